What follows belongs to an exercise in optimizing a design on an open flow for small area; a production flow would make more cautious choices.
Where RTL was checked, it was by simulation tests only, not by an equivalence proof against the original.
Runs are listed by start time; runs that overlapped did not see each other's results, and the first one shown may already differ from the original design.
Not every run is shown, and edits may drop behaviour that the tests do not exercise.
Only the layout flow was run in run 2; the RTL was not checked for function there.
Power figures rest on the tool's default switching activity, not on a simulated workload.

==> design.v <==
module weird64 (
    input  wire        clk,
    input  wire        rst,
    input  wire        bus_valid,
    input  wire        bus_write,
    input  wire [7:0]  bus_addr,
    input  wire [2:0]  bus_size,
    input  wire [31:0] bus_wdata,
    output reg  [31:0] bus_rdata,
    output wire        bus_err,
    output wire        irq
);
    localparam [1:0] C_ILL = 2'd0, C_ENC = 2'd1, C_DEC = 2'd2, C_CFG = 2'd3;
    reg         busy, done, drop, done_ie;
    reg  [2:0]  ei_code;
    reg  [4:0]  ei_pos;
    reg  [7:0]  ei_byte;
    reg  [31:0] val_lo, val_hi, res_lo, res_hi, in_len, salt_len;
    reg  [3:0]  out_len;
    reg  [127:0] in_text;        
    reg  [127:0] salt;
    reg  [255:0] perm;
    reg  [64:0] out_sym;         
    reg  [159:0] ap;             
    reg  [64:0]  as_;            
    reg  [3:0]   as_len;         
    reg  [1:0]  cmd;
    reg         ph;
    reg  [4:0]  cnt;
    reg  [3:0]  kidx;
    reg  [64:0] work;
    integer i;
    wire errf = ~busy & (ei_code != 3'd0);
    wire bad_access = (bus_size != 3'd4) || (bus_addr[1:0] != 2'b00);
    assign bus_err  = bus_valid & bad_access;
    wire wr = bus_valid & bus_write & ~bad_access;
    assign irq = done & done_ie;
    function [7:0] asc;
        input [4:0] x;
        begin
            if (x < 5'd10)      asc = 8'h30 + {3'd0, x};
            else if (x < 5'd18) asc = 8'h41 + {3'd0, x - 5'd10};
            else if (x < 5'd20) asc = 8'h4A + {3'd0, x - 5'd18};
            else if (x < 5'd22) asc = 8'h4D + {3'd0, x - 5'd20};
            else if (x < 5'd27) asc = 8'h50 + {3'd0, x - 5'd22};
            else                asc = 8'h56 + {3'd0, x - 5'd27};
        end
    endfunction
    reg [31:0] ot_word;
    integer m;
    always @(*) begin
        ot_word = 32'h0;
        for (m = 0; m < 4; m = m + 1) begin : ot_b
            reg [3:0] si;
            reg [4:0] sx;
            si = {bus_addr[3:2], m[1:0]};
            sx = out_sym[64 - 5*si -: 5];
            if (si < out_len) ot_word[8*m +: 8] = asc(sx);
        end
    end
    always @(*) begin
        bus_rdata = 32'h0;
        if (!bad_access) begin
            case (bus_addr[7:2])
                6'h00: bus_rdata = 32'h5745_0007;
                6'h02: bus_rdata = {28'h0, drop, errf, done, busy};
                6'h03: bus_rdata = {31'h0, done_ie};
                6'h04: bus_rdata = {8'h0, ei_byte, 3'h0, ei_pos, 5'h0, ei_code};
                6'h05: bus_rdata = val_lo;
                6'h06: bus_rdata = val_hi;
                6'h07: bus_rdata = res_lo;
                6'h08: bus_rdata = res_hi;
                6'h09: bus_rdata = in_len;
                6'h0A: bus_rdata = {28'h0, out_len};
                6'h0B: bus_rdata = salt_len;
                6'h0C, 6'h0D, 6'h0E, 6'h0F: bus_rdata = in_text[32*bus_addr[3:2] +: 32];
                6'h10, 6'h11, 6'h12, 6'h13: bus_rdata = ot_word;
                6'h14, 6'h15, 6'h16, 6'h17: bus_rdata = salt[32*bus_addr[3:2] +: 32];
                6'h18, 6'h19, 6'h1A, 6'h1B,
                6'h1C, 6'h1D, 6'h1E, 6'h1F: bus_rdata = perm[32*bus_addr[4:2] +: 32];
                default: bus_rdata = 32'h0;
            endcase
        end
    end
    wire is_data_reg = (bus_addr == 8'h14) || (bus_addr == 8'h18) ||
                       (bus_addr == 8'h24) || (bus_addr == 8'h2C) ||
                       (bus_addr[7:4] == 4'h3) || (bus_addr[7:4] == 4'h5) ||
                       (bus_addr[7:5] == 3'b011);
    wire wr_ctrl   = wr && (bus_addr == 8'h04);
    wire wr_data   = wr && is_data_reg;
    wire wr_stage  = wr_data && !busy;
    wire accept    = wr_ctrl && !busy && (bus_wdata != 32'h0);
    wire [4:0] key = as_[5*kidx +: 5];
    wire [3:0] kidx_next = (kidx + 4'd1 == as_len) ? 4'd0 : kidx + 4'd1;
    wire [4:0] pidx = ph ? ~cnt : cnt;
    wire [7:0] eb = (cmd == C_CFG) ? perm[8*pidx +: 8] : in_text[8*cnt[3:0] +: 8];
    wire [7:0] ub = (eb >= 8'h61 && eb <= 8'h7A) ? eb - 8'h20 : eb;
    reg        b_canon, b_alike, b_check;
    reg  [4:0] b_k;
    always @(*) begin
        b_canon = 1'b1; b_alike = 1'b0; b_check = 1'b0;
        b_k = 5'd0;
        if (ub >= 8'h30 && ub <= 8'h39)      b_k = ub[4:0] - 5'h10;          
        else if (ub >= 8'h41 && ub <= 8'h48) b_k = ub[4:0] - 5'h01 + 5'd10;  
        else if (ub == 8'h4A || ub == 8'h4B) b_k = ub[4:0] - 5'h0A + 5'd18;  
        else if (ub == 8'h4D || ub == 8'h4E) b_k = ub[4:0] - 5'h0D + 5'd20;  
        else if (ub >= 8'h50 && ub <= 8'h54) b_k = ub[4:0] - 5'h10 + 5'd22;  
        else if (ub >= 8'h56 && ub <= 8'h5A) b_k = ub[4:0] - 5'h16 + 5'd27;  
        else begin
            b_canon = 1'b0;
            if (ub == 8'h4F) begin b_alike = 1'b1; b_k = 5'd0; end
            else if (ub == 8'h49 || ub == 8'h4C) begin b_alike = 1'b1; b_k = 5'd1; end
            else if (eb == 8'h24 || eb == 8'h2A || eb == 8'h3D ||
                     eb == 8'h55 || eb == 8'h75 || eb == 8'h7E) b_check = 1'b1;
        end
    end
    reg [4:0] inv;
    integer c;
    always @(*) begin
        inv = 5'd0;
        for (c = 0; c < 32; c = c + 1)
            if (ap[5*c +: 5] == b_k) inv = inv | c[4:0];
    end
    wire seen = work[b_k];
    wire [63:0] v = {val_hi, val_lo};
    wire [64:0] vx = {1'b0, v};
    wire [4:0]  dig = vx[5*cnt[3:0] +: 5];
    wire [4:0]  e_sym = ap[5*(dig ^ key) +: 5];
    wire [4:0]  w_in = (cmd == C_ENC) ? e_sym : (inv ^ key);
    wire [64:0] w_sh = {work[59:0], w_in};
    reg        cmpl, c_fail;
    reg [2:0]  c_code;
    reg [4:0]  c_pos;
    reg [7:0]  c_byte;
    reg        do_shift, do_seen, do_load;
    always @(*) begin
        cmpl = 1'b0; c_fail = 1'b0;
        c_code = 3'd0; c_pos = 5'd0; c_byte = 8'h0;
        do_shift = 1'b0; do_seen = 1'b0; do_load = 1'b0;
        if (busy) begin
            case (cmd)
                C_ILL: begin
                    cmpl = 1'b1; c_fail = 1'b1; c_code = 3'd7;
                end
                C_ENC: begin
                    if (ph) begin
                        do_shift = 1'b1;
                        if (work[60]) cmpl = 1'b1;
                    end
                end
                C_DEC: begin
                    if (in_len == 32'h0) begin
                        cmpl = 1'b1; c_fail = 1'b1; c_code = 3'd1;
                    end else if (in_len[31:4] != 28'h0 || in_len[3:0] > 4'd13) begin
                        cmpl = 1'b1; c_fail = 1'b1; c_code = 3'd2;
                    end else if (b_check) begin
                        cmpl = 1'b1; c_fail = 1'b1; c_code = 3'd4;
                        c_pos = cnt; c_byte = eb;
                    end else if (!b_canon && !b_alike) begin
                        cmpl = 1'b1; c_fail = 1'b1; c_code = 3'd3;
                        c_pos = cnt; c_byte = eb;
                    end else begin
                        do_shift = 1'b1;
                        if (cnt[3:0] + 4'd1 == in_len[3:0]) cmpl = 1'b1;
                    end
                end
                C_CFG: begin
                    if ((!ph || cnt == 5'd0) && (!b_canon || seen)) begin
                        cmpl = 1'b1; c_fail = 1'b1; c_code = 3'd5;
                        c_pos = pidx; c_byte = eb;
                    end else if (!ph) begin
                        do_seen = 1'b1;
                    end else if (cnt == 5'd0 && salt_len == 32'h0) begin
                        cmpl = 1'b1; c_fail = 1'b1; c_code = 3'd6;
                    end else begin
                        do_load = 1'b1;
                        if (cnt == 5'd31) cmpl = 1'b1;
                    end
                end
            endcase
        end
    end
    wire [31:0] wd0 = rst ? 32'h0 : bus_wdata;
    wire [31:0] wd1 = rst ? 32'h1 : bus_wdata;
    localparam [255:0] PERM_RST = {32'h5A59_5857, 32'h5654_5352, 32'h5150_4E4D, 32'h4B4A_4847,
                                   32'h4645_4443, 32'h4241_3938, 32'h3736_3534, 32'h3332_3130};
    wire a_vlo  = bus_addr == 8'h14;
    wire a_vhi  = bus_addr == 8'h18;
    wire a_ilen = bus_addr == 8'h24;
    wire a_slen = bus_addr == 8'h2C;
    always @(posedge clk) if (rst | (wr_stage & a_vlo))  val_lo   <= wd0;
    always @(posedge clk) if (rst | (wr_stage & a_vhi))  val_hi   <= wd0;
    always @(posedge clk) if (rst | (wr_stage & a_ilen)) in_len   <= wd0;
    always @(posedge clk) if (rst | (wr_stage & a_slen)) salt_len <= wd1;
    genvar g;
    generate
        for (g = 0; g < 4; g = g + 1) begin : g_w4
            always @(posedge clk)
                if (rst | (wr_stage & bus_addr[7:4] == 4'h3 & bus_addr[3:2] == g))
                    in_text[32*g +: 32] <= wd0;
            always @(posedge clk)
                if (rst | (wr_stage & bus_addr[7:4] == 4'h5 & bus_addr[3:2] == g))
                    salt[32*g +: 32] <= wd0;
        end
        for (g = 0; g < 8; g = g + 1) begin : g_w8
            always @(posedge clk)
                if (rst | (wr_stage & bus_addr[7:5] == 3'b011 & bus_addr[4:2] == g))
                    perm[32*g +: 32] <= rst ? PERM_RST[32*g +: 32] : bus_wdata;
        end
    endgenerate
    always @(posedge clk) begin
        if (rst) begin
            busy <= 1'b0; done <= 1'b0; drop <= 1'b0; done_ie <= 1'b0;
        end else begin
            if (wr && bus_addr == 8'h0C) done_ie <= bus_wdata[0];
            if (wr && bus_addr == 8'h08) begin
                if (bus_wdata[1]) done <= 1'b0;
                if (bus_wdata[3]) drop <= 1'b0;
            end
            if ((wr_ctrl || wr_data) && busy) drop <= 1'b1;
            if (accept) begin
                busy <= 1'b1;
                done <= 1'b0;
            end
            if (cmpl) begin
                busy <= 1'b0;
                done <= 1'b1;
            end
        end
    end
    always @(posedge clk)
        if (rst | cmpl) begin
            ei_code <= rst ? 3'h0 : c_code;
            ei_pos  <= rst ? 5'h0 : c_pos;
            ei_byte <= rst ? 8'h0 : c_byte;
        end
    wire res_we = cmpl & (cmd == C_DEC);
    always @(posedge clk)
        if (rst | res_we) begin
            res_lo <= (rst | c_fail) ? 32'h0 : w_sh[31:0];
            res_hi <= (rst | c_fail) ? 32'h0 : w_sh[63:32];
        end
    wire enc_done = cmpl & (cmd == C_ENC);
    always @(posedge clk) if (rst | enc_done) out_len <= rst ? 4'h0 : cnt[3:0] - 4'd3;
    always @(posedge clk) if (enc_done) out_sym <= w_sh;
    reg [159:0] ap_rst;
    always @(*) for (i = 0; i < 32; i = i + 1) ap_rst[5*i +: 5] = i[4:0];
    always @(posedge clk) if (rst | do_load) ap <= rst ? ap_rst : {ap[154:0], b_k};
    wire cfg_done = do_load & cmpl;
    reg [64:0] salt5;
    always @(*) for (i = 0; i < 13; i = i + 1) salt5[5*i +: 5] = salt[8*i +: 5];
    always @(posedge clk)
        if (rst | cfg_done) begin
            as_    <= rst ? 65'h0 : salt5;
            as_len <= rst ? 4'd1 : (salt_len > 32'd13) ? 4'd13 : salt_len[3:0];
        end
    always @(posedge clk) begin
        if (accept) begin
            cmd  <= (bus_wdata[31:2] == 30'h0) ? bus_wdata[1:0] : C_ILL;
            ph   <= 1'b0;
            cnt  <= (bus_wdata == 32'h1) ? 5'd12 : 5'd0;
        end else if (busy) begin
            if (cmd == C_ENC) begin
                if (!ph) begin
                    if (dig != 5'd0 || cnt[3:0] == 4'd0) ph <= 1'b1;
                    else cnt <= cnt - 5'd1;
                end else begin
                    cnt <= cnt - 5'd1;
                end
            end else if (do_seen) begin
                if (cnt == 5'd30) begin ph <= 1'b1; cnt <= 5'd0; end
                else cnt <= cnt + 5'd1;
            end else begin
                cnt <= cnt + 5'd1;
            end
        end
    end
    always @(posedge clk)
        if (accept | do_shift) kidx <= accept ? 4'd0 : kidx_next;
    reg [31:0] seen_set;
    always @(*) for (i = 0; i < 32; i = i + 1) seen_set[i] = (b_k == i[4:0]);
    always @(posedge clk) begin
        if (accept)        work <= {64'h0, bus_wdata == 32'h1};
        else if (do_shift) work <= w_sh;
        else if (do_seen)  work[31:0] <= work[31:0] | seen_set;
    end
endmodule
==> run.sh <==
#!/bin/bash
# synth_recipe.tcl (not shown) runs the flow's synth.tcl, then flattens the netlist and writes it again
# the make line also repeats each setting of config.mk as NAME=value (left out here)
make -C /OpenROAD-flow-scripts/flow DESIGN_CONFIG=/design/flow/config.mk WORK_HOME=/design/flow/orfs CLKGATE_MAP_FILE= SYNTH_SCRIPT=/design/flow/synth_recipe.tcl finish
==> config.mk <==
export PLATFORM = sky130hd
export DESIGN_NAME = weird64
export DESIGN_NICKNAME = weird64
export VERILOG_FILES = /design/flow/design.v
export SDC_FILE = /design/flow/constraint.sdc
export NUM_CORES = 4
export LEC_CHECK = 0
export CAP_MARGIN = 20
export CORE_MARGIN = 2
export CORE_UTILIZATION = 40
export SLEW_MARGIN = 20
==> constraint.sdc <==
create_clock -name core_clock -period 15.0 [get_ports {clk}]
set_input_delay 3.0000 -clock core_clock [delete_from_list [all_inputs] [get_ports {clk}]]
set_output_delay 3.0000 -clock core_clock [all_outputs]
set_load 0.01 [all_outputs]
==> results of run 1 <==
registers in the layout, indices dropped and copies added (netlist names), 2 cells and up:
| register | cells |
|---|---|
| out_sym | 65 |
| res_lo | 32 |
| as_ | 65 |
| kidx | 4 |
| res_hi | 32 |
| in_len | 32 |
| in_text | 128 |
| cmd | 2 |
| val_hi | 32 |
| ei_code | 3 |
| out_len | 4 |
| salt | 128 |
| as_len | 4 |
| ei_pos | 5 |
| ei_byte | 8 |
| ap | 160 |
| val_lo | 32 |
| work | 61 |
| cnt | 5 |
| salt_len | 32 |
| perm | 256 |
worst reg2reg max path, stage by stage (launching register included):
cell       delay, ns
edfxtp_1        0.48
buf_4           0.47
buf_4           0.75
mux2i_1         0.30
a311oi_1        0.18
nand4_1         0.18
o31ai_1         0.09
nor3_1          0.92
and2_1          0.44
inv_1           0.28
ha_1            0.36
nand2b_1        0.24
a2111oi_2       0.50
nand2_1         0.16
a41oi_1         0.39
o211a_1         0.36
a211oi_4        0.14
a221oi_4        0.31
buf_4           0.67
mux2_1          0.46
a311o_1         0.37
a31oi_1         0.19
nand4_2         0.32
nand3_1         0.30
nand2_1         0.24
nand2_4         0.41
buf_4           0.79
cell usage in the layout (no fill, tap or decap), types with 32 or more instances in the layout:
master and instances:
and2_1 85, nor4_1 37, mux4_2 351, buf_4 115, a31oi_1 41, ha_1 84, nor2_1 185, a22oi_1 129
clkdlybuf4s50_1 77, o221ai_1 32, inv_1 69, clkbuf_16 117, a21oi_1 212, nand3_1 86, o21ai_0 109, nor2b_1 226
dfxtp_1 65, edfxtp_1 1030, a211oi_1 33, xnor2_1 180, nand2_1 311, nor3_1 48, or2_2 114, xor2_1 36
mux2i_1 251
cell families after synthesis:
logic type	count (synthesis)	synth area share (%)
AO/OA/AOI/OAI	866	10.08
multiplexers	617	17.55
flip-flops	1095	53.43
AND/OR/NAND/NOR	1268	10.90
XOR/XNOR	221	3.233
buffers and inverters	399	3.043
adder cells (fa/ha/maj)	85	1.763
per-layer routing:
metal	GRT usage (%)	vias to the layer above	part of all wire (%)
met3	6.486	463	10
li1	-	17800	-
met5	0	-	0.014
met1	36.77	21680	39
met4	13.29	4	5.7
met2	41.44	2468	45
worst paths after layout:
path	from	end	slack [ns]	cells after the start
worst max-delay path	bus_addr[2]	bus_rdata[10]	2.64	20
worst min-delay path	work[59]	out_sym[64]	0.43	0
worst max register to register	cnt[1]	ap[126]	4.32	26
worst min register to register	work[59]	out_sym[64]	0.43	0
cell usage after synthesis (85+ instances only):
master / number
nor2_1: 187
mux4_2: 351
nand2_1: 325
a21oi_1: 213
mux2i_1: 251
and2_1: 85
a22oi_1: 129
nand3_1: 86
nor2b_1: 235
or2_2: 114
clkbuf_1: 193
o21ai_0: 115
edfxtp_1: 1030
ha_1: 85
xnor2_1: 183
area by class of cell:
cell class | count | area, sq um | share of cell area, %
repair buffers | 201 | 1842 | 2.730
well taps | 2016 | 2522 | 3.739
clock buffers | 134 | 2992 | 4.434
inverters | 77 | 289.0 | 0.4284
flip-flops and latches | 1095 | 32230 | 47.77
multi-input cells | 3057 | 26550 | 39.36
diodes | 2 | 5.005 | 0.007418
clock inverters | 85 | 1032 | 1.530
power groups by stage:
stage,logic (uW),clock network (uW),registers (uW)
3_5_place_dp,933,0,3760
3_3_place_gp,930,0,3750
6_report,952,3040,3700
2_1_floorplan,625,0,3690
5_1_grt,1010,3170,3720
4_1_cts,938,3060,3700
per-stage QoR:
step	util [%]	total power (uW)	setup slack, ns
6_report	45.05	7694	2.644
5_1_grt	45.04	7896	2.093
4_1_cts	44.97	7697	2.390
3_5_place_dp	42.29	4692	2.411
3_3_place_gp	42.21	4684	2.427
2_1_floorplan	-	4319	2.483
==> run summary, run 1 <==
CP max stage delay 0.56 ns; max_cap viols 0; Worst-path clk slew 0.06 ns; Gates resized, CTS repair 0; kind of critical path primary input to output pin; DP Area 0.06333 sq mm; EDFF count, synth around 1000; worst hold slack 0.4303 ns; sequential share of power 48.1%; PwrDens 114.0 mW/mm^2; num rows 142; H-tree levels 3; Gate Count Post-Synth 4551; Arrival @ worst endpoint 9.36 ns; first-pass iteration count of the detailed router 7; Nets 4681; Root Driver clkbuf_16; critical-path cell list buf_8 > clkinv_1 > buf_4 > ha_4 > buf_16 > mux4_2 > mux4_2 > a211oi_1 > a21oi_1 > ha_1 > xor2_1 > ha_1 > mux2_2 > o21ai_0 > o2bb2ai_1 > nand2_1 > o21ai_0 > a21oi_1 > nor2_1 > clkdlybuf4s50_1; die area approximately 0.15 sq mm; clock share of power 39.5%; sw frac 26.39%; Yosys cell types 106; Die Y 392.4 um; antenna viol nets, final 0; total gr overflow 0; Post-CTS Setup Bufs 0; RSZ-0062 raised after global routing false; Clock Tree Buf Depth 3; FF+latch count, synth 1095; fmax 0.08093 GHz; largest net degree at the start of global routing 147; initial antenna violation count 19; switching power 2030 uW; CP top delay family buffers and inverters; Crit-path slowest cell clkdlybuf4s50_1; vias in the first global route about 40000; hold buffer count at CTS 0; Final Skew ~0.11 ns; WL per Instance 31.93 um; starting density of the core 40.28%; CTS Sinks 1095; Layout Cells excl Fill 6667; DIE WIDTH 392.4 um; CP max FO 86; core box area between 0.1 and 0.15 sq mm; Port Buf Inserts 80; vias per cell 6.361; Initial DRC Count 5837; Max Slew Vio Count 0; Ports 81; area leader, netlist edfxtp_1; Seq/Total Area, Yosys a little over half; Num CTS Buffers 117; Comb pwr share 12.4%; final hold viol count 0; P_int 5664 uW; first-pass GRT wire length just over 300000 um; Crit. End Element output pin; Post-Route WL 212900 um; final setup vio count 0; Worst Hold Class flip-flop to flip-flop; fin area 0.06747 sq mm; Tmin final 12.36 ns; max_slew headroom 13.73%; Critical Path RT 12.00 ns; Synth area leaders edfxtp_1 (51%), mux4_2 (13%), mux2i_1 (4.2%), xnor2_1 (2.7%), nor2b_1 (2.4%); dpl cells 6443; status timing/DRC/antenna clean; GRT Util Overall 27.30%; Layout area overhead 11.84%; via count 42410; Ys Warns 1; Post-DP HPWL 149000 um; TNS Setup 0 ns; layout cell share with drive strength beyond 1 a little under a fifth; CTS tree done; Worst VDD drop 112.0 uV; crit start category primary input; Fillers between 10000 and 15000; CP Buf/Inv Count 5; LEAKAGE 0.02286 uW; ys flop type edfxtp_1; worst skew pair latency 0.81 ns; drt drc 0; synthesized area per cell between 10 and 15 sq um; Yosys top cell area share between 50 and 60%; Worst Tran Pin Value around 1.3 ns; RePlAce Congestion between 1 and 1.5; async set-reset flop share out of synthesis 0%; Post-Syn Area ~0.060 sq mm; post-route clock period utilization 82.37%
==> run 2: changes to the inputs <==
--- a/design.v
+++ b/design.v
@@ -11,6 +11,58 @@
     output wire        irq
 );
     localparam [1:0] C_ILL = 2'd0, C_ENC = 2'd1, C_DEC = 2'd2, C_CFG = 2'd3;
+    function [4:0] dcode;
+        input [3:0] d;
+        begin
+            case (d)
+                4'd0: dcode = 5'h00; 4'd1: dcode = 5'h1D; 4'd2: dcode = 5'h1E;
+                4'd3: dcode = 5'h1F; 4'd4: dcode = 5'h1C; 4'd5: dcode = 5'h15;
+                4'd6: dcode = 5'h1B; 4'd7: dcode = 5'h0F; 4'd8: dcode = 5'h0C;
+                default: dcode = 5'h09;
+            endcase
+        end
+    endfunction
+    function [7:0] casc;
+        input [4:0] x;
+        begin
+            case (x)
+                5'h00: casc = "0"; 5'h1D: casc = "1"; 5'h1E: casc = "2";
+                5'h1F: casc = "3"; 5'h1C: casc = "4"; 5'h15: casc = "5";
+                5'h1B: casc = "6"; 5'h0F: casc = "7"; 5'h0C: casc = "8";
+                5'h09: casc = "9";
+                default: casc = {3'b010, x};
+            endcase
+        end
+    endfunction
+    function [4:0] ccode;
+        input [4:0] i;
+        begin
+            if (i < 5'd10)      ccode = dcode(i[3:0]);
+            else if (i < 5'd18) ccode = i - 5'd9;     
+            else if (i < 5'd20) ccode = i - 5'd8;     
+            else if (i < 5'd22) ccode = i - 5'd7;     
+            else if (i < 5'd27) ccode = i - 5'd6;     
+            else                ccode = i - 5'd5;     
+        end
+    endfunction
+    function [4:0] cidx;
+        input [4:0] x;
+        begin
+            case (x)
+                5'h00: cidx = 5'd0; 5'h1D: cidx = 5'd1; 5'h1E: cidx = 5'd2;
+                5'h1F: cidx = 5'd3; 5'h1C: cidx = 5'd4; 5'h15: cidx = 5'd5;
+                5'h1B: cidx = 5'd6; 5'h0F: cidx = 5'd7; 5'h0C: cidx = 5'd8;
+                5'h09: cidx = 5'd9;
+                default: begin
+                    if (x < 5'h09)      cidx = x + 5'd9;    
+                    else if (x < 5'h0D) cidx = x + 5'd8;    
+                    else if (x < 5'h10) cidx = x + 5'd7;    
+                    else if (x < 5'h16) cidx = x + 5'd6;    
+                    else                cidx = x + 5'd5;    
+                end
+            endcase
+        end
+    endfunction
     reg         busy, done, drop, done_ie;
     reg  [2:0]  ei_code;
     reg  [4:0]  ei_pos;
@@ -21,6 +73,7 @@
     reg  [127:0] salt;
     reg  [255:0] perm;
     reg  [64:0] out_sym;         
+    reg          cfg_def;        
     reg  [159:0] ap;             
     reg  [64:0]  as_;            
     reg  [3:0]   as_len;         
@@ -28,24 +81,14 @@
     reg         ph;
     reg  [4:0]  cnt;
     reg  [3:0]  kidx;
-    reg  [64:0] work;
+    reg  [5:0]  r;               
+    reg  [65:0] work;
     integer i;
     wire errf = ~busy & (ei_code != 3'd0);
     wire bad_access = (bus_size != 3'd4) || (bus_addr[1:0] != 2'b00);
     assign bus_err  = bus_valid & bad_access;
     wire wr = bus_valid & bus_write & ~bad_access;
     assign irq = done & done_ie;
-    function [7:0] asc;
-        input [4:0] x;
-        begin
-            if (x < 5'd10)      asc = 8'h30 + {3'd0, x};
-            else if (x < 5'd18) asc = 8'h41 + {3'd0, x - 5'd10};
-            else if (x < 5'd20) asc = 8'h4A + {3'd0, x - 5'd18};
-            else if (x < 5'd22) asc = 8'h4D + {3'd0, x - 5'd20};
-            else if (x < 5'd27) asc = 8'h50 + {3'd0, x - 5'd22};
-            else                asc = 8'h56 + {3'd0, x - 5'd27};
-        end
-    endfunction
     reg [31:0] ot_word;
     integer m;
     always @(*) begin
@@ -55,7 +98,7 @@
             reg [4:0] sx;
             si = {bus_addr[3:2], m[1:0]};
             sx = out_sym[64 - 5*si -: 5];
-            if (si < out_len) ot_word[8*m +: 8] = asc(sx);
+            if (si < out_len) ot_word[8*m +: 8] = casc(sx);
         end
     end
     always @(*) begin
@@ -90,7 +133,7 @@
     wire wr_data   = wr && is_data_reg;
     wire wr_stage  = wr_data && !busy;
     wire accept    = wr_ctrl && !busy && (bus_wdata != 32'h0);
-    wire [4:0] key = as_[5*kidx +: 5];
+    wire [4:0] key = cfg_def ? 5'd0 : as_[5*kidx +: 5];
     wire [3:0] kidx_next = (kidx + 4'd1 == as_len) ? 4'd0 : kidx + 4'd1;
     wire [4:0] pidx = ph ? ~cnt : cnt;
     wire [7:0] eb = (cmd == C_CFG) ? perm[8*pidx +: 8] : in_text[8*cnt[3:0] +: 8];
@@ -98,36 +141,49 @@
     reg        b_canon, b_alike, b_check;
     reg  [4:0] b_k;
     always @(*) begin
-        b_canon = 1'b1; b_alike = 1'b0; b_check = 1'b0;
-        b_k = 5'd0;
-        if (ub >= 8'h30 && ub <= 8'h39)      b_k = ub[4:0] - 5'h10;          
-        else if (ub >= 8'h41 && ub <= 8'h48) b_k = ub[4:0] - 5'h01 + 5'd10;  
-        else if (ub == 8'h4A || ub == 8'h4B) b_k = ub[4:0] - 5'h0A + 5'd18;  
-        else if (ub == 8'h4D || ub == 8'h4E) b_k = ub[4:0] - 5'h0D + 5'd20;  
-        else if (ub >= 8'h50 && ub <= 8'h54) b_k = ub[4:0] - 5'h10 + 5'd22;  
-        else if (ub >= 8'h56 && ub <= 8'h5A) b_k = ub[4:0] - 5'h16 + 5'd27;  
-        else begin
-            b_canon = 1'b0;
-            if (ub == 8'h4F) begin b_alike = 1'b1; b_k = 5'd0; end
-            else if (ub == 8'h49 || ub == 8'h4C) begin b_alike = 1'b1; b_k = 5'd1; end
-            else if (eb == 8'h24 || eb == 8'h2A || eb == 8'h3D ||
-                     eb == 8'h55 || eb == 8'h75 || eb == 8'h7E) b_check = 1'b1;
+        b_canon = 1'b0; b_alike = 1'b0; b_check = 1'b0;
+        b_k = ub[4:0];
+        if (ub >= 8'h30 && ub <= 8'h39) begin
+            b_canon = 1'b1; b_k = dcode(ub[3:0]);
+        end else if (ub >= 8'h41 && ub <= 8'h5A) begin
+            if (ub == 8'h4F) begin b_alike = 1'b1; b_k = dcode(4'd0); end
+            else if (ub == 8'h49 || ub == 8'h4C) begin b_alike = 1'b1; b_k = dcode(4'd1); end
+            else if (ub == 8'h55) b_check = 1'b1;
+            else b_canon = 1'b1;
+        end else if (eb == 8'h24 || eb == 8'h2A || eb == 8'h3D || eb == 8'h7E) begin
+            b_check = 1'b1;
         end
     end
-    reg [4:0] inv;
+    wire [4:0] tap [0:7];
+    genvar g;
+    generate
+        for (g = 0; g < 8; g = g + 1) begin : g_tap
+            assign tap[g] = ap[20*g +: 5];
+        end
+    endgenerate
+    reg [2:0] inv_t;
+    reg       inv_hit;
     integer c;
     always @(*) begin
-        inv = 5'd0;
-        for (c = 0; c < 32; c = c + 1)
-            if (ap[5*c +: 5] == b_k) inv = inv | c[4:0];
+        inv_t = 3'd0; inv_hit = 1'b0;
+        for (c = 0; c < 8; c = c + 1)
+            if (tap[c] == b_k) begin
+                inv_t = inv_t | c[2:0];
+                inv_hit = 1'b1;
+            end
     end
+    wire [4:0] inv    = cfg_def ? cidx(b_k) : {inv_t, 2'b00} - r[4:0];
+    wire       i_hit  = cfg_def | inv_hit;
     wire seen = work[b_k];
     wire [63:0] v = {val_hi, val_lo};
     wire [64:0] vx = {1'b0, v};
     wire [4:0]  dig = vx[5*cnt[3:0] +: 5];
-    wire [4:0]  e_sym = ap[5*(dig ^ key) +: 5];
+    wire [4:0]  e_idx = dig ^ key;
+    wire [4:0]  e_pos = e_idx + r[4:0];
+    wire [4:0]  e_sym = cfg_def ? ccode(e_idx) : tap[e_pos[4:2]];
+    wire        e_hit = cfg_def | (e_pos[1:0] == 2'b00);
     wire [4:0]  w_in = (cmd == C_ENC) ? e_sym : (inv ^ key);
-    wire [64:0] w_sh = {work[59:0], w_in};
+    wire [65:0] w_sh = {work[60:0], w_in};
     reg        cmpl, c_fail;
     reg [2:0]  c_code;
     reg [4:0]  c_pos;
@@ -143,26 +199,26 @@
                     cmpl = 1'b1; c_fail = 1'b1; c_code = 3'd7;
                 end
                 C_ENC: begin
-                    if (ph) begin
-                        do_shift = 1'b1;
-                        if (work[60]) cmpl = 1'b1;
-                    end
+                    if (ph && !work[65] && (cnt[4] || e_hit)) do_shift = 1'b1;
+                    if (r == 6'd63) cmpl = 1'b1;
                 end
                 C_DEC: begin
                     if (in_len == 32'h0) begin
-                        cmpl = 1'b1; c_fail = 1'b1; c_code = 3'd1;
+                        c_fail = 1'b1; c_code = 3'd1;
                     end else if (in_len[31:4] != 28'h0 || in_len[3:0] > 4'd13) begin
-                        cmpl = 1'b1; c_fail = 1'b1; c_code = 3'd2;
-                    end else if (b_check) begin
-                        cmpl = 1'b1; c_fail = 1'b1; c_code = 3'd4;
-                        c_pos = cnt; c_byte = eb;
-                    end else if (!b_canon && !b_alike) begin
-                        cmpl = 1'b1; c_fail = 1'b1; c_code = 3'd3;
-                        c_pos = cnt; c_byte = eb;
-                    end else begin
-                        do_shift = 1'b1;
-                        if (cnt[3:0] + 4'd1 == in_len[3:0]) cmpl = 1'b1;
+                        c_fail = 1'b1; c_code = 3'd2;
+                    end else if (cnt[3:0] != in_len[3:0]) begin
+                        if (b_check) begin
+                            c_fail = 1'b1; c_code = 3'd4;
+                            c_pos = cnt; c_byte = eb;
+                        end else if (!b_canon && !b_alike) begin
+                            c_fail = 1'b1; c_code = 3'd3;
+                            c_pos = cnt; c_byte = eb;
+                        end else if (i_hit) begin
+                            do_shift = 1'b1;
+                        end
                     end
+                    if (r == 6'd63) cmpl = 1'b1;
                 end
                 C_CFG: begin
                     if ((!ph || cnt == 5'd0) && (!b_canon || seen)) begin
@@ -192,7 +248,6 @@
     always @(posedge clk) if (rst | (wr_stage & a_vhi))  val_hi   <= wd0;
     always @(posedge clk) if (rst | (wr_stage & a_ilen)) in_len   <= wd0;
     always @(posedge clk) if (rst | (wr_stage & a_slen)) salt_len <= wd1;
-    genvar g;
     generate
         for (g = 0; g < 4; g = g + 1) begin : g_w4
             always @(posedge clk)
@@ -237,22 +292,24 @@
     wire res_we = cmpl & (cmd == C_DEC);
     always @(posedge clk)
         if (rst | res_we) begin
-            res_lo <= (rst | c_fail) ? 32'h0 : w_sh[31:0];
-            res_hi <= (rst | c_fail) ? 32'h0 : w_sh[63:32];
+            res_lo <= (rst | c_fail) ? 32'h0 : work[31:0];
+            res_hi <= (rst | c_fail) ? 32'h0 : work[63:32];
         end
     wire enc_done = cmpl & (cmd == C_ENC);
-    always @(posedge clk) if (rst | enc_done) out_len <= rst ? 4'h0 : cnt[3:0] - 4'd3;
-    always @(posedge clk) if (enc_done) out_sym <= w_sh;
-    reg [159:0] ap_rst;
-    always @(*) for (i = 0; i < 32; i = i + 1) ap_rst[5*i +: 5] = i[4:0];
-    always @(posedge clk) if (rst | do_load) ap <= rst ? ap_rst : {ap[154:0], b_k};
+    always @(posedge clk) if (rst | enc_done) out_len <= rst ? 4'h0 : cnt[3:0] - 4'd2;
+    always @(posedge clk) if (enc_done) out_sym <= work[64:0];
     wire cfg_done = do_load & cmpl;
+    always @(posedge clk) if (rst | cfg_done) cfg_def <= rst;
+    wire enc_dec_w = (bus_wdata == 32'h1) || (bus_wdata == 32'h2);
+    wire rot = (accept & enc_dec_w) | (busy & (cmd == C_ENC || cmd == C_DEC));
+    always @(posedge clk) if (do_load | rot) ap <= {ap[154:0], do_load ? b_k : ap[159:155]};
+    always @(posedge clk) if (accept | rot) r <= accept ? 6'd1 : r + 6'd1;
     reg [64:0] salt5;
     always @(*) for (i = 0; i < 13; i = i + 1) salt5[5*i +: 5] = salt[8*i +: 5];
     always @(posedge clk)
-        if (rst | cfg_done) begin
-            as_    <= rst ? 65'h0 : salt5;
-            as_len <= rst ? 4'd1 : (salt_len > 32'd13) ? 4'd13 : salt_len[3:0];
+        if (cfg_done) begin
+            as_    <= salt5;
+            as_len <= (salt_len > 32'd13) ? 4'd13 : salt_len[3:0];
         end
     always @(posedge clk) begin
         if (accept) begin
@@ -264,9 +321,11 @@
                 if (!ph) begin
                     if (dig != 5'd0 || cnt[3:0] == 4'd0) ph <= 1'b1;
                     else cnt <= cnt - 5'd1;
-                end else begin
+                end else if (do_shift) begin
                     cnt <= cnt - 5'd1;
                 end
+            end else if (cmd == C_DEC) begin
+                if (do_shift) cnt <= cnt + 5'd1;
             end else if (do_seen) begin
                 if (cnt == 5'd30) begin ph <= 1'b1; cnt <= 5'd0; end
                 else cnt <= cnt + 5'd1;
@@ -280,7 +339,7 @@
     reg [31:0] seen_set;
     always @(*) for (i = 0; i < 32; i = i + 1) seen_set[i] = (b_k == i[4:0]);
     always @(posedge clk) begin
-        if (accept)        work <= {64'h0, bus_wdata == 32'h1};
+        if (accept)        work <= {65'h0, bus_wdata == 32'h1};
         else if (do_shift) work <= w_sh;
         else if (do_seen)  work[31:0] <= work[31:0] | seen_set;
     end
==> config.mk (replaced) <==
export PLATFORM = sky130hd
export DESIGN_NAME = weird64
export DESIGN_NICKNAME = weird64
export VERILOG_FILES = /design/flow/design.v
export SDC_FILE = /design/flow/constraint.sdc
export NUM_CORES = 4
export LEC_CHECK = 0
export CAP_MARGIN = 0
export CORE_MARGIN = 2
export CORE_UTILIZATION = 70
export CTS_BUF_LIST = sky130_fd_sc_hd__clkbuf_8
export SLEW_MARGIN = 0
==> run 2 against run 1 <==
Now fails the layout checks on capacitance limit, slew limit. Global-route usage up 20 points. Critical path depth shrank 5. First-iteration DRC count is 51% higher. Wire length is 8.0% lower. Maximum frequency increased by 3.6%. Clock skew shrank 0.042 ns. Non-clock buffer count fell by 43. Final area shrank 9.8%. Worst hold slack got worse by 0.018 ns. Die area fell by 46%. Sequential share of layout area rose by 5.7 points. Largest cell class unchanged.
==> run summary, run 2 <==
initial antenna violation count 13; XOR/XNOR Fraction of Synth Area 1.250%; area leader, netlist edfxtp_1; Fail Reasons capacitance limit, slew limit; kind of critical path primary input to output pin; Arrival @ worst endpoint 8.93 ns; first-pass iteration count of the detailed router 10; dpl cells 4945; Post-CTS Setup Bufs 0; most frequent cell after synthesis edfxtp_1; WL per Instance 37.13 um; starting density of the core roughly 70%; vias in the first global route just under 40000; r2r setup slk 4.89 ns; die area 0.08236 sq mm; mux share of post-synthesis cell area 15.23%; CP max FO 43; Initial DRC Count 8835; Root Driver clkbuf_8; most frequent cells in the layout edfxtp_1 (1037), nand2_1 (274), mux4_2 (262); Crit. End Element output pin; hold_sp ap[15]; Nets 4175; Max Slew Vio Count 12; Worst Tran Pin Value 1.605 ns; via count 41860; Fillers 4566; Worst Hold Class flip-flop to flip-flop; vias per cell between 7 and 8; TNS Setup 0 ns; max reg flops 256; Synth area leaders edfxtp_1 (56%), mux4_2 (11%), mux2i_1 (2.7%), dfxtp_1 (2.5%), nand2_1 (1.9%); CTS Sinks roughly 1100; drt drc 0; layout cell share with drive strength beyond 1 17.38%; FF+latch count, synth 1107; num rows 103; total gr overflow 0; Worst VDD drop 123.6 uV; async set-reset flop share out of synthesis 0%; Critical Path RT 12.00 ns; Yosys cell types 120; final hold viol count 0; GRT Util Overall 47.46%; CTS tree done; first-pass GRT wire length between 200000 and 300000 um; most common cell after layout, fill and taps aside edfxtp_1; Hold Crit Depth 0; largest net degree at the start of global routing approximately 160; PwrDens 112.7 mW/mm^2; ys flop type edfxtp_1; Largest Register perm; Post-Syn Area roughly 0.056 sq mm; post-route clock period utilization between 70% and 80%; Seq/Total Area, Yosys 58.05%; Largest regs perm: 256 flops, ap: 160 flops; Num CTS Buffers 171; Tmin final 11.93 ns; RePlAce Congestion 1.068; crit start category primary input; max_cap viols 1; status finished with violations; worst skew pair latency 0.89 ns; Worst-path clk slew about 0.07 ns; synthesized area per cell 13.96 sq um; Post-Route WL 195800 um; synthesized-area fraction occupied by adder cells around 1.4%; Post-DP HPWL roughly 130000 um; simple-gate portion of the synthesized area 8.966%; hold path endpoint ap[20]; core box area about 0.079 sq mm; worst r2r dst ap[84]; R2R cell count 22; fmax 0.08382 GHz; DIE WIDTH 287.0 um; Layout area overhead 8.574%; DP Area 0.05746 sq mm; antenna viol nets, final 0; largest family of logic cells by synthesized area multiplexers; final setup vio count 0; LEAKAGE around 0.021 uW; Final Skew 0.06797 ns; Clock Tree Buf Depth 3; EDFF count, synth 1037; H-tree levels 4; Yosys top cell area share roughly 56%; Layout Cells excl Fill 5272; hold buffer count at CTS 0; max_slew headroom -7.245%; Die Y 287.0 um; Gates resized, CTS repair 0; final core area utilization 76.91%; Port Buf Inserts 80; Gate Count Post-Synth 4016; RSZ-0062 raised after global routing false; r2r startpoint cnt[1]; fin area 0.06086 sq mm; Ys Warns 1; complex-gate fraction of the synthesized area roughly an eighth; commonest cells in the netlist edfxtp_1 (1037), nand2_1 (277), mux4_2 (262); Ports 81
## run 2: changes by cell type after synthesis, moves of 44 or more
cell      change
a221o_1      +49
a22oi_1      -60
clkbuf_1     -58
mux2_1       +53
mux2i_1     -101
mux4_2       -89
nand2_1      -48
nor2b_1     -152
o21ai_0      +44
or2_2        -80
xnor2_1     -130
## run 2: per-layer routing
metal | wire length [um] | track usage [%] | vias up
li1 | - | - | 16250
met1 | 62910 | 61.68 | 20040
met2 | 81930 | 67.51 | 4568
met3 | 34840 | 19.60 | 978
met4 | 15860 | 27.73 | 16
met5 | 211 | 1.105 | -
## run 2: layout make-up
class	instances	area, sq um	area share, %
Antenna cell	11	27.53	0.04523
Clock buffer	177	2436	4.003
Clock inverter	139	940.9	1.546
Inverter	66	250.2	0.4112
Multi-Input combinational cell	2564	21930	36.03
Sequential cell	1107	32540	53.47
Tap cell	1050	1314	2.159
Timing Repair Buffer	158	1419	2.331
## run 2: metrics by stage
step                      power (uW)  hold WS, ns  setup slack (ns)
after CTS                       6786       0.4177             3.297
after detailed placement        4320       0.4045             3.281
after global placement          4288       0.4006             3.475
after global routing            6976       0.4199             2.810
final                           6859       0.4118             3.070
after floorplan                 4040       0.4003             4.377
## run 2: power by group
part / switching [uW] / total (uW) / internal, uW
Clock: 1300 / 2550 / 1250
Sequential: 142 / 3690 / 3550
Combinational: 399 / 624 / 225
Total: 1840 / 6860 / 5020
## run 2: worst max path at each step
stage	start	endpoint	slack, ns	cells after the start
after floorplan	bus_addr[3]	bus_rdata[12]	4.38	18
after detailed placement	bus_addr[2]	bus_rdata[13]	3.28	15
after global placement	bus_addr[2]	bus_rdata[12]	3.48	15
after global routing	bus_addr[2]	bus_rdata[13]	2.81	15
final	bus_addr[3]	bus_rdata[5]	3.07	15
after CTS	bus_addr[2]	bus_rdata[13]	3.30	15
## run 2: cell families (layout without fill, tap and decap cells)
family,Yosys count,after routing
simple gates,977,977
flops,1107,1107
buf+inv,345,540
other cells,0,11
xor+xnor,80,80
compound gates,934,934
fa+ha+maj,60,60
mux,513,513
## run 2: worst max-delay path, cell delays in order
cell and delay, ns:
buf_4 0.22, buf_4 0.37, inv_2 0.13, buf_4 0.56, ha_1 0.64, or4_1 0.23, nand3b_1 0.15, nor2_4 0.72
buf_4 0.71, mux4_2 0.38, mux2i_1 0.09, o221ai_1 0.88, a21oi_1 0.09, nor2_1 0.14, clkdlybuf4s50_1 0.54
==> run 3: changes to the inputs <==
--- a/design.v
+++ b/design.v
@@ -68,6 +68,7 @@
     reg  [4:0]  ei_pos;
     reg  [7:0]  ei_byte;
     reg  [31:0] val_lo, val_hi, res_lo, res_hi, in_len, salt_len;
+    reg         res_z;           
     reg  [3:0]  out_len;
     reg  [127:0] in_text;        
     reg  [127:0] salt;
@@ -81,50 +82,94 @@
     reg         ph;
     reg  [4:0]  cnt;
     reg  [3:0]  kidx;
-    reg  [5:0]  r;               
-    reg  [65:0] work;
+    reg  [4:0]  r;               
+    reg  [64:0] work;
     integer i;
     wire errf = ~busy & (ei_code != 3'd0);
     wire bad_access = (bus_size != 3'd4) || (bus_addr[1:0] != 2'b00);
     assign bus_err  = bus_valid & bad_access;
     wire wr = bus_valid & bus_write & ~bad_access;
     assign irq = done & done_ie;
-    reg [31:0] ot_word;
-    integer m;
-    always @(*) begin
-        ot_word = 32'h0;
-        for (m = 0; m < 4; m = m + 1) begin : ot_b
-            reg [3:0] si;
-            reg [4:0] sx;
-            si = {bus_addr[3:2], m[1:0]};
-            sx = out_sym[64 - 5*si -: 5];
-            if (si < out_len) ot_word[8*m +: 8] = casc(sx);
+    wire [3:0] sel_w;
+    genvar g;
+    generate
+        for (g = 0; g < 4; g = g + 1) begin : g_selw
+            assign sel_w[g] = bus_addr[3:2] == g;
         end
-    end
+    endgenerate
+    wire [31:0] ot_word;
+    wire [3:0]  ot_en;
+    generate
+        for (g = 0; g < 4; g = g + 1) begin : g_lane
+            localparam NS = (g == 0) ? 4 : 3;
+            wire [4:0] sx;
+            genvar b;
+            for (b = 0; b < 5; b = b + 1) begin : g_b
+                wire [NS-1:0] d;
+                genvar k;
+                for (k = 0; k < NS; k = k + 1) begin : g_k
+                    assign d[k] = out_sym[64 - 5*(4*k + g) - 4 + b];
+                end
+                w64_ao #(.N(NS)) u_ao (.sel(sel_w[NS-1:0]), .d(d), .y(sx[b]));
+            end
+            assign ot_word[8*g +: 8] = casc(sx);
+            assign ot_en[g] = ({bus_addr[3:2], 2'b00} + g) < out_len;
+        end
+    endgenerate
+    wire ok = ~bad_access;
+    wire [5:0] wa = bus_addr[7:2];
+    localparam NR = 23;
+    wire [NR-1:0] rsel;
+    wire [32*NR-1:0] rdat;
+    assign rsel[0] = ok & (wa == 6'h05);  assign rdat[0*32 +: 32] = val_lo;
+    assign rsel[1] = ok & (wa == 6'h06);  assign rdat[1*32 +: 32] = val_hi;
+    assign rsel[2] = ok & ~res_z & (wa == 6'h07);  assign rdat[2*32 +: 32] = res_lo;
+    assign rsel[3] = ok & ~res_z & (wa == 6'h08);  assign rdat[3*32 +: 32] = res_hi;
+    assign rsel[4] = ok & (wa == 6'h09);  assign rdat[4*32 +: 32] = in_len;
+    assign rsel[5] = ok & (wa == 6'h0B);  assign rdat[5*32 +: 32] = salt_len;
+    generate
+        for (g = 0; g < 4; g = g + 1) begin : g_r4
+            assign rsel[6+g]  = ok & (wa == 6'h0C + g);
+            assign rdat[(6+g)*32 +: 32]  = in_text[32*g +: 32];
+            assign rsel[10+g] = ok & (wa == 6'h14 + g);
+            assign rdat[(10+g)*32 +: 32] = salt[32*g +: 32];
+        end
+        for (g = 0; g < 8; g = g + 1) begin : g_r8
+            assign rsel[14+g] = ok & (wa == 6'h18 + g);
+            assign rdat[(14+g)*32 +: 32] = perm[32*g +: 32];
+        end
+    endgenerate
+    wire s_ot = ok & (wa[5:2] == 4'h4);
+    assign rsel[22] = 1'b0;
+    assign rdat[22*32 +: 32] = ot_word;
+    wire [31:0] ao_rd;
+    generate
+        for (g = 0; g < 32; g = g + 1) begin : g_rd
+            wire [NR-1:0] d;
+            wire [NR-1:0] sl;
+            genvar k;
+            for (k = 0; k < NR; k = k + 1) begin : g_k
+                assign d[k] = rdat[32*k + g];
+            end
+            assign sl = {s_ot & ot_en[g/8], rsel[NR-2:0]};
+            w64_ao #(.N(NR)) u_ao (.sel(sl), .d(d), .y(ao_rd[g]));
+        end
+    endgenerate
+    reg [31:0] small_rd;
     always @(*) begin
-        bus_rdata = 32'h0;
-        if (!bad_access) begin
-            case (bus_addr[7:2])
-                6'h00: bus_rdata = 32'h5745_0007;
-                6'h02: bus_rdata = {28'h0, drop, errf, done, busy};
-                6'h03: bus_rdata = {31'h0, done_ie};
-                6'h04: bus_rdata = {8'h0, ei_byte, 3'h0, ei_pos, 5'h0, ei_code};
-                6'h05: bus_rdata = val_lo;
-                6'h06: bus_rdata = val_hi;
-                6'h07: bus_rdata = res_lo;
-                6'h08: bus_rdata = res_hi;
-                6'h09: bus_rdata = in_len;
-                6'h0A: bus_rdata = {28'h0, out_len};
-                6'h0B: bus_rdata = salt_len;
-                6'h0C, 6'h0D, 6'h0E, 6'h0F: bus_rdata = in_text[32*bus_addr[3:2] +: 32];
-                6'h10, 6'h11, 6'h12, 6'h13: bus_rdata = ot_word;
-                6'h14, 6'h15, 6'h16, 6'h17: bus_rdata = salt[32*bus_addr[3:2] +: 32];
-                6'h18, 6'h19, 6'h1A, 6'h1B,
-                6'h1C, 6'h1D, 6'h1E, 6'h1F: bus_rdata = perm[32*bus_addr[4:2] +: 32];
-                default: bus_rdata = 32'h0;
+        small_rd = 32'h0;
+        if (ok) begin
+            case (wa)
+                6'h00: small_rd = 32'h5745_0007;
+                6'h02: small_rd = {28'h0, drop, errf, done, busy};
+                6'h03: small_rd = {31'h0, done_ie};
+                6'h04: small_rd = {8'h0, ei_byte, 3'h0, ei_pos, 5'h0, ei_code};
+                6'h0A: small_rd = {28'h0, out_len};
+                default: small_rd = 32'h0;
             endcase
         end
     end
+    always @(*) bus_rdata = ao_rd | small_rd;
     wire is_data_reg = (bus_addr == 8'h14) || (bus_addr == 8'h18) ||
                        (bus_addr == 8'h24) || (bus_addr == 8'h2C) ||
                        (bus_addr[7:4] == 4'h3) || (bus_addr[7:4] == 4'h5) ||
@@ -133,10 +178,50 @@
     wire wr_data   = wr && is_data_reg;
     wire wr_stage  = wr_data && !busy;
     wire accept    = wr_ctrl && !busy && (bus_wdata != 32'h0);
-    wire [4:0] key = cfg_def ? 5'd0 : as_[5*kidx +: 5];
+    wire [12:0] sel_k;
+    wire [4:0]  key_a;
+    generate
+        for (g = 0; g < 13; g = g + 1) begin : g_key
+            assign sel_k[g] = kidx == g;
+        end
+        for (g = 0; g < 5; g = g + 1) begin : g_keyb
+            wire [12:0] d;
+            genvar k;
+            for (k = 0; k < 13; k = k + 1) begin : g_k
+                assign d[k] = as_[5*k + g];
+            end
+            w64_ao #(.N(13)) u_ao (.sel(sel_k), .d(d), .y(key_a[g]));
+        end
+    endgenerate
+    wire [4:0] key = cfg_def ? 5'd0 : key_a;
     wire [3:0] kidx_next = (kidx + 4'd1 == as_len) ? 4'd0 : kidx + 4'd1;
     wire [4:0] pidx = ph ? ~cnt : cnt;
-    wire [7:0] eb = (cmd == C_CFG) ? perm[8*pidx +: 8] : in_text[8*cnt[3:0] +: 8];
+    wire        cfg = cmd == C_CFG;
+    wire [15:0] sel_c;           
+    wire [44:0] sel_b;           
+    wire [7:0]  eb;
+    generate
+        for (g = 0; g < 16; g = g + 1) begin : g_selc
+            assign sel_c[g] = cnt[3:0] == g;
+        end
+        for (g = 0; g < 32; g = g + 1) begin : g_selp
+            assign sel_b[g] = cfg & (pidx == g);
+        end
+        for (g = 0; g < 13; g = g + 1) begin : g_selt
+            assign sel_b[32+g] = ~cfg & sel_c[g];
+        end
+        for (g = 0; g < 8; g = g + 1) begin : g_eb
+            wire [44:0] d;
+            genvar k;
+            for (k = 0; k < 32; k = k + 1) begin : g_kp
+                assign d[k] = perm[8*k + g];
+            end
+            for (k = 0; k < 13; k = k + 1) begin : g_kt
+                assign d[32+k] = in_text[8*k + g];
+            end
+            w64_ao #(.N(45)) u_ao (.sel(sel_b), .d(d), .y(eb[g]));
+        end
+    endgenerate
     wire [7:0] ub = (eb >= 8'h61 && eb <= 8'h7A) ? eb - 8'h20 : eb;
     reg        b_canon, b_alike, b_check;
     reg  [4:0] b_k;
@@ -155,7 +240,6 @@
         end
     end
     wire [4:0] tap [0:7];
-    genvar g;
     generate
         for (g = 0; g < 8; g = g + 1) begin : g_tap
             assign tap[g] = ap[20*g +: 5];
@@ -174,16 +258,48 @@
     end
     wire [4:0] inv    = cfg_def ? cidx(b_k) : {inv_t, 2'b00} - r[4:0];
     wire       i_hit  = cfg_def | inv_hit;
-    wire seen = work[b_k];
+    wire [31:0] seen_set;        
+    generate
+        for (g = 0; g < 32; g = g + 1) begin : g_ss
+            assign seen_set[g] = b_k == g;
+        end
+    endgenerate
+    wire seen;
+    w64_ao #(.N(32)) u_seen (.sel(seen_set), .d(work[31:0]), .y(seen));
     wire [63:0] v = {val_hi, val_lo};
     wire [64:0] vx = {1'b0, v};
-    wire [4:0]  dig = vx[5*cnt[3:0] +: 5];
+    wire [4:0]  dig;
+    generate
+        for (g = 0; g < 5; g = g + 1) begin : g_dig
+            wire [12:0] d;
+            genvar k;
+            for (k = 0; k < 13; k = k + 1) begin : g_k
+                assign d[k] = vx[5*k + g];
+            end
+            w64_ao #(.N(13)) u_ao (.sel(sel_c[12:0]), .d(d), .y(dig[g]));
+        end
+    endgenerate
     wire [4:0]  e_idx = dig ^ key;
     wire [4:0]  e_pos = e_idx + r[4:0];
-    wire [4:0]  e_sym = cfg_def ? ccode(e_idx) : tap[e_pos[4:2]];
+    wire [7:0]  sel_e;
+    wire [4:0]  e_tap;
+    generate
+        for (g = 0; g < 8; g = g + 1) begin : g_sele
+            assign sel_e[g] = e_pos[4:2] == g;
+        end
+        for (g = 0; g < 5; g = g + 1) begin : g_etap
+            wire [7:0] d;
+            genvar k;
+            for (k = 0; k < 8; k = k + 1) begin : g_k
+                assign d[k] = tap[k][g];
+            end
+            w64_ao #(.N(8)) u_ao (.sel(sel_e), .d(d), .y(e_tap[g]));
+        end
+    endgenerate
+    wire [4:0]  e_sym = cfg_def ? ccode(e_idx) : e_tap;
     wire        e_hit = cfg_def | (e_pos[1:0] == 2'b00);
     wire [4:0]  w_in = (cmd == C_ENC) ? e_sym : (inv ^ key);
-    wire [65:0] w_sh = {work[60:0], w_in};
+    wire [64:0] w_sh = {work[59:0], w_in};
     reg        cmpl, c_fail;
     reg [2:0]  c_code;
     reg [4:0]  c_pos;
@@ -199,26 +315,26 @@
                     cmpl = 1'b1; c_fail = 1'b1; c_code = 3'd7;
                 end
                 C_ENC: begin
-                    if (ph && !work[65] && (cnt[4] || e_hit)) do_shift = 1'b1;
-                    if (r == 6'd63) cmpl = 1'b1;
+                    if (ph && (cnt[4] || e_hit)) begin
+                        do_shift = 1'b1;
+                        if (work[60]) cmpl = 1'b1;
+                    end
                 end
                 C_DEC: begin
                     if (in_len == 32'h0) begin
-                        c_fail = 1'b1; c_code = 3'd1;
+                        cmpl = 1'b1; c_fail = 1'b1; c_code = 3'd1;
                     end else if (in_len[31:4] != 28'h0 || in_len[3:0] > 4'd13) begin
-                        c_fail = 1'b1; c_code = 3'd2;
-                    end else if (cnt[3:0] != in_len[3:0]) begin
-                        if (b_check) begin
-                            c_fail = 1'b1; c_code = 3'd4;
-                            c_pos = cnt; c_byte = eb;
-                        end else if (!b_canon && !b_alike) begin
-                            c_fail = 1'b1; c_code = 3'd3;
-                            c_pos = cnt; c_byte = eb;
-                        end else if (i_hit) begin
-                            do_shift = 1'b1;
-                        end
+                        cmpl = 1'b1; c_fail = 1'b1; c_code = 3'd2;
+                    end else if (b_check) begin
+                        cmpl = 1'b1; c_fail = 1'b1; c_code = 3'd4;
+                        c_pos = cnt; c_byte = eb;
+                    end else if (!b_canon && !b_alike) begin
+                        cmpl = 1'b1; c_fail = 1'b1; c_code = 3'd3;
+                        c_pos = cnt; c_byte = eb;
+                    end else if (i_hit) begin
+                        do_shift = 1'b1;
+                        if (cnt[3:0] + 4'd1 == in_len[3:0]) cmpl = 1'b1;
                     end
-                    if (r == 6'd63) cmpl = 1'b1;
                 end
                 C_CFG: begin
                     if ((!ph || cnt == 5'd0) && (!b_canon || seen)) begin
@@ -290,20 +406,19 @@
             ei_byte <= rst ? 8'h0 : c_byte;
         end
     wire res_we = cmpl & (cmd == C_DEC);
+    always @(posedge clk) if (rst | res_we) res_z <= rst | c_fail;
     always @(posedge clk)
-        if (rst | res_we) begin
-            res_lo <= (rst | c_fail) ? 32'h0 : work[31:0];
-            res_hi <= (rst | c_fail) ? 32'h0 : work[63:32];
+        if (res_we) begin
+            res_lo <= w_sh[31:0];
+            res_hi <= w_sh[63:32];
         end
     wire enc_done = cmpl & (cmd == C_ENC);
-    always @(posedge clk) if (rst | enc_done) out_len <= rst ? 4'h0 : cnt[3:0] - 4'd2;
-    always @(posedge clk) if (enc_done) out_sym <= work[64:0];
+    always @(posedge clk) if (rst | enc_done) out_len <= rst ? 4'h0 : cnt[3:0] - 4'd3;
+    always @(posedge clk) if (enc_done) out_sym <= w_sh;
     wire cfg_done = do_load & cmpl;
     always @(posedge clk) if (rst | cfg_done) cfg_def <= rst;
-    wire enc_dec_w = (bus_wdata == 32'h1) || (bus_wdata == 32'h2);
-    wire rot = (accept & enc_dec_w) | (busy & (cmd == C_ENC || cmd == C_DEC));
-    always @(posedge clk) if (do_load | rot) ap <= {ap[154:0], do_load ? b_k : ap[159:155]};
-    always @(posedge clk) if (accept | rot) r <= accept ? 6'd1 : r + 6'd1;
+    always @(posedge clk) ap <= {ap[154:0], do_load ? b_k : ap[159:155]};
+    always @(posedge clk) r <= cfg_done ? 5'd0 : r + 5'd1;
     reg [64:0] salt5;
     always @(*) for (i = 0; i < 13; i = i + 1) salt5[5*i +: 5] = salt[8*i +: 5];
     always @(posedge clk)
@@ -336,11 +451,79 @@
     end
     always @(posedge clk)
         if (accept | do_shift) kidx <= accept ? 4'd0 : kidx_next;
-    reg [31:0] seen_set;
-    always @(*) for (i = 0; i < 32; i = i + 1) seen_set[i] = (b_k == i[4:0]);
-    always @(posedge clk) begin
-        if (accept)        work <= {65'h0, bus_wdata == 32'h1};
-        else if (do_shift) work <= w_sh;
-        else if (do_seen)  work[31:0] <= work[31:0] | seen_set;
-    end
+    generate
+        for (g = 0; g < 65; g = g + 1) begin : g_work
+            wire en = accept | do_shift | ((g < 32) ? (do_seen & seen_set[g % 32]) : 1'b0);
+            wire dn = accept ? ((g == 0) ? (bus_wdata == 32'h1) : 1'b0) : (do_shift ? w_sh[g] : 1'b1);
+            always @(posedge clk) if (en) work[g] <= dn;
+        end
+    endgenerate
+endmodule
+module w64_ao #(parameter N = 3) (
+    input  wire [N-1:0] sel,
+    input  wire [N-1:0] d,
+    output wire         y
+);
+    localparam G = (N + 2) / 3;         
+    localparam H = (G + 3) / 4;         
+    wire [G-1:0] lo;
+    wire [H-1:0] hi;
+    genvar i;
+    generate
+        for (i = 0; i < G; i = i + 1) begin : g_lo
+            if (3*i + 2 < N) begin : g3
+                w64_aoi222 u (.a1(sel[3*i]), .a2(d[3*i]), .b1(sel[3*i+1]), .b2(d[3*i+1]),
+                              .c1(sel[3*i+2]), .c2(d[3*i+2]), .y(lo[i]));
+            end else if (3*i + 1 < N) begin : g2
+                w64_aoi222 u (.a1(sel[3*i]), .a2(d[3*i]), .b1(sel[3*i+1]), .b2(d[3*i+1]),
+                              .c1(sel[3*i]), .c2(d[3*i]), .y(lo[i]));
+            end else begin : g1
+                w64_nand2 u (.a(sel[3*i]), .b(d[3*i]), .y(lo[i]));
+            end
+        end
+        for (i = 0; i < H; i = i + 1) begin : g_hi
+            if (4*i + 3 < G) begin : g4
+                w64_nand4 u (.a(lo[4*i]), .b(lo[4*i+1]), .c(lo[4*i+2]), .d(lo[4*i+3]), .y(hi[i]));
+            end else if (4*i + 2 < G) begin : g3
+                w64_nand3 u (.a(lo[4*i]), .b(lo[4*i+1]), .c(lo[4*i+2]), .y(hi[i]));
+            end else if (4*i + 1 < G) begin : g2
+                w64_nand2 u (.a(lo[4*i]), .b(lo[4*i+1]), .y(hi[i]));
+            end else begin : g1
+                w64_inv u (.a(lo[4*i]), .y(hi[i]));
+            end
+        end
+        if (H == 1) begin : g_y1
+            assign y = hi[0];
+        end else if (H == 2) begin : g_y2
+            w64_or2 u (.a(hi[0]), .b(hi[1]), .y(y));
+        end else if (H == 3) begin : g_y3
+            w64_or3 u (.a(hi[0]), .b(hi[1]), .c(hi[2]), .y(y));
+        end else begin : g_y4
+            w64_or4 u (.a(hi[0]), .b(hi[1]), .c(hi[2]), .d(hi[3]), .y(y));
+        end
+    endgenerate
+endmodule
+module w64_aoi222 (input wire a1, a2, b1, b2, c1, c2, output wire y);
+    assign y = ~((a1 & a2) | (b1 & b2) | (c1 & c2));
+endmodule
+module w64_nand4 (input wire a, b, c, d, output wire y);
+    assign y = ~(a & b & c & d);
+endmodule
+module w64_nand3 (input wire a, b, c, output wire y);
+    assign y = ~(a & b & c);
+endmodule
+module w64_nand2 (input wire a, b, output wire y);
+    assign y = ~(a & b);
+endmodule
+module w64_inv (input wire a, output wire y);
+    assign y = ~a;
+endmodule
+module w64_or2 (input wire a, b, output wire y);
+    assign y = a | b;
+endmodule
+module w64_or3 (input wire a, b, c, output wire y);
+    assign y = a | b | c;
+endmodule
+module w64_or4 (input wire a, b, c, d, output wire y);
+    assign y = a | b | c | d;
 endmodule
==> config.mk (replaced) <==
export PLATFORM = sky130hd
export DESIGN_NAME = weird64
export DESIGN_NICKNAME = weird64
export VERILOG_FILES = /design/flow/design.v
export SDC_FILE = /design/flow/constraint.sdc
export NUM_CORES = 4
export LEC_CHECK = 0
export CAP_MARGIN = 20
export CORE_MARGIN = 2
export CORE_UTILIZATION = 50
export CTS_BUF_LIST = sky130_fd_sc_hd__clkbuf_16
export CTS_CLUSTER_DIAMETER = 60
export CTS_CLUSTER_SIZE = 24
export SLEW_MARGIN = 20
export SYNTH_HIERARCHICAL = 1
==> run 3 against run 2 <==
Now clean on timing, DRC and antenna. Maximum frequency is 3.0% higher. Synthesized cell count is 21% lower. Via count is 14% lower. Wire length is 4.4% higher. Critical path depth stayed put. Setup slack better by 0.35 ns.
==> run summary, run 3 <==
status timing/DRC/antenna clean; fmax 0.08634 GHz; antenna viol nets, final 0; first-pass iteration count of the detailed router 14; starting density of the core approximately 50%; Critical Path RT 12.00 ns; CP max FO 22; LEAKAGE 0.01773 uW; final setup vio count 0; Gates resized, CTS repair 0; drt drc 0; Clock Tree Buf Depth 3; Worst-path clk slew 0.09 ns; P_int approximately 4800 uW; Arrival @ worst endpoint roughly 8.6 ns; Comb pwr share 5.7%; CP max stage delay 0.73 ns; first-pass GRT wire length 273400 um; Tmin final around 12 ns; Gate Count Post-Synth 3172; layout cell share with drive strength beyond 1 between 10% and 20%; clock share of power 39.4%; vias in the first global route 32310; post-route clock period utilization 77.21%; sequential share of power between 50% and 60%; Num CTS Buffers 86; Yosys cell types 90; Post-CTS Setup Bufs 0; PwrDens around 130 mW/mm^2; Yosys top cell area share 61.29%; RSZ-0062 raised after global routing false; max_cap viols 0; num rows 110; TNS Setup 0 ns; Worst VDD drop 136.9 uV; most frequent cell after synthesis edfxtp_1; largest net degree at the start of global routing 96; worst skew pair latency 0.71 ns; area leader, netlist edfxtp_1; Post-DP HPWL 150000 um; most frequent cells in the layout edfxtp_1 (932), a222oi_1 (462), dfxtp_1 (170); synthesized area per cell 14.40 sq um; r2r setup slk 4.52 ns; sw frac 26.35%; Seq/Total Area, Yosys 68.74%; Largest Register perm; H-tree levels 3; Worst Tran Pin Value 1.390 ns; critical-path cell list clkdlybuf4s50_1 > inv_1 > nand2_1 > inv_1 > a222oi_1 > nand2_1 > and2_1 > maj3_1 > nand2_1 > o21ai_0 > or2_2 > a222oi_1 > nand4_1 > or2_1 > clkdlybuf4s50_1; Port Buf Inserts 80; Layout area overhead 14.00%; final hold viol count 0; max_slew headroom between 6 and 7%; GRT Util Overall 42.73%; async set-reset flop share out of synthesis 0%; Synth area leaders edfxtp_1 (61%), a222oi_1 (10%), dfxtp_1 (7.5%), nand4_1 (1.6%), nor2_1 (1.4%); CTS tree done; max reg flops 256; Ports 81; Die Y 306.2 um; initial antenna violation count 18; kind of critical path primary input to output pin; ys flop type edfxtp_1; Nets roughly 3500; Post-Syn Area 0.04567 sq mm; Crit. End Element output pin; Final Skew 0.03859 ns; DIE WIDTH slightly above 300 um; Largest regs perm: 256 flops, ap: 160 flops; Worst Hold Class flip-flop to flip-flop; Post-Route WL ~200000 um; WL per Instance between 40 and 50 um; vias per cell 7.786; Initial DRC Count 10350; commonest cells in the netlist edfxtp_1 (932), a222oi_1 (462), nor2_1 (171); core box area 0.09029 sq mm; CTS Sinks between 1000 and 1500; Root Driver clkbuf_16; EDFF count, synth 932; Ys Warns 7; final core area utilization 57.66%; die area 0.09376 sq mm; most common cell after layout, fill and taps aside edfxtp_1; Crit-path slowest cell nand2_1; via count 36010; Max Slew Vio Count 0; total gr overflow 0; hold buffer count at CTS 0; most frequent cell on the critical path nand2_1; FF+latch count, synth 1102; crit start category primary input; RePlAce Congestion 1.084; switching power 1729 uW
run 3: final cells by class:
| type | instances | area (sq um) |
|---|---|---|
| inverter | 87 | 326.6 |
| fill | 7107 | 38230 |
| clock buffer | 89 | 2227 |
| sequential | 1102 | 31390 |
| multi-input combinational | 1880 | 13870 |
| antenna | 11 | 27.53 |
| tap | 1176 | 1471 |
| timing repair buffer | 212 | 1779 |
| clock inverter | 68 | 968.4 |
run 3: kinds of logic (layout without fill, tap and decap cells):
group | count (synthesis) | after routing | share of synthesized area [%]
AO/OA/AOI/OAI | 902 | 902 | 16.89
XOR/XNOR | 60 | 60 | 1.151
adder cells (fa/ha/maj) | 52 | 52 | 1.425
buffers and inverters | 194 | 456 | 1.732
flip-flops | 1102 | 1102 | 68.74
multiplexers | 9 | 9 | 0.2055
other | 1 | 16 | 0.008212
AND/OR/NAND/NOR | 852 | 852 | 9.847
run 3: per-layer routing:
metal / share of wire [%] / global-route usage [%] / vias to the layer above
met5: 0.14 / 1.085 / -
met4: 6.8 / 20.84 / 16
met3: 18 / 19.49 / 704
met2: 40 / 59.34 / 3687
met1: 35 / 56.52 / 17660
li1: - / - / 13950
run 3: Yosys stat by module (local to each module, per instance), a selection:
module / times used / area (sq um) / cells inside
w64_nand3: 14 / 5.005 / 1
w64_or2: 42 / 6.256 / 1
w64_or4: 8 / 7.507 / 1
w64_nand4: 100 / 6.256 / 1
w64_nand2: 20 / 3.754 / 1
weird64: 1 / 39850 / 2500
w64_inv: 25 / 3.754 / 1
w64_or3: 1 / 6.256 / 1
w64_aoi222: 462 / 10.01 / 1
run 3: power groups by stage:
stage / logic [uW] / clock network [uW] / registers [uW]
6_report: 376 / 2580 / 3600
5_1_grt: 386 / 2700 / 3610
4_1_cts: 357 / 2590 / 3590
3_5_place_dp: 356 / 0 / 3660
3_3_place_gp: 351 / 0 / 3660
2_1_floorplan: 194 / 0 / 3590
run 3: through the flow:
stage	power, uW	instances	setup WS, ns	instance area, sq um	hold WS (ns)
2_1_floorplan	3786	3176	5.016	45680	0.3096
3_3_place_gp	4009	4443	3.766	48690	0.3101
3_5_place_dp	4014	4452	3.654	48770	0.3121
4_1_cts	6537	4609	3.631	51960	0.3224
5_1_grt	6690	4614	3.240	52030	0.3214
6_report	6563	4625	3.418	52060	0.3191
run 3: critical path, delay by kind of cell:
kind                       cells  cell delay, ns
adders and majority gates      1            0.38
and+or+nand+nor                7            2.28
AOI/OAI and AO/OA              3            1.10
buffers and inverters          4            1.80
run 3: final timing paths:
| path | end | cells past startpoint | from |
|---|---|---|---|
| worst min register to register | ap[42] | 0 | ap[37] |
| worst max-delay path | bus_rdata[4] | 15 | bus_addr[2] |
| worst min-delay path | ap[42] | 0 | ap[37] |
| worst max register to register | as_[55] | 25 | cnt[0] |
==> run 4: changes to the inputs <==
==> flow/run.sh (new file) <==
#!/bin/bash
# The standard layout (standard.sh: the standard flow's synthesis, floorplan, placement,
# CTS, routing), with two changes passed to the ORFS scripts:
# - the port buffers are the smallest buffer cell (buf_1) rather than the one
#   buffer_ports picks by default;
# - CTS inserts no dummy loads and uses clkbuf_8 buffers.
# The whole make output goes to flow_make.log in this folder; each ORFS step
# also keeps its own log under orfs/logs/.
set -euo pipefail
export BUFFER_PORTS_ARGS="-buffer_cell sky130_fd_sc_hd__buf_1"
export CTS_ARGS="-sink_clustering_enable -repair_clock_nets -dont_use_dummy_load -buf_list sky130_fd_sc_hd__clkbuf_8 -sink_clustering_size 14 -sink_clustering_max_diameter 50"
bash standard.sh > flow_make.log 2>&1
==> standard.sh (new file) <==
#!/bin/bash
# synth_recipe.tcl (not shown) runs the flow's synth.tcl, then flattens the netlist and writes it again
# the make line also repeats each setting of config.mk as NAME=value (left out here)
make -C /OpenROAD-flow-scripts/flow DESIGN_CONFIG=/design/flow/config.mk WORK_HOME=/design/flow/orfs CLKGATE_MAP_FILE= SYNTH_SCRIPT=/design/flow/synth_recipe.tcl "${@:-finish}"
--- a/config.mk
+++ b/config.mk
@@ -8,8 +8,5 @@
 export CAP_MARGIN = 20
 export CORE_MARGIN = 2
 export CORE_UTILIZATION = 50
-export CTS_BUF_LIST = sky130_fd_sc_hd__clkbuf_16
-export CTS_CLUSTER_DIAMETER = 60
-export CTS_CLUSTER_SIZE = 24
 export SLEW_MARGIN = 20
 export SYNTH_HIERARCHICAL = 1
removed: run.sh
==> run 4 against run 3 <==
Utilization down 2.2 points. Count of clock-buffer cells in the layout up 28. Global-route usage down 0.65 points. Sequential share of layout area up 2.4 points. Largest power group unchanged.
==> run summary, run 4 <==
status timing/DRC/antenna clean; kind of critical path primary input to output pin; Gates resized, CTS repair 0; die area 0.09376 sq mm; hold buffer count at CTS 0; CTS tree done; total gr overflow 0; RePlAce Congestion 1.113; Crit. End Element output pin; Yosys top cell area share 61.29%; LEAKAGE ~0.017 uW; Max Slew Vio Count 0; most frequent cells in the layout edfxtp_1 (932), a222oi_1 (462), dfxtp_1 (170); critical-path cell list buf_1 > or2_2 > inv_1 > a222oi_1 > inv_1 > maj3_1 > nand2_1 > o21ai_0 > or2_2 > a222oi_1 > nand4_1 > or2_1 > a21o_1 > buf_1; PwrDens approximately 110 mW/mm^2; Layout area overhead 9.598%; Root Driver clkbuf_8; GRT Util Overall 42.07%; num rows 110; crit start category primary input; fin worst setup slack around 3.2 ns; first-pass iteration count of the detailed router 19; area leader, netlist edfxtp_1; vias in the first global route 32450; H-tree levels 3; Final Skew 0.09299 ns; commonest cells in the netlist edfxtp_1 (932), a222oi_1 (462), nor2_1 (171); synthesized area per cell around 14 sq um; Seq/Total Area, Yosys 68.74%; Initial DRC Count 9716; Layout Cells excl Fill 4597; Largest Register perm; drt drc 0; Post-Route WL 201300 um; Gate Count Post-Synth 3172; Tot Pwr approximately 5700 uW; Tmin final 11.84 ns; CTS Sinks 1102; final setup vio count 0; Worst VDD drop 87.79 uV; worst skew pair latency 0.84 ns; Worst Hold Class flip-flop to flip-flop; worst hold slack 0.3029 ns; initial antenna violation count 11; vias per cell between 7 and 8; dpl cells around 4500; Largest regs perm: 256 flops, ap: 160 flops; Post-DP HPWL roughly 150000 um; Post-Syn Area between 0.04 and 0.05 sq mm; async set-reset flop share out of synthesis 0%; Post-CTS Setup Bufs 0; Yosys cell types 90; Ys Warns 7; fmax 0.08445 GHz; largest net degree at the start of global routing 96; DIE WIDTH 306.2 um; TNS Setup 0 ns; Fillers 7400; Clock Tree Buf Depth 3; WL per Instance 43.79 um; core box area 0.09029 sq mm; post-route clock period utilization about four fifths; Arrival @ worst endpoint 8.84 ns; layout cell share with drive strength beyond 1 11.27%; Nets 3504; Port Buf Inserts 80; Synth area leaders edfxtp_1 (61%), a222oi_1 (10%), dfxtp_1 (7.5%), nand4_1 (1.6%), nor2_1 (1.4%); Place WS 3.437 ns; final hold viol count 0; most frequent cell after synthesis edfxtp_1; starting density of the core 50.58%; FF+latch count, synth 1102; Worst Tran Pin Value about 1.3 ns; via count ~36000; max_slew headroom about a tenth; antenna viol nets, final 0; max reg flops approximately 260; CP max FO 22; max_cap viols 0; most common cell after layout, fill and taps aside edfxtp_1; RSZ-0062 raised after global routing false; Worst-path clk slew around 0.080 ns; EDFF count, synth between 900 and 1000; CP max stage delay about 1.1 ns; Ports between 80 and 90; Critical Path RT ~12 ns; Num CTS Buffers approximately 120; first-pass GRT wire length ~270000 um; ys flop type edfxtp_1; Die Y 306.2 um; Crit-path slowest cell a222oi_1
-- run 4: cell type report --
class	instances	area, sq um	share of cell area [%]
antenna	15	37.54	0.07500
clock buffer	117	1610	3.217
inverter	87	326.6	0.6525
multi-input combinational	1880	13860	27.69
sequential	1102	31390	62.72
tap	1176	1471	2.940
timing repair buffer	220	1353	2.702
-- run 4: worst max-delay path: cells and delay by family --
family	cells	cell delay (ns)
compound gates	4	2.14
simple gates	5	1.76
buf+inv	4	1.42
fa+ha+maj	1	0.47
-- run 4: logic make-up (layout without fill, tap and decap cells) --
kind of cell,after synthesis,in the layout,share of synthesized area [%]
DFF,1102,1102,68.74
AOI/OAI and AO/OA,902,902,16.89
and+or+nand+nor,852,852,9.847
buffers and inverters,194,424,1.732
xor gates and xnor gates,60,60,1.151
adders and majority gates,52,52,1.425
muxes,9,9,0.2055
other,1,20,0.008212
-- run 4: worst paths after layout --
kind / startpoint / endpoint / slack [ns] / cells after the start
setup / recovery: bus_addr[3] / bus_rdata[12] / 3.16 / 14
hold / removal: ap[112] / ap[117] / 0.30 / 0
setup reg to reg: ph / as_[17] / 4.44 / 23
hold reg to reg: ap[112] / ap[117] / 0.30 / 0
-- run 4: Yosys stat by module, one instance, submodules excluded, a selection --
module	flip-flops and latches	cells inside
w64_aoi222	0	1
w64_nand3	0	1
w64_nand4	0	1
w64_or2	0	1
w64_or3	0	1
w64_or4	0	1
weird64	1102	2500
-- run 4: per-layer routing --
metal | part of all wire [%] | up-vias | global-route usage, %
met5 | 0.12 | - | 1.602
met4 | 7.0 | 14 | 21.90
met3 | 17 | 710 | 18.55
met2 | 41 | 3491 | 59.35
met1 | 35 | 17620 | 54.65
li1 | - | 13870 | -
-- run 4: stage by stage --
| step | area [sq um] | utilization [%] |
|---|---|---|
| 4_1_cts | 49950 | 55.33 |
| 2_1_floorplan | 45680 | - |
| 3_5_place_dp | 48340 | 53.54 |
| 3_3_place_gp | 48300 | 53.50 |
| 5_1_grt | 50020 | 55.40 |
| 6_report | 50050 | 55.43 |
-- run 4: report_power, final --
group          switching [uW]  internal, uW
Clock                     991           687
Combinational             283          89.1
Sequential                128          3480
Total                    1400          4250
==> run 5: changes to the inputs <==
==> run.sh (new file) <==
#!/bin/bash
# synth_recipe.tcl (not shown) runs the flow's synth.tcl, then flattens the netlist and writes it again
# the make line also repeats each setting of config.mk as NAME=value (left out here)
make -C /OpenROAD-flow-scripts/flow DESIGN_CONFIG=/design/flow/config.mk WORK_HOME=/design/flow/orfs CLKGATE_MAP_FILE= SYNTH_SCRIPT=/design/flow/synth_recipe.tcl finish
--- a/config.mk
+++ b/config.mk
@@ -8,5 +8,8 @@
 export CAP_MARGIN = 20
 export CORE_MARGIN = 2
 export CORE_UTILIZATION = 50
+export CTS_BUF_LIST = sky130_fd_sc_hd__clkbuf_8
+export CTS_CLUSTER_DIAMETER = 50
+export CTS_CLUSTER_SIZE = 14
 export SLEW_MARGIN = 20
 export SYNTH_HIERARCHICAL = 1
removed: flow/run.sh
removed: standard.sh
==> run 5 against run 4 <==
Still clean on timing, DRC and antenna. Clock skew is 0.026 ns lower. Final area rose by 2.7%. Synthesized cell count stayed put. Register-to-register slack worse by 0.05 ns. Critical endpoint is now bus_rdata[4].
==> run summary, run 5 <==
status timing/DRC/antenna clean; worst skew pair latency 0.85 ns; post-route clock period utilization 76.98%; Tmin final 11.55 ns; die area 0.09376 sq mm; via count 36180; ys flop type edfxtp_1; Reg area 0.03139 sq mm; num rows 110; Post-Route WL ~200000 um; Layout area overhead 12.52%; first-pass GRT wire length 274300 um; Ys Warns 7; final hold viol count 0; Gate Count Post-Synth 3172; Synth area leaders edfxtp_1 (61%), a222oi_1 (10%), dfxtp_1 (7.5%), nand4_1 (1.6%), nor2_1 (1.4%); Worst Hold Class flip-flop to flip-flop; antenna viol nets, final 0; async set-reset flop share out of synthesis 0%; Hold Crit Depth 0; max_slew headroom between 8 and 9%; largest net degree at the start of global routing 96; Initial DRC Count ~10000; Crit. End Element output pin; Worst setup startpoint bus_addr[2]; Max Slew Vio Count 0; CP max FO 22; core box area 0.09029 sq mm; most common cell after layout, fill and taps aside edfxtp_1; synthesized area per cell 14.40 sq um; most frequent cells in the layout edfxtp_1 (932), a222oi_1 (462), dfxtp_1 (170); fmax 0.08660 GHz; Yosys cell types 90; Post-DP HPWL ~150000 um; Port Buf Inserts 80; PwrDens around 120 mW/mm^2; R2R cell count 28; Final Skew 0.06709 ns; Arrival @ worst endpoint 8.55 ns; WL per Instance between 40 and 50 um; initial antenna violation count 18; vias per cell between 7 and 8; Post-Syn Area 0.04567 sq mm; Worst Tran Pin Value 1.374 ns; worst hold slack around 0.30 ns; max_cap viols 0; layout cell share with drive strength beyond 1 12.84%; CTS tree done; TNS Setup 0 ns; CTS Sinks 1102; Largest Register perm; Worst-path clk slew about 0.080 ns; drt drc 0; kind of critical path primary input to output pin; r2r startpoint cnt[0]; area leader, netlist edfxtp_1; Die Y 306.2 um; final setup vio count 0; Clock Tree Buf Depth 3; total gr overflow 0; Fillers 7221; crit start category primary input; Root Driver clkbuf_8; Ports roughly 80; DIE WIDTH 306.2 um; commonest cells in the netlist edfxtp_1 (932), a222oi_1 (462), nor2_1 (171); Critical Path RT 12.00 ns; RSZ-0062 raised after global routing false; Worst VDD drop 85.42 uV; Post-CTS Setup Bufs 0; GRT Util Overall 42.78%; vias in the first global route 32720; max reg flops about 260; RePlAce Congestion 1.084; area occupied by multi-input gates 0.01387 sq mm; Largest regs perm: 256 flops, ap: 160 flops; hold buffer count at CTS 0; hold_sp ap[145]; Yosys top cell area share 61.29%; EDFF count, synth ~930; FF+latch count, synth 1102; Seq/Total Area, Yosys 68.74%; first-pass iteration count of the detailed router 17; Gates resized, CTS repair 0; starting density of the core 50.58%; LEAKAGE 0.01744 uW; most frequent cell after synthesis edfxtp_1; Nets around 3500; Num CTS Buffers 117; H-tree levels 3
[run 5: final cells by class]
| cell class | instances | share of cell area, % |
|---|---|---|
| Sequential cell | 1102 | 61.09 |
| Multi-Input combinational cell | 1880 | 26.99 |
| Timing Repair Buffer | 211 | 3.438 |
| Clock buffer | 117 | 3.134 |
| Tap cell | 1176 | 2.864 |
| Clock inverter | 85 | 1.748 |
| Inverter | 87 | 0.6355 |
| Antenna cell | 20 | 0.09740 |
[run 5: report_power, final]
group / internal [uW] / switching, uW / total, uW
Clock: 963 / 1190 / 2150
Combinational: 98.0 / 277 / 375
Sequential: 3480 / 129 / 3600
Total: 4540 / 1590 / 6130
[run 5: cells by family (layout without fill, tap and decap cells)]
group	Yosys count	in the layout	share of synthesized area (%)
AOI/OAI and AO/OA	902	902	16.89
xor gates and xnor gates	60	60	1.151
adders and majority gates	52	52	1.425
buffers and inverters	194	500	1.732
DFF	1102	1102	68.74
muxes	9	9	0.2055
other	1	25	0.008212
and+or+nand+nor	852	852	9.847
[run 5: critical path, stage by stage]
cell,delay [ns]
clkdlybuf4s50_1,0.57
inv_1,0.11
nand2_1,0.72
inv_1,0.62
a222oi_1,0.46
nand2_1,0.21
and2_1,0.23
maj3_1,0.38
nand2_1,0.08
o21ai_0,0.14
or2_2,0.37
a222oi_1,0.47
nand4_1,0.33
or2_1,0.35
clkdlybuf4s50_1,0.48
[run 5: final timing paths]
path                  end  slack [ns]
max          bus_rdata[4]        3.45
min               ap[150]        0.30
max reg2reg       as_[47]        4.39
min reg2reg       ap[150]        0.30
[run 5: metrics by stage]
stage	instance area, sq um	power, uW	std cells	setup WS (ns)	util, %
final	51380	6128	4678	3.453	56.91
after global routing	51340	6261	4660	3.246	56.86
after CTS	51280	6100	4654	3.631	56.79
after detailed placement	48770	4014	4452	3.654	54.02
after global placement	48690	4009	4443	3.766	53.93
after floorplan	45680	3786	3176	5.016	-
[run 5: routing by layer]
metal	vias up	track usage, %	wire [um]
met5	-	1.085	409
met4	18	23.42	15050
met3	754	19.62	35770
met2	3665	58.28	80750
met1	17770	56.48	71860
li1	13970	-	-
[run 5: per-module statistics from Yosys, one instance, submodules excluded, a selection]
module | flops+latches | cell area (sq um) | times used | cells
w64_nand2 | 0 | 3.754 | 20 | 1
w64_or3 | 0 | 6.256 | 1 | 1
weird64 | 1102 | 39850 | 1 | 2500
w64_aoi222 | 0 | 10.01 | 462 | 1
w64_inv | 0 | 3.754 | 25 | 1
w64_or4 | 0 | 7.507 | 8 | 1
w64_or2 | 0 | 6.256 | 42 | 1
w64_nand3 | 0 | 5.005 | 14 | 1
w64_nand4 | 0 | 6.256 | 100 | 1
==> run 6: changes to the inputs <==
--- a/design.v
+++ b/design.v
@@ -37,32 +37,94 @@
     function [4:0] ccode;
         input [4:0] i;
         begin
-            if (i < 5'd10)      ccode = dcode(i[3:0]);
-            else if (i < 5'd18) ccode = i - 5'd9;     
-            else if (i < 5'd20) ccode = i - 5'd8;     
-            else if (i < 5'd22) ccode = i - 5'd7;     
-            else if (i < 5'd27) ccode = i - 5'd6;     
-            else                ccode = i - 5'd5;     
+            case (i)
+                5'd0: ccode = 5'h00;   
+                5'd1: ccode = 5'h1D;   
+                5'd2: ccode = 5'h1E;   
+                5'd3: ccode = 5'h1F;   
+                5'd4: ccode = 5'h1C;   
+                5'd5: ccode = 5'h15;   
+                5'd6: ccode = 5'h1B;   
+                5'd7: ccode = 5'h0F;   
+                5'd8: ccode = 5'h0C;   
+                5'd9: ccode = 5'h09;   
+                5'd10: ccode = 5'h01;   
+                5'd11: ccode = 5'h02;   
+                5'd12: ccode = 5'h03;   
+                5'd13: ccode = 5'h04;   
+                5'd14: ccode = 5'h05;   
+                5'd15: ccode = 5'h06;   
+                5'd16: ccode = 5'h07;   
+                5'd17: ccode = 5'h08;   
+                5'd18: ccode = 5'h0A;   
+                5'd19: ccode = 5'h0B;   
+                5'd20: ccode = 5'h0D;   
+                5'd21: ccode = 5'h0E;   
+                5'd22: ccode = 5'h10;   
+                5'd23: ccode = 5'h11;   
+                5'd24: ccode = 5'h12;   
+                5'd25: ccode = 5'h13;   
+                5'd26: ccode = 5'h14;   
+                5'd27: ccode = 5'h16;   
+                5'd28: ccode = 5'h17;   
+                5'd29: ccode = 5'h18;   
+                5'd30: ccode = 5'h19;   
+                5'd31: ccode = 5'h1A;   
+                default: ccode = 5'h00;
+            endcase
         end
     endfunction
     function [4:0] cidx;
         input [4:0] x;
         begin
             case (x)
-                5'h00: cidx = 5'd0; 5'h1D: cidx = 5'd1; 5'h1E: cidx = 5'd2;
-                5'h1F: cidx = 5'd3; 5'h1C: cidx = 5'd4; 5'h15: cidx = 5'd5;
-                5'h1B: cidx = 5'd6; 5'h0F: cidx = 5'd7; 5'h0C: cidx = 5'd8;
-                5'h09: cidx = 5'd9;
-                default: begin
-                    if (x < 5'h09)      cidx = x + 5'd9;    
-                    else if (x < 5'h0D) cidx = x + 5'd8;    
-                    else if (x < 5'h10) cidx = x + 5'd7;    
-                    else if (x < 5'h16) cidx = x + 5'd6;    
-                    else                cidx = x + 5'd5;    
-                end
+                5'h00: cidx = 5'd0;   
+                5'h01: cidx = 5'd10;   
+                5'h02: cidx = 5'd11;   
+                5'h03: cidx = 5'd12;   
+                5'h04: cidx = 5'd13;   
+                5'h05: cidx = 5'd14;   
+                5'h06: cidx = 5'd15;   
+                5'h07: cidx = 5'd16;   
+                5'h08: cidx = 5'd17;   
+                5'h09: cidx = 5'd9;   
+                5'h0A: cidx = 5'd18;   
+                5'h0B: cidx = 5'd19;   
+                5'h0C: cidx = 5'd8;   
+                5'h0D: cidx = 5'd20;   
+                5'h0E: cidx = 5'd21;   
+                5'h0F: cidx = 5'd7;   
+                5'h10: cidx = 5'd22;   
+                5'h11: cidx = 5'd23;   
+                5'h12: cidx = 5'd24;   
+                5'h13: cidx = 5'd25;   
+                5'h14: cidx = 5'd26;   
+                5'h15: cidx = 5'd5;   
+                5'h16: cidx = 5'd27;   
+                5'h17: cidx = 5'd28;   
+                5'h18: cidx = 5'd29;   
+                5'h19: cidx = 5'd30;   
+                5'h1A: cidx = 5'd31;   
+                5'h1B: cidx = 5'd6;   
+                5'h1C: cidx = 5'd4;   
+                5'h1D: cidx = 5'd1;   
+                5'h1E: cidx = 5'd2;   
+                5'h1F: cidx = 5'd3;   
+                default: cidx = 5'd0;
             endcase
         end
     endfunction
+    function in1_26;
+        input [4:0] x;
+        in1_26 = (x != 5'h00) && !(x[4] && x[3] && (x[2] || (x[1] && x[0])));
+    endfunction
+    function lt4;
+        input [3:0] a, b;
+        lt4 = (!a[3] && b[3]) ||
+              (a[3] == b[3] && ((!a[2] && b[2]) ||
+              (a[2] == b[2] && ((!a[1] && b[1]) ||
+              (a[1] == b[1] && !a[0] && b[0])))));
+    endfunction
     reg         busy, done, drop, done_ie;
     reg  [2:0]  ei_code;
     reg  [4:0]  ei_pos;
@@ -113,7 +175,8 @@
                 w64_ao #(.N(NS)) u_ao (.sel(sel_w[NS-1:0]), .d(d), .y(sx[b]));
             end
             assign ot_word[8*g +: 8] = casc(sx);
-            assign ot_en[g] = ({bus_addr[3:2], 2'b00} + g) < out_len;
+            localparam [1:0] GL = g;
+            assign ot_en[g] = lt4({bus_addr[3:2], GL}, out_len);
         end
     endgenerate
     wire ok = ~bad_access;
@@ -194,8 +257,10 @@
         end
     endgenerate
     wire [4:0] key = cfg_def ? 5'd0 : key_a;
-    wire [3:0] kidx_next = (kidx + 4'd1 == as_len) ? 4'd0 : kidx + 4'd1;
+    wire [3:0] kidx_inc  = kidx + 4'd1;
+    wire [3:0] kidx_next = (kidx_inc == as_len) ? 4'd0 : kidx_inc;
     wire [4:0] pidx = ph ? ~cnt : cnt;
+    wire [4:0] cnt_inc = cnt + 5'd1;
     wire        cfg = cmd == C_CFG;
     wire [15:0] sel_c;           
     wire [44:0] sel_b;           
@@ -222,15 +287,16 @@
             w64_ao #(.N(45)) u_ao (.sel(sel_b), .d(d), .y(eb[g]));
         end
     endgenerate
-    wire [7:0] ub = (eb >= 8'h61 && eb <= 8'h7A) ? eb - 8'h20 : eb;
+    wire       lower = (eb[7:5] == 3'b011) && in1_26(eb[4:0]);
+    wire [7:0] ub = {eb[7:6], eb[5] & ~lower, eb[4:0]};
     reg        b_canon, b_alike, b_check;
     reg  [4:0] b_k;
     always @(*) begin
         b_canon = 1'b0; b_alike = 1'b0; b_check = 1'b0;
         b_k = ub[4:0];
-        if (ub >= 8'h30 && ub <= 8'h39) begin
+        if (ub[7:4] == 4'h3 && (!ub[3] || ub[2:1] == 2'b00)) begin
             b_canon = 1'b1; b_k = dcode(ub[3:0]);
-        end else if (ub >= 8'h41 && ub <= 8'h5A) begin
+        end else if (ub[7:5] == 3'b010 && in1_26(ub[4:0])) begin
             if (ub == 8'h4F) begin b_alike = 1'b1; b_k = dcode(4'd0); end
             else if (ub == 8'h49 || ub == 8'h4C) begin b_alike = 1'b1; b_k = dcode(4'd1); end
             else if (ub == 8'h55) b_check = 1'b1;
@@ -274,12 +340,23 @@
             wire [12:0] d;
             genvar k;
             for (k = 0; k < 13; k = k + 1) begin : g_k
-                assign d[k] = vx[5*k + g];
+                assign d[k] = vx[5*(12 - k) + g];
             end
             w64_ao #(.N(13)) u_ao (.sel(sel_c[12:0]), .d(d), .y(dig[g]));
         end
     endgenerate
     wire [4:0]  e_idx = dig ^ key;
+    wire        enc_fin = cnt[4] | (cnt[3] & cnt[2] & (cnt[1] | cnt[0]));
+    reg  [3:0]  enc_n;
+    always @(*) begin
+        case (cnt)
+            5'd12: enc_n = 4'd13; 5'd13: enc_n = 4'd12; 5'd14: enc_n = 4'd11;
+            5'd15: enc_n = 4'd10; 5'd16: enc_n = 4'd9;  5'd17: enc_n = 4'd8;
+            5'd18: enc_n = 4'd7;  5'd19: enc_n = 4'd6;  5'd20: enc_n = 4'd5;
+            5'd21: enc_n = 4'd4;  5'd22: enc_n = 4'd3;  5'd23: enc_n = 4'd2;
+            default: enc_n = 4'd1;
+        endcase
+    end
     wire [4:0]  e_pos = e_idx + r[4:0];
     wire [7:0]  sel_e;
     wire [4:0]  e_tap;
@@ -315,7 +392,7 @@
                     cmpl = 1'b1; c_fail = 1'b1; c_code = 3'd7;
                 end
                 C_ENC: begin
-                    if (ph && (cnt[4] || e_hit)) begin
+                    if (ph && (enc_fin || e_hit)) begin
                         do_shift = 1'b1;
                         if (work[60]) cmpl = 1'b1;
                     end
@@ -323,7 +400,7 @@
                 C_DEC: begin
                     if (in_len == 32'h0) begin
                         cmpl = 1'b1; c_fail = 1'b1; c_code = 3'd1;
-                    end else if (in_len[31:4] != 28'h0 || in_len[3:0] > 4'd13) begin
+                    end else if (in_len[31:4] != 28'h0 || (&in_len[3:1])) begin
                         cmpl = 1'b1; c_fail = 1'b1; c_code = 3'd2;
                     end else if (b_check) begin
                         cmpl = 1'b1; c_fail = 1'b1; c_code = 3'd4;
@@ -333,7 +410,7 @@
                         c_pos = cnt; c_byte = eb;
                     end else if (i_hit) begin
                         do_shift = 1'b1;
-                        if (cnt[3:0] + 4'd1 == in_len[3:0]) cmpl = 1'b1;
+                        if (cnt_inc[3:0] == in_len[3:0]) cmpl = 1'b1;
                     end
                 end
                 C_CFG: begin
@@ -413,7 +490,7 @@
             res_hi <= w_sh[63:32];
         end
     wire enc_done = cmpl & (cmd == C_ENC);
-    always @(posedge clk) if (rst | enc_done) out_len <= rst ? 4'h0 : cnt[3:0] - 4'd3;
+    always @(posedge clk) if (rst | enc_done) out_len <= rst ? 4'h0 : enc_n;
     always @(posedge clk) if (enc_done) out_sym <= w_sh;
     wire cfg_done = do_load & cmpl;
     always @(posedge clk) if (rst | cfg_done) cfg_def <= rst;
@@ -424,28 +501,28 @@
     always @(posedge clk)
         if (cfg_done) begin
             as_    <= salt5;
-            as_len <= (salt_len > 32'd13) ? 4'd13 : salt_len[3:0];
+            as_len <= (salt_len[31:4] != 28'h0 || (&salt_len[3:1])) ? 4'd13 : salt_len[3:0];
         end
     always @(posedge clk) begin
         if (accept) begin
             cmd  <= (bus_wdata[31:2] == 30'h0) ? bus_wdata[1:0] : C_ILL;
             ph   <= 1'b0;
-            cnt  <= (bus_wdata == 32'h1) ? 5'd12 : 5'd0;
+            cnt  <= 5'd0;
         end else if (busy) begin
             if (cmd == C_ENC) begin
                 if (!ph) begin
-                    if (dig != 5'd0 || cnt[3:0] == 4'd0) ph <= 1'b1;
-                    else cnt <= cnt - 5'd1;
+                    if (dig != 5'd0 || cnt[3:0] == 4'd12) ph <= 1'b1;
+                    else cnt <= cnt_inc;
                 end else if (do_shift) begin
-                    cnt <= cnt - 5'd1;
+                    cnt <= cnt_inc;
                 end
             end else if (cmd == C_DEC) begin
-                if (do_shift) cnt <= cnt + 5'd1;
+                if (do_shift) cnt <= cnt_inc;
             end else if (do_seen) begin
                 if (cnt == 5'd30) begin ph <= 1'b1; cnt <= 5'd0; end
-                else cnt <= cnt + 5'd1;
+                else cnt <= cnt_inc;
             end else begin
-                cnt <= cnt + 5'd1;
+                cnt <= cnt_inc;
             end
         end
     end
==> flow/run.sh (new file) <==
#!/bin/bash
# The standard layout (standard.sh: the standard flow's synthesis, floorplan, placement,
# CTS, routing), with two changes passed to the ORFS scripts:
# - the port buffers are the smallest buffer cell (buf_1) rather than the one
#   buffer_ports picks by default;
# - CTS inserts no dummy loads and uses clkbuf_8 buffers.
# The whole make output goes to flow_make.log in this folder; each ORFS step
# also keeps its own log under orfs/logs/.
set -euo pipefail
export BUFFER_PORTS_ARGS="-buffer_cell sky130_fd_sc_hd__buf_1"
export CTS_ARGS="-sink_clustering_enable -repair_clock_nets -dont_use_dummy_load -buf_list sky130_fd_sc_hd__clkbuf_8 -sink_clustering_size 14 -sink_clustering_max_diameter 50"
bash standard.sh > flow_make.log 2>&1
==> standard.sh (new file) <==
#!/bin/bash
# synth_recipe.tcl (not shown) runs the flow's synth.tcl, then flattens the netlist and writes it again
# the make line also repeats each setting of config.mk as NAME=value (left out here)
make -C /OpenROAD-flow-scripts/flow DESIGN_CONFIG=/design/flow/config.mk WORK_HOME=/design/flow/orfs CLKGATE_MAP_FILE= SYNTH_SCRIPT=/design/flow/synth_recipe.tcl "${@:-finish}"
==> config.mk (replaced) <==
export PLATFORM = sky130hd
export DESIGN_NAME = weird64
export DESIGN_NICKNAME = weird64
export VERILOG_FILES = /design/flow/design.v
export SDC_FILE = /design/flow/constraint.sdc
export NUM_CORES = 4
export LEC_CHECK = 0
export CAP_MARGIN = 20
export CELL_PAD_IN_SITES_DETAIL_PLACEMENT = 1
export CELL_PAD_IN_SITES_GLOBAL_PLACEMENT = 1
export CORE_MARGIN = 2
export CORE_UTILIZATION = 40
export SLEW_MARGIN = 20
export SYNTH_HIERARCHICAL = 1
removed: run.sh
==> run 6 against run 5 <==
Still clean on timing, DRC and antenna. Maximum frequency up 3.9%. Sequential power about the same. Via count fell by 4.9%. Wire length grew 4.2%. Area after synthesis shrank 0.92%. Critical endpoint unchanged.
==> run summary, run 6 <==
Fillers 11270; Arrival @ worst endpoint 8.12 ns; most frequent cells in the layout edfxtp_1 (927), a222oi_1 (462), dfxtp_1 (175); mux share of post-synthesis cell area 0.3042%; Port Buf Inserts 80; post-route clock period utilization 74.10%; crit start category primary input; FF+latch count, synth 1102; Tmin final 11.12 ns; Worst VDD drop 80.43 uV; synthesized-area fraction occupied by adder cells about 1.1%; Post-Route WL 212500 um; core box area approximately 0.11 sq mm; WL per Instance 43.73 um; max_cap viols 0; Root Driver clkbuf_8; first-pass GRT wire length 284800 um; max_slew headroom 7.338%; Post-Syn Area ~0.045 sq mm; Post-DP HPWL between 150000 and 200000 um; CP max FO 22; total gr overflow 0; most frequent cell after synthesis edfxtp_1; LEAKAGE 0.01698 uW; kind of critical path primary input to output pin; CTS tree done; commonest cells in the netlist edfxtp_1 (927), a222oi_1 (462), dfxtp_1 (175); max reg flops 256; Worst Hold Class flip-flop to flip-flop; Max Slew Vio Count 0; Post-CTS Setup Bufs 0; worst skew pair latency 0.89 ns; synthesized area per cell roughly 15 sq um; fin area between 0.05 and 0.06 sq mm; hold buffer count at CTS 0; initial antenna violation count 23; Ports 81; Yosys top cell area share around three fifths; status timing/DRC/antenna clean; antenna viol nets, final 0; Gates resized, CTS repair 0; drt drc 0; final core area utilization 44.76%; complex-gate fraction of the synthesized area approximately 16%; most common cell after layout, fill and taps aside edfxtp_1; fmax 0.08997 GHz; CP max stage delay 0.68 ns; DP Area 0.04831 sq mm; RePlAce Congestion 1.029; H-tree levels 4; ys flop type edfxtp_1; layout cell share with drive strength beyond 1 12.79%; Ys Warns 7; vias in the first global route 33210; Layout area overhead 11.14%; vias per cell 7.083; Critical Path RT 12.00 ns; Crit. End Element output pin; GRT Util Overall 35.93%; Reg area roughly 0.031 sq mm; Seq/Total Area, Yosys 69.27%; Final Skew 0.1034 ns; first-pass iteration count of the detailed router 14; via count between 30000 and 40000; area leader, netlist edfxtp_1; Worst Tran Pin Value around 1.4 ns; CTS Sinks roughly 1100; Initial DRC Count around 7800; most frequent cell on the critical path nand2_1; Clock Tree Buf Depth 3; die area 0.1158 sq mm; async set-reset flop share out of synthesis 0%; final hold viol count 0; TNS Setup 0 ns; largest net degree at the start of global routing 70; Yosys cell types about 100; Crit-path slowest cell nand2_1; Largest regs perm: 256 flops, ap: 160 flops; Die Y approximately 340 um; Synth area leaders edfxtp_1 (62%), a222oi_1 (10%), dfxtp_1 (7.7%), nand4_1 (1.5%), nor2_1 (1.3%); PwrDens 115.5 mW/mm^2; num rows 123; Num CTS Buffers roughly 130; area occupied by multi-input gates 0.01352 sq mm; Nets about 3400; Gate Count Post-Synth 3084; DIE WIDTH 340.3 um; XOR/XNOR Fraction of Synth Area 1.319%; EDFF count, synth 927; final setup vio count 0; simple-gate portion of the synthesized area 10.22%; Largest Register perm; critical-path cell list buf_1 > inv_1 > nand2_1 > inv_1 > a222oi_1 > nand2_1 > and2_1 > maj3_1 > nand2_1 > o21ai_0 > or2_2 > a222oi_1 > nand4_1 > or2_1 > buf_1; RSZ-0062 raised after global routing false; starting density of the core 40.27%; Worst-path clk slew 0.07 ns; largest family of logic cells by synthesized area compound AO/OA/AOI/OAI gates
-- run 6: changes by cell type after synthesis, sizes merged, moves of 7 or more --
cell	delta
a31oi	-13
and2	+10
buf	+11
clkbuf	-15
ha	-14
inv	-8
nand2	-34
nand3	+7
nor2	-13
o21ai	+28
o22ai	-12
o311ai	-30
or2	+7
-- run 6: worst paths after layout --
check        depth (start not counted)         from      endpoint  slack (ns)
max                                 15  bus_addr[2]  bus_rdata[4]        3.88
min                                  0       ap[11]        ap[16]        0.28
max reg2reg                         24       cnt[0]       as_[28]        5.23
min reg2reg                          0       ap[11]        ap[16]        0.28
-- run 6: power breakdown --
group	internal [uW]	switching (uW)	total [uW]
clock	790	1040	1830
sequential	3480	117	3590
combinational	95.4	296	391
-- run 6: worst max-delay path: cells and delay by family --
family                   cells  cell delay, ns
AND/OR/NAND/NOR              7            2.37
buffers and inverters        4            1.17
AO/OA/AOI/OAI                3            1.16
adder cells (fa/ha/maj)      1            0.39
-- run 6: kinds of logic (layout without fill, tap and decap cells) --
kind of cell | Yosys count | count (layout)
xor+xnor | 66 | 66
other cells | 1 | 26
mux | 10 | 10
compound gates | 845 | 845
simple gates | 841 | 841
fa+ha+maj | 39 | 39
buf+inv | 180 | 430
flops | 1102 | 1102
-- run 6: layout make-up --
| class | instances | area share [%] |
|---|---|---|
| flip-flops and latches | 1102 | 62.33 |
| well taps | 1500 | 3.732 |
| clock buffers | 134 | 3.668 |
| inverters | 77 | 0.5748 |
| diodes | 21 | 0.1045 |
| repair buffers | 219 | 2.705 |
| multi-input cells | 1806 | 26.89 |
-- run 6: through the flow --
step	cells	power [uW]	hold slack, ns	setup WS [ns]
2_1_floorplan	3088	3798	0.3096	4.007
3_3_place_gp	4696	4016	0.3096	4.237
3_5_place_dp	4700	4028	0.3132	4.069
4_1_cts	4834	5819	0.2854	4.064
5_1_grt	4839	5959	0.2648	3.653
6_report	4859	5809	0.2821	3.885
-- run 6: per-layer routing --
layer	global-route usage (%)	vias up	wire length, um
li1	-	13490	-
met1	48.79	17820	82690
met2	53.60	2692	92600
met3	10.14	396	26450
met4	16.15	14	10650
met5	0	-	113
-- run 6: Yosys stat by module, one instance, submodules excluded, a selection --
module / cells inside / flip-flops and latches / cell area [sq um] / copies in the design
w64_nand2: 1 / 0 / 3.754 / 20
weird64: 2412 / 1102 / 39430 / 1
w64_inv: 1 / 0 / 3.754 / 25
w64_nand4: 1 / 0 / 6.256 / 100
w64_or4: 1 / 0 / 7.507 / 8
w64_aoi222: 1 / 0 / 10.01 / 462
w64_or3: 1 / 0 / 6.256 / 1
w64_or2: 1 / 0 / 6.256 / 42
==> run 7: changes to the inputs <==
--- a/flow/run.sh
+++ b/flow/run.sh
@@ -8,5 +8,5 @@
 # also keeps its own log under orfs/logs/.
 set -euo pipefail
 export BUFFER_PORTS_ARGS="-buffer_cell sky130_fd_sc_hd__buf_1"
-export CTS_ARGS="-sink_clustering_enable -repair_clock_nets -dont_use_dummy_load -buf_list sky130_fd_sc_hd__clkbuf_8 -sink_clustering_size 14 -sink_clustering_max_diameter 50"
+export CTS_ARGS="-sink_clustering_enable -repair_clock_nets -dont_use_dummy_load -buf_list sky130_fd_sc_hd__clkbuf_16 -sink_clustering_size 28 -sink_clustering_max_diameter 90"
 bash standard.sh > flow_make.log 2>&1
==> run 7 against run 6 <==
Sequential power about the same. Count of clock-buffer cells in the layout decreased by 82. Maximum frequency increased by 0.54%. First-iteration DRC count decreased by 1.2%. Non-clock buffer count increased by 2. Via count decreased by 1.2%. Wire length decreased by 0.52%. Largest cell class unchanged. Largest power group unchanged.
==> run summary, run 7 <==
Critical Path RT 12.00 ns; Post-Syn Area ~0.045 sq mm; Reg area 0.03134 sq mm; Fillers 11260; Post-CTS Setup Bufs 0; Gates resized, CTS repair 0; status timing/DRC/antenna clean; Synth area leaders edfxtp_1 (62%), a222oi_1 (10%), dfxtp_1 (7.7%), nand4_1 (1.5%), nor2_1 (1.3%); initial antenna violation count 27; Tot Pwr 5567 uW; starting density of the core slightly above 40%; hold buffer count at CTS 0; max reg flops 256; Ys Warns 7; LEAKAGE 0.01665 uW; Worst Tran Pin Value 1.390 ns; Layout area overhead 9.897%; core box area 0.1123 sq mm; Largest Register perm; num rows approximately 120; Max Slew Vio Count 0; DP Area 0.04831 sq mm; RSZ-0062 raised after global routing false; EDFF count, synth between 900 and 1000; TNS Setup 0 ns; first-pass iteration count of the detailed router 14; Worst Hold Class flip-flop to flip-flop; max_cap viols 0; CTS tree done; H-tree levels 2; Root Driver clkbuf_16; synthesized area per cell 14.67 sq um; layout cell share with drive strength beyond 1 10.65%; most common cell after layout, fill and taps aside edfxtp_1; Gate Count Post-Synth about 3000; commonest cells in the netlist edfxtp_1 (927), a222oi_1 (462), dfxtp_1 (175); Die Y 340.3 um; RePlAce Congestion 1.029; WL per Instance 44.32 um; via count 33990; CP max FO 22; DIE WIDTH 340.3 um; Post-Route WL around 210000 um; vias per cell a little over 7; GRT Util Overall 35.59%; most frequent cells in the layout edfxtp_1 (927), a222oi_1 (462), dfxtp_1 (175); PwrDens 112.0 mW/mm^2; final setup vio count 0; async set-reset flop share out of synthesis 0%; Final Skew 0.1045 ns; CTS Sinks around 1100; Arrival @ worst endpoint 8.05 ns; kind of critical path primary input to output pin; final hold viol count 0; Worst VDD drop 78.77 uV; Num CTS Buffers 52; fmax 0.09046 GHz; Port Buf Inserts 80; max_slew headroom 6.906%; most frequent cell after synthesis edfxtp_1; area leader, netlist edfxtp_1; ys flop type edfxtp_1; Tmin final 11.05 ns; Worst-path clk slew between 0.1 and 0.15 ns; total gr overflow 0; area occupied by multi-input gates 0.01352 sq mm; Post-DP HPWL 159800 um; Seq/Total Area, Yosys 69.27%; crit start category primary input; drt drc 0; Initial DRC Count 7690; first-pass GRT wire length roughly 280000 um; vias in the first global route approximately 33000; die area 0.1158 sq mm; FF+latch count, synth approximately 1100; Ports 81; Largest regs perm: 256 flops, ap: 160 flops; Yosys cell types 101; worst skew pair latency 0.74 ns; Nets 3342; antenna viol nets, final 0; fin area 0.04972 sq mm; Yosys top cell area share 61.52%; largest net degree at the start of global routing 70; Crit. End Element output pin; Clock Tree Buf Depth 3; post-route clock period utilization 73.70%
## run 7: cell counts after synthesis
Identical to the previous run, type by type.
## run 7: cells by family after synthesis
kind of cell | Yosys count | share of synthesized area (%)
adder cells (fa/ha/maj) | 39 | 1.073
AO/OA/AOI/OAI | 845 | 16.02
AND/OR/NAND/NOR | 841 | 10.22
buffers and inverters | 180 | 1.784
other | 1 | 0.008288
multiplexers | 10 | 0.3042
flip-flops | 1102 | 69.27
XOR/XNOR | 66 | 1.319
## run 7: per-stage QoR
step	util, %	setup WS [ns]	instances	hold WS, ns
global placement	42.97	4.237	4696	0.3096
CTS	44.16	4.064	4752	0.3152
finish	44.26	3.945	4770	0.3118
global route	44.23	3.706	4759	0.3220
floorplan	-	4.007	3088	0.3096
detailed placement	43.00	4.069	4700	0.3132
## run 7: path summary, 6_finish.rpt
kind              slack (ns)      endpoint        start  cells past startpoint
hold / removal          0.31       ap[151]      ap[146]                      0
hold reg to reg         0.31       ap[151]      ap[146]                      0
setup / recovery        3.95  bus_rdata[4]  bus_addr[2]                     15
setup reg to reg        5.34       as_[30]       cnt[0]                     24
## run 7: layout make-up
class / count / share of cell area (%)
flip-flops and latches: 1102 / 63.03
multi-input cells: 1806 / 27.18
well taps: 1500 / 3.775
repair buffers: 221 / 2.755
clock buffers: 52 / 2.617
inverters: 77 / 0.5813
diodes: 12 / 0.06039
## run 7: critical path, cell delays in order
cell and delay [ns]:
buf_1 0.26, inv_1 0.14, nand2_1 0.67, inv_1 0.62, a222oi_1 0.48, nand2_1 0.21, and2_1 0.23, maj3_1 0.39
nand2_1 0.08, o21ai_0 0.34, or2_2 0.53, a222oi_1 0.35, nand4_1 0.27, or2_1 0.33, buf_1 0.13
## run 7: routing by layer
layer	GRT usage (%)	vias up	wire, um
li1	-	13350	-
met1	48.81	17660	81930
met2	53.25	2579	91990
met3	9.110	387	26390
met4	15.94	18	10970
met5	0	-	109
## run 7: report_power, final
group          total [uW]  internal (uW)  leakage [uW]  switching (uW)
clock                1590            619      0.000641             968
sequential           3590           3470        0.0105             117
combinational         391           95.3       0.00549             296
## run 7: modules after synthesis (local to each module, per instance), a selection
module      cell area [sq um]  flip-flops and latches  cells  times used
w64_nand2               3.754                       0      1          20
w64_or2                 6.256                       0      1          42
w64_aoi222              10.01                       0      1         462
weird64                 39430                    1102   2412           1
w64_or4                 7.507                       0      1           8
w64_inv                 3.754                       0      1          25
w64_nand3               5.005                       0      1          14
w64_or3                 6.256                       0      1           1
==> run 8: changes to the inputs <==
--- a/flow/run.sh
+++ b/flow/run.sh
@@ -8,5 +8,5 @@
 # also keeps its own log under orfs/logs/.
 set -euo pipefail
 export BUFFER_PORTS_ARGS="-buffer_cell sky130_fd_sc_hd__buf_1"
-export CTS_ARGS="-sink_clustering_enable -repair_clock_nets -dont_use_dummy_load -buf_list sky130_fd_sc_hd__clkbuf_16 -sink_clustering_size 28 -sink_clustering_max_diameter 90"
+export CTS_ARGS="-sink_clustering_enable -repair_clock_nets -dont_use_dummy_load -buf_list sky130_fd_sc_hd__clkbuf_16 -sink_clustering_size 22 -sink_clustering_max_diameter 80"
 bash standard.sh > flow_make.log 2>&1
==> run 8 against run 7 <==
Maximum frequency about the same. Count of clock-buffer cells in the layout increased by 15. Sequential cell count is the same. Die area did not move. Largest cell class unchanged. Highest routed layer unchanged.
==> run summary, run 8 <==
status timing/DRC/antenna clean; Max Slew Vio Count 0; core box area 0.1123 sq mm; total gr overflow 0; async set-reset flop share out of synthesis 0%; Clock Tree Buf Depth 3; EDFF count, synth 927; DIE WIDTH ~340 um; Tmin final between 10 and 15 ns; commonest cells in the netlist edfxtp_1 (927), a222oi_1 (462), dfxtp_1 (175); Worst-path clk slew 0.09 ns; fmax 0.09039 GHz; RePlAce Congestion 1.029; Yosys top cell area share 61.52%; die area ~0.12 sq mm; final hold viol count 0; Final Skew 0.07745 ns; hold_sp ap[146]; kind of critical path primary input to output pin; final setup vio count 0; Initial DRC Count 7695; drt drc 0; Root Driver clkbuf_16; Num CTS Buffers 67; LEAKAGE roughly 0.017 uW; Ys Warns 7; ys flop type edfxtp_1; Critical Path RT 12.00 ns; worst r2r dst as_[28]; num rows 123; CTS Sinks around 1100; vias per cell 7.128; max reg flops 256; Worst VDD drop 101.5 uV; Port Buf Inserts 80; worst hold slack around 0.29 ns; Die Y 340.3 um; Ports 81; Post-CTS Setup Bufs 0; fin worst setup slack 3.937 ns; Crit. End Element output pin; largest net degree at the start of global routing 70; Largest Register perm; PwrDens 115.6 mW/mm^2; most common cell after layout, fill and taps aside edfxtp_1; TNS Setup 0 ns; GRT Util Overall 35.67%; synthesized area per cell between 10 and 15 sq um; Post-Syn Area 0.04524 sq mm; Gates resized, CTS repair 0; CTS tree done; vias in the first global route 32700; Nets roughly 3400; Place WS roughly 4.1 ns; H-tree levels 3; area leader, netlist edfxtp_1; first-pass GRT wire length 283100 um; Worst Tran Pin Value 1.374 ns; Yosys cell types between 100 and 150; CP max FO 22; most frequent cells in the layout edfxtp_1 (927), a222oi_1 (462), dfxtp_1 (175); Post-DP HPWL about 160000 um; via count roughly 34000; Worst Hold Class flip-flop to flip-flop; starting density of the core 40.27%; RSZ-0062 raised after global routing false; worst skew pair latency 0.69 ns; Layout area overhead 10.73%; Arrival @ worst endpoint 8.06 ns; Seq/Total Area, Yosys 69.27%; r2r setup slk 5.24 ns; hold buffer count at CTS 0; post-route clock period utilization 73.75%; WL per Instance about 44 um; Worst Setup EP bus_rdata[4]; most frequent cell after synthesis edfxtp_1; max_slew headroom 8.015%; Worst setup startpoint bus_addr[2]; max_cap viols 0; crit start category primary input; first-pass iteration count of the detailed router 14; antenna viol nets, final 0; R2R cell count 24; Largest regs perm: 256 flops, ap: 160 flops; r2r startpoint cnt[0]; Synth area leaders edfxtp_1 (62%), a222oi_1 (10%), dfxtp_1 (7.7%), nand4_1 (1.5%), nor2_1 (1.3%); Post-Route WL between 200000 and 250000 um; Gate Count Post-Synth 3084; FF+latch count, synth roughly 1100; initial antenna violation count 22; layout cell share with drive strength beyond 1 11.03%
run 8: cell counts after synthesis:
No cell type changed its count.
run 8: area by class of cell:
type,instances,area [sq um]
diodes,14,35.03
clock buffers,67,1677
fillers,11230,62250
inverters,77,289.0
multi-input cells,1806,13520
flip-flops and latches,1102,31340
well taps,1500,1877
repair buffers,220,1365
run 8: cell families (layout without fill, tap and decap cells):
group           Yosys count  in the layout  share of synthesized area, %
mux                      10             10                        0.3042
flops                  1102           1102                         69.27
other cells               1             19                      0.008288
xor+xnor                 66             66                         1.319
compound gates          845            845                         16.02
fa+ha+maj                39             39                         1.073
simple gates            841            841                         10.22
buf+inv                 180            364                         1.784
run 8: critical path, stage by stage:
cell and delay [ns]:
buf_1 0.26, inv_1 0.14, nand2_1 0.68, inv_1 0.63
a222oi_1 0.48, nand2_1 0.21, and2_1 0.23, maj3_1 0.39
nand2_1 0.08, o21ai_0 0.32, or2_2 0.51, a222oi_1 0.36
nand4_1 0.29, or2_1 0.35, buf_1 0.14
run 8: modules after synthesis, one instance, submodules excluded, a selection:
module	copies in the design	cells	flops+latches	cell area (sq um)
weird64	1	2412	1102	39430
w64_nand3	14	1	0	5.005
w64_nand2	20	1	0	3.754
w64_nand4	100	1	0	6.256
w64_or3	1	1	0	6.256
w64_aoi222	462	1	0	10.01
w64_inv	25	1	0	3.754
w64_or4	8	1	0	7.507
w64_or2	42	1	0	6.256
run 8: metal layers:
layer,track usage (%),vias to the layer above,wire (um)
met5,0,-,104
met4,16.05,16,10610
met3,8.847,389,26090
met2,53.25,2611,92380
met1,49.19,17710,82740
li1,-,13390,-
run 8: metrics by stage:
step                      total power, uW  cell area [sq um]  util, %  cells
after floorplan                      3798              45260        -   3088
after global routing                 5918              50060    44.56   4772
after detailed placement             4028              48310    43.00   4700
after CTS                            5793              49990    44.49   4767
final                                5792              50100    44.59   4786
after global placement               4016              48280    42.97   4696
run 8: worst min path at each step:
stage,endpoint,slack (ns),depth (start not counted)
4_1_cts,ap[151],0.29,0
5_1_grt,ap[151],0.29,0
6_report,ap[151],0.29,0
3_5_place_dp,ap[84],0.31,0
3_3_place_gp,ap[103],0.31,0
2_1_floorplan,ap[100],0.31,0
run 8: power breakdown:
part	internal (uW)	leakage, uW	switching [uW]
registers	3470	0.0105	117
logic	95.1	0.00549	295
clock network	797	0.000826	1020
==> run 9: changes to the inputs <==
--- a/flow/run.sh
+++ b/flow/run.sh
@@ -8,5 +8,5 @@
 # also keeps its own log under orfs/logs/.
 set -euo pipefail
 export BUFFER_PORTS_ARGS="-buffer_cell sky130_fd_sc_hd__buf_1"
-export CTS_ARGS="-sink_clustering_enable -repair_clock_nets -dont_use_dummy_load -buf_list sky130_fd_sc_hd__clkbuf_16 -sink_clustering_size 22 -sink_clustering_max_diameter 80"
+export CTS_ARGS="-sink_clustering_enable -repair_clock_nets -dont_use_dummy_load -buf_list sky130_fd_sc_hd__clkbuf_16 -sink_clustering_size 28 -sink_clustering_max_diameter 90"
 bash standard.sh > flow_make.log 2>&1
--- a/config.mk
+++ b/config.mk
@@ -10,5 +10,6 @@
 export CELL_PAD_IN_SITES_GLOBAL_PLACEMENT = 1
 export CORE_MARGIN = 2
 export CORE_UTILIZATION = 40
+export GPL_TIMING_DRIVEN = 0
 export SLEW_MARGIN = 20
 export SYNTH_HIERARCHICAL = 1
==> run 9 against run 8 <==
Still clean on timing, DRC and antenna. Clock skew increased by 0.010 ns. Utilization up 0.66 points. Total power decreased by 4.4%. Largest cell class unchanged. Largest power group unchanged.
==> run summary, run 9 <==
RSZ-0062 raised after global routing false; Gate Count Post-Synth slightly above 3000; Hold Crit Depth 0; Tot Pwr 5538 uW; Synth area leaders edfxtp_1 (62%), a222oi_1 (10%), dfxtp_1 (7.7%), nand4_1 (1.5%), nor2_1 (1.3%); Worst Tran Pin Value 1.292 ns; Post-CTS Setup Bufs 0; Largest regs perm: 256 flops, ap: 160 flops; r2r setup slk 4.81 ns; Root Driver clkbuf_16; status timing/DRC/antenna clean; most common cell after layout, fill and taps aside edfxtp_1; Fillers 11210; synthesized area per cell between 10 and 15 sq um; kind of critical path primary input to output pin; max reg flops 256; GRT Util Overall around 35%; CTS tree done; hold buffer count at CTS 0; via count between 30000 and 40000; final hold viol count 0; layout cell share with drive strength beyond 1 11.61%; TNS Setup 0 ns; LEAKAGE 0.01692 uW; antenna viol nets, final 0; DIE WIDTH 340.3 um; Clock Tree Buf Depth 3; die area 0.1158 sq mm; WL per Instance 42.42 um; Yosys top cell area share 61.52%; max_slew headroom 13.56%; fmax 0.08362 GHz; max_cap viols 0; Worst VDD drop 90.83 uV; drt drc 0; total gr overflow 0; FF+latch count, synth 1102; PwrDens 108.9 mW/mm^2; Tmin final 11.96 ns; Die Y 340.3 um; crit start category primary input; num rows 123; hold_sp ap[38]; vias in the first global route 32680; final setup vio count 0; Max Slew Vio Count 0; worst r2r dst res_hi[25]; Worst-path clk slew 0.10 ns; worst skew pair latency slightly above 0.7 ns; Post-Route WL 204500 um; most frequent cell after synthesis edfxtp_1; first-pass iteration count of the detailed router 13; H-tree levels 2; EDFF count, synth 927; Port Buf Inserts 79; Arrival @ worst endpoint 8.96 ns; R2R cell count 29; most frequent cells in the layout edfxtp_1 (927), a222oi_1 (462), dfxtp_1 (175); Gates resized, CTS repair 0; Crit. End Element output pin; Final Skew 0.08789 ns; starting density of the core about two fifths; Initial DRC Count 7473; Ys Warns 7; initial antenna violation count 26; Num CTS Buffers 50; commonest cells in the netlist edfxtp_1 (927), a222oi_1 (462), dfxtp_1 (175); Worst Hold Class flip-flop to flip-flop; Yosys cell types 101; async set-reset flop share out of synthesis 0%; Post-Syn Area between 0.04 and 0.05 sq mm; core box area 0.1123 sq mm; CTS Sinks 1102; post-route clock period utilization 79.72%; RePlAce Congestion between 0.9 and 1; Layout area overhead 12.37%; vias per cell 6.997; CP max FO 20; ys flop type edfxtp_1; Largest Register perm; hold path endpoint ap[43]; Seq/Total Area, Yosys 69.27%; Critical Path RT 12.00 ns; Ports 81; r2r startpoint ph; Nets 3392; area leader, netlist edfxtp_1; first-pass GRT wire length 275800 um; largest net degree at the start of global routing 33; Post-DP HPWL 156900 um
==> run 9: area by class of cell <==
| cell class | count | area (sq um) | area share, % |
|---|---|---|---|
| multi-input cells | 1806 | 13660 | 26.87 |
| inverters | 77 | 289.0 | 0.5685 |
| plain buffers | 103 | 524.3 | 1.031 |
| clock buffers | 50 | 1251 | 2.461 |
| well taps | 1500 | 1877 | 3.691 |
| flip-flops and latches | 1102 | 31340 | 61.64 |
| diodes | 13 | 32.53 | 0.06399 |
| repair buffers | 170 | 1864 | 3.667 |
==> run 9: report_power, final <==
part           leakage (uW)  total, uW  internal (uW)  switching (uW)
Combinational       0.00579        416            111             304
Clock              0.000616       1550            598             948
Sequential           0.0105       3580           3470             105
==> run 9: critical path, cell delays in order <==
cell	delay, ns
buf_1	0.26
inv_1	0.14
nand2_1	0.19
clkbuf_2	0.56
inv_1	0.57
a222oi_1	0.83
nand2_1	0.37
xor2_1	0.23
nor3_1	0.18
a21oi_1	0.07
o21ai_0	0.72
inv_1	0.25
a222oi_1	0.28
nand4_1	0.55
or2_1	0.46
buf_4	0.14
buf_1	0.12
==> run 9: cell families after synthesis <==
kind of cell	synth area share, %
fa+ha+maj	1.073
mux	0.3042
flops	69.27
buf+inv	1.784
xor+xnor	1.319
other cells	0.008288
simple gates	10.22
compound gates	16.02
==> run 9: metal layers <==
metal,share of wire (%),track usage [%]
met1,37,44.46
met2,44,52.42
met3,12,9.635
met4,7.0,19.59
met5,0.060,0
==> run 9: worst max-delay path by stage <==
stage	startpoint	endpoint	slack, ns	cells past startpoint
finish	bus_addr[2]	bus_rdata[6]	3.04	17
global route	bus_addr[2]	bus_rdata[28]	2.95	16
CTS	bus_addr[2]	bus_rdata[6]	3.10	17
detailed placement	bus_addr[2]	bus_rdata[6]	3.09	17
global placement	bus_size[1]	bus_rdata[18]	-0.64	11
floorplan	bus_size[1]	bus_rdata[0]	4.01	9
==> run 9: per-stage QoR <==
step	utilization (%)	instance area, sq um	cells	setup slack [ns]	hold slack [ns]
5_1_grt	45.25	50840	4820	2.953	0.3183
6_report	45.25	50840	4821	3.041	0.3091
3_3_place_gp	42.22	47430	4667	-0.6400	0.3098
4_1_cts	45.20	50780	4806	3.103	0.3136
2_1_floorplan	-	45260	3088	4.007	0.3096
3_5_place_dp	44.09	49530	4756	3.092	0.3132
==> run 9: per-module statistics from Yosys (local to each module, per instance), a selection <==
module / flip-flops and latches / copies in the design / cell area, sq um
w64_aoi222: 0 / 462 / 10.01
w64_inv: 0 / 25 / 3.754
w64_nand2: 0 / 20 / 3.754
w64_nand3: 0 / 14 / 5.005
w64_nand4: 0 / 100 / 6.256
w64_or2: 0 / 42 / 6.256
w64_or3: 0 / 1 / 6.256
w64_or4: 0 / 8 / 7.507
weird64: 1102 / 1 / 39430
==> run 10: changes to the inputs <==
--- a/config.mk
+++ b/config.mk
@@ -10,6 +10,6 @@
 export CELL_PAD_IN_SITES_GLOBAL_PLACEMENT = 1
 export CORE_MARGIN = 2
 export CORE_UTILIZATION = 40
-export GPL_TIMING_DRIVEN = 0
+export PLACE_DENSITY = 0.8
 export SLEW_MARGIN = 20
 export SYNTH_HIERARCHICAL = 1
==> run 10 against run 9 <==
First-iteration DRC count up 14%. Clock power about the same. Critical path depth shrank 1. Utilization decreased by 1.2 points. Setup slack gained 1.1 ns. Area after synthesis is the same. Via count is 1.9% higher. Total power shrank 0.82%. Synthesized cell count unchanged. Register-to-register slack better by 0.22 ns. Critical path type unchanged. Critical endpoint is now bus_rdata[28]. Largest power group unchanged.
==> run summary, run 10 <==
Hold Crit Depth 0; max_cap viols 0; num rows 123; Synth area leaders edfxtp_1 (62%), a222oi_1 (10%), dfxtp_1 (7.7%), nand4_1 (1.5%), nor2_1 (1.3%); die area 0.1158 sq mm; most frequent cell on the critical path inv_1; fmax 0.09227 GHz; H-tree levels 2; Post-Route WL 197100 um; PwrDens between 100 and 150 mW/mm^2; layout cell share with drive strength beyond 1 between 9 and 10%; hold_sp ap[38]; Nets 3318; total gr overflow 0; Num CTS Buffers approximately 50; Largest Register perm; Port Buf Inserts 80; Yosys cell types 101; first-pass GRT wire length 267000 um; hold buffer count at CTS 0; first-pass iteration count of the detailed router 14; critical-path cell list buf_1 > inv_1 > nand2_1 > inv_1 > a222oi_1 > inv_1 > and2_1 > maj3_1 > nand2_1 > o21ai_0 > or2_2 > a222oi_1 > nand4_1 > or2_1 > nand2b_1 > buf_1; Post-CTS Setup Bufs 0; area leader, netlist edfxtp_1; most frequent cell after synthesis edfxtp_1; Die Y 340.3 um; Crit. End Element output pin; CP max stage delay between 0.7 and 0.8 ns; core box area 0.1123 sq mm; WP depth 16; max reg flops 256; Worst Tran Pin Value 1.429 ns; CP max FO 22; RePlAce Congestion 1.043; Critical Path RT 12.00 ns; Root Driver clkbuf_16; LEAKAGE 0.01651 uW; vias in the first global route 32560; worst skew pair latency 0.72 ns; post-route clock period utilization 72.25%; largest net degree at the start of global routing 70; crit start category primary input; Reg area 0.03134 sq mm; r2r startpoint cnt[1]; TNS Setup 0 ns; commonest cells in the netlist edfxtp_1 (927), a222oi_1 (462), dfxtp_1 (175); final core area utilization between 40% and 50%; Worst Hold Class flip-flop to flip-flop; EDFF count, synth 927; Comb pwr share 6.9%; CTS Sinks 1102; Clock Tree Buf Depth 3; drt drc 0; Max Slew Vio Count 0; async set-reset flop share out of synthesis 0%; most frequent cells in the layout edfxtp_1 (927), a222oi_1 (462), dfxtp_1 (175); final setup vio count 0; switching power around 1300 uW; status timing/DRC/antenna clean; Worst VDD drop 93.48 uV; Post-DP HPWL 144900 um; sequential share of power 65.5%; Gate Count Post-Synth 3084; final hold viol count 0; CP Buf/Inv Count 5; initial antenna violation count 26; Arrival @ worst endpoint just under 8 ns; Seq/Total Area, Yosys around 69%; FF+latch count, synth between 1000 and 1500; Layout area overhead 9.383%; Layout Cells excl Fill around 4700; Ys Warns 7; Yosys top cell area share 61.52%; CTS tree done; starting density of the core 40.27%; clock share of power 27.6%; sw frac 24.37%; dpl cells 4682; area occupied by multi-input gates 0.01353 sq mm; Final Skew 0.1271 ns; Worst-path clk slew 0.11 ns; Worst setup startpoint bus_addr[2]; DIE WIDTH 340.3 um; ys flop type edfxtp_1; WL per Instance 41.52 um; Crit-path slowest cell nand2_1; Gates resized, CTS repair 0; via count ~34000; Tmin final 10.84 ns; vias per cell approximately 7.2; Initial DRC Count 8551; Largest regs perm: 256 flops, ap: 160 flops; most common cell after layout, fill and taps aside edfxtp_1; max_slew headroom 4.754%; CP top delay family simple AND/OR/NAND/NOR gates; P_int 4154 uW; Fillers 11340; synthesized area per cell between 10 and 15 sq um; RSZ-0062 raised after global routing false; R2R cell count 21; Post-Syn Area 0.04524 sq mm; Ports 81; kind of critical path primary input to output pin; GRT Util Overall 33.04%; antenna viol nets, final 0
==> run 10: cell count changes in the layout (fill, tap and decap cells not counted), sizes merged <==
cell / before / now
clkbuf: 115 / 50
buf: 208 / 199
clkinv: 2 / 3
inv: 75 / 74
==> run 10: per-stage QoR <==
stage / area (sq um) / hold slack [ns] / worst slack, ns / power (uW)
4_1_cts: 49410 / 0.2840 / 4.259 / 5467
2_1_floorplan: 45260 / 0.3096 / 4.007 / 3798
3_3_place_gp: 48180 / 0.3096 / 4.592 / 4001
5_1_grt: 49460 / 0.2800 / 3.883 / 5591
3_5_place_dp: 48190 / 0.3132 / 4.278 / 4017
6_report: 49490 / 0.2772 / 4.163 / 5492
==> run 10: area by class of cell <==
class | count | area share (%)
Tap cell | 1500 | 3.792
Antenna cell | 13 | 0.06573
Timing Repair Buffer | 200 | 2.425
Multi-Input combinational cell | 1806 | 27.33
Clock buffer | 49 | 2.478
Sequential cell | 1102 | 63.33
Inverter | 77 | 0.5840
==> run 10: path summary, 6_finish.rpt <==
| path | to | slack [ns] |
|---|---|---|
| worst max-delay path | bus_rdata[28] | 4.16 |
| worst min-delay path | ap[43] | 0.28 |
| worst max register to register | as_[23] | 5.03 |
| worst min register to register | ap[43] | 0.28 |
==> run 10: logic make-up (layout without fill, tap and decap cells) <==
group           Yosys count  after routing  synth area share [%]
simple gates            841            841                 10.22
other cells               1             18              0.008288
xor+xnor                 66             66                 1.319
flops                  1102           1102                 69.27
fa+ha+maj                39             39                 1.073
mux                      10             10                0.3042
compound gates          845            845                 16.02
buf+inv                 180            326                 1.784
==> run 10: worst reg2reg max path, stage by stage (launching register included) <==
cell and delay (ns):
dfxtp_1 0.72, inv_1 0.39, ha_1 0.48, nand2_1 0.49, nor2_1 0.43, a222oi_1 0.58, nand4_1 0.13, or4_1 0.74
nand4bb_1 0.68, o22ai_1 0.28, o2bb2ai_2 0.29, nor3_4 0.64, nor3_1 0.20, and2_1 0.22, a222oi_1 0.38, nand4_1 0.19
or3_1 0.47, inv_1 0.18, a21oi_1 0.27, or3_1 0.72, nor2_4 0.18, buf_4 0.66
==> run 10: power groups by stage <==
stage | logic [uW] | clock network (uW) | registers (uW)
6_report | 380 | 1520 | 3590
5_1_grt | 391 | 1600 | 3600
4_1_cts | 366 | 1520 | 3580
3_5_place_dp | 364 | 0 | 3650
3_3_place_gp | 354 | 0 | 3650
2_1_floorplan | 208 | 0 | 3590
==> run 10: per-module statistics from Yosys (local to each module, per instance), a selection <==
module	cells	area, sq um	flip-flops and latches	times used
weird64	2412	39430	1102	1
w64_aoi222	1	10.01	0	462
w64_or4	1	7.507	0	8
w64_nand4	1	6.256	0	100
w64_or2	1	6.256	0	42
w64_or3	1	6.256	0	1
w64_nand3	1	5.005	0	14
w64_inv	1	3.754	0	25
w64_nand2	1	3.754	0	20
==> run 10: metal layers <==
layer	wire, um	up-vias	GRT usage [%]	share of wire, %
met5	117	-	0	0.059
met4	15190	14	19.48	7.7
met3	30710	638	12.14	16
met2	83240	3128	48.41	42
met1	67830	17260	41.92	34
li1	-	13320	-	-
==> run 11: changes to the inputs <==
--- a/design.v
+++ b/design.v
@@ -531,7 +531,8 @@
     generate
         for (g = 0; g < 65; g = g + 1) begin : g_work
             wire en = accept | do_shift | ((g < 32) ? (do_seen & seen_set[g % 32]) : 1'b0);
-            wire dn = accept ? ((g == 0) ? (bus_wdata == 32'h1) : 1'b0) : (do_shift ? w_sh[g] : 1'b1);
+            wire dn = accept ? ((g == 0) ? (bus_wdata == 32'h1) : 1'b0) :
+                      ((g < 32) ? (do_shift ? w_sh[g] : 1'b1) : w_sh[g]);
             always @(posedge clk) if (en) work[g] <= dn;
         end
     endgenerate
--- a/flow/run.sh
+++ b/flow/run.sh
@@ -3,7 +3,7 @@
 # CTS, routing), with two changes passed to the ORFS scripts:
 # - the port buffers are the smallest buffer cell (buf_1) rather than the one
 #   buffer_ports picks by default;
-# - CTS inserts no dummy loads and uses clkbuf_8 buffers.
+# - CTS inserts no dummy loads and uses clkbuf_16 buffers, up to 28 sinks per cluster.
 # The whole make output goes to flow_make.log in this folder; each ORFS step
 # also keeps its own log under orfs/logs/.
 set -euo pipefail
--- a/config.mk
+++ b/config.mk
@@ -10,6 +10,5 @@
 export CELL_PAD_IN_SITES_GLOBAL_PLACEMENT = 1
 export CORE_MARGIN = 2
 export CORE_UTILIZATION = 40
-export PLACE_DENSITY = 0.8
 export SLEW_MARGIN = 20
 export SYNTH_HIERARCHICAL = 1
==> run 11 against run 10 <==
Via count down 1.7%. Setup slack worse by 0.28 ns. Sequential cell count unchanged. Critical endpoint is now bus_rdata[18]. Global-route usage up 4.5 points. Critical path depth down 2. Critical path type unchanged.
==> run summary, run 11 <==
fin area between 0.04 and 0.05 sq mm; Worst VDD drop 103.9 uV; status timing/DRC/antenna clean; RSZ-0062 raised after global routing false; worst skew pair latency slightly above 0.7 ns; final setup vio count 0; largest net degree at the start of global routing 70; r2r setup slk 4.87 ns; Post-DP HPWL 162300 um; num rows 122; Nets 3312; Port Buf Inserts 80; Largest regs perm: 256 flops, ap: 160 flops; Layout area overhead 10.20%; CP max FO 23; Tmin final 11.12 ns; most frequent cells in the layout edfxtp_1 (927), a222oi_1 (462), nor2_1 (192); Post-Route WL between 200000 and 250000 um; crit start category primary input; Arrival @ worst endpoint 8.12 ns; PwrDens 126.1 mW/mm^2; Worst Tran Pin Value 1.319 ns; vias in the first global route 31910; EDFF count, synth 927; H-tree levels 2; total gr overflow 0; kind of critical path primary input to output pin; Hold Crit Depth 0; layout cell share with drive strength beyond 1 10.16%; Ports 81; Initial DRC Count slightly below 8000; R2R cell count 21; first-pass GRT wire length 286400 um; die area 0.1140 sq mm; commonest cells in the netlist edfxtp_1 (927), a222oi_1 (462), nor2_1 (223); LEAKAGE 0.01646 uW; Largest Register perm; CTS tree done; Yosys cell types 84; Root Driver clkbuf_16; hold_sp ap[105]; Num CTS Buffers a little over 50; ys flop type edfxtp_1; drt drc 0; Post-CTS Setup Bufs 0; initial antenna violation count 20; post-route clock period utilization 74.13%; fmax 0.08993 GHz; final core area utilization between 40% and 50%; Synth area leaders edfxtp_1 (63%), a222oi_1 (10%), dfxtp_1 (7.9%), nor2_1 (1.9%), nand4_1 (1.5%); Worst-path clk slew roughly 0.1 ns; Gate Count Post-Synth 3044; synthesized area per cell 14.63 sq um; FF+latch count, synth 1102; via count 33780; Worst Hold Class flip-flop to flip-flop; max_cap viols 0; Die Y 337.7 um; CTS Sinks between 1000 and 1500; Yosys top cell area share 62.51%; WL per Instance around 46 um; starting density of the core about two fifths; Critical Path RT around 12 ns; RePlAce Congestion 1.019; DIE WIDTH between 300 and 400 um; TNS Setup 0 ns; Tot Pwr 6188 uW; GRT Util Overall 37.52%; Seq/Total Area, Yosys 70.38%; Final Skew a little under 0.1 ns; most frequent cell after synthesis edfxtp_1; Max Slew Vio Count 0; area leader, netlist edfxtp_1; async set-reset flop share out of synthesis 0%; core box area 0.1105 sq mm; final hold viol count 0; worst r2r dst as_[37]; Post-Syn Area 0.04453 sq mm; r2r startpoint ph; Clock Tree Buf Depth 3; antenna viol nets, final 0; Ys Warns 7; max reg flops 256; DP Area 0.04771 sq mm; Crit. End Element output pin; max_slew headroom about 12%; hold buffer count at CTS 0; first-pass iteration count of the detailed router 13; vias per cell ~7.1; Gates resized, CTS repair 0; hold path endpoint ap[110]; most common cell after layout, fill and taps aside edfxtp_1
## run 11: kinds of logic (layout without fill, tap and decap cells)
family	count (synthesis)	after routing	share of synthesized area, %
adders and majority gates	39	39	1.090
xor gates and xnor gates	66	66	1.298
other	1	16	0.008421
AOI/OAI and AO/OA	778	778	14.99
muxes	8	8	0.3231
and+or+nand+nor	881	881	10.33
DFF	1102	1102	70.38
buffers and inverters	169	349	1.582
## run 11: how the worst max path moves through the flow
stage,cells past startpoint,end,slack [ns],from
global placement,14,bus_rdata[18],4.33,bus_addr[2]
global route,14,bus_rdata[18],3.84,bus_addr[2]
CTS,14,bus_rdata[18],4.19,bus_addr[3]
finish,14,bus_rdata[18],3.88,bus_addr[3]
detailed placement,14,bus_rdata[18],4.20,bus_addr[3]
floorplan,10,bus_rdata[16],4.09,bus_size[1]
## run 11: final cells by class
type                            instances  area, sq um
Fill cell                           11060        61440
Sequential cell                      1102        31340
Multi-Input combinational cell       1777        12930
Tap cell                             1488         1862
Timing Repair Buffer                  220         1348
Clock buffer                           51         1276
Inverter                               78        292.8
Antenna cell                           11        27.53
## run 11: critical path, cell delays in order
cell and delay [ns]:
buf_1 0.37, inv_1 0.21, nand2_1 0.59, inv_1 0.56, a222oi_1 0.48, inv_1 0.22, and2_1 0.20, a22o_1 0.20
a22o_1 0.23, a222oi_1 0.95, nand4_1 0.22, or2_1 0.46, o21bai_1 0.24, buf_1 0.14
## run 11: power breakdown
group | switching [uW] | total (uW) | internal (uW)
clock | 964 | 1570 | 608
sequential | 138 | 3620 | 3480
combinational | 708 | 996 | 288
total | 1810 | 6190 | 4380
## run 11: modules after synthesis, one instance, submodules excluded, a selection
| module | area (sq um) | copies in the design |
|---|---|---|
| w64_inv | 3.754 | 25 |
| w64_or4 | 7.507 | 8 |
| w64_or3 | 6.256 | 1 |
| w64_nand4 | 6.256 | 100 |
| w64_or2 | 6.256 | 42 |
| weird64 | 38710 | 1 |
| w64_nand3 | 5.005 | 14 |
| w64_nand2 | 3.754 | 20 |
| w64_aoi222 | 10.01 | 462 |
## run 11: through the flow
stage	cells	worst slack, ns	hold slack [ns]
after floorplan	3048	4.093	0.3096
after global placement	4651	4.326	0.3101
after detailed placement	4660	4.197	0.3135
after CTS	4711	4.191	0.3083
after global routing	4717	3.844	0.3210
final	4727	3.880	0.3073
## run 11: metal layers
| metal | global-route usage, % | wire [um] | vias to the layer above |
|---|---|---|---|
| met5 | 0 | 116 | - |
| met4 | 15.91 | 10870 | 14 |
| li1 | - | - | 13110 |
| met2 | 56.76 | 95390 | 2681 |
| met3 | 10.30 | 27240 | 417 |
| met1 | 50.77 | 83630 | 17550 |
==> run 12: changes to the inputs <==
--- a/flow/run.sh
+++ b/flow/run.sh
@@ -8,5 +8,5 @@
 # also keeps its own log under orfs/logs/.
 set -euo pipefail
 export BUFFER_PORTS_ARGS="-buffer_cell sky130_fd_sc_hd__buf_1"
-export CTS_ARGS="-sink_clustering_enable -repair_clock_nets -dont_use_dummy_load -buf_list sky130_fd_sc_hd__clkbuf_16 -sink_clustering_size 28 -sink_clustering_max_diameter 90"
+export CTS_ARGS="-sink_clustering_enable -repair_clock_nets -dont_use_dummy_load -buf_list sky130_fd_sc_hd__clkbuf_16 -sink_clustering_size 24 -sink_clustering_max_diameter 80"
 bash standard.sh > flow_make.log 2>&1
--- a/config.mk
+++ b/config.mk
@@ -10,5 +10,6 @@
 export CELL_PAD_IN_SITES_GLOBAL_PLACEMENT = 1
 export CORE_MARGIN = 2
 export CORE_UTILIZATION = 40
+export PLACE_DENSITY = 0.8
 export SLEW_MARGIN = 20
 export SYNTH_HIERARCHICAL = 1
==> run 12 against run 11 <==
Global-route usage down 4.6 points. Combinational power down 2%. Count of clock-buffer cells in the layout up 4. First-iteration DRC count up 10%. Non-clock buffer count down 14. Clock power about the same. Critical path depth up 2. Setup slack better by 0.019 ns. Synthesized cell count unchanged. Die area unchanged. Clock skew down 0.0090 ns. Register-to-register slack better by 0.39 ns. Critical path type unchanged.
==> run summary, run 12 <==
Layout Cells excl Fill approximately 4700; H-tree levels 2; XOR/XNOR Fraction of Synth Area about 1.3%; Final Skew 0.08973 ns; Worst Tran Pin Value about 1.3 ns; ys flop type edfxtp_1; drt drc 0; Yosys top cell area share 62.51%; antenna viol nets, final 0; largest family of logic cells by synthesized area compound AO/OA/AOI/OAI gates; num rows 122; Clock Tree Buf Depth 3; most common cell after layout, fill and taps aside edfxtp_1; hold buffer count at CTS 0; Ys Warns 7; Layout area overhead 10.12%; Post-Route WL between 150000 and 200000 um; RePlAce Congestion 1.029; CP max stage delay between 0.6 and 0.7 ns; max_cap viols 0; most frequent cells in the layout edfxtp_1 (927), a222oi_1 (462), nor2_1 (207); PwrDens between 100 and 150 mW/mm^2; worst skew pair latency slightly above 0.7 ns; Ports 81; complex-gate fraction of the synthesized area 14.99%; Worst Hold Class flip-flop to flip-flop; Critical Path RT 12.00 ns; Post-CTS Setup Bufs 0; Root Driver clkbuf_16; first-pass GRT wire length roughly 260000 um; via count about 34000; Comb pwr share 15.8%; Port Buf Inserts 80; Seq/Total Area, Yosys 70.38%; Largest regs perm: 256 flops, ap: 160 flops; post-route clock period utilization roughly 74%; max_slew headroom 11.71%; Gates resized, CTS repair 0; mux share of post-synthesis cell area 0.3231%; Die Y between 300 and 400 um; CTS Sinks about 1100; total gr overflow 0; layout cell share with drive strength beyond 1 9.385%; critical-path cell list buf_1 > inv_1 > nand2_1 > inv_1 > a222oi_1 > inv_1 > and2_1 > maj3_1 > nand2_1 > o21ai_0 > or2_2 > a222oi_1 > nand4_1 > or2_1 > a21o_1 > buf_1; Reg area 0.03134 sq mm; synthesized-area fraction occupied by adder cells 1.090%; core box area 0.1105 sq mm; fmax approximately 0.09 GHz; clock share of power 25.9%; WL per Instance slightly above 40 um; final hold viol count 0; Worst VDD drop 107.8 uV; first-pass iteration count of the detailed router 14; kind of critical path primary input to output pin; Max Slew Vio Count 0; synthesized area per cell 14.63 sq um; Tmin final 11.10 ns; CP max FO 23; CTS tree done; TNS Setup 0 ns; largest net degree at the start of global routing 91; initial antenna violation count 21; sw frac approximately 29%; most frequent cell on the critical path inv_1; DIE WIDTH 337.7 um; EDFF count, synth 927; dpl cells 4643; Largest Register perm; final setup vio count 0; commonest cells in the netlist edfxtp_1 (927), a222oi_1 (462), nor2_1 (223); RSZ-0062 raised after global routing false; Fillers ~11000; sequential share of power 58.3%; area occupied by multi-input gates 0.01288 sq mm; Post-DP HPWL 138800 um; Synth area leaders edfxtp_1 (63%), a222oi_1 (10%), dfxtp_1 (7.9%), nor2_1 (1.9%), nand4_1 (1.5%); Post-Syn Area around 0.045 sq mm; crit start category primary input; async set-reset flop share out of synthesis 0%; starting density of the core 40.29%; Yosys cell types 84; die area 0.1140 sq mm; Arrival @ worst endpoint around 8.1 ns; vias per cell 7.149; P_int 4417 uW; GRT Util Overall 32.96%; Gate Count Post-Synth 3044; vias in the first global route 31960; Crit. End Element output pin; Nets 3302; Num CTS Buffers 55; simple-gate portion of the synthesized area 10.33%; Worst-path clk slew 0.10 ns; max reg flops roughly 260; LEAKAGE 0.01646 uW; Initial DRC Count around 8600; area leader, netlist edfxtp_1; status timing/DRC/antenna clean; FF+latch count, synth 1102; Crit-path slowest cell nand2_1; switching power between 1500 and 2000 uW; most frequent cell after synthesis edfxtp_1
## run 12: critical path, delay by kind of cell
kind | cells | cell delay, ns
fa+ha+maj | 1 | 0.37
buf+inv | 5 | 1.49
compound gates | 4 | 1.31
simple gates | 6 | 1.90
## run 12: area by class of cell
type,instances,share of cell area [%]
Tap cell,1488,3.797
Sequential cell,1102,63.91
Antenna cell,8,0.04082
Inverter,78,0.5970
Clock buffer,55,2.807
Multi-Input combinational cell,1777,26.27
Timing Repair Buffer,206,2.580
## run 12: stage by stage
| step | cell area [sq um] | utilization (%) | hold WS [ns] | power [uW] | worst slack [ns] |
|---|---|---|---|---|---|
| CTS | 48920 | 44.27 | 0.3183 | 6135 | 3.971 |
| global placement | 47540 | 43.02 | 0.3098 | 4570 | 4.175 |
| floorplan | 44550 | - | 0.3096 | 4186 | 4.093 |
| detailed placement | 47540 | 43.02 | 0.3132 | 4601 | 3.976 |
| global route | 49020 | 44.35 | 0.3235 | 6324 | 3.723 |
| finish | 49040 | 44.37 | 0.3203 | 6184 | 3.900 |
## run 12: logic make-up after synthesis
family / after synthesis
flip-flops: 1102
AND/OR/NAND/NOR: 881
AO/OA/AOI/OAI: 778
buffers and inverters: 169
XOR/XNOR: 66
adder cells (fa/ha/maj): 39
multiplexers: 8
other: 1
## run 12: path summary, 6_finish.rpt
kind	start	depth (start not counted)	slack, ns	end
hold / removal	ap[57]	0	0.32	ap[62]
setup / recovery	bus_addr[3]	16	3.90	bus_rdata[12]
hold reg to reg	ap[57]	0	0.32	ap[62]
setup reg to reg	cnt[0]	22	5.26	res_hi[21]
## run 12: power groups by stage
stage	clock [uW]	sequential, uW	combinational, uW
finish	1600	3600	976
global route	1690	3610	1020
CTS	1600	3600	939
detailed placement	0	3660	936
global placement	0	3660	912
floorplan	0	3600	585
## run 12: layer usage
metal	vias to the layer above	track usage [%]	routed length, um
met2	3023	49.09	83020
li1	13100	-	-
met5	-	0	81
met3	633	9.596	28230
met1	16930	41.86	65430
met4	12	21.65	15140
## run 12: Yosys stat by module, one instance, submodules excluded, a selection
module      copies in the design  cell area [sq um]
w64_or3                        1              6.256
weird64                        1              38710
w64_or2                       42              6.256
w64_nand4                    100              6.256
w64_or4                        8              7.507
w64_inv                       25              3.754
w64_nand2                     20              3.754
w64_aoi222                   462              10.01
w64_nand3                     14              5.005
==> run 13: changes to the inputs <==
--- a/flow/run.sh
+++ b/flow/run.sh
@@ -3,7 +3,7 @@
 # CTS, routing), with two changes passed to the ORFS scripts:
 # - the port buffers are the smallest buffer cell (buf_1) rather than the one
 #   buffer_ports picks by default;
-# - CTS inserts no dummy loads and uses clkbuf_16 buffers, up to 28 sinks per cluster.
+# - CTS inserts no dummy loads and uses clkbuf_16 buffers, up to 24 sinks per cluster.
 # The whole make output goes to flow_make.log in this folder; each ORFS step
 # also keeps its own log under orfs/logs/.
 set -euo pipefail
==> run 13 against run 12 <==
Worst hold slack is the same. Critical endpoint unchanged. Highest routed layer unchanged. Synthesized cell count stayed put. Cell count did not move. Utilization is the same. Still clean.
==> run summary, run 13 <==
area leader, netlist edfxtp_1; Tmin final between 10 and 15 ns; RePlAce Congestion 1.029; ys flop type edfxtp_1; TNS Setup 0 ns; max_cap viols 0; Clock Tree Buf Depth 3; GRT Util Overall 32.96%; Fillers 11210; Yosys top cell area share 62.51%; met3 wire len 28230 um; fin worst setup slack 3.900 ns; hold buffer count at CTS 0; vias per cell 7.149; CP max FO 23; Ys Warns 7; most frequent cells in the layout edfxtp_1 (927), a222oi_1 (462), nor2_1 (207); async set-reset flop share out of synthesis 0%; WL met2 83020 um; wire length on met1 65430 um; area occupied by multi-input gates between 0.01 and 0.015 sq mm; FF+latch count, synth 1102; via count 33700; EDFF count, synth 927; Worst-path clk slew approximately 0.1 ns; commonest cells in the netlist edfxtp_1 (927), a222oi_1 (462), nor2_1 (223); RSZ-0062 raised after global routing false; Largest regs perm: 256 flops, ap: 160 flops; Post-CTS Setup Bufs 0; Arrival @ worst endpoint 8.10 ns; max reg flops roughly 260; Root Driver clkbuf_16; Num CTS Buffers 55; Synth area leaders edfxtp_1 (63%), a222oi_1 (10%), dfxtp_1 (7.9%), nor2_1 (1.9%), nand4_1 (1.5%); Worst Tran Pin Value 1.324 ns; Gate Count Post-Synth 3044; worst skew pair latency 0.71 ns; Ports between 80 and 90; Worst VDD drop roughly 110 uV; layout cell share with drive strength beyond 1 9.385%; max_slew headroom a little under an eighth; Max Slew Vio Count 0; final setup vio count 0; CTS Sinks 1102; H-tree levels 2; Critical Path RT 12.00 ns; status timing/DRC/antenna clean; starting density of the core 40.29%; core box area 0.1105 sq mm; Crit. End Element output pin; WL per Instance 40.71 um; post-route clock period utilization 74.00%; synthesized area per cell ~15 sq um; num rows 122; final core area utilization approximately 44%; Post-Syn Area 0.04453 sq mm; fmax between 0.09 and 0.1 GHz; Layout area overhead 10.12%; Place WS around 4 ns; final hold viol count 0; most frequent cell after synthesis edfxtp_1; first-pass GRT wire length 259700 um; drt drc 0; CTS tree done; Port Buf Inserts 80; Seq/Total Area, Yosys 70.38%; DIE WIDTH 337.7 um; Largest Register perm; Initial DRC Count 8607; die area 0.1140 sq mm; kind of critical path primary input to output pin; Post-Route WL 191900 um; LEAKAGE 0.01646 uW; Post-DP HPWL 138800 um; Reg area 0.03134 sq mm; Gates resized, CTS repair 0; Yosys cell types 84; crit start category primary input; max layer used met5; largest net degree at the start of global routing 91; vias in the first global route 31960; PwrDens 126.1 mW/mm^2; initial antenna violation count 21; first-pass iteration count of the detailed router 14; Worst Hold Class flip-flop to flip-flop; Final Skew approximately 0.09 ns; Die Y ~340 um; total gr overflow 0; Nets between 3000 and 4000; most common cell after layout, fill and taps aside edfxtp_1; antenna viol nets, final 0
-- run 13: cell counts after synthesis --
No cell type changed its count.
-- run 13: logic make-up (layout without fill, tap and decap cells) --
logic type	Yosys count	in the layout	synth area share, %
DFF	1102	1102	70.38
and+or+nand+nor	881	881	10.33
AOI/OAI and AO/OA	778	778	14.99
buffers and inverters	169	339	1.582
xor gates and xnor gates	66	66	1.298
adders and majority gates	39	39	1.090
muxes	8	8	0.3231
other	1	13	0.008421
-- run 13: final timing paths --
kind | to | cells after the start | slack, ns | startpoint
setup reg to reg | res_hi[21] | 22 | 5.26 | cnt[0]
hold / removal | ap[62] | 0 | 0.32 | ap[57]
hold reg to reg | ap[62] | 0 | 0.32 | ap[57]
setup / recovery | bus_rdata[12] | 16 | 3.90 | bus_addr[3]
-- run 13: per-module statistics from Yosys, one instance, submodules excluded, a selection --
module,cells inside,flops+latches
w64_aoi222,1,0
w64_nand4,1,0
w64_nand3,1,0
w64_or2,1,0
w64_or3,1,0
w64_or4,1,0
w64_nand2,1,0
weird64,2372,1102
w64_inv,1,0
-- run 13: per-stage QoR --
step / cells / area [sq um] / power [uW] / hold WS, ns
finish: 4714 / 49040 / 6184 / 0.3203
global route: 4706 / 49020 / 6324 / 0.3235
CTS: 4698 / 48920 / 6135 / 0.3183
detailed placement: 4643 / 47540 / 4601 / 0.3132
global placement: 4642 / 47540 / 4570 / 0.3098
floorplan: 3048 / 44550 / 4186 / 0.3096
-- run 13: power by group --
group | leakage [uW] | total, uW | internal (uW) | switching (uW)
sequential | 0.0104 | 3600 | 3480 | 122
clock | 0.000678 | 1600 | 653 | 951
combinational | 0.00537 | 976 | 282 | 694
total | 0.0165 | 6180 | 4420 | 1770
-- run 13: layout make-up --
class / instances / area share [%]
diodes: 8 / 0.04082
clock buffers: 55 / 2.807
inverters: 78 / 0.5970
multi-input cells: 1777 / 26.27
flip-flops and latches: 1102 / 63.91
well taps: 1488 / 3.797
repair buffers: 206 / 2.580
-- run 13: routing by layer --
metal,up-vias,global-route usage [%]
li1,13100,-
met1,16930,41.86
met2,3023,49.09
met3,633,9.596
met4,12,21.65
met5,-,0
-- run 13: critical path, cell delays in order --
cell	delay (ns)
buf_1	0.35
inv_1	0.20
nand2_1	0.69
inv_1	0.62
a222oi_1	0.51
inv_1	0.18
and2_1	0.22
maj3_1	0.37
nand2_1	0.07
o21ai_0	0.33
or2_2	0.42
a222oi_1	0.23
nand4_1	0.13
or2_1	0.37
a21o_1	0.24
buf_1	0.14
==> run 14: changes to the inputs <==
--- a/config.mk
+++ b/config.mk
@@ -10,6 +10,6 @@
 export CELL_PAD_IN_SITES_GLOBAL_PLACEMENT = 1
 export CORE_MARGIN = 2
 export CORE_UTILIZATION = 40
-export PLACE_DENSITY = 0.8
+export PLACE_DENSITY = 0.85
 export SLEW_MARGIN = 20
 export SYNTH_HIERARCHICAL = 1
==> run 14 against run 13 <==
Utilization about the same. Sequential cell count unchanged. Die area unchanged. Area after synthesis unchanged. Critical path type unchanged.
==> run summary, run 14 <==
status timing/DRC/antenna clean; total gr overflow 0; num rows 122; Num CTS Buffers 55; worst r2r dst as_[10]; initial antenna violation count 18; CTS Sinks 1102; EDFF count, synth 927; vias in the first global route roughly 33000; max reg flops between 200 and 300; post-route clock period utilization 73.85%; core box area 0.1105 sq mm; final hold viol count 0; max_slew headroom 4.866%; Critical Path RT 12.00 ns; Initial DRC Count 9297; max_cap viols 0; starting density of the core 40.29%; hold path endpoint ap[58]; crit start category primary input; final setup vio count 0; CP Buf/Inv Count 5; via count 34370; TNS Setup 0 ns; DP Area roughly 0.048 sq mm; CP max stage delay 0.63 ns; Largest regs perm: 256 flops, ap: 160 flops; Worst Tran Pin Value 1.427 ns; Largest Register perm; most frequent cell on the critical path inv_1; antenna viol nets, final 0; Gate Count Post-Synth roughly 3000; Nets ~3300; Ys Warns 7; synthesized area per cell 14.63 sq um; Ports between 80 and 90; WL per Instance 40.92 um; PwrDens 126.2 mW/mm^2; Synth area leaders edfxtp_1 (63%), a222oi_1 (10%), dfxtp_1 (7.9%), nor2_1 (1.9%), nand4_1 (1.5%); Hold Crit Depth 0; RSZ-0062 raised after global routing false; async set-reset flop share out of synthesis 0%; largest net degree at the start of global routing 72; hold_sp ap[53]; most common cell after layout, fill and taps aside edfxtp_1; r2r setup slk ~4.3 ns; FF+latch count, synth 1102; worst skew pair latency 0.70 ns; LEAKAGE about 0.016 uW; Clock Tree Buf Depth 3; commonest cells in the netlist edfxtp_1 (927), a222oi_1 (462), nor2_1 (223); R2R cell count 23; Max Slew Vio Count 0; Post-DP HPWL 139500 um; area leader, netlist edfxtp_1; CTS tree done; fin area 0.04902 sq mm; Fillers 11160; r2r startpoint cnt[2]; H-tree levels 2; RePlAce Congestion approximately 1.1; Worst-path clk slew 0.09 ns; layout cell share with drive strength beyond 1 9.385%; Seq/Total Area, Yosys 70.38%; Gates resized, CTS repair 0; Post-Syn Area ~0.045 sq mm; Root Driver clkbuf_16; Yosys top cell area share 62.51%; Tmin final 11.08 ns; Arrival @ worst endpoint 8.08 ns; vias per cell 7.283; GRT Util Overall between 30% and 40%; Final Skew 0.09548 ns; Crit. End Element output pin; Port Buf Inserts 80; die area 0.1140 sq mm; hold buffer count at CTS 0; Die Y roughly 340 um; first-pass GRT wire length around 260000 um; CP top delay family simple AND/OR/NAND/NOR gates; fmax 0.09027 GHz; ys flop type edfxtp_1; first-pass iteration count of the detailed router 12; Layout area overhead 10.08%; CP max FO 23; Place WS around 4.3 ns; DIE WIDTH 337.7 um; Post-CTS Setup Bufs 0; Crit-path slowest cell inv_1; Worst Hold Class flip-flop to flip-flop; drt drc 0; worst hold slack around 0.33 ns; fin worst setup slack 3.922 ns; most frequent cell after synthesis edfxtp_1; Yosys cell types 84; most frequent cells in the layout edfxtp_1 (927), a222oi_1 (462), nor2_1 (207); Post-Route WL 193100 um; Worst VDD drop 121.3 uV; critical-path cell list buf_1 > inv_1 > nand2_1 > inv_1 > a222oi_1 > inv_1 > and2_1 > maj3_1 > nand2_1 > o21ai_0 > or2_2 > a222oi_1 > nand4_1 > or2_1 > a21o_1 > buf_1; kind of critical path primary input to output pin
==> run 14: cell types whose count changed in the layout (fill, tap and decap cells not counted), moves of 2 or more <==
cell	before	now
nor2_4	10	6
buf_12	2	0
diode_2	8	13
nor2_2	6	10
==> run 14: per-stage QoR <==
| step | cells | utilization, % | total power (uW) |
|---|---|---|---|
| CTS | 4696 | 44.23 | 6130 |
| floorplan | 3048 | - | 4186 |
| global route | 4707 | 44.33 | 6317 |
| detailed placement | 4641 | 42.98 | 4600 |
| global placement | 4641 | 42.97 | 4552 |
| finish | 4719 | 44.35 | 6186 |
==> run 14: cell families (layout without fill, tap and decap cells) <==
group / Yosys count / after routing / synth area share, %
multiplexers: 8 / 8 / 0.3231
flip-flops: 1102 / 1102 / 70.38
adder cells (fa/ha/maj): 39 / 39 / 1.090
AO/OA/AOI/OAI: 778 / 778 / 14.99
other: 1 / 18 / 0.008421
buffers and inverters: 169 / 339 / 1.582
XOR/XNOR: 66 / 66 / 1.298
AND/OR/NAND/NOR: 881 / 881 / 10.33
==> run 14: how the worst max path moves through the flow <==
stage,slack (ns),cells after the start,end,start
after global placement,4.42,16,bus_rdata[12],bus_addr[3]
after detailed placement,4.25,16,bus_rdata[12],bus_addr[3]
after CTS,4.23,16,bus_rdata[12],bus_addr[3]
final,3.92,16,bus_rdata[12],bus_addr[3]
after global routing,3.82,16,bus_rdata[12],bus_addr[3]
after floorplan,4.09,10,bus_rdata[16],bus_size[1]
==> run 14: per-module statistics from Yosys, one instance, submodules excluded, excerpt <==
module      flip-flops and latches  cell area, sq um
weird64                       1102             38710
w64_aoi222                       0             10.01
w64_or4                          0             7.507
w64_nand4                        0             6.256
w64_or2                          0             6.256
w64_or3                          0             6.256
w64_nand3                        0             5.005
w64_inv                          0             3.754
w64_nand2                        0             3.754
==> run 14: metal layers <==
metal | share of wire [%] | global-route usage (%) | up-vias | wire length (um)
met5 | 0.062 | 0 | - | 120
li1 | - | - | 13100 | -
met1 | 32 | 40.62 | 16920 | 62180
met3 | 16 | 10.82 | 866 | 30420
met4 | 9.5 | 23.99 | 12 | 18300
met2 | 43 | 49.00 | 3475 | 82090
==> run 14: where the power goes <==
| group | leakage [uW] | switching, uW | internal (uW) |
|---|---|---|---|
| sequential | 0.0104 | 122 | 3480 |
| combinational | 0.00537 | 699 | 284 |
| clock | 0.000678 | 947 | 653 |
| total | 0.0165 | 1770 | 4420 |
==> run 14: final cells by class <==
class | count | area (sq um) | share of cell area [%]
Inverter | 78 | 292.8 | 0.5973
Multi-Input combinational cell | 1777 | 12850 | 26.22
Antenna cell | 13 | 32.53 | 0.06637
Tap cell | 1488 | 1862 | 3.798
Timing Repair Buffer | 206 | 1260 | 2.570
Clock buffer | 55 | 1376 | 2.808
Sequential cell | 1102 | 31340 | 63.94

[what the ideal ports hide]
The flow's constraints put no driver on any port. The routed layouts listed below were extracted and timed again, unchanged, in two steps. Step 1 (the two cells are an assumption about what drives the block):
set clk [get_ports {clk}]
set_driving_cell -lib_cell sky130_fd_sc_hd__clkbuf_16 $clk
set_driving_cell -lib_cell sky130_fd_sc_hd__buf_2 [delete_from_list [all_inputs] $clk]
Step 2 moves the port delays by t, midway between the first and last clock arrival at a register: inputs arrive t later, outputs are due t later. That takes back most of the time a late clock gives input paths. a / b / c = ideal ports / drivers / drivers and shift; a / b = the first two.
run | t, ns | setup WS [ns] | slew at the worst register clock pin (ns) | worst data-port slew with drivers (ns)
run 1 | 0.830 | 2.644 / 2.593 / 2.593 | 0.07 / 0.07 | 0.09
run 2 | 0.919 | 3.070 / 3.048 / 3.048 | 0.07 / 0.07 | 0.19
run 3 | 0.758 | 3.418 / 3.396 / 3.396 | 0.10 / 0.10 | 0.09
run 4 | 0.867 | 3.159 / 3.138 / 3.138 | 0.10 / 0.10 | 0.10
run 5 | 0.885 | 3.453 / 3.431 / 3.431 | 0.10 / 0.10 | 0.09
run 6 | 0.909 | 3.885 / 3.861 / 3.861 | 0.10 / 0.10 | 0.07
run 7 | 0.764 | 3.945 / 3.922 / 3.922 | 0.12 / 0.12 | 0.07
run 8 | 0.725 | 3.937 / 3.914 / 3.914 | 0.10 / 0.10 | 0.07
run 9 | 0.745 | 3.041 / 2.916 / 2.916 | 0.12 / 0.12 | 0.13
run 10 | 0.728 | 4.163 / 4.124 / 4.124 | 0.11 / 0.11 | 0.05
run 11 | 0.749 | 3.880 / 3.858 / 3.858 | 0.12 / 0.12 | 0.07
run 12 | 0.734 | 3.900 / 3.827 / 3.827 | 0.10 / 0.10 | 0.07
run 13 | 0.734 | 3.900 / 3.827 / 3.827 | 0.10 / 0.10 | 0.07
run 14 | 0.722 | 3.922 / 3.843 / 3.843 | 0.10 / 0.10 | 0.08
The setup slack of run 9, which loses most, moves by -0.125 ns with the drivers and by -0.125 ns with both steps.
